Source: an optimization exercise on an open RTL-to-GDS flow (aim: a short achievable clock period and few clock cycles). Production flows keep margins and buffers that such runs may drop.
RTL that was checked went through simulation tests only; none was proved equivalent to the original.
The runs stand in the order in which they began. Some may have run side by side, so a run need not build on the results above it, and the first need not be the original design.
Some runs may be left out. An edit can pass the tests and still lose a function that they never use.
For runs 4, 6, 8, 11 and 14 to 17, only the layout was checked, not whether the RTL still works.
No activity file was given, so power comes from the tool's default toggle rates.

<file path="flow/config.mk">
export PLATFORM = sky130hd
export DESIGN_NAME = romprog_core
export DESIGN_NICKNAME = romprog_core
export VERILOG_FILES = /design/flow/design.v
export SDC_FILE = /design/flow/constraint.sdc
export NUM_CORES = 4
export LEC_CHECK = 0
export CAP_MARGIN = 20
export CORE_MARGIN = 2
export CORE_UTILIZATION = 40
export PLACE_DENSITY = 0.6
export SLEW_MARGIN = 20
</file>
<file path="flow/constraint.sdc">
create_clock -name core_clock -period 10.0 [get_ports {clk}]
set_input_delay 2.0000 -clock core_clock [delete_from_list [all_inputs] [get_ports {clk}]]
set_output_delay 2.0000 -clock core_clock [all_outputs]
set_load 0.01 [all_outputs]
</file>
<file path="flow/design.v">
module romprog_decoder #(
    parameter MAX_PACKET = 71,
    parameter [7:0] MARKER  = 8'h7E,
    parameter [7:0] ESCAPE  = 8'h7D,
    parameter [7:0] ESC_XOR = 8'h20
) (
    input  wire                    clk,
    input  wire                    rst,
    input  wire                    in_valid,    
    input  wire [7:0]              in_byte,
    output wire                    frame_end,   
    output reg  [6:0]              frame_len,
    output wire [8*MAX_PACKET-1:0] buf_flat
);
    localparam [1:0] S_IDLE = 2'd0, S_INFRAME = 2'd1, S_ESCAPED = 2'd2;
    reg [1:0] dec_state;
    reg [6:0] rx_len;
    reg [7:0] rx_buf [0:MAX_PACKET-1];
    assign frame_end = in_valid && (dec_state == S_INFRAME) &&
                       (in_byte == MARKER) && (rx_len != 7'd0);
    genvar g;
    generate
        for (g = 0; g < MAX_PACKET; g = g + 1) begin : g_flat
            assign buf_flat[8*g +: 8] = rx_buf[g];
        end
    endgenerate
    always @(posedge clk) begin
        if (rst) begin
            dec_state  <= S_IDLE;
            rx_len     <= 7'd0;
            frame_len  <= 7'd0;
        end else begin
            if (in_valid) begin
                case (dec_state)
                    S_IDLE: begin
                        if (in_byte == MARKER) begin
                            rx_len    <= 7'd0;
                            dec_state <= S_INFRAME;
                        end
                    end
                    S_INFRAME: begin
                        if (in_byte == MARKER) begin
                            if (rx_len != 7'd0) begin
                                frame_len  <= rx_len;
                                rx_len     <= 7'd0;
                                dec_state  <= S_IDLE;
                            end
                        end else if (in_byte == ESCAPE) begin
                            dec_state <= S_ESCAPED;
                        end else if (rx_len == MAX_PACKET) begin
                            rx_len    <= 7'd0;      
                            dec_state <= S_IDLE;
                        end else begin
                            rx_buf[rx_len] <= in_byte;
                            rx_len         <= rx_len + 7'd1;
                        end
                    end
                    S_ESCAPED: begin
                        if (in_byte == MARKER) begin
                            rx_len    <= 7'd0;
                            dec_state <= S_INFRAME;
                        end else if (rx_len == MAX_PACKET) begin
                            rx_len    <= 7'd0;
                            dec_state <= S_IDLE;
                        end else begin
                            rx_buf[rx_len] <= in_byte ^ ESC_XOR;
                            rx_len         <= rx_len + 7'd1;
                            dec_state      <= S_INFRAME;
                        end
                    end
                    default: begin
                        rx_len    <= 7'd0;
                        dec_state <= S_IDLE;
                    end
                endcase
            end
        end
    end
endmodule
module romprog_encoder #(
    parameter MAX_REPLY = 68,
    parameter [7:0] MARKER  = 8'h7E,
    parameter [7:0] ESCAPE  = 8'h7D,
    parameter [7:0] ESC_XOR = 8'h20
) (
    input  wire       clk,
    input  wire       rst,
    input  wire       wr_en,
    input  wire [6:0] wr_addr,
    input  wire [7:0] wr_data,
    input  wire       start,
    input  wire [6:0] len,
    output wire       busy,
    output reg        done,       
    output reg        tx_valid,
    output reg  [7:0] tx_data,
    input  wire       tx_ready
);
    localparam [1:0] E_IDLE = 2'd0, E_OPEN = 2'd1, E_BODY = 2'd2, E_CLOSE = 2'd3;
    reg [7:0] rbuf [0:MAX_REPLY-1];
    reg [1:0] state;
    reg [6:0] idx;
    reg [6:0] rlen;
    reg       esc_half;    
    wire [7:0] cur      = rbuf[idx];
    wire       cur_esc  = (cur == MARKER) || (cur == ESCAPE);
    assign busy = (state != E_IDLE);
    always @(*) begin
        tx_valid = 1'b0;
        tx_data  = 8'h00;
        case (state)
            E_OPEN, E_CLOSE: begin
                tx_valid = 1'b1;
                tx_data  = MARKER;
            end
            E_BODY: begin
                tx_valid = 1'b1;
                if (esc_half)     tx_data = cur ^ ESC_XOR;
                else if (cur_esc) tx_data = ESCAPE;
                else              tx_data = cur;
            end
            default: ;
        endcase
    end
    always @(posedge clk) begin
        if (wr_en)
            rbuf[wr_addr] <= wr_data;
    end
    always @(posedge clk) begin
        if (rst) begin
            state    <= E_IDLE;
            idx      <= 7'd0;
            rlen     <= 7'd0;
            esc_half <= 1'b0;
            done     <= 1'b0;
        end else begin
            done <= 1'b0;
            case (state)
                E_IDLE: begin
                    if (start) begin
                        rlen     <= len;
                        idx      <= 7'd0;
                        esc_half <= 1'b0;
                        state    <= E_OPEN;
                    end
                end
                E_OPEN: begin
                    if (tx_ready) state <= E_BODY;
                end
                E_BODY: begin
                    if (tx_ready) begin
                        if (cur_esc && !esc_half) begin
                            esc_half <= 1'b1;
                        end else begin
                            esc_half <= 1'b0;
                            if (idx == rlen - 7'd1)
                                state <= E_CLOSE;
                            else
                                idx <= idx + 7'd1;
                        end
                    end
                end
                E_CLOSE: begin
                    if (tx_ready) begin
                        state <= E_IDLE;
                        done  <= 1'b1;
                    end
                end
            endcase
        end
    end
endmodule
module romprog_core (
    input  wire        clk,
    input  wire        rst,
    input  wire        rx_valid,
    input  wire [7:0]  rx_data,
    output wire        rx_ready,
    output wire        tx_valid,
    output wire [7:0]  tx_data,
    input  wire        tx_ready,
    output wire        flash_req_valid,
    output reg  [2:0]  flash_op,
    output reg  [31:0] flash_addr,
    output reg  [7:0]  flash_wdata,
    input  wire        flash_resp_valid,
    input  wire [7:0]  flash_rdata
);
    localparam [31:0] ROM_SIZE    = 32'd32768;
    localparam [31:0] SECTOR_SIZE = 32'd4096;
    localparam [7:0]  MTL         = 8'd64;
    localparam [7:0]  FW_MAJOR    = 8'h01;
    localparam [7:0]  FW_MINOR    = 8'h00;
    localparam [7:0]  MARKER      = 8'h7E;
    localparam [7:0]  ESCAPE      = 8'h7D;
    localparam [7:0]  ESC_XOR     = 8'h20;
    localparam        MAX_PACKET  = 7 + 64;    
    localparam        MAX_REPLY   = 3 + 65;    
    localparam [7:0] OPC_PING = 8'd0, OPC_IDENT = 8'd1, OPC_READ = 8'd2,
                     OPC_WRITE = 8'd3, OPC_CRC = 8'd4, OPC_ERASE = 8'd5,
                     OPC_CHIP = 8'd6;
    localparam [7:0] ST_NONE = 8'd0, ST_BADCMD = 8'd1, ST_BADADDR = 8'd2,
                     ST_BADLEN = 8'd3;
    localparam [2:0] F_READ = 3'd0, F_WRITE = 3'd1, F_ERASE_SECTOR = 3'd2,
                     F_ERASE_CHIP = 3'd3, F_ENTER_ID = 3'd4, F_LEAVE_ID = 3'd5,
                     F_READ_MFR = 3'd6, F_READ_DEV = 3'd7;
    localparam [1:0] P_RECV = 2'd0, P_EXEC = 2'd1, P_SEND = 2'd2;
    localparam [1:0] X_CHECK = 2'd0, X_OPS = 2'd1, X_FIN = 2'd2, X_START = 2'd3;
    reg  [1:0] phase;
    reg  [1:0] xstep;
    wire                    rx_take = rx_valid && rx_ready;
    wire                    frame_end;
    wire [6:0]              frame_len;
    wire [8*MAX_PACKET-1:0] buf_flat;
    assign rx_ready = (phase == P_RECV);
    romprog_decoder #(
        .MAX_PACKET (MAX_PACKET),
        .MARKER     (MARKER),
        .ESCAPE     (ESCAPE),
        .ESC_XOR    (ESC_XOR)
    ) u_dec (
        .clk       (clk),
        .rst       (rst),
        .in_valid  (rx_take),
        .in_byte   (rx_data),
        .frame_end (frame_end),
        .frame_len (frame_len),
        .buf_flat  (buf_flat)
    );
    function [7:0] cb;    
        input integer i;
        begin
            cb = buf_flat[8*i +: 8];
        end
    endfunction
    wire [7:0]  opcode    = cb(0);
    wire [15:0] total_len = {cb(2), cb(1)};
    wire [31:0] field_a   = {cb(6), cb(5), cb(4), cb(3)};    
    wire [31:0] field_b   = {cb(10), cb(9), cb(8), cb(7)};   
    wire [7:0]  read_len  = cb(7);
    wire [6:0]  pl_len    = frame_len - 7'd3;
    wire [6:0]  write_n   = frame_len - 7'd7;
    wire        hdr_ok    = (frame_len >= 7'd3) && (total_len == {9'd0, frame_len});
    wire [32:0] read_end  = {1'b0, field_a} + {25'd0, read_len};
    wire [32:0] write_end = {1'b0, field_a} + {26'd0, write_n};
    wire        read_rng  = (read_len != 8'd0) && (read_end <= {1'b0, ROM_SIZE});
    wire        write_rng = (write_n != 7'd0) && (write_end <= {1'b0, ROM_SIZE});
    wire        range_ok  = (field_a < field_b) && (field_b <= ROM_SIZE);
    wire        aligned   = ((field_a & (SECTOR_SIZE - 32'd1)) == 32'd0) &&
                            ((field_b & (SECTOR_SIZE - 32'd1)) == 32'd0);
    reg  [7:0]  chk_status;
    always @(*) begin
        chk_status = ST_NONE;
        if (!hdr_ok) begin
            chk_status = ST_BADCMD;
        end else begin
            case (opcode)
                OPC_PING, OPC_IDENT, OPC_CHIP:
                    if (pl_len != 7'd0) chk_status = ST_BADCMD;
                OPC_READ:
                    if (pl_len != 7'd5)        chk_status = ST_BADCMD;
                    else if (read_len > MTL)   chk_status = ST_BADLEN;
                    else if (!read_rng)        chk_status = ST_BADADDR;
                OPC_WRITE:
                    if (pl_len < 7'd5)                 chk_status = ST_BADCMD;
                    else if ({1'b0, write_n} > MTL)    chk_status = ST_BADLEN;
                    else if (!write_rng)               chk_status = ST_BADADDR;
                OPC_CRC:
                    if (pl_len != 7'd8)  chk_status = ST_BADCMD;
                    else if (!range_ok)  chk_status = ST_BADADDR;
                OPC_ERASE:
                    if (pl_len != 7'd8)              chk_status = ST_BADCMD;
                    else if (!(range_ok && aligned)) chk_status = ST_BADADDR;
                default:
                    chk_status = ST_BADCMD;
            endcase
        end
    end
    reg  [15:0] chk_count;
    always @(*) begin
        case (opcode)
            OPC_IDENT: chk_count = 16'd4;
            OPC_READ:  chk_count = {8'd0, read_len};
            OPC_WRITE: chk_count = {9'd0, write_n};
            OPC_CRC:   chk_count = field_b[15:0] - field_a[15:0];
            OPC_ERASE: chk_count = (field_b[15:0] - field_a[15:0]) >> 12;
            OPC_CHIP:  chk_count = 16'd1;
            default:   chk_count = 16'd0;
        endcase
    end
    reg  [7:0]  cmd_op;
    reg  [7:0]  status;
    reg  [15:0] op_idx;
    reg  [15:0] op_count;
    reg  [31:0] cur_addr;
    reg  [15:0] crc;
    reg  [7:0]  id_mfr, id_dev;
    reg  [6:0]  fin_idx;
    reg  [6:0]  reply_len;
    function [15:0] crc16_byte;
        input [15:0] c_in;
        input [7:0]  b;
        integer k;
        reg [15:0] c;
        begin
            c = c_in ^ {b, 8'h00};
            for (k = 0; k < 8; k = k + 1)
                c = c[15] ? ((c << 1) ^ 16'h1021) : (c << 1);
            crc16_byte = c;
        end
    endfunction
    assign flash_req_valid = (phase == P_EXEC) && (xstep == X_OPS);
    always @(*) begin
        flash_op    = F_READ;
        flash_addr  = 32'd0;
        flash_wdata = 8'd0;
        case (cmd_op)
            OPC_IDENT: begin
                case (op_idx[1:0])
                    2'd0: flash_op = F_ENTER_ID;
                    2'd1: flash_op = F_READ_MFR;
                    2'd2: flash_op = F_READ_DEV;
                    default: flash_op = F_LEAVE_ID;
                endcase
            end
            OPC_READ, OPC_CRC: begin
                flash_op   = F_READ;
                flash_addr = cur_addr;
            end
            OPC_WRITE: begin
                flash_op    = F_WRITE;
                flash_addr  = cur_addr;
                flash_wdata = cb(7 + op_idx[5:0]);
            end
            OPC_ERASE: begin
                flash_op   = F_ERASE_SECTOR;
                flash_addr = cur_addr;
            end
            OPC_CHIP: flash_op = F_ERASE_CHIP;
            default: ;
        endcase
    end
    reg [7:0] fin_byte;
    always @(*) begin
        case (fin_idx)
            7'd0: fin_byte = cmd_op;
            7'd1: fin_byte = {1'b0, reply_len};
            7'd2: fin_byte = 8'd0;
            7'd3: fin_byte = status;
            default: begin
                fin_byte = 8'd0;
                if (cmd_op == OPC_PING) begin
                    case (fin_idx)
                        7'd4:  fin_byte = FW_MAJOR;
                        7'd5:  fin_byte = FW_MINOR;
                        7'd6:  fin_byte = ROM_SIZE[7:0];
                        7'd7:  fin_byte = ROM_SIZE[15:8];
                        7'd8:  fin_byte = ROM_SIZE[23:16];
                        7'd9:  fin_byte = ROM_SIZE[31:24];
                        7'd10: fin_byte = MTL;
                        default: fin_byte = 8'd0;
                    endcase
                end else if (cmd_op == OPC_CRC) begin
                    fin_byte = (fin_idx == 7'd4) ? crc[7:0] : crc[15:8];
                end else if (cmd_op == OPC_IDENT) begin
                    fin_byte = (fin_idx == 7'd4) ? id_mfr : id_dev;
                end
            end
        endcase
    end
    wire [6:0] fin_count = (status != ST_NONE)  ? 7'd4  :
                           (cmd_op == OPC_PING)  ? 7'd11 :
                           (cmd_op == OPC_CRC)   ? 7'd6  :
                           (cmd_op == OPC_IDENT) ? 7'd6  : 7'd4;
    reg        rb_we;
    reg  [6:0] rb_addr;
    reg  [7:0] rb_data;
    always @(*) begin
        rb_we   = 1'b0;
        rb_addr = fin_idx;
        rb_data = fin_byte;
        if (phase == P_EXEC && xstep == X_FIN) begin
            rb_we = 1'b1;
        end else if (flash_req_valid && flash_resp_valid && cmd_op == OPC_READ) begin
            rb_we   = 1'b1;
            rb_addr = 7'd4 + op_idx[6:0];
            rb_data = flash_rdata;
        end
    end
    wire enc_done;
    wire enc_start = (phase == P_EXEC) && (xstep == X_START);
    romprog_encoder #(
        .MAX_REPLY (MAX_REPLY),
        .MARKER    (MARKER),
        .ESCAPE    (ESCAPE),
        .ESC_XOR   (ESC_XOR)
    ) u_enc (
        .clk      (clk),
        .rst      (rst),
        .wr_en    (rb_we),
        .wr_addr  (rb_addr),
        .wr_data  (rb_data),
        .start    (enc_start),
        .len      (reply_len),
        .busy     (),
        .done     (enc_done),
        .tx_valid (tx_valid),
        .tx_data  (tx_data),
        .tx_ready (tx_ready)
    );
    always @(posedge clk) begin
        if (rst) begin
            phase     <= P_RECV;
            xstep     <= X_CHECK;
            cmd_op    <= 8'd0;
            status    <= ST_NONE;
            op_idx    <= 16'd0;
            op_count  <= 16'd0;
            cur_addr  <= 32'd0;
            crc       <= 16'd0;
            id_mfr    <= 8'd0;
            id_dev    <= 8'd0;
            fin_idx   <= 7'd0;
            reply_len <= 7'd0;
        end else begin
            case (phase)
                P_RECV: begin
                    if (frame_end) begin
                        phase <= P_EXEC;
                        xstep <= X_CHECK;
                    end
                end
                P_EXEC: begin
                    case (xstep)
                        X_CHECK: begin
                            cmd_op   <= opcode;
                            status   <= chk_status;
                            op_idx   <= 16'd0;
                            op_count <= chk_count;
                            cur_addr <= field_a;
                            crc      <= 16'd0;
                            fin_idx  <= 7'd0;
                            if (chk_status != ST_NONE)
                                reply_len <= 7'd4;
                            else case (opcode)
                                OPC_PING:  reply_len <= 7'd11;
                                OPC_IDENT: reply_len <= 7'd6;
                                OPC_READ:  reply_len <= 7'd4 + read_len[6:0];
                                OPC_CRC:   reply_len <= 7'd6;
                                default:   reply_len <= 7'd4;
                            endcase
                            if (chk_status == ST_NONE && chk_count != 16'd0)
                                xstep <= X_OPS;
                            else
                                xstep <= X_FIN;
                        end
                        X_OPS: begin
                            if (flash_resp_valid) begin
                                if (cmd_op == OPC_CRC)
                                    crc <= crc16_byte(crc, flash_rdata);
                                if (cmd_op == OPC_IDENT && op_idx[1:0] == 2'd1)
                                    id_mfr <= flash_rdata;
                                if (cmd_op == OPC_IDENT && op_idx[1:0] == 2'd2)
                                    id_dev <= flash_rdata;
                                if (cmd_op == OPC_ERASE)
                                    cur_addr <= cur_addr + SECTOR_SIZE;
                                else
                                    cur_addr <= cur_addr + 32'd1;
                                op_idx <= op_idx + 16'd1;
                                if (op_idx + 16'd1 == op_count)
                                    xstep <= X_FIN;
                            end
                        end
                        X_FIN: begin
                            fin_idx <= fin_idx + 7'd1;
                            if (fin_idx + 7'd1 == fin_count)
                                xstep <= X_START;
                        end
                        X_START: begin
                            phase <= P_SEND;
                        end
                    endcase
                end
                P_SEND: begin
                    if (enc_done)
                        phase <= P_RECV;
                end
                default: phase <= P_RECV;
            endcase
        end
    end
endmodule
</file>
<file path="flow/run.sh">
#!/bin/bash
# synth_recipe.tcl (not shown) runs the flow's synth.tcl, then flattens the netlist and writes it again
# the make line also repeats each setting of config.mk as NAME=value (left out here)
make -C /OpenROAD-flow-scripts/flow DESIGN_CONFIG=/design/flow/config.mk WORK_HOME=/design/flow/orfs CLKGATE_MAP_FILE= SYNTH_SCRIPT=/design/flow/synth_recipe.tcl finish
</file>
==> key figures, run 1 <==
Worst hold path
  – Worst Hold Endpoint: id_mfr[2]
  – Worst hold start: id_mfr[2]
  – Hold depth: 2
  – HP Class: flip-flop to flip-flop

GRT
  – Initial antenna violation count: 1
  – GRT Total Usage: between 20% and 30%
  – Largest net degree at the start of global routing: ~110
  – Grt ovf: 0
  – Vias in the first global route: roughly 34k
  – First-pass GRT wire length: approximately 220000 µm

Setup path
  – Worst reg2reg setup slack: ~4.5 ns
  – Worst setup EP type: primary output
  – Req. time, crit path: 8.00 ns
  – CP Class: flip-flop to primary output
  – Worst Path Max Fanout: between 60 and 70
  – Startpoint Class: flip-flop
  – Arrival time worst endpoint: 5.45 ns
  – FF-to-FF End: xstep[0]
  – FF-to-FF path depth: 15
  – Worst r2r src: u_dec.frame_len[1]

Synth
  – Mapped Area: roughly 57000 µm²
  – Synthesis warning total: 3
  – FFs w/ async S/R, synth: 0%
  – Most used DFF post-synth: edfxtp_1
  – Post-synth EDFFs: between 1k and 1.5k
  – Yosys cell types: roughly 110
  – Post-Syn Instances: a little under 4k
  – Average cell area after synthesis: ~15 µm²
  – Flip-flop and latch count after synthesis: ~1.3k
  – Sequential fraction of the synthesis area: 64.04%

Place
  – DP HPWL: between 90000 and 100000 µm
  – IO Port Bufs: 74
  – GPL Wtd Cong: a little over 0.9
  – Dpl cell area: 59870 µm²

CTS
  – Clk pin slew, worst setup/hold paths: about 0.060 ns
  – Post-CTS resize count: 0
  – Clock buffer depth: 3
  – H-tree lvl count: 4
  – CTS Buf Count: 133
  – Post-CTS Hold Buffers: 0
  – Root Driver: clkbuf_16
  – Clock latency (worst-skew pair): a little under 0.8 ns
  – CTS tree: done
  – Clock sink total: roughly 1.3k
  – Postcts setup bufs: 0

Timing
  – # setup viols final: 0
  – Measured slew at the worst slew-check pin: approximately 1.2 ns
  – Final Max Tran Viols: 0
  – Min Hold Slack: between 0.4 and 0.5 ns
  – Clock skew: around 0.032 ns
  – RSZ-0062 raised after global routing: no
  – Slew headroom: between 20% and 30%
  – Crit path time final: about 7.5 ns
  – Setup TNS: 0 ns
  – Final period utilization: 74.51%
  – Final hold violations: 0
  – Max frequency: between 100 and 150 MHz

Die
  – Die Ht: 382.5 µm
  – CORE AREA: between 100000 and 150000 µm²
  – Die extent in x: between 300 and 400 µm
  – Ports: 75
  – # rows: between 100 and 150
  – Initial core utilization: approximately two fifths
  – Die ar.: roughly 150000 µm²

Drt
  – Routed vias/inst: between 5 and 6
  – 1st-pass router iterations: 6
  – Routed vias: roughly 34k
  – DRT iter0 DRCs: 4125
  – Drt total wl: around 150000 µm
  – DRC Markers: 0
  – Final ANT Viol Nets: 0
  – DR WL/cell: approximately 25 µm

Power
  – Tot Pwr: approximately 11 mW
  – Peak supply drop: 0.0001691 V
  – Pwr dens: around 170 nW/µm²
  – Leak: between 20 and 25 nW

Finish
  – Area growth syn-to-layout: 12.19%
  – Post-route cell area: about 64000 µm²
  – Layout Nets: 4091
  – Share of layout cells above drive strength 1: roughly 15%

Outcome
  – Status: finished clean

Run
  – Max Cap Viol: 0
## area by class of cell
cell class                 instances  area [µm²]
sequential                      1277       36710
timing repair buffer             126        1144
inverter                         102       382.9
clock buffer                     162        3521
multi-input combinational       2332       19260
antenna                            1       2.502
fill                           12502       77640
tap                             1890        2365
clock inverter                    76       897.1
## cell families (layout without fill, tap and decap cells)
kind of cell    after synthesis  in the layout  share of synthesized area, %
compound gates              618            618                         7.029
xor+xnor                    125            125                         1.961
fa+ha+maj                    98             98                         2.179
buf+inv                     317            466                         2.537
flops                      1277           1277                         64.04
mux                         359            359                         12.59
other cells                   0              1                             0
simple gates               1132           1132                         9.662
## how the worst max path moves through the flow
stage / startpoint / endpoint / slack (ns)
after global routing: flip-flop / tx_data[1] / 2.25
after floorplan: fin_idx[0] / u_enc.rbuf[0][7] / 4.56
after CTS: flip-flop / tx_data[1] / 2.55
after global placement: flip-flop / tx_data[1] / 3.37
final: flip-flop / tx_data[1] / 2.55
after detailed placement: flip-flop / tx_data[1] / 3.40
## stage by stage
step | instances | util (%) | setup slack [ns]
3_3_place_gp | 5727 | 42.18 | 3.366
3_5_place_dp | 5727 | 42.18 | 3.399
2_1_floorplan | 3926 | - | 4.559
4_1_cts | 5965 | 45.29 | 2.552
5_1_grt | 5965 | 45.29 | 2.252
6_report | 5966 | 45.29 | 2.549
## state kept, by name (all words and copies together), names as in the netlist, 8 cells and up, named ones only
name	count
cmd_op	8
crc	16
cur_addr	32
id_dev	8
id_mfr	8
op_count	16
op_idx	16
u_dec.rx_buf	568
u_enc.rbuf	544
## synth_stat cells (all sizes together) (13+ instances only)
cell type	count	share of area, %
nand3	157	1.4
and2	45	0.49
nand4	44	0.49
clkbuf	129	0.86
mux4	289	11
nand2	280	1.8
inv	100	0.66
nor2	325	2.1
o31ai	16	0.22
ha	95	2.1
xor2	64	0.98
a22oi	43	0.56
xnor2	59	0.90
nand3b	15	0.20
a211oi	31	0.41
a21oi	193	1.7
a21o	16	0.21
a31oi	35	0.38
mux2i	64	1.1
o21ai	111	0.99
o211ai	13	0.17
a22o	16	0.24
dfxtp	165	5.8
edfxtp	1112	58
o21a	15	0.20
nor2b	37	0.40
o22ai	31	0.34
buf	85	0.98
nor3	56	0.53
nor4	39	0.48
and3	35	0.38
a221oi	19	0.30
nand2b	25	0.27
or3	15	0.17
## power breakdown
| group | internal, mW | total [mW] | switching, mW | leakage [nW] |
|---|---|---|---|---|
| combinational | 0.0292 | 0.128 | 0.0984 | 6.48 |
| clock | 2.90 | 5.01 | 2.11 | 2.14 |
| sequential | 5.75 | 5.75 | 0.00221 | 12.1 |
## cell usage in the layout (no fill, tap or decap), types with 58 or more instances in the layout
cell type,n
o21ai_0,101
nand2_1,279
mux4_2,289
a21oi_1,186
dfxtp_1,159
nand3_1,152
ha_1,94
inv_1,97
clkdlybuf4s50_1,66
clkbuf_16,136
edfxtp_1,1112
xor2_1,64
xnor2_1,58
nor2_1,324
mux2i_1,64
## routing by layer
metal / global-route usage, % / vias up / share of wire, %
met5: 0 / - / 0
met1: 28.95 / 17597 / 44
met4: 5.949 / 0 / 2.2
li1: - / 15457 / -
met3: 2.993 / 207 / 6.3
met2: 32.23 / 1225 / 48
## critical path, stage by stage, from the launching register on
cell             delay, ns
dfxtp_4               0.79
buf_12                0.48
mux4_2                0.58
a22o_1                0.26
a221oi_1              0.43
o22ai_1               0.25
a211oi_1              0.41
or4_1                 0.22
o21ai_1               0.07
nand2_2               0.25
nand3_1               0.12
a21oi_1               0.18
clkdlybuf4s50_1       0.54
Testbench counts, summed over its fixed seeds: cycles 48,817.
==> run 2, diff against run 1 <==
==> flow/design.v (replaced) <==
module romprog_core (
    input  wire        clk,
    input  wire        rst,
    input  wire        rx_valid,
    input  wire [7:0]  rx_data,
    output wire        rx_ready,
    output wire        tx_valid,
    output wire [7:0]  tx_data,
    input  wire        tx_ready,
    output wire        flash_req_valid,
    output wire [2:0]  flash_op,
    output wire [31:0] flash_addr,
    output wire [7:0]  flash_wdata,
    input  wire        flash_resp_valid,
    input  wire [7:0]  flash_rdata
);
    localparam [7:0]  MTL         = 8'd64;
    localparam [7:0]  MARKER      = 8'h7E;
    localparam [7:0]  ESCAPE      = 8'h7D;
    localparam [7:0]  ESC_XOR     = 8'h20;
    localparam [6:0]  MAX_PACKET  = 7'd71;
    localparam [7:0] OPC_PING = 8'd0, OPC_IDENT = 8'd1, OPC_READ = 8'd2,
                     OPC_WRITE = 8'd3, OPC_CRC = 8'd4, OPC_ERASE = 8'd5,
                     OPC_CHIP = 8'd6;
    localparam [7:0] ST_NONE = 8'd0, ST_BADCMD = 8'd1, ST_BADADDR = 8'd2,
                     ST_BADLEN = 8'd3;
    localparam [2:0] F_READ = 3'd0, F_WRITE = 3'd1, F_ERASE_SECTOR = 3'd2,
                     F_ERASE_CHIP = 3'd3, F_ENTER_ID = 3'd4, F_LEAVE_ID = 3'd5,
                     F_READ_MFR = 3'd6, F_READ_DEV = 3'd7;
    localparam [1:0] D_IDLE = 2'd0, D_INFRAME = 2'd1, D_ESCAPED = 2'd2;
    reg        rx_ready_r;
    reg  [1:0] ds;
    reg  [6:0] rl;           
    reg        rl_nz;        
    reg        rl_full;      
    reg  [6:0] flen;         
    reg        wv_q;         
    reg  [6:0] wa_q;
    reg  [7:0] wd_q;
    reg        chk;          
    assign rx_ready = rx_ready_r;
    wire take   = rx_valid && rx_ready_r;
    wire is_m   = (rx_data == MARKER);
    wire is_e   = (rx_data == ESCAPE);
    wire close_now = take && is_m && (ds == D_INFRAME) && rl_nz;
    always @(posedge clk) begin
        wa_q <= rl;
        wd_q <= rx_data ^ ((ds == D_ESCAPED) ? ESC_XOR : 8'h00);
        wv_q <= 1'b0;
        chk  <= 1'b0;
        if (rst) begin
            ds      <= D_IDLE;
            rl      <= 7'd0;
            rl_nz   <= 1'b0;
            rl_full <= 1'b0;
        end else if (take) begin
            case (ds)
                D_IDLE: begin
                    if (is_m) begin
                        ds <= D_INFRAME;
                        rl <= 7'd0; rl_nz <= 1'b0; rl_full <= 1'b0;
                    end
                end
                D_INFRAME: begin
                    if (is_m) begin
                        if (rl_nz) begin
                            chk  <= 1'b1;
                            flen <= rl;
                            ds   <= D_IDLE;
                            rl <= 7'd0; rl_nz <= 1'b0; rl_full <= 1'b0;
                        end
                    end else if (is_e) begin
                        ds <= D_ESCAPED;
                    end else if (rl_full) begin
                        ds <= D_IDLE;
                        rl <= 7'd0; rl_nz <= 1'b0; rl_full <= 1'b0;
                    end else begin
                        wv_q    <= 1'b1;
                        rl      <= rl + 7'd1;
                        rl_nz   <= 1'b1;
                        rl_full <= (rl == MAX_PACKET - 7'd1);
                    end
                end
                default: begin
                    if (is_m) begin
                        ds <= D_INFRAME;
                        rl <= 7'd0; rl_nz <= 1'b0; rl_full <= 1'b0;
                    end else if (rl_full) begin
                        ds <= D_IDLE;
                        rl <= 7'd0; rl_nz <= 1'b0; rl_full <= 1'b0;
                    end else begin
                        wv_q    <= 1'b1;
                        ds      <= D_INFRAME;
                        rl      <= rl + 7'd1;
                        rl_nz   <= 1'b1;
                        rl_full <= (rl == MAX_PACKET - 7'd1);
                    end
                end
            endcase
        end
    end
    reg  [7:0] h0, h1, h2, h3, h4, h5, h6, h7, h8, h9, h10;
    reg  [7:0] mem [0:63];
    reg        msp [0:63];    
    reg        rcap_q;        
    reg  [7:0] rd_q;
    reg  [5:0] ridx;
    always @(posedge clk) begin
        if (wv_q) begin
            case (wa_q)
                7'd0:  h0  <= wd_q;
                7'd1:  h1  <= wd_q;
                7'd2:  h2  <= wd_q;
                7'd3:  h3  <= wd_q;
                7'd4:  h4  <= wd_q;
                7'd5:  h5  <= wd_q;
                7'd6:  h6  <= wd_q;
                7'd7:  h7  <= wd_q;
                7'd8:  h8  <= wd_q;
                7'd9:  h9  <= wd_q;
                7'd10: h10 <= wd_q;
                default: ;
            endcase
        end
    end
    wire       mw_dec = wv_q && (wa_q >= 7'd7);
    wire [6:0] wa_m7  = wa_q - 7'd7;
    wire [5:0] mw_idx = mw_dec ? wa_m7[5:0] : ridx;
    wire [7:0] mw_dat = mw_dec ? wd_q : rd_q;
    wire       mw_en  = mw_dec || rcap_q;
    always @(posedge clk) begin
        if (mw_en) begin
            mem[mw_idx] <= mw_dat;
            msp[mw_idx] <= (mw_dat == MARKER) || (mw_dat == ESCAPE);
        end
    end
    wire [7:0]  opcode    = h0;
    wire [15:0] total_len = {h2, h1};
    wire [31:0] field_a   = {h6, h5, h4, h3};
    wire [31:0] field_b   = {h10, h9, h8, h7};
    wire [7:0]  read_len  = h7;
    wire [6:0]  pl_len    = flen - 7'd3;
    wire [6:0]  write_n   = flen - 7'd7;
    wire        hdr_ok    = (flen >= 7'd3) && (total_len == {9'd0, flen});
    wire        a_hi0     = (field_a[31:16] == 16'd0);
    wire        b_hi0     = (field_b[31:16] == 16'd0);
    wire [16:0] read_end  = {1'b0, field_a[15:0]} + {9'd0, read_len};
    wire [16:0] write_end = {1'b0, field_a[15:0]} + {10'd0, write_n};
    wire        read_rng  = (read_len != 8'd0) && a_hi0 && (read_end <= 17'd32768);
    wire        write_rng = (write_n != 7'd0) && a_hi0 && (write_end <= 17'd32768);
    wire        range_ok  = a_hi0 && b_hi0 && (field_b[15:0] <= 16'h8000) &&
                            (field_a[15:0] < field_b[15:0]);
    wire        aligned   = (field_a[11:0] == 12'd0) && (field_b[11:0] == 12'd0);
    reg  [1:0]  chk_status;
    always @(*) begin
        chk_status = 2'd0;
        if (!hdr_ok) begin
            chk_status = 2'd1;
        end else begin
            case (opcode)
                OPC_PING, OPC_IDENT, OPC_CHIP:
                    if (pl_len != 7'd0) chk_status = 2'd1;
                OPC_READ:
                    if (pl_len != 7'd5)        chk_status = 2'd1;
                    else if (read_len > MTL)   chk_status = 2'd3;
                    else if (!read_rng)        chk_status = 2'd2;
                OPC_WRITE:
                    if (pl_len < 7'd5)                 chk_status = 2'd1;
                    else if ({1'b0, write_n} > MTL)    chk_status = 2'd3;
                    else if (!write_rng)               chk_status = 2'd2;
                OPC_CRC:
                    if (pl_len != 7'd8)  chk_status = 2'd1;
                    else if (!range_ok)  chk_status = 2'd2;
                OPC_ERASE:
                    if (pl_len != 7'd8)              chk_status = 2'd1;
                    else if (!(range_ok && aligned)) chk_status = 2'd2;
                default:
                    chk_status = 2'd1;
            endcase
        end
    end
    wire        ok      = (chk_status == 2'd0);
    wire        o_ident = (opcode == OPC_IDENT);
    wire        o_read  = (opcode == OPC_READ);
    wire        o_write = (opcode == OPC_WRITE);
    wire        o_crc   = (opcode == OPC_CRC);
    wire        o_erase = (opcode == OPC_ERASE);
    wire        o_chip  = (opcode == OPC_CHIP);
    wire        o_ping  = (opcode == OPC_PING);
    wire [15:0] span = field_b[15:0] - field_a[15:0];
    reg  [15:0] chk_count;
    always @(*) begin
        case (opcode)
            OPC_IDENT: chk_count = 16'd4;
            OPC_READ:  chk_count = {8'd0, read_len};
            OPC_WRITE: chk_count = {9'd0, write_n};
            OPC_CRC:   chk_count = span;
            OPC_ERASE: chk_count = {12'd0, span[15:12]};
            OPC_CHIP:  chk_count = 16'd1;
            default:   chk_count = 16'd0;
        endcase
    end
    wire has_ops  = ok && !o_ping;                  
    wire has_two  = ok && (o_ident || o_read || o_write || o_crc || o_erase) &&
                    (chk_count[15:1] != 15'd0);
    reg         fv;
    reg  [2:0]  fop;
    reg  [14:0] faddr;
    reg  [7:0]  fwd;
    reg         nv;
    reg  [2:0]  nop;
    reg  [14:0] naddr;
    reg  [7:0]  nwd;
    reg  [15:0] fcnt;       
    reg  [6:0]  wp;         
    reg         c_ident, c_read, c_write, c_crc, c_erase;
    reg         iseq;       
    assign flash_req_valid = fv;
    assign flash_op        = fop;
    assign flash_addr      = {17'd0, faddr};
    assign flash_wdata     = fwd;
    wire resp     = flash_resp_valid && fv;
    wire last_rsp = resp && !nv;
    reg  [2:0] first_op;
    always @(*) begin
        case (opcode)
            OPC_IDENT: first_op = F_ENTER_ID;
            OPC_WRITE: first_op = F_WRITE;
            OPC_ERASE: first_op = F_ERASE_SECTOR;
            OPC_CHIP:  first_op = F_ERASE_CHIP;
            default:   first_op = F_READ;
        endcase
    end
    wire [14:0] a15    = (o_ident || o_chip) ? 15'd0 : field_a[14:0];
    wire [14:0] a15_n  = o_erase ? (field_a[14:0] + 15'd4096) : (field_a[14:0] + 15'd1);
    always @(posedge clk) begin
        if (rst) begin
            fv <= 1'b0;
            nv <= 1'b0;
        end else if (chk) begin
            fv      <= has_ops;
            nv      <= has_two;
            fop     <= first_op;
            faddr   <= a15;
            fwd     <= o_write ? mem[0] : 8'd0;
            nop     <= o_ident ? F_READ_MFR : first_op;
            naddr   <= (o_ident || o_chip) ? 15'd0 : a15_n;
            nwd     <= o_write ? mem[1] : 8'd0;
            fcnt    <= chk_count;
            wp      <= 7'd2;
            iseq    <= 1'b0;
            c_ident <= o_ident;
            c_read  <= o_read;
            c_write <= o_write;
            c_crc   <= o_crc;
            c_erase <= o_erase;
        end else if (resp) begin
            fv    <= nv;
            fop   <= nop;
            faddr <= naddr;
            fwd   <= nwd;
            nv    <= (fcnt[15:2] != 14'd0) || (fcnt[1:0] == 2'd3);
            nop   <= c_ident ? (iseq ? F_LEAVE_ID : F_READ_DEV) : nop;
            naddr <= c_erase ? (naddr + 15'd4096) :
                     c_ident ? 15'd0 : (naddr + 15'd1);
            nwd   <= c_write ? mem[wp[5:0]] : 8'd0;
            fcnt  <= fcnt - 16'd1;
            wp    <= wp + 7'd1;
            iseq  <= 1'b1;
        end
    end
    reg         crc_q, mfr_q, dev_q;
    reg  [15:0] crc;
    reg  [7:0]  id_mfr, id_dev;
    reg         mfr_sp, dev_sp;
    function [15:0] crc16_byte;
        input [15:0] c_in;
        input [7:0]  b;
        integer k;
        reg [15:0] c;
        begin
            c = c_in ^ {b, 8'h00};
            for (k = 0; k < 8; k = k + 1)
                c = c[15] ? ((c << 1) ^ 16'h1021) : (c << 1);
            crc16_byte = c;
        end
    endfunction
    always @(posedge clk) begin
        rd_q   <= flash_rdata;
        rcap_q <= 1'b0;
        crc_q  <= 1'b0;
        mfr_q  <= 1'b0;
        dev_q  <= 1'b0;
        if (!rst && !chk && resp) begin
            rcap_q <= c_read;
            crc_q  <= c_crc;
            mfr_q  <= (fop == F_READ_MFR);
            dev_q  <= (fop == F_READ_DEV);
        end
        if (chk) begin
            ridx <= 6'd0;
            crc  <= 16'd0;
        end else begin
            if (rcap_q) ridx <= ridx + 6'd1;
            if (crc_q)  crc  <= crc16_byte(crc, rd_q);
        end
        if (mfr_q) begin
            id_mfr <= rd_q;
            mfr_sp <= (rd_q == MARKER) || (rd_q == ESCAPE);
        end
        if (dev_q) begin
            id_dev <= rd_q;
            dev_sp <= (rd_q == MARKER) || (rd_q == ESCAPE);
        end
    end
    localparam [1:0] P_IDLE = 2'd0, P_OPEN = 2'd1, P_BODY = 2'd2, P_CLOSE = 2'd3;
    reg  [1:0] pst;
    reg  [6:0] pj;          
    reg  [5:0] pk;          
    reg  [6:0] prem;        
    reg        eh;          
    reg  [7:0] r_op;
    reg        r_op_sp;
    reg  [6:0] r_len;
    reg  [1:0] r_st;
    reg        r_ping, r_ident, r_read, r_crc;
    reg        go;          
    reg        tv;          
    reg        v0, v1;      
    reg  [7:0] q0d, q1d;
    reg        q0l, q1l;    
    assign tx_valid = tv;
    assign tx_data  = q0d;
    wire pop = tv && tx_ready;
    reg  [7:0] pb;
    reg        pb_sp;
    always @(*) begin
        pb    = 8'd0;
        pb_sp = 1'b0;
        case (pj)
            7'd0: begin pb = r_op; pb_sp = r_op_sp; end
            7'd1: pb = {1'b0, r_len};
            7'd2: pb = 8'd0;
            7'd3: pb = {6'd0, r_st};
            default: begin
                if (r_read) begin
                    pb    = mem[pk];
                    pb_sp = msp[pk];
                end else if (r_crc) begin
                    pb    = pj[0] ? crc[15:8] : crc[7:0];
                    pb_sp = (pb == MARKER) || (pb == ESCAPE);
                end else if (r_ident) begin
                    pb    = pj[0] ? id_dev : id_mfr;
                    pb_sp = pj[0] ? dev_sp : mfr_sp;
                end else begin
                    case (pj)
                        7'd4:  pb = 8'h01;
                        7'd5:  pb = 8'h00;
                        7'd6:  pb = 8'h00;
                        7'd7:  pb = 8'h80;
                        7'd8:  pb = 8'h00;
                        7'd9:  pb = 8'h00;
                        7'd10: pb = MTL;
                        default: pb = 8'h00;
                    endcase
                end
            end
        endcase
    end
    wire allow = go || (pst == P_OPEN) || (pst == P_BODY && pj[6:2] == 5'd0);
    wire prod  = (pst != P_IDLE) && !v1 && allow;
    reg  [7:0] g;
    reg        gl;
    always @(*) begin
        gl = 1'b0;
        case (pst)
            P_BODY:  g = eh ? (pb ^ ESC_XOR) : (pb_sp ? ESCAPE : pb);
            P_CLOSE: begin g = MARKER; gl = 1'b1; end
            default: g = MARKER;
        endcase
    end
    wire done_now = pop && q0l;
    wire go_set   = last_rsp || (chk && !has_ops);
    wire go_nx    = !done_now && (go || go_set);
    wire v0_nx    = pop ? (v1 || prod) : (v0 || prod);
    always @(posedge clk) begin
        if (rst) begin
            pst <= P_IDLE;
            go  <= 1'b0;
            tv  <= 1'b0;
            v0  <= 1'b0;
            v1  <= 1'b0;
        end else begin
            go <= go_nx;
            tv <= v0_nx && go_nx;
            v0 <= v0_nx;
            v1 <= !pop && (v1 || (v0 && prod));
            if (chk) begin
                pst     <= P_OPEN;
                pj      <= 7'd0;
                pk      <= 6'd60;
                eh      <= 1'b0;
                r_op    <= opcode;
                r_op_sp <= (opcode == MARKER) || (opcode == ESCAPE);
                r_st    <= chk_status;
                r_ping  <= o_ping && ok;
                r_ident <= o_ident && ok;
                r_read  <= o_read && ok;
                r_crc   <= o_crc && ok;
                if (!ok) begin
                    r_len <= 7'd4;  prem <= 7'd3;
                end else if (o_ping) begin
                    r_len <= 7'd11; prem <= 7'd10;
                end else if (o_ident || o_crc) begin
                    r_len <= 7'd6;  prem <= 7'd5;
                end else if (o_read) begin
                    r_len <= 7'd4 + read_len[6:0]; prem <= 7'd3 + read_len[6:0];
                end else begin
                    r_len <= 7'd4;  prem <= 7'd3;
                end
            end else if (prod) begin
                case (pst)
                    P_OPEN: pst <= P_BODY;
                    P_BODY: begin
                        if (!eh && pb_sp) begin
                            eh <= 1'b1;
                        end else begin
                            eh <= 1'b0;
                            if (prem == 7'd0) begin
                                pst <= P_CLOSE;
                            end else begin
                                pj   <= pj + 7'd1;
                                pk   <= pk + 6'd1;
                                prem <= prem - 7'd1;
                            end
                        end
                    end
                    default: pst <= P_IDLE;
                endcase
            end
        end
    end
    always @(posedge clk) begin
        if (pop) begin
            q0d <= v1 ? q1d : g;
            q0l <= v1 ? q1l : gl;
            q1d <= g;
            q1l <= gl;
        end else begin
            if (!v0) begin
                q0d <= g;
                q0l <= gl;
            end
            if (!v1) begin
                q1d <= g;
                q1l <= gl;
            end
        end
    end
    always @(posedge clk) begin
        if (rst)
            rx_ready_r <= 1'b1;
        else if (rx_ready_r)
            rx_ready_r <= !close_now;
        else
            rx_ready_r <= done_now;
    end
endmodule
==> run 2 against run 1 <==
Effect of this change:
- cell area decreased by 23%
- synthesized area decreased by 23%
- die area decreased by 23%
- critical endpoint is now prem[1]
- via count decreased by 20%
- sequential share of layout area decreased by 3.6 points
- register-to-register slack improved by 0.50 ns
- cell count decreased by 24%
- non-clock buffer count decreased by 4
- hold slack got worse by 0.019 ns
- worst setup slack improved by 2.4 ns
- core utilization increased by 0.086 points
- still clean
- highest routed layer unchanged
==> key figures, run 2 <==
Outcome
  – Status: finished clean

Worst hold path
  – Worst hold start: rl[6]
  – HP Class: flip-flop to flip-flop
  – Worst Hold Endpoint: wa_q[6]
  – Hold depth: 0

Finish
  – Core Util, Final: around 45%
  – Largest registers: mem (512), msp (64)
  – Most frequent cells in the layout: edfxtp_1 (820), mux4_2 (326), nor2_1 (193)
  – Area growth syn-to-layout: 12.26%
  – Max reg flops: between 500 and 600
  – Biggest register: mem
  – Layout Nets: roughly 3.1k
  – Commonest non-fill, non-tap cell in the layout: edfxtp_1
  – Share of layout cells above drive strength 1: 20.01%
  – Antenna cells: 0

Timing
  – Slew headroom: between 20% and 30%
  – Clock skew: 0.04359 ns
  – Max frequency: between 150 and 200 MHz
  – Final period utilization: between 50% and 60%
  – # setup viols final: 0
  – Crit path time final: around 5.0 ns
  – RSZ-0062 raised after global routing: no
  – Post-route setup slack: 4.986 ns
  – Final Max Tran Viols: 0
  – Final hold violations: 0
  – Measured slew at the worst slew-check pin: 1.152 ns
  – Setup TNS: 0 ns

Synth
  – Flip-flop and latch count after synthesis: about 900
  – Average cell area after synthesis: about 15 µm²
  – Mapped Area: 44120 µm²
  – Most used DFF post-synth: edfxtp_1
  – Post-synth top area share: 55.81%
  – FFs w/ async S/R, synth: 0%
  – Post-Syn Instances: ~2.9k
  – Post-synth EDFFs: 820
  – Biggest area consumer among synthesized cells: edfxtp_1
  – Most frequent cell after synthesis: edfxtp_1
  – Yosys cell types: a little over 90
  – Synthesis warning total: 1
  – Sequential fraction of the synthesis area: roughly three fifths
  – Top cells by area, synth: edfxtp_1 (56%), mux4_2 (17%), dfxtp_1 (4.2%)
  – Synth top cells by count: edfxtp_1 (820), mux4_2 (326), nor2_1 (213)

Run
  – Max Cap Viol: 0

Die
  – Die ar.: 113000 µm²
  – Ports: 75
  – Die extent in x: roughly 340 µm
  – # rows: 121
  – CORE AREA: 109200 µm²
  – Die Ht: ~340 µm
  – Initial core utilization: about 40%

Setup path
  – Req. time, crit path: 10.40 ns
  – Worst setup EP type: flip-flop
  – FF-to-FF path depth: 13
  – FF-to-FF End: prem[1]
  – CP Class: flip-flop to flip-flop
  – Arrival time worst endpoint: about 5.4 ns
  – Worst r2r src: flen[0]
  – Startpoint Class: flip-flop
  – Worst reg2reg setup slack: 4.99 ns
  – Worst Path Max Fanout: 11

GRT
  – GRT Total Usage: roughly 22%
  – Grt ovf: 0
  – Vias in the first global route: roughly 27k
  – Largest net degree at the start of global routing: between 70 and 80
  – First-pass GRT wire length: approximately 190000 µm
  – Initial antenna violation count: 4

Place
  – IO Port Bufs: 57
  – DP HPWL: a little under 90000 µm
  – GPL Wtd Cong: 0.9203
  – Setup WS pre-CTS: approximately 5 ns

Drt
  – Routed vias: roughly 27k
  – Drt total wl: about 130000 µm
  – Final ANT Viol Nets: 0
  – DRC Markers: 0
  – 1st-pass router iterations: 7
  – Routed vias/inst: between 6 and 7
  – DRT iter0 DRCs: 3080
  – DR WL/cell: ~28 µm

CTS
  – CTS tree: done
  – Postcts setup bufs: 0
  – Clk pin slew, worst setup/hold paths: around 0.06 ns
  – Root Driver: clkbuf_16
  – Post-CTS Hold Buffers: 0
  – H-tree lvl count: 3
  – Clock sink total: around 900
  – Clock buffer depth: 3
  – Clock latency (worst-skew pair): approximately 0.70 ns
  – CTS Buf Count: 96
  – Post-CTS resize count: 0

Power
  – Peak supply drop: 0.0001201 V
  – Pwr dens: ~160 nW/µm²
  – Leak: between 15 and 20 nW
-- run 2: worst max-delay path by stage --
| stage | start | end | slack (ns) | depth (start not counted) |
|---|---|---|---|---|
| 5_1_grt | flip-flop | pj[0] | 4.69 | 9 |
| 3_5_place_dp | flip-flop | prem[3] | 4.99 | 9 |
| 6_report | flen[0] | prem[1] | 4.99 | 13 |
| 3_3_place_gp | flip-flop | prem[1] | 5.17 | 9 |
| 2_1_floorplan | wa_q[0] | msp[0] | 3.21 | 9 |
| 4_1_cts | flip-flop | pj[0] | 4.99 | 9 |
-- run 2: layout make-up --
type                       count  area, µm²
timing repair buffer         122       1082
clock buffer                 119       2530
inverter                      74      277.8
tap                         1476       1847
clock inverter                57      653.1
multi-input combinational   1754      16660
fill                        9435      59620
sequential                   912      26490
-- run 2: kinds of logic after synthesis --
kind of cell	share of synthesized area (%)
AOI/OAI and AO/OA	6.377
xor gates and xnor gates	2.878
adders and majority gates	2.008
buffers and inverters	2.677
DFF	59.98
muxes	18.01
other	0.008499
and+or+nand+nor	8.065
-- run 2: layer usage --
| metal | global-route usage, % | wire, µm | vias up |
|---|---|---|---|
| li1 | - | - | 11686 |
| met1 | 30.46 | 51160 | 14297 |
| met2 | 36.83 | 61610 | 1296 |
| met3 | 4.077 | 10710 | 189 |
| met4 | 6.631 | 3463 | 0 |
| met5 | 0 | 0 | - |
-- run 2: worst max-delay path, stage by stage, from the launching register on --
cell and delay (ns):
edfxtp_1 0.47, and2_1 0.33, a211oi_1 0.32, xor2_1 0.42
ha_1 0.35, a21o_1 0.20, a21oi_1 0.23, a21boi_1 0.18
a2111oi_2 0.46, nand2_1 0.09, o41ai_1 0.58, o221ai_2 0.37
or4_4 0.58, a2bb2oi_1 0.17
-- run 2: power breakdown --
group          internal, mW  switching [mW]
Clock                  2.11            1.53
Combinational        0.0248          0.0686
Sequential             4.14          0.0100
-- run 2: per-stage QoR --
stage / total power, mW / instances / area, µm² / hold WS (ns)
3_3_place_gp: 4.318 / 4332 / 46230 / 0.4001
4_1_cts: 7.930 / 4510 / 49470 / 0.4295
5_1_grt: 8.080 / 4514 / 49540 / 0.4496
3_5_place_dp: 4.322 / 4334 / 46290 / 0.4075
6_report: 7.881 / 4514 / 49540 / 0.4352
2_1_floorplan: 4.276 / 2919 / 44180 / 0.3721
Testbench counts for the RTL of run 2, summed over its fixed seeds: cycles 46,189.
==> run 3, diff against run 2 <==
==> flow/flow/run.sh (new file) <==
#!/bin/bash
# The standard layout, with repair_timing asked to reach more setup slack
# than the clock period alone demands (the SDC and period are unchanged).
set -euo pipefail
bash standard.sh SETUP_SLACK_MARGIN=7 finish > standard_flow.log 2>&1
==> flow/standard.sh (new file) <==
#!/bin/bash
# synth_recipe.tcl (not shown) runs the flow's synth.tcl, then flattens the netlist and writes it again
# the make line also repeats each setting of config.mk as NAME=value (left out here)
make -C /OpenROAD-flow-scripts/flow DESIGN_CONFIG=/design/flow/config.mk WORK_HOME=/design/flow/orfs CLKGATE_MAP_FILE= SYNTH_SCRIPT=/design/flow/synth_recipe.tcl "${@:-finish}"
removed: flow/run.sh
==> run 3 against run 2 <==
Effect of this change:
- power decreased by 0.80%
- cell area increased by 8.5%
- first-iteration DRC count increased by 20%
- critical path type unchanged
- synthesized cell count unchanged
- cell count increased by 4.3%
- sequential share of layout area decreased by 4.2 points
- sequential power about the same
- highest routed layer is now met5
- critical endpoint unchanged
- synthesized area unchanged
==> key figures, run 3 <==
Setup path
  – Critical Path Source: flen[1]
  – Worst Path Max Fanout: 4
  – FF-to-FF path depth: 13
  – Worst reg2reg setup slack: approximately 6.0 ns
  – CP Class: flip-flop to flip-flop
  – FF-to-FF End: prem[1]
  – Worst r2r src: flen[1]
  – Arrival time worst endpoint: between 4 and 5 ns
  – Req. time, crit path: about 10 ns
  – Worst setup EP type: flip-flop
  – Startpoint Class: flip-flop

Finish
  – Commonest non-fill, non-tap cell in the layout: edfxtp_1
  – Antenna cells: 0
  – Footprint of the multi-input gates: around 19000 µm²
  – Area growth syn-to-layout: 21.84%
  – Biggest register: mem
  – Largest registers: mem (512), msp (64)
  – Max reg flops: between 500 and 600
  – Most frequent cells in the layout: edfxtp_1 (820), mux4_2 (326), nor2_1 (163)
  – Share of layout cells above drive strength 1: between 30% and 40%
  – Sequential cell area: 26500 µm²
  – Fill cells: 8976
  – Finished Layout Cells: 4708
  – Layout Nets: ~3.2k

GRT
  – GRT Total Usage: between 20% and 30%
  – Grt ovf: 0
  – Largest net degree at the start of global routing: between 60 and 70
  – Vias in the first global route: 28.75k
  – Initial antenna violation count: 3
  – First-pass GRT wire length: about 200000 µm

Synth
  – Most used DFF post-synth: edfxtp_1
  – Sequential fraction of the synthesis area: around three fifths
  – Mux share of post-synthesis cell area: a little under a fifth
  – Synth top cells by count: edfxtp_1 (820), mux4_2 (326), nor2_1 (213)
  – Synthesized-area fraction occupied by xor and xnor cells: about 2.9%
  – Mapped Area: between 40000 and 50000 µm²
  – Largest family of logic cells by synthesized area: multiplexers
  – Average cell area after synthesis: about 15 µm²
  – Adder-Cell Fraction of Synth Area: 2.008%
  – Compound-Gate Fraction of Synth Area: 6.377%
  – FFs w/ async S/R, synth: 0%
  – Flip-flop and latch count after synthesis: approximately 900
  – Biggest area consumer among synthesized cells: edfxtp_1
  – Post-synth EDFFs: 820
  – Top cells by area, synth: edfxtp_1 (56%), mux4_2 (17%), dfxtp_1 (4.2%)
  – Most frequent cell after synthesis: edfxtp_1
  – Post-Syn Instances: between 2k and 3k
  – Synthesis warning total: 1
  – Simple-gate share of the synthesized area: about 8%
  – Yosys cell types: between 90 and 100
  – Post-synth top area share: a little under three fifths

Drt
  – 1st-pass router iterations: 6
  – Drt total wl: ~140000 µm
  – DR WL/cell: ~30 µm
  – Final ANT Viol Nets: 0
  – Routed vias/inst: a little over 6
  – DRC Markers: 0
  – Routed vias: just under 30k
  – DRT iter0 DRCs: 3697

Die
  – Die Ht: roughly 340 µm
  – Initial core utilization: 40.42%
  – CORE AREA: 109200 µm²
  – Die ar.: about 110000 µm²
  – Ports: 75
  – # rows: 121
  – Die extent in x: ~340 µm

Worst hold path
  – Hold depth: 0
  – Worst hold start: rl[6]
  – HP Class: flip-flop to flip-flop
  – Worst Hold Endpoint: wa_q[6]

Place
  – DP HPWL: 84210 µm
  – Placed Cells incl. Taps: 4339
  – IO Port Bufs: 57
  – GPL Wtd Cong: approximately 0.93

Timing
  – Min Hold Slack: between 0.4 and 0.5 ns
  – Slew headroom: roughly 36%
  – Setup TNS: 0 ns
  – Final Max Tran Viols: 0
  – Final period utilization: between 30% and 40%
  – Measured slew at the worst slew-check pin: 0.9526 ns
  – Crit path time final: slightly below 4 ns
  – Clock skew: between 0.06 and 0.07 ns
  – # setup viols final: 0
  – Max frequency: roughly 250 MHz
  – RSZ-0062 raised after global routing: yes
  – Final hold violations: 0

CTS
  – Clk pin slew, worst setup/hold paths: approximately 0.060 ns
  – Clock sink total: approximately 910
  – H-tree lvl count: 3
  – CTS tree: done
  – CTS Buf Count: 95
  – Root Driver: clkbuf_16
  – Clock latency (worst-skew pair): 0.72 ns
  – Clock buffer depth: 3

Outcome
  – Status: finished clean

Power
  – Leak: around 17 nW
  – Tot Pwr: between 7 and 8 mW
  – Peak supply drop: approximately 0.00012 V
  – Pwr dens: between 100 and 150 nW/µm²

Run
  – Max Cap Viol: 0
## run 3: metal layers
metal	wire length, µm	vias to the layer above	global-route usage (%)
met5	18	-	0
met4	5429	4	8.272
met3	14120	290	5.554
met2	67140	1610	38.56
met1	54550	15100	32.04
li1	-	12102	-
## run 3: metrics by stage
step           util, %  setup slack, ns  cell area [µm²]
2_1_floorplan        -            6.284            44690
4_1_cts          47.77            6.020            52140
3_5_place_dp     42.76            5.390            46680
5_1_grt          49.25            5.889            53760
3_3_place_gp     42.73            5.481            46640
6_report         49.25            6.036            53760
## run 3: critical path, cell delays in order (launching register included)
cell	delay, ns
edfxtp_1	0.49
and2_4	0.20
a211oi_4	0.28
xor2_4	0.28
ha_4	0.25
a21o_4	0.22
a21oi_4	0.19
a21boi_4	0.11
a2111oi_4	0.33
nand2_1	0.14
o41ai_4	0.42
o221ai_4	0.22
or4_4	0.45
a2bb2oi_1	0.14
## run 3: power breakdown
group | internal [mW] | switching, mW | total [mW]
Clock | 2.03 | 1.53 | 3.56
Sequential | 4.14 | 0.0138 | 4.15
Combinational | 0.0285 | 0.0779 | 0.106
## run 3: layout make-up
| class | instances | share of cell area [%] |
|---|---|---|
| Clock buffer | 126 | 4.790 |
| Clock inverter | 48 | 1.015 |
| Inverter | 74 | 0.5539 |
| Multi-Input combinational cell | 1766 | 34.67 |
| Sequential cell | 912 | 49.29 |
| Tap cell | 1476 | 3.435 |
| Timing Repair Buffer | 303 | 6.170 |
| Timing Repair inverter | 3 | 0.07448 |
## run 3: cell families after synthesis
family	count (synthesis)
XOR/XNOR	145
AO/OA/AOI/OAI	406
AND/OR/NAND/NOR	733
adder cells (fa/ha/maj)	69
multiplexers	384
buffers and inverters	253
flip-flops	912
other	1
## run 3: worst max path at each step
stage	endpoint	cells past startpoint
6_report	prem[1]	13
5_1_grt	prem[1]	13
4_1_cts	prem[1]	13
3_5_place_dp	nop[1]	5
3_3_place_gp	nop[0]	5
2_1_floorplan	prem[1]	14
## run 3: timing repair
action,4_1_cts,5_1_grt
hold buffers,0,0
setup endpoints to repair,814,534
gates resized for setup,428,193
cloned,22,20
setup buffers,106,47
pin swaps,43,102
==> run 4, diff against run 3 <==
==> flow/design.v (replaced) <==
module romprog_core (
    input  wire        clk,
    input  wire        rst,
    input  wire        rx_valid,
    input  wire [7:0]  rx_data,
    output wire        rx_ready,
    output wire        tx_valid,
    output wire [7:0]  tx_data,
    input  wire        tx_ready,
    output wire        flash_req_valid,
    output wire [2:0]  flash_op,
    output wire [31:0] flash_addr,
    output wire [7:0]  flash_wdata,
    input  wire        flash_resp_valid,
    input  wire [7:0]  flash_rdata
);
    localparam [7:0]  MTL         = 8'd64;
    localparam [7:0]  MARKER      = 8'h7E;
    localparam [7:0]  ESCAPE      = 8'h7D;
    localparam [7:0]  ESC_XOR     = 8'h20;
    localparam [6:0]  MAX_PACKET  = 7'd71;
    localparam [7:0] OPC_PING = 8'd0, OPC_IDENT = 8'd1, OPC_READ = 8'd2,
                     OPC_WRITE = 8'd3, OPC_CRC = 8'd4, OPC_ERASE = 8'd5,
                     OPC_CHIP = 8'd6;
    localparam [2:0] F_READ = 3'd0, F_WRITE = 3'd1, F_ERASE_SECTOR = 3'd2,
                     F_ERASE_CHIP = 3'd3, F_ENTER_ID = 3'd4, F_LEAVE_ID = 3'd5,
                     F_READ_MFR = 3'd6, F_READ_DEV = 3'd7;
    function is_special;    
        input [7:0] b;
        begin
            is_special = (b[7:2] == 6'b011111) && (b[1] != b[0]);
        end
    endfunction
    localparam [1:0] D_IDLE = 2'd0, D_INFRAME = 2'd1, D_ESCAPED = 2'd2;
    reg        rx_ready_r;
    reg  [1:0] ds;
    reg  [6:0] rl;           
    reg        rl_nz;        
    reg        rl_full;      
    reg        wv_q;         
    reg  [6:0] wa_q;
    reg  [5:0] wm_q;         
    reg        wm_v;         
    reg  [7:0] wd_q;
    assign rx_ready = rx_ready_r;
    wire take      = rx_valid && rx_ready_r;
    wire is_m      = (rx_data == MARKER);
    wire is_e      = (rx_data == ESCAPE);
    wire close_now = take && is_m && (ds == D_INFRAME) && rl_nz;
    wire [6:0] rl_m7 = rl - 7'd7;
    always @(posedge clk) begin
        wa_q <= rl;
        wm_q <= rl_m7[5:0];
        wm_v <= (rl >= 7'd7);
        wd_q <= rx_data ^ ((ds == D_ESCAPED) ? ESC_XOR : 8'h00);
        wv_q <= 1'b0;
        if (rst) begin
            ds      <= D_IDLE;
            rl      <= 7'd0;
            rl_nz   <= 1'b0;
            rl_full <= 1'b0;
        end else if (take) begin
            case (ds)
                D_IDLE: begin
                    if (is_m) begin
                        ds <= D_INFRAME;
                        rl <= 7'd0; rl_nz <= 1'b0; rl_full <= 1'b0;
                    end
                end
                D_INFRAME: begin
                    if (is_m) begin
                        if (rl_nz) begin
                            ds <= D_IDLE;
                            rl <= 7'd0; rl_nz <= 1'b0; rl_full <= 1'b0;
                        end
                    end else if (is_e) begin
                        ds <= D_ESCAPED;
                    end else if (rl_full) begin
                        ds <= D_IDLE;
                        rl <= 7'd0; rl_nz <= 1'b0; rl_full <= 1'b0;
                    end else begin
                        wv_q    <= 1'b1;
                        rl      <= rl + 7'd1;
                        rl_nz   <= 1'b1;
                        rl_full <= (rl == MAX_PACKET - 7'd1);
                    end
                end
                default: begin
                    if (is_m) begin
                        ds <= D_INFRAME;
                        rl <= 7'd0; rl_nz <= 1'b0; rl_full <= 1'b0;
                    end else if (rl_full) begin
                        ds <= D_IDLE;
                        rl <= 7'd0; rl_nz <= 1'b0; rl_full <= 1'b0;
                    end else begin
                        wv_q    <= 1'b1;
                        ds      <= D_INFRAME;
                        rl      <= rl + 7'd1;
                        rl_nz   <= 1'b1;
                        rl_full <= (rl == MAX_PACKET - 7'd1);
                    end
                end
            endcase
        end
    end
    reg  [7:0] h0, h1, h2, h3, h4, h5, h6, h7, h8, h9, h10;
    reg  [7:0] mem [0:63];
    reg        rcap_q;        
    reg  [7:0] rd_q;
    reg  [5:0] ridx;
    always @(posedge clk) begin
        if (wv_q) begin
            case (wa_q)
                7'd0:  h0  <= wd_q;
                7'd1:  h1  <= wd_q;
                7'd2:  h2  <= wd_q;
                7'd3:  h3  <= wd_q;
                7'd4:  h4  <= wd_q;
                7'd5:  h5  <= wd_q;
                7'd6:  h6  <= wd_q;
                7'd7:  h7  <= wd_q;
                7'd8:  h8  <= wd_q;
                7'd9:  h9  <= wd_q;
                7'd10: h10 <= wd_q;
                default: ;
            endcase
        end
    end
    wire       mw_dec = wv_q && wm_v;
    wire [5:0] mw_idx = mw_dec ? wm_q : ridx;
    wire [7:0] mw_dat = mw_dec ? wd_q : rd_q;
    wire       mw_en  = mw_dec || rcap_q;
    always @(posedge clk) begin
        if (mw_en)
            mem[mw_idx] <= mw_dat;
    end
    reg  [7:0]  pc_room;      
    reg         pc_room_ok;   
    reg  [14:0] pc_a1;        
    reg  [14:0] pc_a4k;       
    reg         pc_rng;       
    reg         pc_align;     
    reg  [15:0] pc_span;      
    reg         pc_span2;     
    reg         pc_sec2;      
    wire [15:0] a16  = {h4, h3};
    wire [15:0] b16  = {h8, h7};
    wire [16:0] room = 17'h08000 - {1'b0, a16};
    wire [15:0] span = b16 - a16;
    always @(posedge clk) begin
        pc_room_ok <= !room[16];
        pc_room    <= (room[15:8] != 8'd0) ? 8'hFF : room[7:0];
        pc_a1      <= a16[14:0] + 15'd1;
        pc_a4k     <= a16[14:0] + 15'd4096;
        pc_rng     <= (a16 < b16) && (b16 <= 16'h8000);
        pc_align   <= (a16[11:0] == 12'd0) && (b16[11:0] == 12'd0);
        pc_span    <= span;
        pc_span2   <= (span[15:1] != 15'd0);
        pc_sec2    <= (span[15:13] != 3'd0);
    end
    wire       wl_0  = wv_q && (wa_q == 7'd0);
    wire       wl_2  = wv_q && (wa_q == 7'd2);
    wire       wl_7  = wv_q && (wa_q == 7'd7);
    wire       wl_8  = wv_q && (wa_q == 7'd8);
    wire       wl_10 = wv_q && (wa_q == 7'd10);
    wire [7:0] e0    = wl_0  ? wd_q : h0;
    wire [7:0] e2    = wl_2  ? wd_q : h2;
    wire [7:0] e7    = wl_7  ? wd_q : h7;
    wire [7:0] e10   = wl_10 ? wd_q : h10;
    wire [7:0] m0    = wl_7  ? wd_q : mem[0];
    wire [7:0] m1    = wl_8  ? wd_q : mem[1];
    wire [6:0]  flen      = rl;           
    wire [7:0]  opcode    = e0;
    wire [7:0]  read_len  = e7;
    wire [6:0]  write_n   = flen - 7'd7;
    wire        hdr_ok    = (flen >= 7'd3) && (e2 == 8'd0) && (h1 == {1'b0, flen});
    wire        a_hi0     = (h5 == 8'd0) && (h6 == 8'd0);
    wire        b_hi0     = (h9 == 8'd0) && (e10 == 8'd0);
    wire        len3      = (flen == 7'd3);
    wire        len8      = (flen == 7'd8);
    wire        len11     = (flen == 7'd11);
    wire        read_rng  = (read_len != 8'd0) && a_hi0 && pc_room_ok &&
                            (read_len <= pc_room);
    wire        write_rng = a_hi0 && pc_room_ok && ({1'b0, write_n} <= pc_room);
    wire        range_ok  = a_hi0 && b_hi0 && pc_rng;
    wire        o_ping  = (opcode == OPC_PING);
    wire        o_ident = (opcode == OPC_IDENT);
    wire        o_read  = (opcode == OPC_READ);
    wire        o_write = (opcode == OPC_WRITE);
    wire        o_crc   = (opcode == OPC_CRC);
    wire        o_erase = (opcode == OPC_ERASE);
    wire        o_chip  = (opcode == OPC_CHIP);
    reg  [1:0]  chk_status;
    always @(*) begin
        chk_status = 2'd0;
        if (!hdr_ok) begin
            chk_status = 2'd1;
        end else begin
            case (opcode)
                OPC_PING, OPC_IDENT, OPC_CHIP:
                    if (!len3) chk_status = 2'd1;
                OPC_READ:
                    if (!len8)                 chk_status = 2'd1;
                    else if (read_len > MTL)   chk_status = 2'd3;
                    else if (!read_rng)        chk_status = 2'd2;
                OPC_WRITE:
                    if (flen < 7'd8)                   chk_status = 2'd1;
                    else if ({1'b0, write_n} > MTL)    chk_status = 2'd3;
                    else if (!write_rng)               chk_status = 2'd2;
                OPC_CRC:
                    if (!len11)          chk_status = 2'd1;
                    else if (!range_ok)  chk_status = 2'd2;
                OPC_ERASE:
                    if (!len11)                       chk_status = 2'd1;
                    else if (!(range_ok && pc_align)) chk_status = 2'd2;
                default:
                    chk_status = 2'd1;
            endcase
        end
    end
    wire        ok      = (chk_status == 2'd0);
    wire        has_ops = ok && !o_ping;        
    wire        two     = o_ident ||
                          (o_read  && (read_len[7:1] != 7'd0)) ||
                          (o_write && (write_n[6:1] != 6'd0)) ||
                          (o_crc   && pc_span2) ||
                          (o_erase && pc_sec2);
    reg  [15:0] chk_count;
    always @(*) begin
        case (opcode)
            OPC_IDENT: chk_count = 16'd4;
            OPC_READ:  chk_count = {8'd0, read_len};
            OPC_WRITE: chk_count = {9'd0, write_n};
            OPC_CRC:   chk_count = pc_span;
            OPC_ERASE: chk_count = {12'd0, pc_span[15:12]};
            default:   chk_count = 16'd1;
        endcase
    end
    reg  [2:0] first_op;
    always @(*) begin
        case (opcode)
            OPC_IDENT: first_op = F_ENTER_ID;
            OPC_WRITE: first_op = F_WRITE;
            OPC_ERASE: first_op = F_ERASE_SECTOR;
            OPC_CHIP:  first_op = F_ERASE_CHIP;
            default:   first_op = F_READ;
        endcase
    end
    reg         fv;
    reg  [2:0]  fop;
    reg  [14:0] faddr;
    reg  [7:0]  fwd;
    reg         nv;
    reg  [2:0]  nop;
    reg  [14:0] naddr;
    reg  [7:0]  nwd;
    reg  [15:0] fcnt;       
    reg  [6:0]  wp;         
    reg         c_ident, c_read, c_write, c_crc, c_erase;
    reg         iseq;       
    assign flash_req_valid = fv;
    assign flash_op        = fop;
    assign flash_addr      = {17'd0, faddr};
    assign flash_wdata     = fwd;
    wire resp     = flash_resp_valid && fv;
    wire last_rsp = resp && !nv;
    always @(posedge clk) begin
        if (rst) begin
            fv <= 1'b0;
        end else if (rx_ready_r) begin
            fv <= close_now && has_ops;
        end else if (resp) begin
            fv <= nv;
        end
    end
    always @(posedge clk) begin
        if (rx_ready_r) begin
            nv      <= two;
            fop     <= first_op;
            faddr   <= (o_ident || o_chip) ? 15'd0 : h3_h4_15;
            fwd     <= o_write ? m0 : 8'd0;
            nop     <= o_ident ? F_READ_MFR : first_op;
            naddr   <= (o_ident || o_chip) ? 15'd0 : (o_erase ? pc_a4k : pc_a1);
            nwd     <= o_write ? m1 : 8'd0;
            fcnt    <= chk_count;
            wp      <= 7'd2;
            iseq    <= 1'b0;
            c_ident <= o_ident;
            c_read  <= o_read;
            c_write <= o_write;
            c_crc   <= o_crc;
            c_erase <= o_erase;
        end else if (resp) begin
            fop   <= nop;
            faddr <= naddr;
            fwd   <= nwd;
            nv    <= (fcnt[15:2] != 14'd0) || (fcnt[1:0] == 2'd3);
            nop   <= c_ident ? (iseq ? F_LEAVE_ID : F_READ_DEV) : nop;
            naddr <= c_erase ? (naddr + 15'd4096) :
                     c_ident ? 15'd0 : (naddr + 15'd1);
            nwd   <= c_write ? mem[wp[5:0]] : 8'd0;
            fcnt  <= fcnt - 16'd1;
            wp    <= wp + 7'd1;
            iseq  <= 1'b1;
        end
    end
    wire [14:0] h3_h4_15 = {h4[6:0], h3};
    reg         crc_q, mfr_q, dev_q;
    reg  [15:0] crc;
    reg  [7:0]  id_mfr, id_dev;
    function [15:0] crc16_byte;
        input [15:0] c_in;
        input [7:0]  b;
        integer k;
        reg [15:0] c;
        begin
            c = c_in ^ {b, 8'h00};
            for (k = 0; k < 8; k = k + 1)
                c = c[15] ? ((c << 1) ^ 16'h1021) : (c << 1);
            crc16_byte = c;
        end
    endfunction
    always @(posedge clk) begin
        rd_q   <= flash_rdata;
        rcap_q <= 1'b0;
        crc_q  <= 1'b0;
        mfr_q  <= 1'b0;
        dev_q  <= 1'b0;
        if (!rst && !rx_ready_r && resp) begin
            rcap_q <= c_read;
            crc_q  <= c_crc;
            mfr_q  <= (fop == F_READ_MFR);
            dev_q  <= (fop == F_READ_DEV);
        end
        if (rx_ready_r) begin
            ridx <= 6'd0;
            crc  <= 16'd0;
        end else begin
            if (rcap_q) ridx <= ridx + 6'd1;
            if (crc_q)  crc  <= crc16_byte(crc, rd_q);
        end
        if (mfr_q) id_mfr <= rd_q;
        if (dev_q) id_dev <= rd_q;
    end
    localparam [1:0] P_IDLE = 2'd0, P_BODY = 2'd2, P_CLOSE = 2'd3;
    reg  [1:0] pst;
    reg  [6:0] pj;          
    reg  [5:0] pkn;         
    reg  [6:0] prem;        
    reg        eh;          
    reg  [7:0] cur;         
    reg        cur_sp;
    reg  [6:0] r_len;
    reg  [1:0] r_st;
    reg        r_ident, r_read, r_crc;
    reg        go;          
    reg        tv;          
    reg        v0, v1;      
    reg  [7:0] q0d, q1d;
    reg        q0l, q1l;    
    assign tx_valid = tv;
    assign tx_data  = q0d;
    wire pop = tv && tx_ready;
    reg  [7:0] nb;
    always @(*) begin
        case (pj)
            7'd0: nb = {1'b0, r_len};
            7'd1: nb = 8'd0;
            7'd2: nb = {6'd0, r_st};
            default: begin
                if (r_read)
                    nb = mem[pkn];
                else if (r_crc)
                    nb = pkn[0] ? crc[15:8] : crc[7:0];
                else if (r_ident)
                    nb = pkn[0] ? id_dev : id_mfr;
                else begin
                    case (pkn[2:0])
                        3'd0: nb = 8'h01;
                        3'd3: nb = 8'h80;
                        3'd6: nb = MTL;
                        default: nb = 8'h00;
                    endcase
                end
            end
        endcase
    end
    wire allow = go || (pj == 7'd0);
    wire prod  = (pst != P_IDLE) && !v1 && allow;
    wire adv   = eh || !cur_sp;          
    reg  [7:0] g;
    reg        gl;
    always @(*) begin
        gl = 1'b0;
        if (pst == P_CLOSE) begin
            g  = MARKER;
            gl = 1'b1;
        end else if (eh)
            g = cur ^ ESC_XOR;
        else if (cur_sp)
            g = ESCAPE;
        else
            g = cur;
    end
    wire done_now = pop && q0l;
    wire go_nx    = rx_ready_r ? (close_now && !has_ops) :
                    (!done_now && (go || last_rsp));
    always @(posedge clk) begin
        if (rst) begin
            pst <= P_IDLE;
            go  <= 1'b0;
            tv  <= 1'b0;
            v0  <= 1'b0;
            v1  <= 1'b0;
        end else if (rx_ready_r) begin
            go  <= go_nx;
            tv  <= go_nx;
            v0  <= close_now;
            v1  <= 1'b0;
            pst <= close_now ? P_BODY : P_IDLE;
        end else begin
            go <= go_nx;
            tv <= (pop ? (v1 || prod) : (v0 || prod)) && go_nx;
            v0 <= pop ? (v1 || prod) : (v0 || prod);
            v1 <= !pop && (v1 || (v0 && prod));
            if (prod) begin
                if (pst == P_BODY) begin
                    if (adv && prem == 7'd0)
                        pst <= P_CLOSE;
                end else
                    pst <= P_IDLE;
            end
        end
    end
    always @(posedge clk) begin
        if (rx_ready_r) begin
            pj      <= 7'd0;
            pkn     <= 6'd61;
            eh      <= 1'b0;
            cur     <= opcode;
            cur_sp  <= is_special(opcode);
            r_st    <= chk_status;
            r_ident <= o_ident && ok;
            r_read  <= o_read && ok;
            r_crc   <= o_crc && ok;
            if (!ok) begin
                r_len <= 7'd4;  prem <= 7'd3;
            end else if (o_ping) begin
                r_len <= 7'd11; prem <= 7'd10;
            end else if (o_ident || o_crc) begin
                r_len <= 7'd6;  prem <= 7'd5;
            end else if (o_read) begin
                r_len <= 7'd4 + read_len[6:0]; prem <= 7'd3 + read_len[6:0];
            end else begin
                r_len <= 7'd4;  prem <= 7'd3;
            end
        end else if (prod && pst == P_BODY) begin
            if (adv) begin
                eh <= 1'b0;
                if (prem != 7'd0) begin
                    pj     <= pj + 7'd1;
                    pkn    <= pkn + 6'd1;
                    prem   <= prem - 7'd1;
                    cur    <= nb;
                    cur_sp <= is_special(nb);
                end
            end else begin
                eh <= 1'b1;
            end
        end
    end
    always @(posedge clk) begin
        if (rx_ready_r) begin
            q0d <= MARKER;
            q0l <= 1'b0;
        end else if (pop) begin
            q0d <= v1 ? q1d : g;
            q0l <= v1 ? q1l : gl;
        end else if (!v0) begin
            q0d <= g;
            q0l <= gl;
        end
        if (pop || !v1) begin
            q1d <= g;
            q1l <= gl;
        end
    end
    always @(posedge clk) begin
        if (rst)
            rx_ready_r <= 1'b1;
        else if (rx_ready_r)
            rx_ready_r <= !close_now;
        else
            rx_ready_r <= done_now;
    end
endmodule
==> run 4 against run 3 <==
Effect of this change:
- highest routed layer is now met4
- cell count decreased by 4.6%
- still clean on timing, DRC and antenna
- critical path depth increased by 4
- first-iteration DRC count decreased by 20%
- cell area decreased by 6.6%
- sequential cell count decreased by 8
- die area decreased by 4.4%
- synthesized area decreased by 4.5%
- sequential share of layout area increased by 1.4 points
- critical endpoint is now go
- global-route usage decreased by 0.43 points
==> key figures, run 4 <==
Place
  – Placed Cells incl. Taps: roughly 4.2k
  – IO Port Bufs: between 50 and 60
  – GPL Wtd Cong: ~0.89
  – DP HPWL: 80120 µm

Finish
  – Layout Nets: a little over 3k
  – Max reg flops: 512
  – Area growth syn-to-layout: 19.09%
  – Fill cells: approximately 8.9k
  – Commonest non-fill, non-tap cell in the layout: edfxtp_1
  – Finished Layout Cells: around 4.5k
  – Biggest register: mem
  – Share of layout cells above drive strength 1: between 30% and 40%
  – Footprint of the multi-input gates: ~17000 µm²
  – Antenna cells: 0
  – Sequential cell area: roughly 25000 µm²
  – Most frequent cells in the layout: edfxtp_1 (727), mux4_2 (295), nor2_1 (173)

Timing
  – Setup TNS: 0 ns
  – # setup viols final: 0
  – Final hold violations: 0
  – Slew headroom: roughly a quarter
  – Crit path time final: about 3.6 ns
  – RSZ-0062 raised after global routing: yes
  – Max frequency: ~280 MHz
  – Final Max Tran Viols: 0
  – Clock skew: about 0.045 ns
  – Final period utilization: ~36%
  – Measured slew at the worst slew-check pin: 1.134 ns

Drt
  – Routed vias/inst: roughly 6.1
  – 1st-pass router iterations: 5
  – DR WL/cell: around 29 µm
  – DRC Markers: 0
  – Final ANT Viol Nets: 0
  – Drt total wl: 128800 µm
  – DRT iter0 DRCs: 2959
  – Routed vias: between 20k and 30k

CTS
  – Clk pin slew, worst setup/hold paths: 0.06 ns
  – Clock latency (worst-skew pair): about 0.70 ns
  – Root Driver: clkbuf_16
  – H-tree lvl count: 3
  – Post-CTS Hold Buffers: 0
  – CTS Buf Count: 95
  – Clock buffer depth: 3
  – CTS tree: done
  – Clock sink total: ~900

GRT
  – Grt ovf: 0
  – Largest net degree at the start of global routing: 65
  – Vias in the first global route: 27.22k
  – Initial antenna violation count: 2
  – First-pass GRT wire length: around 190000 µm
  – GRT Total Usage: between 20% and 30%

Setup path
  – Critical path's slowest cell: or3_4
  – Req. time, crit path: about 11 ns
  – Worst Path Max Fanout: 6
  – Worst path cell trace: or3_4, nor3_4, buf_12, mux2i_4, buf_6, ha_4, nand2_4, or3_4, a211oi_2, a21oi_1, o21ai_1, nand4_2, nand4b_4, buf_6, buf_4, o21bai_4, a21oi_2
  – CP Class: flip-flop to flip-flop
  – Startpoint Class: flip-flop
  – Largest stage delay on the critical path: just under 0.4 ns
  – Worst setup EP type: flip-flop
  – Arrival time worst endpoint: between 4 and 5 ns
  – Critical path's top delay family: simple AND/OR/NAND/NOR gates
  – Buf+Inv Stages, Crit Path: 4

Power
  – Switching power: around 1.6 mW
  – Leak: 16.82 nW
  – Pwr dens: around 150 nW/µm²
  – Part of the power in combinational logic: 1.1%
  – Clock share of power: between 40% and 50%
  – Peak supply drop: 0.0001364 V
  – Switching Share: about a fifth
  – Register share of total power: 52.5%
  – Pint: a little over 6 mW

Outcome
  – Status: finished clean

Die
  – CORE AREA: between 100000 and 150000 µm²
  – Die ar.: roughly 110000 µm²
  – Initial core utilization: between 40% and 50%
  – Die Ht: 328.6 µm
  – Die extent in x: roughly 330 µm
  – # rows: roughly 120
  – Ports: 75

Synth
  – Post-synth top area share: a little over 50%
  – Post-Syn Instances: roughly 2.8k
  – Synth top cells by count: edfxtp_1 (727), mux4_2 (295), nor2_1 (238)
  – Mapped Area: 42140 µm²
  – Yosys cell types: 88
  – Flip-flop and latch count after synthesis: 904
  – Most frequent cell after synthesis: edfxtp_1
  – Most used DFF post-synth: edfxtp_1
  – Top cells by area, synth: edfxtp_1 (52%), mux4_2 (16%), dfxtp_1 (8.4%)
  – Average cell area after synthesis: around 15 µm²
  – Sequential fraction of the synthesis area: roughly three fifths
  – Synthesis warning total: 1
  – FFs w/ async S/R, synth: 0%
  – Biggest area consumer among synthesized cells: edfxtp_1
  – Post-synth EDFFs: 727

Run
  – Max Cap Viol: 0

Worst hold path
  – HP Class: flip-flop to flip-flop
## run 4: worst register-to-register path, cell delays in order (launching register included)
cell,delay [ns]
dfxtp_2,0.31
or3_4,0.39
nor3_4,0.19
buf_12,0.18
mux2i_4,0.31
buf_6,0.15
ha_4,0.14
nand2_4,0.05
or3_4,0.39
a211oi_2,0.24
a21oi_1,0.06
o21ai_1,0.20
nand4_2,0.13
nand4b_4,0.24
buf_6,0.18
buf_4,0.14
o21bai_4,0.14
a21oi_2,0.07
## run 4: per-layer routing
layer / up-vias / track usage (%) / part of all wire [%]
li1: 11485 / - / -
met1: 14061 / 31.26 / 39
met2: 1401 / 38.04 / 48
met3: 280 / 4.643 / 9.2
met4: 0 / 9.539 / 4.0
met5: - / 0 / 0
## run 4: per-stage QoR
| stage | setup WS [ns] | power (mW) | instance area, µm² | util (%) | hold slack (ns) |
|---|---|---|---|---|---|
| floorplan | 6.382 | 4.179 | 42390 | - | 0.3258 |
| finish | 6.372 | 7.720 | 50190 | 47.88 | 0.4650 |
| global route | 6.214 | 7.913 | 50190 | 47.88 | 0.4697 |
| global placement | 5.730 | 4.218 | 44280 | 42.24 | 0.4236 |
| CTS | 6.321 | 7.756 | 49230 | 46.96 | 0.4598 |
| detailed placement | 5.685 | 4.222 | 44290 | 42.26 | 0.4332 |
## run 4: kinds of logic after synthesis
logic type | after synthesis | share of synthesized area, %
AO/OA/AOI/OAI | 363 | 5.686
multiplexers | 413 | 18.69
flip-flops | 904 | 60.21
adder cells (fa/ha/maj) | 62 | 1.859
other | 1 | 0.008899
AND/OR/NAND/NOR | 711 | 8.076
XOR/XNOR | 130 | 2.702
buffers and inverters | 260 | 2.764
## run 4: area by class of cell
type	instances	area share, %
Timing Repair inverter	1	0.009972
Inverter	87	0.7030
Clock inverter	62	1.319
Multi-Input combinational cell	1697	33.75
Timing Repair Buffer	234	5.151
Tap cell	1391	3.468
Sequential cell	904	50.66
Clock buffer	117	4.941
## run 4: timing repair
action | CTS | global route
pin swaps | 36 | 44
setup buffers | 77 | 32
gates resized for setup | 388 | 142
endpoints found under the hold margin | 0 | 0
endpoints found under the setup margin | 590 | 453
gates cloned | 17 | 4
## run 4: final timing paths
check          start  endpoint  cells past startpoint  slack (ns)
min reg2reg   q0d[3]    q0d[3]                      2        0.47
min           q0d[3]    q0d[3]                      2        0.47
max          wa_q[4]        go                     17        6.37
max reg2reg  wa_q[4]        go                     17        6.37
## run 4: power by group through the flow
stage	sequential, mW	combinational, mW	clock, mW
after floorplan	4.14	0.0412	0
after global placement	4.14	0.0809	0
after detailed placement	4.14	0.0847	0
after CTS	4.06	0.0857	3.61
after global routing	4.05	0.0941	3.76
final	4.06	0.0883	3.58
==> run 5, diff against run 4 <==
--- a/flow/design.v
+++ b/flow/design.v
@@ -38,3 +38,2 @@
     reg        rl_nz;        
-    reg        rl_full;      
     reg        wv_q;         
@@ -44,2 +43,3 @@
     reg  [7:0] wd_q;
+    reg        wl0, wl2, wl7, wl8, wl10;    
     assign rx_ready = rx_ready_r;
@@ -48,3 +48,9 @@
     wire is_e      = (rx_data == ESCAPE);
-    wire close_now = take && is_m && (ds == D_INFRAME) && rl_nz;
+    wire in_frame  = (ds == D_INFRAME);
+    wire in_esc    = (ds == D_ESCAPED);
+    wire close_now = take && is_m && in_frame && rl_nz;
+    wire       rl_full = (rl == MAX_PACKET);
+    wire [6:0] rl_nx   = rl_full ? 7'd0 : (rl + 7'd1);
+    wire data_byte = take && !is_m && (in_esc || (in_frame && !is_e));
+    wire append    = data_byte && !rl_full;
     wire [6:0] rl_m7 = rl - 7'd7;
@@ -54,51 +60,25 @@
         wm_v <= (rl >= 7'd7);
-        wd_q <= rx_data ^ ((ds == D_ESCAPED) ? ESC_XOR : 8'h00);
-        wv_q <= 1'b0;
+        wd_q <= rx_data ^ (in_esc ? ESC_XOR : 8'h00);
+        wv_q <= append;
+        wl0  <= append && (rl == 7'd0);
+        wl2  <= append && (rl == 7'd2);
+        wl7  <= append && (rl == 7'd7);
+        wl8  <= append && (rl == 7'd8);
+        wl10 <= append && (rl == 7'd10);
         if (rst) begin
-            ds      <= D_IDLE;
-            rl      <= 7'd0;
-            rl_nz   <= 1'b0;
-            rl_full <= 1'b0;
+            ds     <= D_IDLE;
+            rl     <= 7'd0;
+            rl_nz  <= 1'b0;
         end else if (take) begin
-            case (ds)
-                D_IDLE: begin
-                    if (is_m) begin
-                        ds <= D_INFRAME;
-                        rl <= 7'd0; rl_nz <= 1'b0; rl_full <= 1'b0;
-                    end
-                end
-                D_INFRAME: begin
-                    if (is_m) begin
-                        if (rl_nz) begin
-                            ds <= D_IDLE;
-                            rl <= 7'd0; rl_nz <= 1'b0; rl_full <= 1'b0;
-                        end
-                    end else if (is_e) begin
-                        ds <= D_ESCAPED;
-                    end else if (rl_full) begin
-                        ds <= D_IDLE;
-                        rl <= 7'd0; rl_nz <= 1'b0; rl_full <= 1'b0;
-                    end else begin
-                        wv_q    <= 1'b1;
-                        rl      <= rl + 7'd1;
-                        rl_nz   <= 1'b1;
-                        rl_full <= (rl == MAX_PACKET - 7'd1);
-                    end
-                end
-                default: begin
-                    if (is_m) begin
-                        ds <= D_INFRAME;
-                        rl <= 7'd0; rl_nz <= 1'b0; rl_full <= 1'b0;
-                    end else if (rl_full) begin
-                        ds <= D_IDLE;
-                        rl <= 7'd0; rl_nz <= 1'b0; rl_full <= 1'b0;
-                    end else begin
-                        wv_q    <= 1'b1;
-                        ds      <= D_INFRAME;
-                        rl      <= rl + 7'd1;
-                        rl_nz   <= 1'b1;
-                        rl_full <= (rl == MAX_PACKET - 7'd1);
-                    end
-                end
-            endcase
+            if (is_m) begin
+                ds     <= (ds == D_INFRAME) ? (rl_nz ? D_IDLE : D_INFRAME) : D_INFRAME;
+                rl     <= 7'd0;
+                rl_nz  <= 1'b0;
+            end else if (in_frame && is_e) begin
+                ds <= D_ESCAPED;
+            end else if (ds != D_IDLE) begin
+                ds     <= rl_full ? D_IDLE : D_INFRAME;
+                rl     <= rl_nx;
+                rl_nz  <= !rl_full;
+            end
         end
@@ -160,13 +140,8 @@
     end
-    wire       wl_0  = wv_q && (wa_q == 7'd0);
-    wire       wl_2  = wv_q && (wa_q == 7'd2);
-    wire       wl_7  = wv_q && (wa_q == 7'd7);
-    wire       wl_8  = wv_q && (wa_q == 7'd8);
-    wire       wl_10 = wv_q && (wa_q == 7'd10);
-    wire [7:0] e0    = wl_0  ? wd_q : h0;
-    wire [7:0] e2    = wl_2  ? wd_q : h2;
-    wire [7:0] e7    = wl_7  ? wd_q : h7;
-    wire [7:0] e10   = wl_10 ? wd_q : h10;
-    wire [7:0] m0    = wl_7  ? wd_q : mem[0];
-    wire [7:0] m1    = wl_8  ? wd_q : mem[1];
+    wire [7:0] e0    = wl0  ? wd_q : h0;
+    wire [7:0] e2    = wl2  ? wd_q : h2;
+    wire [7:0] e7    = wl7  ? wd_q : h7;
+    wire [7:0] e10   = wl10 ? wd_q : h10;
+    wire [7:0] m0    = wl7  ? wd_q : mem[0];
+    wire [7:0] m1    = wl8  ? wd_q : mem[1];
     wire [6:0]  flen      = rl;           
@@ -276,7 +251,19 @@
     always @(posedge clk) begin
+        if (rst) begin
+            fop   <= 3'd0;
+            faddr <= 15'd0;
+            fwd   <= 8'd0;
+        end else if (rx_ready_r) begin
+            fop   <= first_op;
+            faddr <= (o_ident || o_chip) ? 15'd0 : h3_h4_15;
+            fwd   <= o_write ? m0 : 8'd0;
+        end else if (resp) begin
+            fop   <= nop;
+            faddr <= naddr;
+            fwd   <= nwd;
+        end
+    end
+    always @(posedge clk) begin
         if (rx_ready_r) begin
             nv      <= two;
-            fop     <= first_op;
-            faddr   <= (o_ident || o_chip) ? 15'd0 : h3_h4_15;
-            fwd     <= o_write ? m0 : 8'd0;
             nop     <= o_ident ? F_READ_MFR : first_op;
@@ -293,5 +280,2 @@
         end else if (resp) begin
-            fop   <= nop;
-            faddr <= naddr;
-            fwd   <= nwd;
             nv    <= (fcnt[15:2] != 14'd0) || (fcnt[1:0] == 2'd3);
@@ -348,3 +332,4 @@
     reg  [5:0] pkn;         
-    reg  [6:0] prem;        
+    reg  [6:0] pcnt;        
+    reg        pj3;         
     reg        eh;          
@@ -352,3 +337,2 @@
     reg        cur_sp;
-    reg  [6:0] r_len;
     reg  [1:0] r_st;
@@ -366,3 +350,3 @@
         case (pj)
-            7'd0: nb = {1'b0, r_len};
+            7'd0: nb = {1'b0, pcnt + 7'd4};    
             7'd1: nb = 8'd0;
@@ -390,2 +374,3 @@
     wire adv   = eh || !cur_sp;          
+    wire last  = pj3 && (pcnt == 7'd0);   
     reg  [7:0] g;
@@ -427,3 +412,3 @@
                 if (pst == P_BODY) begin
-                    if (adv && prem == 7'd0)
+                    if (adv && last)
                         pst <= P_CLOSE;
@@ -445,13 +430,13 @@
             r_crc   <= o_crc && ok;
-            if (!ok) begin
-                r_len <= 7'd4;  prem <= 7'd3;
-            end else if (o_ping) begin
-                r_len <= 7'd11; prem <= 7'd10;
-            end else if (o_ident || o_crc) begin
-                r_len <= 7'd6;  prem <= 7'd5;
-            end else if (o_read) begin
-                r_len <= 7'd4 + read_len[6:0]; prem <= 7'd3 + read_len[6:0];
-            end else begin
-                r_len <= 7'd4;  prem <= 7'd3;
-            end
+            pj3     <= 1'b0;
+            if (!ok)
+                pcnt <= 7'd0;
+            else if (o_ping)
+                pcnt <= 7'd7;
+            else if (o_ident || o_crc)
+                pcnt <= 7'd2;
+            else if (o_read)
+                pcnt <= read_len[6:0];
+            else
+                pcnt <= 7'd0;
         end else if (prod && pst == P_BODY) begin
@@ -459,6 +444,7 @@
                 eh <= 1'b0;
-                if (prem != 7'd0) begin
+                if (!last) begin
                     pj     <= pj + 7'd1;
+                    pj3    <= pj3 || (pj == 7'd2);
                     pkn    <= pkn + 6'd1;
-                    prem   <= prem - 7'd1;
+                    if (pj3) pcnt <= pcnt - 7'd1;
                     cur    <= nb;
@@ -472,3 +458,6 @@
     always @(posedge clk) begin
-        if (rx_ready_r) begin
+        if (rst) begin
+            q0d <= MARKER;
+            q0l <= 1'b0;
+        end else if (rx_ready_r) begin
             q0d <= MARKER;
==> run 5 against run 4 <==
Effect of this change:
- die area fell by 0.65%
- hold slack improved by 0.015 ns
- sequential cell count fell by 2
- cell count rose by 0.51%
- maximum frequency rose by 13%
- critical path type unchanged
- highest routed layer unchanged
==> key figures, run 5 <==
Outcome
  – Status: finished clean

Synth
  – Sequential fraction of the synthesis area: about three fifths
  – Flip-flop and latch count after synthesis: 902
  – Most frequent cell after synthesis: edfxtp_1
  – Post-Syn Instances: between 2k and 3k
  – Most used DFF post-synth: edfxtp_1
  – Synth top cells by count: edfxtp_1 (694), mux4_2 (289), nor2_1 (267)
  – Post-synth top area share: around half
  – Biggest area consumer among synthesized cells: edfxtp_1
  – FFs w/ async S/R, synth: 0%
  – Synthesis warning total: 1
  – Post-synth EDFFs: 694
  – Mapped Area: between 40000 and 50000 µm²
  – Average cell area after synthesis: about 14 µm²
  – Yosys cell types: 84
  – Top cells by area, synth: edfxtp_1 (50%), mux4_2 (16%), dfxtp_1 (9.9%)

Timing
  – Post-route setup slack: between 6 and 7 ns
  – Clock skew: about 0.046 ns
  – Final hold violations: 0
  – Crit path time final: about 3.2 ns
  – Slew headroom: about 10%
  – Max frequency: 310.6 MHz
  – RSZ-0062 raised after global routing: yes
  – Setup TNS: 0 ns
  – Final Max Tran Viols: 0
  – # setup viols final: 0
  – Measured slew at the worst slew-check pin: 1.341 ns
  – Final period utilization: between 30% and 40%

Drt
  – Final ANT Viol Nets: 0
  – Routed vias/inst: approximately 6
  – Highest routed metal layer: met4
  – DRT iter0 DRCs: ~2.9k
  – M1 WL: between 50000 and 60000 µm
  – DR WL/cell: roughly 28 µm
  – Drt total wl: ~130000 µm
  – 1st-pass router iterations: 7
  – Total length of routed met2 wires: a little under 60000 µm
  – DR WL met3: ~10000 µm
  – Routed vias: roughly 27k
  – DRC Markers: 0

CTS
  – H-tree lvl count: 3
  – Root Driver: clkbuf_16
  – CTS Buf Count: 96
  – Clock buffer depth: 3
  – Clk pin slew, worst setup/hold paths: around 0.060 ns
  – Post-CTS Hold Buffers: 0
  – CTS tree: done
  – Clock sink total: ~900
  – Clock latency (worst-skew pair): approximately 0.69 ns

Setup path
  – Worst setup EP type: flip-flop
  – Largest stage delay on the critical path: 0.53 ns
  – Critical path's slowest cell: or4b_1
  – Startpoint Class: flip-flop
  – Req. time, crit path: 10.54 ns
  – Worst path cell trace: inv_2, ha_1, a2111oi_2, a211o_1, a21boi_2, o21a_1, o31a_1, or4b_1, or4_1
  – CP Class: flip-flop to flip-flop
  – Arrival time worst endpoint: approximately 3.8 ns
  – Worst Path Max Fanout: 6

Place
  – DP HPWL: about 77000 µm
  – IO Port Bufs: 57
  – GPL Wtd Cong: a little over 0.9
  – Setup WS pre-CTS: 5.640 ns
  – Placed Cells incl. Taps: about 4.2k

Finish
  – Area growth syn-to-layout: 18.24%
  – Commonest non-fill, non-tap cell in the layout: edfxtp_1
  – Share of layout cells above drive strength 1: between 20% and 30%
  – Most frequent cells in the layout: edfxtp_1 (694), mux4_2 (289), nor2_1 (198)
  – Biggest register: mem
  – Layout Nets: approximately 3.1k
  – Finished Layout Cells: roughly 4.5k
  – Max reg flops: 512
  – Core Util, Final: between 40% and 50%

GRT
  – GRT Total Usage: around 23%
  – First-pass GRT wire length: approximately 180000 µm
  – Grt ovf: 0
  – Largest net degree at the start of global routing: 73
  – Initial antenna violation count: 2
  – Vias in the first global route: 27.06k

Die
  – Initial core utilization: between 40 and 50%
  – Ports: 75
  – # rows: around 120
  – Die extent in x: between 300 and 400 µm
  – CORE AREA: a little over 100000 µm²
  – Die ar.: ~110000 µm²
  – Die Ht: around 330 µm

Power
  – Leak: 16.57 nW
  – Tot Pwr: about 7.9 mW
  – Peak supply drop: about 0.00014 V
  – Pwr dens: between 150 and 200 nW/µm²

Worst hold path
  – HP Class: flip-flop to flip-flop

Run
  – Max Cap Viol: 0
## run 5: cell count changes in the layout (fill, tap and decap cells not counted), sizes merged, moves of 12 or more
| cell | previous run | this run |
|---|---|---|
| edfxtp | 727 | 694 |
| dfxtp | 177 | 208 |
| buf | 211 | 190 |
| mux2 | 36 | 14 |
| o2bb2ai | 17 | 0 |
| o21a | 7 | 20 |
| nor2b | 19 | 33 |
| nand3 | 83 | 70 |
| nor3 | 47 | 60 |
| nor2 | 238 | 267 |
| xnor2 | 78 | 63 |
| clkinv | 50 | 38 |
## run 5: worst max-delay path, delay by kind of cell, from the launching register on
family                   cells  cell delay, ns
buffers and inverters        1            0.16
adder cells (fa/ha/maj)      1            0.32
AO/OA/AOI/OAI                5            1.20
flip-flops                   1            0.46
AND/OR/NAND/NOR              2            0.93
## run 5: cell families (layout without fill, tap and decap cells)
group | count (synthesis) | in the layout | synth area share, %
xor gates and xnor gates | 117 | 117 | 2.448
buffers and inverters | 263 | 473 | 2.765
DFF | 902 | 902 | 59.73
muxes | 396 | 396 | 18.15
AOI/OAI and AO/OA | 383 | 383 | 6.142
and+or+nand+nor | 785 | 786 | 8.954
adders and majority gates | 60 | 60 | 1.811
other | 1 | 19 | 0.008957
## run 5: through the flow
step                      hold slack, ns  cell area, µm²
after floorplan                   0.3258           41990
after global placement            0.4423           43760
after detailed placement          0.4518           43780
after CTS                         0.4623           48640
after global routing              0.5016           49500
final                             0.4802           49500
## run 5: report_power, final
| part | internal [mW] | switching (mW) | total (mW) | leakage [nW] |
|---|---|---|---|---|
| Clock | 2.12 | 1.52 | 3.64 | 1.57 |
| Sequential | 4.04 | 0.0194 | 4.06 | 8.15 |
| Combinational | 0.0473 | 0.107 | 0.154 | 6.84 |
## run 5: layer usage
metal,up-vias,track usage (%)
li1,11627,-
met1,13975,30.84
met2,1402,36.18
met3,279,4.154
met4,0,9.683
met5,-,0
## run 5: cell type report
cell class / instances / area (µm²)
repair buffers: 214 / 2341
clock inverters: 59 / 584.3
multi-input cells: 1759 / 16820
well taps: 1380 / 1727
diodes: 2 / 5.005
fillers: 8773 / 54140
inverters: 82 / 311.5
flip-flops and latches: 902 / 25100
clock buffers: 117 / 2606
repair inverters: 1 / 7.507
## run 5: repair_timing
item / 4_1_cts / 5_1_grt
setup buffers: 69 / 39
pin swaps: 26 / 35
hold endpoints to repair: 0 / 0
resized for setup: 447 / 107
gates cloned: 9 / 5
setup endpoints to repair: 629 / 492
## run 5: path summary, 6_finish.rpt
path | from | endpoint | slack [ns] | depth (start not counted)
worst max-delay path | h3[7] | pc_span2 | 6.78 | 9
worst min-delay path | wd_q[1] | h4[1] | 0.48 | 0
worst max register to register | h3[7] | pc_span2 | 6.78 | 9
worst min register to register | wd_q[1] | h4[1] | 0.48 | 0
Testbench counts for the RTL of run 5, summed over its fixed seeds: cycles 45,774.
==> run 6, diff against run 5 <==
--- a/flow/design.v
+++ b/flow/design.v
@@ -33,5 +33,5 @@
     endfunction
-    localparam [1:0] D_IDLE = 2'd0, D_INFRAME = 2'd1, D_ESCAPED = 2'd2;
     reg        rx_ready_r;
-    reg  [1:0] ds;
+    reg        in_frame;     
+    reg        in_esc;       
     reg  [6:0] rl;           
@@ -48,4 +48,2 @@
     wire is_e      = (rx_data == ESCAPE);
-    wire in_frame  = (ds == D_INFRAME);
-    wire in_esc    = (ds == D_ESCAPED);
     wire close_now = take && is_m && in_frame && rl_nz;
@@ -68,16 +66,20 @@
         if (rst) begin
-            ds     <= D_IDLE;
-            rl     <= 7'd0;
-            rl_nz  <= 1'b0;
+            in_frame <= 1'b0;
+            in_esc   <= 1'b0;
+            rl       <= 7'd0;
+            rl_nz    <= 1'b0;
         end else if (take) begin
             if (is_m) begin
-                ds     <= (ds == D_INFRAME) ? (rl_nz ? D_IDLE : D_INFRAME) : D_INFRAME;
-                rl     <= 7'd0;
-                rl_nz  <= 1'b0;
+                in_frame <= !(in_frame && rl_nz);
+                in_esc   <= 1'b0;
+                rl       <= 7'd0;
+                rl_nz    <= 1'b0;
             end else if (in_frame && is_e) begin
-                ds <= D_ESCAPED;
-            end else if (ds != D_IDLE) begin
-                ds     <= rl_full ? D_IDLE : D_INFRAME;
-                rl     <= rl_nx;
-                rl_nz  <= !rl_full;
+                in_frame <= 1'b0;
+                in_esc   <= 1'b1;
+            end else if (in_frame || in_esc) begin
+                in_frame <= !rl_full;
+                in_esc   <= 1'b0;
+                rl       <= rl_nx;
+                rl_nz    <= !rl_full;
             end
@@ -123,4 +125,3 @@
     reg  [15:0] pc_span;      
-    reg         pc_span2;     
-    reg         pc_sec2;      
+    reg  [6:0]  pc_room7;     
     wire [15:0] a16  = {h4, h3};
@@ -137,4 +138,4 @@
         pc_span    <= span;
-        pc_span2   <= (span[15:1] != 15'd0);
-        pc_sec2    <= (span[15:13] != 3'd0);
+        pc_room7   <= (room[15:7] != 9'd0 || room[6:0] > 7'd120) ? 7'd127 :
+                      (room[6:0] + 7'd7);
     end
@@ -158,3 +159,3 @@
                             (read_len <= pc_room);
-    wire        write_rng = a_hi0 && pc_room_ok && ({1'b0, write_n} <= pc_room);
+    wire        write_rng = a_hi0 && pc_room_ok && (flen <= pc_room7);
     wire        range_ok  = a_hi0 && b_hi0 && pc_rng;
@@ -197,7 +198,2 @@
     wire        has_ops = ok && !o_ping;        
-    wire        two     = o_ident ||
-                          (o_read  && (read_len[7:1] != 7'd0)) ||
-                          (o_write && (write_n[6:1] != 6'd0)) ||
-                          (o_crc   && pc_span2) ||
-                          (o_erase && pc_sec2);
     reg  [15:0] chk_count;
@@ -227,3 +223,2 @@
     reg  [7:0]  fwd;
-    reg         nv;
     reg  [2:0]  nop;
@@ -240,2 +235,3 @@
     wire resp     = flash_resp_valid && fv;
+    wire nv       = (fcnt[15:1] != 15'd0);    
     wire last_rsp = resp && !nv;
@@ -267,3 +263,2 @@
         if (rx_ready_r) begin
-            nv      <= two;
             nop     <= o_ident ? F_READ_MFR : first_op;
@@ -280,3 +275,2 @@
         end else if (resp) begin
-            nv    <= (fcnt[15:2] != 14'd0) || (fcnt[1:0] == 2'd3);
             nop   <= c_ident ? (iseq ? F_LEAVE_ID : F_READ_DEV) : nop;
@@ -336,3 +330,2 @@
     reg  [7:0] cur;         
-    reg        cur_sp;
     reg  [1:0] r_st;
@@ -373,2 +366,3 @@
     wire prod  = (pst != P_IDLE) && !v1 && allow;
+    wire cur_sp = is_special(cur);
     wire adv   = eh || !cur_sp;          
@@ -425,3 +419,2 @@
             cur     <= opcode;
-            cur_sp  <= is_special(opcode);
             r_st    <= chk_status;
@@ -450,3 +443,2 @@
                     cur    <= nb;
-                    cur_sp <= is_special(nb);
                 end
==> run 6 against run 5 <==
Effect of this change:
- sequential power hardly changed
- sequential share of layout area increased by 0.76 points
- clock power is 1% higher
- synthesized area decreased by 0.56%
- power decreased by 0.25%
- register-to-register slack improved by 0.22 ns
==> key figures, run 6 <==
Outcome
  – Status: finished clean

Synth
  – Mapped Area: between 40000 and 50000 µm²
  – Post-synth EDFFs: roughly 690
  – Most used DFF post-synth: edfxtp_1
  – Biggest area consumer among synthesized cells: edfxtp_1
  – Top cells by area, synth: edfxtp_1 (50%), mux4_2 (16%), dfxtp_1 (10%)
  – Most frequent cell after synthesis: edfxtp_1
  – Synth top cells by count: edfxtp_1 (692), mux4_2 (304), nor2_1 (256)
  – Yosys cell types: 73
  – FFs w/ async S/R, synth: 0%
  – Synthesis warning total: 1
  – Flip-flop and latch count after synthesis: between 900 and 1k
  – Average cell area after synthesis: 14.74 µm²
  – Post-synth top area share: between 40 and 50%
  – Post-Syn Instances: approximately 2.8k
  – Sequential fraction of the synthesis area: 60.16%

Finish
  – Max reg flops: 512
  – Area growth syn-to-layout: 17.30%
  – Commonest non-fill, non-tap cell in the layout: edfxtp_1
  – Layout Nets: 3017
  – Core Util, Final: 47.25%
  – Antenna cells: 0
  – Biggest register: mem
  – Share of layout cells above drive strength 1: between 20% and 30%
  – Most frequent cells in the layout: edfxtp_1 (692), mux4_2 (304), nor2_1 (188)
  – Finished Layout Cells: 4400

Timing
  – # setup viols final: 0
  – Final period utilization: roughly a third
  – Crit path time final: ~3.2 ns
  – RSZ-0062 raised after global routing: yes
  – Final Max Tran Viols: 0
  – Max frequency: between 300 and 400 MHz
  – Setup TNS: 0 ns
  – Measured slew at the worst slew-check pin: 1.054 ns
  – Slew headroom: between 20% and 30%
  – Clock skew: 0.04588 ns
  – Final hold violations: 0

Die
  – # rows: ~120
  – Die ar.: 106700 µm²
  – Ports: 75
  – Initial core utilization: about two fifths
  – CORE AREA: just over 100000 µm²
  – Die Ht: ~330 µm
  – Die extent in x: 326.6 µm

Drt
  – Final ANT Viol Nets: 0
  – 1st-pass router iterations: 8
  – DRC Markers: 0
  – DR WL/cell: ~28 µm
  – DRT iter0 DRCs: between 2k and 3k
  – Routed vias: about 26k
  – Drt total wl: about 120000 µm
  – Routed vias/inst: roughly 6

Power
  – Pwr dens: 160.4 nW/µm²
  – Leak: 16.20 nW
  – Peak supply drop: between 0.0001 and 0.00015 V

Setup path
  – Worst Path Max Fanout: 2
  – Req. time, crit path: ~8 ns
  – CP Class: flip-flop to primary output
  – Arrival time worst endpoint: 1.15 ns
  – Worst path cell trace: buf_6
  – Largest stage delay on the critical path: between 0.3 and 0.4 ns
  – Buf+Inv Stages, Crit Path: 1
  – Critical path's top delay family: flip-flops
  – Critical path's slowest cell: dfxtp_4
  – Worst setup EP type: primary output
  – Startpoint Class: flip-flop

Place
  – IO Port Bufs: 57
  – GPL Wtd Cong: roughly 0.90
  – Placed Cells incl. Taps: around 4.2k
  – DP HPWL: 78080 µm

CTS
  – Root Driver: clkbuf_16
  – CTS tree: done
  – Clk pin slew, worst setup/hold paths: 0.06 ns
  – Clock buffer depth: 3
  – CTS Buf Count: between 90 and 100
  – Clock sink total: 905
  – Clock latency (worst-skew pair): around 0.7 ns
  – H-tree lvl count: 3

GRT
  – Vias in the first global route: roughly 26k
  – Largest net degree at the start of global routing: 65
  – Initial antenna violation count: 4
  – Grt ovf: 0
  – GRT Total Usage: between 20% and 30%
  – First-pass GRT wire length: 179600 µm

Worst hold path
  – HP Class: flip-flop to flip-flop

Run
  – Max Cap Viol: 0
run 6: cell types whose count changed after synthesis, moves of 18 or more:
cell / change
a221oi_1: +24
buf_2: -21
a21oi_1: -20
a31oi_1: -20
nor2b_1: -19
xnor2_1: +19
a211oi_1: -18
run 6: layout make-up:
| cell class | count | area (µm²) |
|---|---|---|
| Clock buffer | 125 | 2614 |
| Timing Repair Buffer | 168 | 1892 |
| Sequential cell | 905 | 25130 |
| Tap cell | 1380 | 1727 |
| Inverter | 84 | 331.6 |
| Fill cell | 8783 | 54520 |
| Clock inverter | 52 | 640.6 |
| Multi-Input combinational cell | 1686 | 16500 |
run 6: path summary, 6_finish.rpt:
kind / start / end / slack [ns] / cells after the start
setup / recovery: rx_ready_r / rx_ready / 6.85 / 1
hold / removal: h4[3] / pc_a4k[11] / 0.45 / 0
setup reg to reg: flip-flop / nwd[0] / 7.00 / 6
hold reg to reg: h4[3] / pc_a4k[11] / 0.45 / 0
run 6: per-stage QoR:
| step | hold slack (ns) | instance area, µm² | setup slack (ns) | power (mW) |
|---|---|---|---|---|
| after floorplan | 0.3462 | 41770 | 6.410 | 4.171 |
| after global placement | 0.4422 | 43690 | 5.607 | 4.214 |
| after detailed placement | 0.4377 | 43700 | 5.472 | 4.220 |
| after CTS | 0.4488 | 48400 | 6.808 | 7.879 |
| after global routing | 0.4705 | 48830 | 6.810 | 8.029 |
| final | 0.4547 | 48830 | 6.848 | 7.834 |
run 6: repair_timing:
| action | CTS | global route |
|---|---|---|
| hold buffers | 0 | 0 |
| resized for setup | 424 | 64 |
| setup buffers | 56 | 10 |
| gates cloned | 5 | 2 |
| pin swaps | 18 | 18 |
| endpoints found under the setup margin | 660 | 335 |
run 6: kinds of logic (layout without fill, tap and decap cells):
family          after synthesis  in the layout  share of synthesized area [%]
flops                       905            905                          60.16
simple gates                737            737                          8.274
buf+inv                     250            429                          2.482
fa+ha+maj                    56             56                          1.701
xor+xnor                    127            127                          2.672
other cells                   1             17                       0.009008
compound gates              336            336                          5.575
mux                         413            413                          19.13
run 6: per-layer routing:
metal / vias to the layer above / GRT usage, % / part of all wire [%]
li1: 11281 / - / -
met1: 13539 / 31.31 / 41
met2: 1202 / 36.53 / 47
met3: 227 / 4.348 / 8.6
met4: 4 / 7.808 / 3.6
met5: - / 0 / 0.019
run 6: worst reg2reg max path, stage by stage, from the launching register on:
cell	delay (ns)
dfxtp_4	0.48
buf_16	0.28
mux4_2	0.60
mux4_2	0.57
mux2i_1	0.44
o22ai_1	0.17
o21bai_1	0.18
run 6: where the power goes:
group,switching (mW),internal (mW)
Sequential,0.00791,4.04
Combinational,0.0727,0.0234
Clock,1.53,2.16
==> run 7, diff against run 6 <==
--- a/flow/design.v
+++ b/flow/design.v
@@ -36,4 +36,4 @@
     reg        in_esc;       
-    reg  [6:0] rl;           
-    reg        rl_nz;        
+    reg  [6:0] rl_q;         
+    reg        clr_q;        
     reg        wv_q;         
@@ -45,2 +45,5 @@
     assign rx_ready = rx_ready_r;
+    wire [6:0] rl      = clr_q ? 7'd0 : (wv_q ? (rl_q + 7'd1) : rl_q);
+    wire       rl_nz   = (rl != 7'd0);
+    wire       rl_full = (rl == MAX_PACKET);
     wire take      = rx_valid && rx_ready_r;
@@ -49,4 +52,2 @@
     wire close_now = take && is_m && in_frame && rl_nz;
-    wire       rl_full = (rl == MAX_PACKET);
-    wire [6:0] rl_nx   = rl_full ? 7'd0 : (rl + 7'd1);
     wire data_byte = take && !is_m && (in_esc || (in_frame && !is_e));
@@ -59,3 +60,2 @@
         wd_q <= rx_data ^ (in_esc ? ESC_XOR : 8'h00);
-        wv_q <= append;
         wl0  <= append && (rl == 7'd0);
@@ -68,18 +68,20 @@
             in_esc   <= 1'b0;
-            rl       <= 7'd0;
-            rl_nz    <= 1'b0;
-        end else if (take) begin
-            if (is_m) begin
-                in_frame <= !(in_frame && rl_nz);
-                in_esc   <= 1'b0;
-                rl       <= 7'd0;
-                rl_nz    <= 1'b0;
-            end else if (in_frame && is_e) begin
-                in_frame <= 1'b0;
-                in_esc   <= 1'b1;
-            end else if (in_frame || in_esc) begin
-                in_frame <= !rl_full;
-                in_esc   <= 1'b0;
-                rl       <= rl_nx;
-                rl_nz    <= !rl_full;
+            rl_q     <= 7'd0;
+            clr_q    <= 1'b0;
+            wv_q     <= 1'b0;
+        end else begin
+            rl_q  <= rl;
+            clr_q <= take && (is_m || (data_byte && rl_full));
+            wv_q  <= append;
+            if (take) begin
+                if (is_m) begin
+                    in_frame <= !(in_frame && rl_nz);
+                    in_esc   <= 1'b0;
+                end else if (in_frame && is_e) begin
+                    in_frame <= 1'b0;
+                    in_esc   <= 1'b1;
+                end else if (in_frame || in_esc) begin
+                    in_frame <= !rl_full;
+                    in_esc   <= 1'b0;
+                end
             end
--- a/flow/config.mk
+++ b/flow/config.mk
@@ -9,4 +9,4 @@
 export CORE_MARGIN = 2
-export CORE_UTILIZATION = 40
-export PLACE_DENSITY = 0.6
+export CORE_UTILIZATION = 60
+export PLACE_DENSITY = 0.72
 export SLEW_MARGIN = 20
==> run 7 against run 6 <==
Effect of this change:
- global-route usage grew 10 points
- cell count down 10%
- core utilization up 24 points
- clock skew fell by 0.015 ns
- synthesized cell count is 1.7% lower
- sequential cell count did not move
- power shrank 0.40%
- cell area grew 0.16%
- synthesized area increased by 0.40%
- critical endpoint is now mem[8][3]
- largest power group unchanged
==> key figures, run 7 <==
Outcome
  – Status: finished clean

Setup path
  – Startpoint Class: flip-flop
  – Worst setup EP type: flip-flop
  – Worst Path Max Fanout: 24
  – FF-to-FF path depth: 4
  – Req. time, crit path: between 10 and 15 ns
  – Arrival time worst endpoint: 3.49 ns
  – CP Class: flip-flop to flip-flop

CTS
  – Clock buffer depth: 3
  – Post-CTS Hold Buffers: 0
  – Clk pin slew, worst setup/hold paths: roughly 0.070 ns
  – CTS tree: done
  – CTS Buf Count: 93
  – Clock latency (worst-skew pair): around 0.67 ns
  – Clock sink total: between 900 and 1k
  – H-tree lvl count: 3
  – Root Driver: clkbuf_16

GRT
  – GRT Total Usage: about a third
  – Largest net degree at the start of global routing: 68
  – Grt ovf: 0
  – First-pass GRT wire length: between 150000 and 200000 µm
  – Vias in the first global route: approximately 27k
  – Initial antenna violation count: 2

Finish
  – Commonest non-fill, non-tap cell in the layout: edfxtp_1
  – Share of layout cells above drive strength 1: 30.83%
  – Biggest register: mem
  – Most frequent cells in the layout: edfxtp_1 (692), mux4_2 (336), nor2_1 (189)
  – Area growth syn-to-layout: 17.01%
  – Post-route cell area: between 40000 and 50000 µm²
  – Core Util, Final: between 70% and 80%
  – Layout Nets: 3024
  – Max reg flops: about 510

Die
  – CORE AREA: just under 70000 µm²
  – Ports: 75
  – # rows: 96
  – Die Ht: 267.9 µm
  – Initial core utilization: 60.73%
  – Die ar.: ~72000 µm²
  – Die extent in x: approximately 270 µm

Synth
  – Synthesis warning total: 1
  – Sequential fraction of the synthesis area: between 50% and 60%
  – Average cell area after synthesis: 15.06 µm²
  – Yosys cell types: between 80 and 90
  – Post-synth top area share: 49.71%
  – Mapped Area: ~42000 µm²
  – Top cells by area, synth: edfxtp_1 (50%), mux4_2 (18%), dfxtp_1 (10%)
  – FFs w/ async S/R, synth: 0%
  – Flip-flop and latch count after synthesis: 905
  – Post-Syn Instances: approximately 2.8k
  – Adder-Cell Fraction of Synth Area: around 1.7%
  – Compound-Gate Fraction of Synth Area: 4.762%
  – Post-synth EDFFs: around 690
  – Largest family of logic cells by synthesized area: multiplexers
  – Most frequent cell after synthesis: edfxtp_1
  – Mux share of post-synthesis cell area: approximately a fifth
  – Simple-gate share of the synthesized area: around 8.2%
  – Most used DFF post-synth: edfxtp_1
  – Synth top cells by count: edfxtp_1 (692), mux4_2 (336), nor2_1 (256)
  – Synthesized-area fraction occupied by xor and xnor cells: approximately 2.6%
  – Biggest area consumer among synthesized cells: edfxtp_1

Worst hold path
  – Hold depth: 0
  – HP Class: flip-flop to flip-flop

Drt
  – DRC Markers: 0
  – Routed vias: between 20k and 30k
  – Routed vias/inst: just under 7
  – 1st-pass router iterations: 6
  – Drt total wl: ~120000 µm
  – DRT iter0 DRCs: ~3.3k
  – DR WL/cell: about 30 µm
  – Final ANT Viol Nets: 0

Power
  – Leak: 16.57 nW
  – Tot Pwr: slightly below 8 mW
  – Clock share of power: between 40% and 50%
  – Switching power: ~1.6 mW
  – Register share of total power: between 50% and 60%
  – Peak supply drop: ~0.00025 V
  – Pint: between 6 and 7 mW
  – Part of the power in combinational logic: under 10%
  – Pwr dens: 159.5 nW/µm²
  – Switching Share: between 20% and 30%

Timing
  – Clock skew: about 0.030 ns
  – # setup viols final: 0
  – Measured slew at the worst slew-check pin: 1.138 ns
  – Final Max Tran Viols: 0
  – Crit path time final: ~3.2 ns
  – Setup TNS: 0 ns
  – Final hold violations: 0
  – Post-route setup slack: ~6.8 ns
  – Max frequency: 313.3 MHz
  – Final period utilization: between 30% and 40%
  – RSZ-0062 raised after global routing: yes
  – Slew headroom: 23.61%

Place
  – DP HPWL: approximately 70000 µm
  – IO Port Bufs: 57
  – GPL Wtd Cong: about 0.92
  – Dpl cell area: 43240 µm²
  – Setup WS pre-CTS: 5.480 ns

Run
  – Max Cap Viol: 0
## run 7: changes by cell type in the layout (fill, tap and decap cells not counted), sizes merged, moves of 14 or more
cell    previous run  this run
inv               90        72
mux2i             88        74
nand4             19        34
o21ai             52        74
mux4             304       336
a221oi            32         8
nand3             66        51
clkinv            23        39
buf              153       201
a22oi             24         4
## run 7: final cells by class
type                            count  area [µm²]
Antenna cell                        3       7.507
Clock buffer                      117        2574
Clock inverter                     57       654.4
Fill cell                        4315       19920
Inverter                           73       287.8
Multi-Input combinational cell   1648       16560
Sequential cell                   905       25130
Tap cell                          931        1165
Timing Repair Buffer              226        2531
## run 7: cells by family (layout without fill, tap and decap cells)
kind of cell	Yosys count	in the layout
mux	429	429
xor+xnor	124	124
buf+inv	240	473
other cells	1	20
flops	905	905
simple gates	716	717
fa+ha+maj	57	57
compound gates	304	304
## run 7: per-stage QoR
step,hold WS [ns],cells
floorplan,0.3462,2792
global placement,0.4225,3642
detailed placement,0.4394,3643
CTS,0.4548,3894
global route,0.4590,3957
finish,0.4594,3960
## run 7: worst paths after layout
kind | start | end | slack, ns
min | h4[3] | pc_a4k[11] | 0.46
max reg2reg | wv_q | mem[8][3] | 6.81
max | wv_q | mem[8][3] | 6.81
min reg2reg | h4[3] | pc_a4k[11] | 0.46
## run 7: what timing repair did
action / in CTS / in global routing
setup endpoints to repair: 707 / 505
gates cloned: 5 / 10
setup buffers: 72 / 52
hold endpoints to repair: 0 / 0
pin swaps: 25 / 33
resized for setup: 388 / 75
## run 7: power groups by stage
stage,combinational [mW],clock (mW),sequential [mW]
final,0.0876,3.67,4.04
after global routing,0.0933,3.83,4.04
after CTS,0.0839,3.68,4.04
after detailed placement,0.0824,0,4.12
after global placement,0.0790,0,4.12
after floorplan,0.0387,0,4.13
## run 7: worst max-delay path: stages (launching register included)
cell and delay (ns):
dfxtp_4 0.40, nand2_1 0.49, o21ai_1 0.62, nand2_1 0.57, nor2_2 0.74
## run 7: routing by layer
layer,part of all wire (%),up-vias,GRT usage (%)
met5,0,-,0
met4,5.6,0,15.48
met3,9.5,367,6.387
met2,49,1656,54.90
met1,36,13588,42.36
li1,-,11221,-
Testbench counts for the RTL of run 7, summed over its fixed seeds: cycles 45,774.
==> run 8, diff against run 7 <==
--- a/flow/design.v
+++ b/flow/design.v
@@ -40,5 +40,3 @@
     reg  [6:0] wa_q;
-    reg  [5:0] wm_q;         
-    reg        wm_v;         
-    reg  [7:0] wd_q;
+    reg  [7:0] wd_q;         
     reg        wl0, wl2, wl7, wl8, wl10;    
@@ -57,5 +55,3 @@
         wa_q <= rl;
-        wm_q <= rl_m7[5:0];
-        wm_v <= (rl >= 7'd7);
-        wd_q <= rx_data ^ (in_esc ? ESC_XOR : 8'h00);
+        wd_q <= rx_ready_r ? (rx_data ^ (in_esc ? ESC_XOR : 8'h00)) : flash_rdata;
         wl0  <= append && (rl == 7'd0);
@@ -91,5 +87,6 @@
     reg  [7:0] mem [0:63];
-    reg        rcap_q;        
-    reg  [7:0] rd_q;
-    reg  [5:0] ridx;
+    reg        mwen;          
+    reg  [5:0] widx;
+    reg  [7:0] whi, wlo;      
+    reg        x1;            
     always @(posedge clk) begin
@@ -112,10 +109,2 @@
     end
-    wire       mw_dec = wv_q && wm_v;
-    wire [5:0] mw_idx = mw_dec ? wm_q : ridx;
-    wire [7:0] mw_dat = mw_dec ? wd_q : rd_q;
-    wire       mw_en  = mw_dec || rcap_q;
-    always @(posedge clk) begin
-        if (mw_en)
-            mem[mw_idx] <= mw_dat;
-    end
     reg  [7:0]  pc_room;      
@@ -236,2 +225,3 @@
     assign flash_wdata     = fwd;
+    wire [14:0] h3_h4_15 = {h4[6:0], h3};
     wire resp     = flash_resp_valid && fv;
@@ -286,3 +276,23 @@
     end
-    wire [14:0] h3_h4_15 = {h4[6:0], h3};
+    wire [5:0] widx_nx = rx_ready_r ? rl_m7[5:0] :
+                         x1 ? 6'd0 : (mwen ? (widx + 6'd1) : widx);
+    always @(posedge clk) begin
+        x1   <= rx_ready_r;
+        widx <= widx_nx;
+        whi  <= 8'd1 << widx_nx[5:3];
+        wlo  <= 8'd1 << widx_nx[2:0];
+        if (rst)
+            mwen <= 1'b0;
+        else
+            mwen <= rx_ready_r ? (append && (rl >= 7'd7)) : (resp && c_read);
+    end
+    genvar gi;
+    generate
+        for (gi = 0; gi < 64; gi = gi + 1) begin : g_mem
+            always @(posedge clk) begin
+                if (mwen && whi[gi / 8] && wlo[gi % 8])
+                    mem[gi] <= wd_q;
+            end
+        end
+    endgenerate
     reg         crc_q, mfr_q, dev_q;
@@ -303,4 +313,2 @@
     always @(posedge clk) begin
-        rd_q   <= flash_rdata;
-        rcap_q <= 1'b0;
         crc_q  <= 1'b0;
@@ -309,3 +317,2 @@
         if (!rst && !rx_ready_r && resp) begin
-            rcap_q <= c_read;
             crc_q  <= c_crc;
@@ -314,11 +321,8 @@
         end
-        if (rx_ready_r) begin
-            ridx <= 6'd0;
-            crc  <= 16'd0;
-        end else begin
-            if (rcap_q) ridx <= ridx + 6'd1;
-            if (crc_q)  crc  <= crc16_byte(crc, rd_q);
-        end
-        if (mfr_q) id_mfr <= rd_q;
-        if (dev_q) id_dev <= rd_q;
+        if (rx_ready_r)
+            crc <= 16'd0;
+        else if (crc_q)
+            crc <= crc16_byte(crc, wd_q);
+        if (mfr_q) id_mfr <= wd_q;
+        if (dev_q) id_dev <= wd_q;
     end
--- a/flow/flow/run.sh
+++ b/flow/flow/run.sh
@@ -4,2 +4,2 @@
 set -euo pipefail
-bash standard.sh SETUP_SLACK_MARGIN=7 finish > standard_flow.log 2>&1
+bash standard.sh SETUP_SLACK_MARGIN=6.88 finish > standard_flow.log 2>&1
--- a/flow/config.mk
+++ b/flow/config.mk
@@ -9,4 +9,4 @@
 export CORE_MARGIN = 2
-export CORE_UTILIZATION = 60
-export PLACE_DENSITY = 0.72
+export CORE_UTILIZATION = 40
+export PLACE_DENSITY = 0.6
 export SLEW_MARGIN = 20
==> run 8 against run 7 <==
Effect of this change:
- cell area increased by 4.4%
- clock skew fell by 0.0018 ns
- synthesized area down 2.6%
- synthesized cell count is 23% higher
- critical path type unchanged
- highest routed layer is now met5
==> key figures, run 8 <==
Place
  – Placed Cells incl. Taps: slightly below 5k
  – IO Port Bufs: between 50 and 60
  – GPL Wtd Cong: between 1 and 1.5
  – Setup WS pre-CTS: about 5.1 ns
  – DP HPWL: roughly 190000 µm

Finish
  – Area growth syn-to-layout: 25.48%
  – Max reg flops: between 500 and 600
  – Finished Layout Cells: 5266
  – Biggest register: mem
  – Core Util, Final: approximately half
  – Layout Nets: 3878
  – Most frequent cells in the layout: edfxtp_1 (692), a22oi_1 (371), buf_4 (282)
  – Commonest non-fill, non-tap cell in the layout: edfxtp_1
  – Share of layout cells above drive strength 1: a little over a quarter

Synth
  – FFs w/ async S/R, synth: 0%
  – Synthesis warning total: 2
  – Most used DFF post-synth: edfxtp_1
  – Average cell area after synthesis: ~12 µm²
  – Mapped Area: between 40000 and 50000 µm²
  – Most frequent cell after synthesis: edfxtp_1
  – Post-Syn Instances: between 3k and 4k
  – Post-synth top area share: 51.05%
  – Synth top cells by count: edfxtp_1 (692), a22oi_1 (453), nor2_1 (321)
  – Sequential fraction of the synthesis area: 61.04%
  – Flip-flop and latch count after synthesis: about 900
  – Biggest area consumer among synthesized cells: edfxtp_1
  – Post-synth EDFFs: about 690
  – Yosys cell types: a little over 90
  – Top cells by area, synth: edfxtp_1 (51%), dfxtp_1 (10%), a22oi_1 (8.4%)

CTS
  – CTS tree: done
  – Root Driver: clkbuf_16
  – Clock latency (worst-skew pair): between 0.7 and 0.8 ns
  – Clk pin slew, worst setup/hold paths: roughly 0.060 ns
  – Clock sink total: between 800 and 900
  – H-tree lvl count: 3
  – Clock buffer depth: 3
  – CTS Buf Count: 100

Timing
  – Setup TNS: 0 ns
  – Measured slew at the worst slew-check pin: around 1.4 ns
  – Clock skew: approximately 0.029 ns
  – # setup viols final: 0
  – Crit path time final: between 3 and 4 ns
  – Final Max Tran Viols: 0
  – Post-route setup slack: approximately 6.6 ns
  – Max frequency: about 290 MHz
  – Final period utilization: 34.35%
  – Final hold violations: 0
  – RSZ-0062 raised after global routing: yes
  – Slew headroom: under 10%

GRT
  – GRT met1 Usage: 62.16%
  – Met2 GRT Util: 62.78%
  – Grt ovf: 0
  – First-pass GRT wire length: roughly 320000 µm
  – Largest net degree at the start of global routing: 70
  – GRT Total Usage: about 48%
  – Initial antenna violation count: ~40
  – Met3 usage: a little over a fifth
  – Vias in the first global route: 33.15k
  – Busiest grt layer: met2

Drt
  – Routed vias: between 30k and 40k
  – DRT iter0 DRCs: between 6k and 7k
  – DR WL/cell: a little under 50 µm
  – Final ANT Viol Nets: 0
  – Routed vias/inst: between 7 and 8
  – DRC Markers: 0
  – 1st-pass router iterations: 8
  – Drt total wl: around 250000 µm

Setup path
  – Arrival time worst endpoint: approximately 3.9 ns
  – Startpoint Class: flip-flop
  – Req. time, crit path: ~10 ns
  – CP Class: flip-flop to flip-flop
  – Worst setup EP type: flip-flop
  – Worst Path Max Fanout: 8

Run
  – Max Cap Viol: 0

Die
  – CORE AREA: 101300 µm²
  – Die ar.: 104300 µm²
  – Ports: 75
  – Initial core utilization: 40.18%
  – # rows: 117
  – Die extent in x: between 300 and 400 µm
  – Die Ht: between 300 and 400 µm

Worst hold path
  – HP Class: flip-flop to flip-flop

Outcome
  – Status: finished clean
==> run 8: cell count changes after synthesis, sizes merged, moves of 17 or more <==
cell    change
a22oi     +449
mux4      -335
nand2     +127
nor2       +67
and3       +63
nand4      +50
nor4       +33
nand3      +30
a211oi     +20
o22ai      +19
a22o       +18
inv        +18
a21oi      +17
a221oi     +17
==> run 8: logic make-up (layout without fill, tap and decap cells) <==
| logic type | Yosys count | in the layout | synth area share [%] |
|---|---|---|---|
| flip-flops | 895 | 895 | 61.04 |
| XOR/XNOR | 127 | 127 | 2.733 |
| AND/OR/NAND/NOR | 1127 | 1127 | 13.69 |
| adder cells (fa/ha/maj) | 61 | 61 | 1.894 |
| multiplexers | 105 | 105 | 2.736 |
| buffers and inverters | 238 | 679 | 2.511 |
| AO/OA/AOI/OAI | 868 | 868 | 15.39 |
| other | 1 | 36 | 0.009213 |
==> run 8: layout make-up <==
class                      count  area (µm²)
fill                        8945       50230
sequential                   895       24980
multi-input combinational   2305       16680
timing repair buffer         405        3735
clock buffer                 129        2885
tap                         1368        1712
clock inverter                56       673.1
inverter                      89       356.6
antenna                       19       47.55
==> run 8: layer usage <==
layer  vias to the layer above  wire [µm]
li1                      14083          -
met1                     18709      96090
met2                      3302      97410
met3                       822      37030
met4                        28      22350
met5                         -        429
==> run 8: path summary, 6_finish.rpt <==
check,startpoint,end,slack (ns),depth (start not counted)
min,iseq,iseq,0.48,2
min reg2reg,iseq,iseq,0.48,2
max reg2reg,wp[1],nwd[4],6.57,13
max,wp[1],nwd[4],6.57,13
==> run 8: critical path, stage by stage, from the launching register on <==
cell,delay (ns)
dfxtp_4,0.37
buf_4,0.14
ha_4,0.19
nand3b_1,0.17
buf_4,0.15
buf_4,0.10
nor2_2,0.03
buf_4,0.23
a22oi_2,0.58
nand2_1,0.14
nor3_2,0.17
nand4_1,0.47
a21oi_2,0.28
o22ai_1,0.12
==> run 8: repair_timing <==
item	CTS	global route
setup buffers	80	100
cloned	1	0
resized for setup	511	159
hold buffers	0	0
hold endpoints to repair	0	0
pin swaps	74	111
endpoints found under the setup margin	161	122
==> run 8: stage by stage <==
step           instance area, µm²  hold WS [ns]
4_1_cts                     49530        0.4738
6_report                    51070        0.4831
2_1_floorplan               40820        0.3427
5_1_grt                     51030        0.5142
3_3_place_gp                43860        0.4531
3_5_place_dp                43900        0.4599
Power of run 8 is not shown: the default activity estimate is doubtful for this run.
==> run 9, diff against run 8 <==
==> flow/design.v: back to that of run 7 <==
--- a/flow/flow/run.sh
+++ b/flow/flow/run.sh
@@ -4,2 +4,2 @@
 set -euo pipefail
-bash standard.sh SETUP_SLACK_MARGIN=6.88 finish > standard_flow.log 2>&1
+bash standard.sh SETUP_SLACK_MARGIN=7 finish > standard_flow.log 2>&1
==> run 9 against run 8 <==
Effect of this change:
- synthesized area up 2.7%
- critical path type is now flip-flop to primary output
- sequential share of layout area up 2.2 points
- still clean on timing, DRC and antenna
- cell count down 16%
- register-to-register slack better by 0.33 ns
- largest cell class unchanged
- first-iteration DRC count down 56%
- worst setup slack better by 0.28 ns
==> key figures, run 9 <==
Finish
  – Max reg flops: roughly 510
  – Area growth syn-to-layout: 17.76%
  – Layout Nets: between 3k and 4k
  – Biggest register: mem
  – Share of layout cells above drive strength 1: between 20% and 30%
  – Commonest non-fill, non-tap cell in the layout: edfxtp_1
  – Most frequent cells in the layout: edfxtp_1 (692), mux4_2 (336), nor2_1 (212)

Setup path
  – Req. time, crit path: 8.00 ns
  – Worst setup EP type: primary output
  – Worst r2r src: wv_q
  – Startpoint Class: flip-flop
  – CP Class: flip-flop to primary output
  – Worst path cell trace: buf_6
  – Worst Path Max Fanout: 2
  – Largest stage delay on the critical path: approximately 0.38 ns
  – Critical path's slowest cell: dfxtp_4
  – Arrival time worst endpoint: 1.16 ns
  – Critical path's top delay family: flip-flops
  – Buf+Inv Stages, Crit Path: 1
  – Critical Path Source: rx_ready_r

CTS
  – Clock buffer depth: 3
  – CTS tree: done
  – CTS Buf Count: 94
  – Clk pin slew, worst setup/hold paths: ~0.060 ns
  – Clock sink total: 905
  – Clock latency (worst-skew pair): between 0.6 and 0.7 ns
  – H-tree lvl count: 3
  – Root Driver: clkbuf_16

Timing
  – Final hold violations: 0
  – # setup viols final: 0
  – Slew headroom: around 28%
  – Measured slew at the worst slew-check pin: between 1 and 1.5 ns
  – RSZ-0062 raised after global routing: yes
  – Final Max Tran Viols: 0
  – Min Hold Slack: 0.4827 ns
  – Final period utilization: about a third
  – Crit path time final: 3.160 ns
  – Max frequency: 316.5 MHz
  – Clock skew: 0.04261 ns
  – Setup TNS: 0 ns

GRT
  – Grt ovf: 0
  – Initial antenna violation count: 1
  – First-pass GRT wire length: roughly 180000 µm
  – Vias in the first global route: about 26k
  – Largest net degree at the start of global routing: 66
  – GRT Total Usage: around 23%

Place
  – GPL Wtd Cong: between 0.9 and 1
  – IO Port Bufs: 57
  – DP HPWL: around 77000 µm

Power
  – Pint: 6.143 mW
  – Leak: 16.47 nW
  – Peak supply drop: 0.0001479 V
  – Part of the power in combinational logic: 1.2%
  – Register share of total power: a little over half
  – Switching power: roughly 1.6 mW
  – Pwr dens: 157.0 nW/µm²
  – Tot Pwr: between 7 and 8 mW
  – Clock share of power: between 40% and 50%
  – Switching Share: 20.52%

Die
  – Initial core utilization: 40.33%
  – Die ar.: ~110000 µm²
  – Die extent in x: roughly 330 µm
  – Die Ht: about 330 µm
  – # rows: between 100 and 150
  – CORE AREA: between 100000 and 150000 µm²
  – Ports: 75

Synth
  – Most used DFF post-synth: edfxtp_1
  – Synth top cells by count: edfxtp_1 (692), mux4_2 (336), nor2_1 (256)
  – Post-synth top area share: slightly below 50%
  – Post-Syn Instances: around 2.8k
  – Yosys cell types: 85
  – FFs w/ async S/R, synth: 0%
  – Average cell area after synthesis: 15.06 µm²
  – Most frequent cell after synthesis: edfxtp_1
  – Top cells by area, synth: edfxtp_1 (50%), mux4_2 (18%), dfxtp_1 (10%)
  – Sequential fraction of the synthesis area: between 50% and 60%
  – Biggest area consumer among synthesized cells: edfxtp_1
  – Post-synth EDFFs: ~700
  – Flip-flop and latch count after synthesis: 905
  – Mapped Area: 41800 µm²
  – Synthesis warning total: 1

Drt
  – Routed vias: roughly 26k
  – DR WL/cell: roughly 28 µm
  – Routed vias/inst: 5.995
  – 1st-pass router iterations: 5
  – Final ANT Viol Nets: 0
  – Drt total wl: 123400 µm
  – DRT iter0 DRCs: roughly 3.0k
  – DRC Markers: 0

Worst hold path
  – HP Class: flip-flop to flip-flop
  – Worst hold start: iseq

Outcome
  – Status: finished clean

Run
  – Max Cap Viol: 0
## run 9: power by group through the flow
stage | clock (mW) | combinational (mW) | sequential, mW
floorplan | 0 | 0.0387 | 4.13
global placement | 0 | 0.0832 | 4.12
detailed placement | 0 | 0.0878 | 4.12
global route | 3.80 | 0.0957 | 4.04
finish | 3.60 | 0.0893 | 4.04
CTS | 3.64 | 0.0877 | 4.04
## run 9: logic make-up after synthesis
logic type,after synthesis,synth area share [%]
flip-flops,905,59.92
AND/OR/NAND/NOR,716,8.172
multiplexers,429,20.41
AO/OA/AOI/OAI,304,4.763
buffers and inverters,240,2.419
XOR/XNOR,124,2.598
adder cells (fa/ha/maj),57,1.718
other,1,0.008972
## run 9: final cells by class
type | count | area, µm²
clock buffers | 131 | 2751
inverters | 73 | 291.5
well taps | 1380 | 1727
fillers | 8782 | 54420
diodes | 1 | 2.502
flip-flops and latches | 905 | 25140
multi-input cells | 1647 | 16440
repair buffers | 220 | 2427
clock inverters | 44 | 442.9
## run 9: path summary, 6_finish.rpt
check | end | slack (ns) | cells past startpoint
worst max-delay path | rx_ready | 6.84 | 1
worst min-delay path | iseq | 0.48 | 2
worst max register to register | mem[9][3] | 6.90 | 5
worst min register to register | iseq | 0.48 | 2
## run 9: repair_timing
action	CTS	global route
hold buffers	0	0
hold endpoints to repair	0	0
setup endpoints to repair	604	369
setup buffers	62	34
gates cloned	4	6
pin swaps	27	32
resized for setup	346	78
## run 9: stage by stage
stage / cell area (µm²) / setup slack [ns] / util, % / instances
2_1_floorplan: 41910 / 6.767 / - / 2792
3_3_place_gp: 43890 / 5.715 / 42.35 / 4111
3_5_place_dp: 44000 / 5.774 / 42.45 / 4119
4_1_cts: 48420 / 6.814 / 46.72 / 4360
5_1_grt: 49220 / 6.829 / 47.49 / 4400
6_report: 49220 / 6.840 / 47.49 / 4401
## run 9: per-layer routing
layer  global-route usage (%)  vias up  part of all wire [%]
li1                         -    11196                     -
met5                        0        -                     0
met4                    9.643        0                   4.6
met1                    30.13    13580                    39
met2                    36.03     1328                    47
met3                    5.020      280                   9.5
Testbench counts for the RTL of run 9, summed over its fixed seeds: cycles 45,774.
==> run 10, diff against run 9 <==
==> flow/flow/run.sh (replaced) <==
#!/bin/bash
# The standard layout, with repair_timing asked to reach more setup slack
# than the clock period alone demands (the SDC and period are unchanged),
# and smaller, denser clock sink clusters.
set -euo pipefail
bash standard.sh SETUP_SLACK_MARGIN=7 \
  "CTS_ARGS=-sink_clustering_enable -repair_clock_nets -sink_clustering_size 30 -sink_clustering_max_diameter 60" \
  finish > standard_flow.log 2>&1
==> run 10 against run 9 <==
Effect of this change:
- clock-buffer cell count shrank 57
- synthesized cell count is the same
- combinational power is essentially flat
- global-route usage is essentially flat
- power shrank 6.7%
- sequential power is essentially flat
- largest cell class unchanged
==> key figures, run 10 <==
Outcome
  – Status: finished clean

Power
  – Switching power: 1.655 mW
  – Switching Share: 22.96%
  – Pint: between 5 and 6 mW
  – Peak supply drop: about 0.00011 V
  – Pwr dens: 148.6 nW/µm²
  – Clock share of power: a little over two fifths
  – Leak: around 16 nW
  – Tot Pwr: slightly above 7 mW
  – Register share of total power: between 50% and 60%
  – Part of the power in combinational logic: under 10%

GRT
  – Largest net degree at the start of global routing: 66
  – First-pass GRT wire length: approximately 180000 µm
  – Initial antenna violation count: 2
  – Busiest grt layer: met2
  – Met2 GRT Util: a little over a third
  – Grt ovf: 0
  – GRT Total Usage: between 20 and 25%
  – Met3 usage: under 10%
  – GRT met1 Usage: a little under a third
  – Vias in the first global route: between 20k and 30k

Setup path
  – Critical path's top delay family: flip-flops
  – Critical path's slowest cell: dfxtp_4
  – Worst setup endpoint: rx_ready
  – Worst r2r src: wv_q
  – Number of cells on the critical path: 1
  – FF-to-FF path depth: 5
  – Worst Path Max Fanout: 2
  – CP Class: flip-flop to primary output
  – Startpoint Class: flip-flop
  – Critical Path Source: rx_ready_r
  – Worst setup EP type: primary output
  – Worst path cell trace: buf_6
  – Buf+Inv Stages, Crit Path: 1
  – Arrival time worst endpoint: ~1.1 ns
  – Largest stage delay on the critical path: 0.37 ns
  – FF-to-FF End: mem[0][5]
  – Worst reg2reg setup slack: about 6.9 ns
  – Req. time, crit path: around 8.0 ns

CTS
  – Clk pin slew, worst setup/hold paths: around 0.08 ns
  – Clock buffer depth: 3
  – H-tree lvl count: 3
  – Root Driver: clkbuf_16
  – Post-CTS Hold Buffers: 0
  – CTS Buf Count: 69
  – Clock latency (worst-skew pair): about 0.66 ns
  – CTS tree: done
  – Clock sink total: ~910

Synth
  – Synthesis warning total: 1
  – Top cells by area, synth: edfxtp_1 (50%), mux4_2 (18%), dfxtp_1 (10%)
  – Biggest area consumer among synthesized cells: edfxtp_1
  – Average cell area after synthesis: 15.06 µm²
  – Sequential fraction of the synthesis area: about 60%
  – FFs w/ async S/R, synth: 0%
  – Mapped Area: ~42000 µm²
  – Post-synth top area share: 49.71%
  – Yosys cell types: between 80 and 90
  – Synth top cells by count: edfxtp_1 (692), mux4_2 (336), nor2_1 (256)
  – Most used DFF post-synth: edfxtp_1
  – Post-Syn Instances: 2776
  – Flip-flop and latch count after synthesis: 905
  – Most frequent cell after synthesis: edfxtp_1
  – Post-synth EDFFs: between 600 and 700

Run
  – Max Cap Viol: 0

Die
  – # rows: 118
  – Die extent in x: approximately 330 µm
  – CORE AREA: ~100000 µm²
  – Die Ht: around 330 µm
  – Initial core utilization: slightly above 40%
  – Die ar.: 107100 µm²
  – Ports: 75

Timing
  – RSZ-0062 raised after global routing: yes
  – Measured slew at the worst slew-check pin: between 1 and 1.5 ns
  – Min Hold Slack: roughly 0.48 ns
  – Max frequency: 319.4 MHz
  – Setup TNS: 0 ns
  – Slew headroom: 26.28%
  – Final period utilization: 31.31%
  – Crit path time final: between 3 and 4 ns
  – Clock skew: about 0.034 ns
  – Final hold violations: 0
  – Post-route setup slack: 6.869 ns
  – # setup viols final: 0
  – Final Max Tran Viols: 0

Place
  – Setup WS pre-CTS: around 5.8 ns
  – GPL Wtd Cong: just over 0.9
  – IO Port Bufs: 57
  – DP HPWL: approximately 77000 µm

Drt
  – DRT iter0 DRCs: 3422
  – Routed vias/inst: 6.042
  – 1st-pass router iterations: 5
  – Drt total wl: between 100000 and 150000 µm
  – Routed vias: roughly 26k
  – Final ANT Viol Nets: 0
  – DR WL/cell: ~28 µm
  – DRC Markers: 0

Finish
  – Layout Nets: 2989
  – Share of layout cells above drive strength 1: slightly below 30%
  – Antenna cells: 0
  – Core Util, Final: between 40 and 50%
  – Biggest register: mem
  – Max reg flops: ~510
  – Commonest non-fill, non-tap cell in the layout: edfxtp_1
  – Area growth syn-to-layout: 16.10%
  – Most frequent cells in the layout: edfxtp_1 (692), mux4_2 (336), nor2_1 (211)

Worst hold path
  – HP Class: flip-flop to flip-flop
run 10: cell types whose count changed in the layout (fill, tap and decap cells not counted), moves of 5 or more:
cell / before / now
clkbuf_8: 9 / 0
clkinv_2: 15 / 2
clkinv_1: 13 / 2
clkbuf_16: 109 / 79
clkbuf_1: 20 / 3
clkinv_8: 0 / 12
inv_16: 1 / 7
inv_6: 2 / 7
inv_8: 0 / 5
run 10: worst min-delay path by stage:
stage | cells past startpoint | endpoint | start
2_1_floorplan | 0 | pc_a4k[3] | h3[3]
3_3_place_gp | 2 | iseq | iseq
3_5_place_dp | 0 | pc_a4k[11] | h4[3]
4_1_cts | 2 | q0d[5] | q0d[5]
5_1_grt | 0 | pc_a4k[11] | h4[3]
6_report | 0 | pc_a4k[11] | h4[3]
run 10: stage by stage:
stage	std cells	area, µm²
floorplan	2792	41910
global placement	4111	43890
detailed placement	4119	44000
CTS	4314	47800
global route	4349	48530
finish	4349	48530
run 10: cells by family after synthesis:
logic type | synth area share [%]
adder cells (fa/ha/maj) | 1.718
other | 0.008972
AND/OR/NAND/NOR | 8.172
flip-flops | 59.92
multiplexers | 20.41
XOR/XNOR | 2.598
buffers and inverters | 2.419
AO/OA/AOI/OAI | 4.763
run 10: layer usage:
layer	wire, µm	vias up
met3	10930	256
met2	57950	1321
met4	5493	0
met5	0	-
li1	-	11129
met1	49000	13570
run 10: power groups by stage:
stage	combinational, mW	sequential (mW)	clock [mW]
6_report	0.0896	4.04	3.08
5_1_grt	0.0955	4.04	3.28
4_1_cts	0.0877	4.04	3.13
3_5_place_dp	0.0878	4.12	0
3_3_place_gp	0.0832	4.12	0
2_1_floorplan	0.0387	4.13	0
run 10: worst reg2reg max path: stages (launching register included):
cell and delay [ns]:
dfxtp_4 0.41, nand2_1 0.46, or3_1 0.53, o31ai_1 0.11, nand2_1 0.47, nor2_1 0.78
run 10: final cells by class:
| type | instances | area (µm²) |
|---|---|---|
| clock buffer | 74 | 1788 |
| clock inverter | 54 | 767.0 |
| fill | 8829 | 55120 |
| inverter | 73 | 291.5 |
| multi-input combinational | 1647 | 16430 |
| sequential | 905 | 25140 |
| tap | 1380 | 1727 |
| timing repair buffer | 216 | 2390 |
run 10: timing repair:
action	in CTS	in global routing
pin swaps	27	27
resized for setup	357	74
hold endpoints to repair	0	0
setup buffers	63	27
setup endpoints to repair	603	377
gates cloned	4	8
==> run 11, diff against run 10 <==
--- a/flow/design.v
+++ b/flow/design.v
@@ -40,5 +40,3 @@
     reg  [6:0] wa_q;
-    reg  [5:0] wm_q;         
-    reg        wm_v;         
-    reg  [7:0] wd_q;
+    reg  [7:0] wd_q;         
     reg        wl0, wl2, wl7, wl8, wl10;    
@@ -57,5 +55,3 @@
         wa_q <= rl;
-        wm_q <= rl_m7[5:0];
-        wm_v <= (rl >= 7'd7);
-        wd_q <= rx_data ^ (in_esc ? ESC_XOR : 8'h00);
+        wd_q <= rx_ready_r ? (rx_data ^ (in_esc ? ESC_XOR : 8'h00)) : flash_rdata;
         wl0  <= append && (rl == 7'd0);
@@ -91,5 +87,5 @@
     reg  [7:0] mem [0:63];
-    reg        rcap_q;        
-    reg  [7:0] rd_q;
-    reg  [5:0] ridx;
+    reg        mwen;          
+    reg  [5:0] widx;
+    reg        x1;            
     always @(posedge clk) begin
@@ -112,10 +108,2 @@
     end
-    wire       mw_dec = wv_q && wm_v;
-    wire [5:0] mw_idx = mw_dec ? wm_q : ridx;
-    wire [7:0] mw_dat = mw_dec ? wd_q : rd_q;
-    wire       mw_en  = mw_dec || rcap_q;
-    always @(posedge clk) begin
-        if (mw_en)
-            mem[mw_idx] <= mw_dat;
-    end
     reg  [7:0]  pc_room;      
@@ -236,2 +224,3 @@
     assign flash_wdata     = fwd;
+    wire [14:0] h3_h4_15 = {h4[6:0], h3};
     wire resp     = flash_resp_valid && fv;
@@ -286,3 +275,16 @@
     end
-    wire [14:0] h3_h4_15 = {h4[6:0], h3};
+    wire [5:0] widx_nx = rx_ready_r ? rl_m7[5:0] :
+                         x1 ? 6'd0 : (mwen ? (widx + 6'd1) : widx);
+    always @(posedge clk) begin
+        x1   <= rx_ready_r;
+        widx <= widx_nx;
+        if (rst)
+            mwen <= 1'b0;
+        else
+            mwen <= rx_ready_r ? (append && (rl >= 7'd7)) : (resp && c_read);
+    end
+    always @(posedge clk) begin
+        if (mwen)
+            mem[widx] <= wd_q;
+    end
     reg         crc_q, mfr_q, dev_q;
@@ -303,4 +305,2 @@
     always @(posedge clk) begin
-        rd_q   <= flash_rdata;
-        rcap_q <= 1'b0;
         crc_q  <= 1'b0;
@@ -309,3 +309,2 @@
         if (!rst && !rx_ready_r && resp) begin
-            rcap_q <= c_read;
             crc_q  <= c_crc;
@@ -314,11 +313,8 @@
         end
-        if (rx_ready_r) begin
-            ridx <= 6'd0;
-            crc  <= 16'd0;
-        end else begin
-            if (rcap_q) ridx <= ridx + 6'd1;
-            if (crc_q)  crc  <= crc16_byte(crc, rd_q);
-        end
-        if (mfr_q) id_mfr <= rd_q;
-        if (dev_q) id_dev <= rd_q;
+        if (rx_ready_r)
+            crc <= 16'd0;
+        else if (crc_q)
+            crc <= crc16_byte(crc, wd_q);
+        if (mfr_q) id_mfr <= wd_q;
+        if (dev_q) id_dev <= wd_q;
     end
==> flow/flow/run.sh (replaced) <==
#!/bin/bash
# The standard layout, with repair_timing asked to reach more setup slack
# than the clock period alone demands (the SDC and period are unchanged).
set -euo pipefail
bash standard.sh SETUP_SLACK_MARGIN=7 finish > standard_flow.log 2>&1
==> run 11 against run 10 <==
Effect of this change:
- still clean on timing, DRC and antenna
- non-clock buffer count rose by 9
- critical endpoint is now flash_wdata[5]
- largest power group unchanged
- largest cell class unchanged
- synthesized cell count fell by 2.2%
- combinational power rose by 18%
==> key figures, run 11 <==
Timing
  – Final period utilization: a little under a third
  – Setup TNS: 0 ns
  – Slew headroom: between 20% and 30%
  – # setup viols final: 0
  – Min Hold Slack: ~0.5 ns
  – Max frequency: approximately 310 MHz
  – Crit path time final: approximately 3.2 ns
  – Final hold violations: 0
  – Final Max Tran Viols: 0
  – Measured slew at the worst slew-check pin: approximately 1.2 ns
  – Clock skew: 0.02442 ns
  – RSZ-0062 raised after global routing: yes

Drt
  – Routed vias/inst: a little over 6
  – DR WL/cell: 29.50 µm
  – Drt total wl: about 130000 µm
  – DRT iter0 DRCs: around 3.2k
  – DRC Markers: 0
  – Routed vias: about 26k
  – Final ANT Viol Nets: 0
  – 1st-pass router iterations: 8

Setup path
  – Critical path's slowest cell: dfxtp_4
  – Buf+Inv Stages, Crit Path: 1
  – Worst r2r src: wv_q
  – Arrival time worst endpoint: 1.19 ns
  – FF-to-FF End: pcnt[5]
  – Worst reg2reg setup slack: 7.00 ns
  – Critical path's top delay family: flip-flops
  – Worst Path Max Fanout: 2
  – Req. time, crit path: 8.00 ns
  – Critical Path Source: fwd[5]
  – Worst path cell trace: buf_6
  – CP Class: flip-flop to primary output
  – Largest stage delay on the critical path: between 0.3 and 0.4 ns
  – Startpoint Class: flip-flop
  – Number of cells on the critical path: 1
  – Worst setup endpoint: flash_wdata[5]
  – Worst setup EP type: primary output
  – FF-to-FF path depth: 12

Outcome
  – Status: finished clean

Die
  – Ports: 75
  – Initial core utilization: 40.17%
  – # rows: around 120
  – Die Ht: approximately 330 µm
  – Die extent in x: roughly 330 µm
  – Die ar.: 106200 µm²
  – CORE AREA: just over 100000 µm²

GRT
  – Met2 GRT Util: between 30% and 40%
  – Busiest grt layer: met2
  – First-pass GRT wire length: about 180000 µm
  – Grt ovf: 0
  – Initial antenna violation count: 2
  – GRT Total Usage: a little under a quarter
  – Largest net degree at the start of global routing: 85
  – Met3 usage: under 10%
  – Vias in the first global route: ~26k
  – GRT met1 Usage: a little under a third

Power
  – Pwr dens: 157.8 nW/µm²
  – Leak: about 16 nW
  – Tot Pwr: 7.763 mW
  – Peak supply drop: ~0.00016 V

Synth
  – Yosys cell types: 88
  – Post-synth EDFFs: 698
  – Mapped Area: 41450 µm²
  – Post-Syn Instances: between 2k and 3k
  – Post-synth top area share: roughly half
  – Biggest area consumer among synthesized cells: edfxtp_1
  – FFs w/ async S/R, synth: 0%
  – Sequential fraction of the synthesis area: between 50% and 60%
  – Most frequent cell after synthesis: edfxtp_1
  – Most used DFF post-synth: edfxtp_1
  – Average cell area after synthesis: between 15 and 20 µm²
  – Top cells by area, synth: edfxtp_1 (51%), mux4_2 (18%), dfxtp_1 (9.3%)
  – Flip-flop and latch count after synthesis: between 800 and 900
  – Synthesis warning total: 1
  – Synth top cells by count: edfxtp_1 (698), mux4_2 (336), nor2_1 (249)

Finish
  – Max reg flops: about 500
  – Layout Nets: around 3k
  – Most frequent cells in the layout: edfxtp_1 (698), mux4_2 (336), nor2_1 (213)
  – Share of layout cells above drive strength 1: a little under a third
  – Post-route cell area: between 40000 and 50000 µm²
  – Biggest register: mem
  – Commonest non-fill, non-tap cell in the layout: edfxtp_1
  – Area growth syn-to-layout: 18.66%

Run
  – Max Cap Viol: 0

CTS
  – Clock latency (worst-skew pair): roughly 0.70 ns
  – CTS Buf Count: 95
  – H-tree lvl count: 3
  – Root Driver: clkbuf_16
  – Clock sink total: 891
  – Post-CTS Hold Buffers: 0
  – CTS tree: done
  – Clock buffer depth: 3
  – Clk pin slew, worst setup/hold paths: approximately 0.06 ns

Place
  – DP HPWL: a little under 80000 µm
  – GPL Wtd Cong: 0.9242
  – IO Port Bufs: 57
  – Dpl cell area: 43490 µm²

Worst hold path
  – HP Class: flip-flop to flip-flop
  – Hold depth: 2
## run 11: cell count changes in the layout (fill, tap and decap cells not counted), sizes merged, moves of 12 or more
| cell | change |
|---|---|
| inv | -18 |
| o21ai | -14 |
| nand2 | -32 |
| nor3 | -29 |
| a211oi | +15 |
| clkbuf | +48 |
| dfxtp | -20 |
| a22oi | +22 |
| nand3 | +15 |
| nor4 | +12 |
## run 11: worst min path at each step
| stage | start | endpoint | slack (ns) |
|---|---|---|---|
| after global placement | iseq | iseq | 0.45 |
| after global routing | q0d[5] | q0d[5] | 0.51 |
| after detailed placement | iseq | iseq | 0.47 |
| after floorplan | h4[3] | pc_a4k[11] | 0.35 |
| final | iseq | iseq | 0.49 |
| after CTS | iseq | iseq | 0.49 |
## run 11: routing by layer
metal  share of wire, %  vias to the layer above
met5             0.0094                        -
met4                4.7                        2
met3                8.9                      323
met2                 48                     1424
met1                 38                    13628
li1                   -                    11067
## run 11: area by class of cell
cell class                 instances  area [µm²]
clock inverter                    54       659.4
fill                            8600       54020
multi-input combinational       1594       16260
sequential                       891       24960
timing repair buffer             225        2694
antenna                            2       5.005
inverter                          75       299.0
tap                             1380        1727
clock buffer                     122        2581
## run 11: through the flow
stage,std cells,setup WS (ns),utilization (%)
after floorplan,2731,6.616,-
after global placement,4036,5.663,42.06
after detailed placement,4038,5.693,42.14
after CTS,4283,6.790,46.73
after global routing,4341,6.755,47.66
final,4343,6.813,47.66
## run 11: logic make-up after synthesis
group / synth area share (%)
AO/OA/AOI/OAI: 4.718
XOR/XNOR: 2.683
adder cells (fa/ha/maj): 1.708
buffers and inverters: 2.533
flip-flops: 59.89
multiplexers: 20.87
other: 0.009047
AND/OR/NAND/NOR: 7.589
## run 11: power by group
| part | switching (mW) | leakage, nW | total [mW] | internal [mW] |
|---|---|---|---|---|
| clock | 1.51 | 1.57 | 3.67 | 2.16 |
| sequential | 0.00516 | 8.07 | 3.98 | 3.98 |
| combinational | 0.0744 | 6.78 | 0.106 | 0.0313 |
## run 11: timing repair
action	in CTS	in global routing
resized for setup	391	83
endpoints found under the setup margin	211	139
gates cloned	10	7
pin swaps	21	29
setup buffers	59	50
## run 11: tightest hold or removal path, delay by kind of cell, from the launching register on
family	cells	cell delay (ns)
flip-flops	1	0.32
AND/OR/NAND/NOR	2	0.13
==> run 12, diff against run 11 <==
--- a/flow/design.v
+++ b/flow/design.v
@@ -1 +1,30 @@
+module romprog_rx_class (
+    input  wire [7:0] d,
+    output wire       is_m,
+    output wire       is_e
+);
+    assign is_m = (d == 8'h7E);
+    assign is_e = (d == 8'h7D);
+endmodule
+module romprog_late_set (
+    input  wire m,
+    input  wire v,
+    input  wire a,
+    input  wire c,
+    input  wire r,
+    output wire y
+);
+    assign y = !r && ((m && v && a) || c);
+endmodule
+module romprog_late_clr (
+    input  wire m,
+    input  wire v,
+    input  wire a,
+    input  wire b,
+    input  wire c,
+    input  wire r,
+    output wire y
+);
+    assign y = r || (!(m && v && a) && b) || c;
+endmodule
 module romprog_core (
@@ -47,5 +76,6 @@
     wire take      = rx_valid && rx_ready_r;
-    wire is_m      = (rx_data == MARKER);
-    wire is_e      = (rx_data == ESCAPE);
-    wire close_now = take && is_m && in_frame && rl_nz;
+    wire is_m, is_e;
+    romprog_rx_class u_rx_class (.d(rx_data), .is_m(is_m), .is_e(is_e));
+    wire cl_ok     = rx_ready_r && in_frame && rl_nz;    
+    wire close_now = rx_valid && is_m && cl_ok;
     wire data_byte = take && !is_m && (in_esc || (in_frame && !is_e));
@@ -228,11 +258,7 @@
     wire last_rsp = resp && !nv;
-    always @(posedge clk) begin
-        if (rst) begin
-            fv <= 1'b0;
-        end else if (rx_ready_r) begin
-            fv <= close_now && has_ops;
-        end else if (resp) begin
-            fv <= nv;
-        end
-    end
+    wire fv_d;
+    romprog_late_set u_fv (.m(is_m), .v(rx_valid), .a(cl_ok && has_ops),
+                           .c(!rx_ready_r && (resp ? nv : fv)), .r(rst), .y(fv_d));
+    always @(posedge clk)
+        fv <= fv_d;
     always @(posedge clk) begin
@@ -382,30 +408,31 @@
     wire done_now = pop && q0l;
-    wire go_nx    = rx_ready_r ? (close_now && !has_ops) :
-                    (!done_now && (go || last_rsp));
-    always @(posedge clk) begin
-        if (rst) begin
-            pst <= P_IDLE;
-            go  <= 1'b0;
-            tv  <= 1'b0;
-            v0  <= 1'b0;
-            v1  <= 1'b0;
-        end else if (rx_ready_r) begin
-            go  <= go_nx;
-            tv  <= go_nx;
-            v0  <= close_now;
-            v1  <= 1'b0;
-            pst <= close_now ? P_BODY : P_IDLE;
-        end else begin
-            go <= go_nx;
-            tv <= (pop ? (v1 || prod) : (v0 || prod)) && go_nx;
-            v0 <= pop ? (v1 || prod) : (v0 || prod);
-            v1 <= !pop && (v1 || (v0 && prod));
-            if (prod) begin
-                if (pst == P_BODY) begin
-                    if (adv && last)
-                        pst <= P_CLOSE;
-                end else
-                    pst <= P_IDLE;
-            end
-        end
+    wire       go_x  = !done_now && (go || last_rsp);    
+    wire       v0_x  = pop ? (v1 || prod) : (v0 || prod);
+    reg  [1:0] pst_x;
+    always @(*) begin
+        pst_x = pst;
+        if (prod) begin
+            if (pst == P_BODY) begin
+                if (adv && last)
+                    pst_x = P_CLOSE;
+            end else
+                pst_x = P_IDLE;
+        end
+    end
+    wire go_d, tv_d, v0_d, pst1_d;
+    romprog_late_set u_go  (.m(is_m), .v(rx_valid), .a(cl_ok && !has_ops),
+                            .c(!rx_ready_r && go_x), .r(rst), .y(go_d));
+    romprog_late_set u_tv  (.m(is_m), .v(rx_valid), .a(cl_ok && !has_ops),
+                            .c(!rx_ready_r && go_x && v0_x), .r(rst), .y(tv_d));
+    romprog_late_set u_v0  (.m(is_m), .v(rx_valid), .a(cl_ok),
+                            .c(!rx_ready_r && v0_x), .r(rst), .y(v0_d));
+    romprog_late_set u_pst (.m(is_m), .v(rx_valid), .a(cl_ok),
+                            .c(!rx_ready_r && pst_x[1]), .r(rst), .y(pst1_d));
+    always @(posedge clk) begin
+        go     <= go_d;
+        tv     <= tv_d;
+        v0     <= v0_d;
+        pst[1] <= pst1_d;
+        pst[0] <= !rst && !rx_ready_r && pst_x[0];
+        v1     <= !rst && !rx_ready_r && !pop && (v1 || (v0 && prod));
     end
@@ -466,10 +493,7 @@
     end
-    always @(posedge clk) begin
-        if (rst)
-            rx_ready_r <= 1'b1;
-        else if (rx_ready_r)
-            rx_ready_r <= !close_now;
-        else
-            rx_ready_r <= done_now;
-    end
+    wire rx_ready_d;
+    romprog_late_clr u_rx_ready (.m(is_m), .v(rx_valid), .a(cl_ok), .b(rx_ready_r),
+                                 .c(!rx_ready_r && done_now), .r(rst), .y(rx_ready_d));
+    always @(posedge clk)
+        rx_ready_r <= rx_ready_d;
 endmodule
--- a/flow/config.mk
+++ b/flow/config.mk
@@ -12 +12,2 @@
 export SLEW_MARGIN = 20
+export SYNTH_HIERARCHICAL = 1
==> run 12 against run 11 <==
Effect of this change:
- non-clock buffer count shrank 1
- clock power shrank 6.3%
- synthesized area is 0.23% lower
- sequential power about the same
- register-to-register slack worse by 0.15 ns
- cell area shrank 0.70%
- clock-buffer cell count fell by 8
- combinational power fell by 17%
==> key figures, run 12 <==
Outcome
  – Status: finished clean

Timing
  – Clock skew: 0.04925 ns
  – Slew headroom: about a quarter
  – # setup viols final: 0
  – Final hold violations: 0
  – Setup TNS: 0 ns
  – Max frequency: ~320 MHz
  – Final period utilization: around a third
  – Crit path time final: ~3.2 ns
  – RSZ-0062 raised after global routing: yes
  – Measured slew at the worst slew-check pin: 1.119 ns
  – Final Max Tran Viols: 0

Setup path
  – Startpoint Class: flip-flop
  – Buf+Inv Stages, Crit Path: 1
  – Critical path's slowest cell: dfxtp_4
  – Largest stage delay on the critical path: roughly 0.36 ns
  – Req. time, crit path: around 8.0 ns
  – Worst path cell trace: buf_6
  – CP Class: flip-flop to primary output
  – Worst setup EP type: primary output
  – Critical path's top delay family: flip-flops
  – Arrival time worst endpoint: 1.16 ns
  – Worst Path Max Fanout: 2

Die
  – Ports: 75
  – Initial core utilization: about two fifths
  – Die ar.: about 110000 µm²
  – # rows: 117
  – Die extent in x: about 330 µm
  – CORE AREA: 102200 µm²
  – Die Ht: between 300 and 400 µm

Drt
  – Routed vias: around 26k
  – 1st-pass router iterations: 5
  – Drt total wl: 121300 µm
  – DR WL/cell: ~28 µm
  – Final ANT Viol Nets: 0
  – DRT iter0 DRCs: between 3k and 4k
  – DRC Markers: 0
  – Routed vias/inst: ~6.0

Place
  – GPL Wtd Cong: between 0.9 and 1
  – Dpl cell area: between 40000 and 50000 µm²
  – IO Port Bufs: between 50 and 60
  – DP HPWL: around 73000 µm

CTS
  – Clock sink total: between 800 and 900
  – H-tree lvl count: 3
  – Root Driver: clkbuf_16
  – Post-CTS Hold Buffers: 0
  – Clk pin slew, worst setup/hold paths: around 0.060 ns
  – CTS Buf Count: 93
  – CTS tree: done
  – Clock buffer depth: 3
  – Clock latency (worst-skew pair): roughly 0.69 ns

Finish
  – Layout Nets: 2978
  – Footprint of the multi-input gates: around 16000 µm²
  – Max reg flops: approximately 510
  – Sequential cell area: about 25000 µm²
  – Area growth syn-to-layout: 18.09%
  – Biggest register: mem
  – Fill cells: roughly 8.6k
  – Commonest non-fill, non-tap cell in the layout: edfxtp_1
  – Antenna cells: 0
  – Post-route cell area: between 40000 and 50000 µm²
  – Share of layout cells above drive strength 1: about 30%
  – Most frequent cells in the layout: edfxtp_1 (698), mux4_2 (334), nor2_1 (244)

Power
  – Register share of total power: between 50% and 60%
  – Pint: 5.943 mW
  – Pwr dens: approximately 150 nW/µm²
  – Part of the power in combinational logic: under 10%
  – Switching Share: between 20% and 30%
  – Leak: 16.39 nW
  – Peak supply drop: between 0.0001 and 0.00015 V
  – Switching power: 1.583 mW
  – Clock share of power: 45.8%

Run
  – Max Cap Viol: 0

Synth
  – Most used DFF post-synth: edfxtp_1
  – Synthesis warning total: 7
  – Post-synth top area share: around half
  – Mapped Area: around 41000 µm²
  – FFs w/ async S/R, synth: 0%
  – Post-synth EDFFs: between 600 and 700
  – Top cells by area, synth: edfxtp_1 (51%), mux4_2 (18%), dfxtp_1 (9.3%)
  – Yosys cell types: between 80 and 90
  – Flip-flop and latch count after synthesis: approximately 900
  – Sequential fraction of the synthesis area: about three fifths
  – Biggest area consumer among synthesized cells: edfxtp_1
  – Post-Syn Instances: between 2k and 3k
  – Average cell area after synthesis: roughly 15 µm²
  – Most frequent cell after synthesis: edfxtp_1
  – Synth top cells by count: edfxtp_1 (698), mux4_2 (334), nor2_1 (257)

GRT
  – Largest net degree at the start of global routing: around 70
  – Initial antenna violation count: 2
  – GRT Total Usage: between 20 and 25%
  – Grt ovf: 0
  – Vias in the first global route: roughly 26k
  – First-pass GRT wire length: ~170000 µm

Worst hold path
  – HP Class: flip-flop to flip-flop
[run 12: cell types whose count changed in the layout (fill, tap and decap cells not counted), moves of 12 or more]
cell	previous run	this run
a22oi_1	26	1
nor3_1	34	64
mux2i_1	70	58
nor2_2	34	12
nor2_1	213	244
a211oi_1	32	14
o21a_1	3	16
[run 12: Yosys stat by module (local to each module, per instance)]
module	cells inside	copies in the design
romprog_late_clr	2	1
romprog_core	2720	1
romprog_late_set	2	5
romprog_rx_class	5	1
[run 12: cell families (layout without fill, tap and decap cells)]
family,Yosys count,in the layout,synth area share [%]
AO/OA/AOI/OAI,289,289,4.432
XOR/XNOR,134,134,2.838
adder cells (fa/ha/maj),57,57,1.743
buffers and inverters,252,474,2.617
flip-flops,891,891,60.02
multiplexers,419,419,20.32
other,1,17,0.009067
AND/OR/NAND/NOR,694,694,8.014
[run 12: through the flow]
| step | instances | hold slack, ns | util (%) | setup slack [ns] | power (mW) |
|---|---|---|---|---|---|
| 5_1_grt | 4343 | 0.5030 | 47.80 | 6.791 | 7.729 |
| 4_1_cts | 4287 | 0.4602 | 46.88 | 6.804 | 7.579 |
| 3_5_place_dp | 4037 | 0.4460 | 42.34 | 5.663 | 4.156 |
| 6_report | 4343 | 0.4694 | 47.80 | 6.839 | 7.525 |
| 2_1_floorplan | 2753 | 0.3462 | - | 6.827 | 4.112 |
| 3_3_place_gp | 4037 | 0.4346 | 42.33 | 5.519 | 4.151 |
[run 12: area by class of cell]
type | count | share of cell area (%)
repair buffers | 224 | 5.631
clock inverters | 56 | 1.086
multi-input cells | 1610 | 32.89
well taps | 1368 | 3.505
clock buffers | 114 | 5.093
inverters | 80 | 0.7045
flip-flops and latches | 891 | 51.09
[run 12: final timing paths]
| check | to | startpoint | slack, ns | cells past startpoint |
|---|---|---|---|---|
| min | iseq | iseq | 0.47 | 2 |
| max | flash_wdata[7] | fwd[7] | 6.84 | 1 |
| min reg2reg | iseq | iseq | 0.47 | 2 |
| max reg2reg | cur[3] | flip-flop | 6.85 | 9 |
[run 12: power groups by stage]
stage	Clock (mW)	Sequential, mW	Combinational (mW)
floorplan	0	4.09	0.0247
global placement	0	4.08	0.0729
detailed placement	0	4.08	0.0769
CTS	3.50	3.99	0.0878
global route	3.64	3.99	0.0943
finish	3.44	3.99	0.0885
[run 12: what timing repair did]
item	CTS	global route
setup endpoints to repair	165	157
setup buffers	68	41
pin swaps	25	24
endpoints found under the hold margin	0	0
gates resized for setup	359	68
gates cloned	12	14
[run 12: layer usage]
metal | part of all wire (%) | track usage (%) | vias to the layer above
met5 | 0 | 0 | -
met4 | 3.0 | 7.053 | 0
met3 | 9.2 | 4.390 | 215
met2 | 48 | 35.79 | 1292
met1 | 40 | 30.67 | 13331
li1 | - | - | 11057
Testbench counts for the RTL of run 12, summed over its fixed seeds: cycles 45,774.
==> run 13, diff against run 12 <==
--- a/flow/config.mk
+++ b/flow/config.mk
@@ -12,2 +12 @@
 export SLEW_MARGIN = 20
-export SYNTH_HIERARCHICAL = 1
==> run 13 against run 12 <==
Effect of this change:
- still clean on timing, DRC and antenna
- first-iteration DRC count is 4.7% higher
- clock-buffer cell count rose by 12
- maximum frequency hardly changed
- sequential cell count unchanged
- sequential power hardly changed
- hold slack got worse by 0.015 ns
- critical path type unchanged
==> key figures, run 13 <==
CTS
  – Root Driver: clkbuf_16
  – Clock sink total: ~900
  – CTS tree: done
  – CTS Buf Count: 94
  – Clk pin slew, worst setup/hold paths: 0.06 ns
  – Post-CTS Hold Buffers: 0
  – Clock buffer depth: 3
  – H-tree lvl count: 3
  – Clock latency (worst-skew pair): around 0.68 ns

Timing
  – Slew headroom: between 20% and 30%
  – Setup TNS: 0 ns
  – Final Max Tran Viols: 0
  – Clock skew: around 0.043 ns
  – Max frequency: 316.3 MHz
  – Measured slew at the worst slew-check pin: around 1.2 ns
  – Final hold violations: 0
  – Crit path time final: between 3 and 4 ns
  – Min Hold Slack: ~0.45 ns
  – Final period utilization: a little under a third
  – RSZ-0062 raised after global routing: yes
  – # setup viols final: 0

Synth
  – Post-Syn Instances: roughly 2.7k
  – Synthesis warning total: 1
  – Most frequent cell after synthesis: edfxtp_1
  – Post-synth EDFFs: between 600 and 700
  – Sequential fraction of the synthesis area: between 60 and 70%
  – Synth top cells by count: edfxtp_1 (698), mux4_2 (334), nor2_1 (272)
  – Biggest area consumer among synthesized cells: edfxtp_1
  – Flip-flop and latch count after synthesis: ~890
  – FFs w/ async S/R, synth: 0%
  – Most used DFF post-synth: edfxtp_1
  – Post-synth top area share: 50.80%
  – Average cell area after synthesis: 15.20 µm²
  – Mapped Area: between 40000 and 50000 µm²
  – Top cells by area, synth: edfxtp_1 (51%), mux4_2 (18%), dfxtp_1 (9.4%)
  – Yosys cell types: 83

Power
  – Pint: just over 6 mW
  – Peak supply drop: about 0.00012 V
  – Switching Share: approximately a fifth
  – Register share of total power: between 50% and 60%
  – Tot Pwr: 7.636 mW
  – Switching power: 1.556 mW
  – Pwr dens: around 160 nW/µm²
  – Leak: around 17 nW
  – Part of the power in combinational logic: about 1.3%
  – Clock share of power: between 40% and 50%

Place
  – DP HPWL: 75010 µm
  – IO Port Bufs: between 50 and 60
  – Placed Cells incl. Taps: 4012
  – GPL Wtd Cong: ~0.91

Die
  – Die Ht: between 300 and 400 µm
  – CORE AREA: roughly 100000 µm²
  – Die ar.: between 100000 and 150000 µm²
  – Initial core utilization: 40.44%
  – Die extent in x: ~330 µm
  – # rows: 117
  – Ports: 75

Setup path
  – Worst setup EP type: primary output
  – Buf+Inv Stages, Crit Path: 1
  – Req. time, crit path: 8.00 ns
  – Arrival time worst endpoint: between 1 and 1.5 ns
  – CP Class: flip-flop to primary output
  – Startpoint Class: flip-flop
  – Largest stage delay on the critical path: between 0.3 and 0.4 ns
  – Worst path cell trace: buf_6
  – Critical path's top delay family: flip-flops
  – Worst Path Max Fanout: 4
  – Critical path's slowest cell: dfxtp_4

Finish
  – Core Util, Final: 48.23%
  – Max reg flops: 512
  – Most frequent cells in the layout: edfxtp_1 (698), mux4_2 (334), nor2_1 (257)
  – Commonest non-fill, non-tap cell in the layout: edfxtp_1
  – Area growth syn-to-layout: 19.28%
  – Biggest register: mem
  – Share of layout cells above drive strength 1: a little under a third
  – Finished Layout Cells: approximately 4.3k
  – Layout Nets: around 3k

GRT
  – GRT Total Usage: between 20% and 30%
  – First-pass GRT wire length: between 150000 and 200000 µm
  – Grt ovf: 0
  – Largest net degree at the start of global routing: 83
  – Vias in the first global route: approximately 26k
  – Initial antenna violation count: 3

Drt
  – DR WL/cell: between 20 and 30 µm
  – Drt total wl: 126400 µm
  – DRC Markers: 0
  – Final ANT Viol Nets: 0
  – 1st-pass router iterations: 5
  – DRT iter0 DRCs: between 3k and 4k
  – Routed vias/inst: about 6
  – Routed vias: 26.46k

Run
  – Max Cap Viol: 0

Outcome
  – Status: finished clean

Worst hold path
  – HP Class: flip-flop to flip-flop
-- run 13: worst paths after layout --
path | end | start | slack, ns | depth (start not counted)
hold reg to reg | pc_a4k[11] | h4[3] | 0.45 | 0
setup / recovery | flash_req_valid | fv | 6.84 | 1
hold / removal | pc_a4k[11] | h4[3] | 0.45 | 0
setup reg to reg | cur[7] | flip-flop | 6.88 | 10
-- run 13: routing by layer --
layer / part of all wire, % / GRT usage, % / vias to the layer above
met5: 0 / 0 / -
met4: 3.7 / 8.877 / 0
met3: 10 / 5.470 / 250
met2: 46 / 36.74 / 1438
met1: 40 / 31.89 / 13701
li1: - / - / 11066
-- run 13: layout make-up --
cell class,instances,area [µm²]
fill,8507,52820
tap,1368,1712
multi-input combinational,1593,16130
inverter,70,276.5
timing repair buffer,236,3043
antenna,2,5.005
clock inverter,47,480.5
sequential,891,24950
clock buffer,126,2618
-- run 13: logic make-up after synthesis --
kind of cell	after synthesis	synth area share, %
other cells	1	0.009089
buf+inv	246	2.429
xor+xnor	121	2.569
compound gates	296	4.764
mux	423	20.50
simple gates	680	7.845
flops	891	60.17
fa+ha+maj	56	1.716
-- run 13: power groups by stage --
stage               clock network [mW]  registers [mW]  logic, mW
floorplan                            0            4.09     0.0242
global placement                     0            4.07     0.0773
detailed placement                   0            4.07     0.0812
CTS                               3.58            3.99     0.0941
global route                      3.73            3.99      0.105
finish                            3.55            3.99     0.0984
-- run 13: timing repair --
action | CTS | global route
cloned | 19 | 9
setup buffers | 80 | 35
endpoints found under the setup margin | 199 | 142
gates resized for setup | 393 | 74
pin swaps | 25 | 33
endpoints found under the hold margin | 0 | 0
-- run 13: metrics by stage --
step | instance area [µm²] | setup slack (ns)
6_report | 49210 | 6.838
4_1_cts | 48360 | 6.811
2_1_floorplan | 41400 | 6.884
3_3_place_gp | 43220 | 5.693
3_5_place_dp | 43230 | 5.647
5_1_grt | 49210 | 6.816
==> run 14, diff against run 13 <==
--- a/flow/design.v
+++ b/flow/design.v
@@ -62,3 +62,5 @@
     endfunction
-    reg        rx_ready_r;
+    reg        rx_ready_o;
+    reg        busy;         
+    wire       rx_ready_r = !busy;
     reg        in_frame;     
@@ -71,3 +73,3 @@
     reg        wl0, wl2, wl7, wl8, wl10;    
-    assign rx_ready = rx_ready_r;
+    assign rx_ready = rx_ready_o;
     wire [6:0] rl      = clr_q ? 7'd0 : (wv_q ? (rl_q + 7'd1) : rl_q);
@@ -161,6 +163,27 @@
     end
+    reg        f_ping, f_ident, f_read, f_write, f_crc, f_erase, f_chip;
+    reg        z2, z10, rd_badlen, rd_zero, rd_fit;
+    wire [7:0] rx_byte = rx_data ^ (in_esc ? ESC_XOR : 8'h00);
+    always @(posedge clk) begin
+        if (append && rl == 7'd0) begin
+            f_ping  <= (rx_byte == OPC_PING);
+            f_ident <= (rx_byte == OPC_IDENT);
+            f_read  <= (rx_byte == OPC_READ);
+            f_write <= (rx_byte == OPC_WRITE);
+            f_crc   <= (rx_byte == OPC_CRC);
+            f_erase <= (rx_byte == OPC_ERASE);
+            f_chip  <= (rx_byte == OPC_CHIP);
+        end
+        if (append && rl == 7'd2)
+            z2 <= (rx_byte == 8'd0);
+        if (append && rl == 7'd10)
+            z10 <= (rx_byte == 8'd0);
+        if (append && rl == 7'd7) begin
+            rd_badlen <= (rx_byte > MTL);
+            rd_zero   <= (rx_byte == 8'd0);
+            rd_fit    <= pc_room_ok && (rx_byte <= pc_room);
+        end
+    end
     wire [7:0] e0    = wl0  ? wd_q : h0;
-    wire [7:0] e2    = wl2  ? wd_q : h2;
     wire [7:0] e7    = wl7  ? wd_q : h7;
-    wire [7:0] e10   = wl10 ? wd_q : h10;
     wire [7:0] m0    = wl7  ? wd_q : mem[0];
@@ -171,5 +194,5 @@
     wire [6:0]  write_n   = flen - 7'd7;
-    wire        hdr_ok    = (flen >= 7'd3) && (e2 == 8'd0) && (h1 == {1'b0, flen});
+    wire        hdr_ok    = (flen >= 7'd3) && z2 && (h1 == {1'b0, flen});
     wire        a_hi0     = (h5 == 8'd0) && (h6 == 8'd0);
-    wire        b_hi0     = (h9 == 8'd0) && (e10 == 8'd0);
+    wire        b_hi0     = (h9 == 8'd0) && z10;
     wire        len3      = (flen == 7'd3);
@@ -177,39 +200,30 @@
     wire        len11     = (flen == 7'd11);
-    wire        read_rng  = (read_len != 8'd0) && a_hi0 && pc_room_ok &&
-                            (read_len <= pc_room);
     wire        write_rng = a_hi0 && pc_room_ok && (flen <= pc_room7);
     wire        range_ok  = a_hi0 && b_hi0 && pc_rng;
-    wire        o_ping  = (opcode == OPC_PING);
-    wire        o_ident = (opcode == OPC_IDENT);
-    wire        o_read  = (opcode == OPC_READ);
-    wire        o_write = (opcode == OPC_WRITE);
-    wire        o_crc   = (opcode == OPC_CRC);
-    wire        o_erase = (opcode == OPC_ERASE);
-    wire        o_chip  = (opcode == OPC_CHIP);
+    wire        o_ping  = f_ping;
+    wire        o_ident = f_ident;
+    wire        o_read  = f_read;
+    wire        o_write = f_write;
+    wire        o_crc   = f_crc;
+    wire        o_erase = f_erase;
+    wire        o_chip  = f_chip;
     reg  [1:0]  chk_status;
     always @(*) begin
-        chk_status = 2'd0;
-        if (!hdr_ok) begin
-            chk_status = 2'd1;
-        end else begin
-            case (opcode)
-                OPC_PING, OPC_IDENT, OPC_CHIP:
-                    if (!len3) chk_status = 2'd1;
-                OPC_READ:
-                    if (!len8)                 chk_status = 2'd1;
-                    else if (read_len > MTL)   chk_status = 2'd3;
-                    else if (!read_rng)        chk_status = 2'd2;
-                OPC_WRITE:
-                    if (flen < 7'd8)                   chk_status = 2'd1;
-                    else if ({1'b0, write_n} > MTL)    chk_status = 2'd3;
-                    else if (!write_rng)               chk_status = 2'd2;
-                OPC_CRC:
-                    if (!len11)          chk_status = 2'd1;
-                    else if (!range_ok)  chk_status = 2'd2;
-                OPC_ERASE:
-                    if (!len11)                       chk_status = 2'd1;
-                    else if (!(range_ok && pc_align)) chk_status = 2'd2;
-                default:
-                    chk_status = 2'd1;
-            endcase
+        chk_status = 2'd1;
+        if (hdr_ok) begin
+            if (o_ping || o_ident || o_chip) begin
+                if (len3) chk_status = 2'd0;
+            end else if (o_read) begin
+                if (len8)
+                    chk_status = rd_badlen ? 2'd3 :
+                                 (rd_zero || !a_hi0 || !rd_fit) ? 2'd2 : 2'd0;
+            end else if (o_write) begin
+                if (flen >= 7'd8)
+                    chk_status = ({1'b0, write_n} > MTL) ? 2'd3 :
+                                 write_rng ? 2'd0 : 2'd2;
+            end else if (o_crc) begin
+                if (len11) chk_status = range_ok ? 2'd0 : 2'd2;
+            end else if (o_erase) begin
+                if (len11) chk_status = (range_ok && pc_align) ? 2'd0 : 2'd2;
+            end
         end
@@ -220,10 +234,8 @@
     always @(*) begin
-        case (opcode)
-            OPC_IDENT: chk_count = 16'd4;
-            OPC_READ:  chk_count = {8'd0, read_len};
-            OPC_WRITE: chk_count = {9'd0, write_n};
-            OPC_CRC:   chk_count = pc_span;
-            OPC_ERASE: chk_count = {12'd0, pc_span[15:12]};
-            default:   chk_count = 16'd1;
-        endcase
+        if (o_ident)      chk_count = 16'd4;
+        else if (o_read)  chk_count = {8'd0, read_len};
+        else if (o_write) chk_count = {9'd0, write_n};
+        else if (o_crc)   chk_count = pc_span;
+        else if (o_erase) chk_count = {12'd0, pc_span[15:12]};
+        else              chk_count = 16'd1;
     end
@@ -231,11 +243,11 @@
     always @(*) begin
-        case (opcode)
-            OPC_IDENT: first_op = F_ENTER_ID;
-            OPC_WRITE: first_op = F_WRITE;
-            OPC_ERASE: first_op = F_ERASE_SECTOR;
-            OPC_CHIP:  first_op = F_ERASE_CHIP;
-            default:   first_op = F_READ;
-        endcase
-    end
-    reg         fv;
+        if (o_ident)      first_op = F_ENTER_ID;
+        else if (o_write) first_op = F_WRITE;
+        else if (o_erase) first_op = F_ERASE_SECTOR;
+        else if (o_chip)  first_op = F_ERASE_CHIP;
+        else              first_op = F_READ;
+    end
+    reg         fv_o;
+    reg         fv_n;       
+    wire        fv = !fv_n;
     reg  [2:0]  fop;
@@ -250,3 +262,3 @@
     reg         iseq;       
-    assign flash_req_valid = fv;
+    assign flash_req_valid = fv_o;
     assign flash_op        = fop;
@@ -262,3 +274,6 @@
     always @(posedge clk)
-        fv <= fv_d;
+    begin
+        fv_o <= fv_d;
+        fv_n <= !fv_d;
+    end
     always @(posedge clk) begin
@@ -350,2 +365,4 @@
     reg  [5:0] pkn;         
+    reg  [5:0] pkn1;        
+    reg  [7:0] mpf;         
     reg  [6:0] pcnt;        
@@ -357,3 +374,5 @@
     reg        go;          
-    reg        tv;          
+    reg        tv_o;        
+    reg        tv_n;        
+    wire       tv = !tv_n;
     reg        v0, v1;      
@@ -361,3 +380,3 @@
     reg        q0l, q1l;    
-    assign tx_valid = tv;
+    assign tx_valid = tv_o;
     assign tx_data  = q0d;
@@ -372,3 +391,3 @@
                 if (r_read)
-                    nb = mem[pkn];
+                    nb = mpf;
                 else if (r_crc)
@@ -432,3 +451,4 @@
         go     <= go_d;
-        tv     <= tv_d;
+        tv_o   <= tv_d;
+        tv_n   <= !tv_d;
         v0     <= v0_d;
@@ -442,2 +462,3 @@
             pkn     <= 6'd61;
+            pkn1    <= 6'd62;
             eh      <= 1'b0;
@@ -465,3 +486,5 @@
                     pj3    <= pj3 || (pj == 7'd2);
-                    pkn    <= pkn + 6'd1;
+                    pkn    <= pkn1;
+                    pkn1   <= pkn1 + 6'd1;
+                    mpf    <= mem[pkn1];
                     if (pj3) pcnt <= pcnt - 7'd1;
@@ -497,3 +520,6 @@
     always @(posedge clk)
-        rx_ready_r <= rx_ready_d;
+    begin
+        rx_ready_o <= rx_ready_d;
+        busy       <= !rx_ready_d;
+    end
 endmodule
==> run 14 against run 13 <==
Effect of this change:
- still clean
- synthesized cell count fell by 1.3%
- core utilization fell by 1.2 points
- clock-buffer cell count fell by 8
- power rose by 2.3%
- cell count fell by 2.4%
- combinational power fell by 22%
- highest routed layer unchanged
==> key figures, run 14 <==
Outcome
  – Status: finished clean

Place
  – Dpl cell area: 43330 µm²
  – DP HPWL: approximately 70000 µm
  – Placed Cells incl. Taps: ~4k
  – GPL Wtd Cong: about 0.94
  – IO Port Bufs: 57

Finish
  – Commonest non-fill, non-tap cell in the layout: edfxtp_1
  – Finished Layout Cells: around 4.2k
  – Biggest register: mem
  – Most frequent cells in the layout: edfxtp_1 (702), mux4_2 (336), nor2_1 (212)
  – Antenna cells: 0
  – Layout Nets: roughly 2.9k
  – Post-route cell area: about 48000 µm²
  – Area growth syn-to-layout: 16.08%
  – Share of layout cells above drive strength 1: 28.89%
  – Max reg flops: slightly above 500

Timing
  – Final hold violations: 0
  – Max frequency: ~310 MHz
  – Min Hold Slack: 0.4795 ns
  – RSZ-0062 raised after global routing: yes
  – Measured slew at the worst slew-check pin: approximately 1.1 ns
  – Final period utilization: about a third
  – Final Max Tran Viols: 0
  – Crit path time final: around 3.2 ns
  – # setup viols final: 0
  – Slew headroom: between 20% and 30%
  – Setup TNS: 0 ns
  – Clock skew: 0.04303 ns

Synth
  – Post-synth EDFFs: between 700 and 800
  – Most used DFF post-synth: edfxtp_1
  – Post-synth top area share: just over 50%
  – Synthesis warning total: 1
  – Yosys cell types: slightly below 90
  – Synth top cells by count: edfxtp_1 (702), mux4_2 (336), nor2_1 (220)
  – Flip-flop and latch count after synthesis: a little under 900
  – Average cell area after synthesis: around 15 µm²
  – Most frequent cell after synthesis: edfxtp_1
  – Mapped Area: 41390 µm²
  – Top cells by area, synth: edfxtp_1 (51%), mux4_2 (18%), dfxtp_1 (9.2%)
  – FFs w/ async S/R, synth: 0%
  – Sequential fraction of the synthesis area: 60.17%
  – Biggest area consumer among synthesized cells: edfxtp_1
  – Post-Syn Instances: around 2.7k

GRT
  – Vias in the first global route: around 25k
  – First-pass GRT wire length: ~170000 µm
  – Largest net degree at the start of global routing: a little over 80
  – Grt ovf: 0
  – GRT Total Usage: a little over a fifth
  – Initial antenna violation count: 1

Die
  – Ports: 75
  – # rows: between 100 and 150
  – Die extent in x: ~330 µm
  – Initial core utilization: around 40%
  – Die ar.: about 110000 µm²
  – Die Ht: between 300 and 400 µm
  – CORE AREA: between 100000 and 150000 µm²

Drt
  – Routed vias: 24.88k
  – DR WL/cell: roughly 27 µm
  – 1st-pass router iterations: 6
  – DRC Markers: 0
  – Routed vias/inst: roughly 5.9
  – Final ANT Viol Nets: 0
  – DRT iter0 DRCs: roughly 2.6k
  – Drt total wl: roughly 110000 µm

Setup path
  – Worst path cell trace: buf_6
  – Critical path's top delay family: flip-flops
  – Startpoint Class: flip-flop
  – Largest stage delay on the critical path: approximately 0.40 ns
  – Worst Path Max Fanout: 2
  – CP Class: flip-flop to primary output
  – Worst setup EP type: primary output
  – Req. time, crit path: approximately 8.0 ns
  – Arrival time worst endpoint: around 1.2 ns
  – Critical path's slowest cell: dfxtp_4
  – Buf+Inv Stages, Crit Path: 1

Power
  – Pint: 6.206 mW
  – Clock share of power: 47.7%
  – Peak supply drop: 0.0001497 V
  – Leak: 15.86 nW
  – Part of the power in combinational logic: 1.0%
  – Tot Pwr: roughly 7.8 mW
  – Switching power: between 1.5 and 2 mW
  – Switching Share: roughly 21%
  – Pwr dens: 162.6 nW/µm²
  – Register share of total power: about half

CTS
  – CTS Buf Count: 96
  – Clock sink total: about 900
  – H-tree lvl count: 3
  – Root Driver: clkbuf_16
  – Clock buffer depth: 3
  – Post-CTS Hold Buffers: 0
  – Clk pin slew, worst setup/hold paths: about 0.06 ns
  – Clock latency (worst-skew pair): 0.68 ns
  – CTS tree: done

Worst hold path
  – HP Class: flip-flop to flip-flop

Run
  – Max Cap Viol: 0
==> run 14: cell types whose count changed after synthesis, moves of 14 or more <==
| cell | before | now |
|---|---|---|
| a211oi_1 | 17 | 35 |
| mux2i_1 | 58 | 76 |
| a21oi_1 | 74 | 52 |
| o21ai_0 | 55 | 69 |
| nand2_1 | 114 | 133 |
| nor2_1 | 272 | 220 |
| buf_1 | 46 | 22 |
| nor3_1 | 70 | 36 |
==> run 14: final cells by class <==
cell class	instances	area [µm²]
well taps	1368	1712
repair buffers	162	1722
multi-input cells	1550	15950
flip-flops and latches	893	25010
clock buffers	118	2673
inverters	77	305.3
fillers	8744	54140
clock inverters	63	670.6
==> run 14: final timing paths <==
path	startpoint	end	slack (ns)	cells past startpoint
worst min-delay path	iseq	iseq	0.48	2
worst max register to register	rl_q[0]	pcnt[6]	7.01	13
worst min register to register	iseq	iseq	0.48	2
worst max-delay path	fwd[6]	flash_wdata[6]	6.81	1
==> run 14: stage by stage <==
stage,utilization [%],setup slack [ns]
detailed placement,42.41,5.661
global placement,42.41,5.714
CTS,46.65,6.776
floorplan,-,6.541
global route,47.02,6.764
finish,47.02,6.808
==> run 14: metal layers <==
layer | global-route usage (%) | up-vias | routed length, µm
met2 | 35.99 | 995 | 56850
li1 | - | 10732 | -
met3 | 3.812 | 244 | 8051
met4 | 6.953 | 0 | 3991
met5 | 0 | - | 0
met1 | 27.22 | 12907 | 44220
==> run 14: cell families (layout without fill, tap and decap cells) <==
logic type,Yosys count,in the layout,synth area share (%)
xor gates and xnor gates,131,131,2.772
other,1,17,0.009060
and+or+nand+nor,624,625,7.283
DFF,893,893,60.17
buffers and inverters,254,420,2.609
AOI/OAI and AO/OA,287,288,4.644
adders and majority gates,54,54,1.651
muxes,435,435,20.86
==> run 14: repair_timing <==
action                     4_1_cts  5_1_grt
hold endpoints to repair         0        0
resized for setup              323       27
cloned                           6        2
setup endpoints to repair      185       95
setup buffers                   48       26
pin swaps                       22       16
==> run 14: power groups by stage <==
stage | Combinational [mW] | Sequential, mW | Clock, mW
final | 0.0771 | 4.01 | 3.72
after global routing | 0.0825 | 4.01 | 3.93
after CTS | 0.0756 | 4.01 | 3.79
after detailed placement | 0.0759 | 4.09 | 0
after global placement | 0.0732 | 4.09 | 0
after floorplan | 0.0270 | 4.10 | 0
==> run 15, diff against run 14 <==
--- a/flow/config.mk
+++ b/flow/config.mk
@@ -9,4 +9,4 @@
 export CORE_MARGIN = 2
-export CORE_UTILIZATION = 40
-export PLACE_DENSITY = 0.6
+export CORE_UTILIZATION = 55
+export PLACE_DENSITY = 0.7
 export SLEW_MARGIN = 20
==> run 15 against run 14 <==
Effect of this change:
- non-clock buffer count increased by 12
- clock power decreased by 2%
- first-iteration DRC count increased by 7.4%
- global-route usage increased by 7.8 points
- hold slack improved by 0.0032 ns
- power decreased by 1.1%
- cell count decreased by 9.4%
- core utilization increased by 17 points
- worst setup slack got worse by 0.025 ns
==> key figures, run 15 <==
Drt
  – Routed vias/inst: roughly 6.6
  – DR WL/cell: a little under 30 µm
  – 1st-pass router iterations: 6
  – Drt total wl: ~110000 µm
  – Final ANT Viol Nets: 0
  – DRT iter0 DRCs: 2829
  – DRC Markers: 0
  – Routed vias: 25.36k

Setup path
  – Buf+Inv Stages, Crit Path: 4
  – Worst path cell trace: ha_4, mux2i_1, or2_4, inv_6, ha_4, nor3b_4, nand4_1, buf_4, o41ai_4, a211oi_4, buf_6, buf_6, or3_4, a22o_1
  – Number of cells on the critical path: 14
  – Startpoint Class: flip-flop
  – Largest stage delay on the critical path: 0.41 ns
  – FF-to-FF path depth: 14
  – CP Class: flip-flop to flip-flop
  – Req. time, crit path: 10.53 ns
  – Arrival time worst endpoint: around 3.8 ns
  – Critical path's slowest cell: or3_4
  – Worst setup EP type: flip-flop
  – Critical path's top delay family: simple AND/OR/NAND/NOR gates
  – Worst Path Max Fanout: 5

CTS
  – Clock latency (worst-skew pair): approximately 0.67 ns
  – CTS Buf Count: 91
  – Clock sink total: between 800 and 900
  – CTS tree: done
  – Clock buffer depth: 3
  – Clk pin slew, worst setup/hold paths: about 0.06 ns
  – Root Driver: clkbuf_16
  – H-tree lvl count: 3

Synth
  – Synth top cells by count: edfxtp_1 (702), mux4_2 (336), nor2_1 (220)
  – Flip-flop and latch count after synthesis: between 800 and 900
  – Post-synth top area share: between 50% and 60%
  – Biggest area consumer among synthesized cells: edfxtp_1
  – Sequential fraction of the synthesis area: between 60% and 70%
  – Synthesized-area fraction occupied by xor and xnor cells: about 2.8%
  – Mapped Area: approximately 41000 µm²
  – Largest family of logic cells by synthesized area: multiplexers
  – Yosys cell types: ~90
  – Adder-Cell Fraction of Synth Area: roughly 1.7%
  – FFs w/ async S/R, synth: 0%
  – Top cells by area, synth: edfxtp_1 (51%), mux4_2 (18%), dfxtp_1 (9.2%)
  – Post-synth EDFFs: between 700 and 800
  – Most frequent cell after synthesis: edfxtp_1
  – Average cell area after synthesis: 15.45 µm²
  – Mux share of post-synthesis cell area: 20.86%
  – Post-Syn Instances: 2679
  – Synthesis warning total: 1
  – Simple-gate share of the synthesized area: under 10%
  – Most used DFF post-synth: edfxtp_1
  – Compound-Gate Fraction of Synth Area: roughly 4.6%

GRT
  – Initial antenna violation count: 7
  – Largest net degree at the start of global routing: 81
  – Vias in the first global route: between 20k and 30k
  – First-pass GRT wire length: 165300 µm
  – Grt ovf: 0
  – GRT Total Usage: just under 30%

Timing
  – Max frequency: between 300 and 400 MHz
  – Slew headroom: between 10% and 20%
  – Clock skew: 0.04303 ns
  – # setup viols final: 0
  – Final Max Tran Viols: 0
  – Final hold violations: 0
  – Final period utilization: 32.17%
  – Setup TNS: 0 ns
  – Crit path time final: around 3.2 ns
  – Post-route setup slack: 6.783 ns
  – RSZ-0062 raised after global routing: yes
  – Measured slew at the worst slew-check pin: 1.209 ns

Place
  – Setup WS pre-CTS: about 5.7 ns
  – GPL Wtd Cong: roughly 0.93
  – Placed Cells incl. Taps: around 3.6k
  – DP HPWL: about 69000 µm
  – IO Port Bufs: 57

Finish
  – Share of layout cells above drive strength 1: between 20% and 30%
  – Layout Nets: 2862
  – Fill cells: 5142
  – Finished Layout Cells: between 3k and 4k
  – Biggest register: mem
  – Commonest non-fill, non-tap cell in the layout: edfxtp_1
  – Area growth syn-to-layout: 14.92%
  – Core Util, Final: 63.89%
  – Most frequent cells in the layout: edfxtp_1 (702), mux4_2 (336), nor2_1 (205)
  – Max reg flops: around 510

Die
  – Die extent in x: 278.3 µm
  – Die ar.: between 70000 and 80000 µm²
  – Die Ht: 278.3 µm
  – # rows: 100
  – Ports: between 70 and 80
  – Initial core utilization: 55.59%
  – CORE AREA: between 70000 and 80000 µm²

Power
  – Pwr dens: approximately 160 nW/µm²
  – Tot Pwr: 7.725 mW
  – Peak supply drop: roughly 0.00018 V
  – Leak: 15.86 nW

Outcome
  – Status: finished clean

Run
  – Max Cap Viol: 0

Worst hold path
  – HP Class: flip-flop to flip-flop
  – Hold depth: 0
## run 15: kinds of logic (layout without fill, tap and decap cells)
| logic type | after synthesis | in the layout |
|---|---|---|
| mux | 435 | 435 |
| fa+ha+maj | 54 | 54 |
| flops | 893 | 893 |
| simple gates | 624 | 625 |
| compound gates | 287 | 288 |
| xor+xnor | 131 | 131 |
| other cells | 1 | 18 |
| buf+inv | 254 | 420 |
## run 15: report_power, final
group	switching [mW]	internal [mW]	total, mW
Combinational	0.0655	0.0208	0.0863
Sequential	0.00692	3.99	4.00
Clock	1.49	2.15	3.64
## run 15: metal layers
metal,vias up,global-route usage (%),routed length [µm]
met5,-,0,72
met1,12896,37.21,41050
met3,325,5.297,9368
met2,1383,47.72,55460
met4,10,14.11,6139
li1,10748,-,-
## run 15: cell type report
cell class / count / area [µm²] / area share [%]
Antenna cell: 1 / 2.502 / 0.005261
Clock inverter: 57 / 720.7 / 1.515
Timing Repair Buffer: 174 / 1846 / 3.880
Multi-Input combinational cell: 1550 / 15980 / 33.59
Tap cell: 969 / 1212 / 2.549
Inverter: 77 / 307.8 / 0.6471
Sequential cell: 893 / 25010 / 52.58
Clock buffer: 112 / 2491 / 5.237
## run 15: path summary, 6_finish.rpt
path                               from  slack [ns]          to
worst max-delay path            rl_q[0]        6.78        tv_n
worst min-delay path              h4[3]        0.48  pc_a4k[11]
worst max register to register  rl_q[0]        6.78        tv_n
worst min register to register    h4[3]        0.48  pc_a4k[11]
## run 15: what timing repair did
item	4_1_cts	5_1_grt
hold endpoints to repair	0	0
cloned	3	2
resized for setup	338	25
setup buffers	57	33
endpoints found under the setup margin	201	122
hold buffers	0	0
pin swaps	22	16
## run 15: stage by stage
stage	hold WS, ns	cell area [µm²]
6_report	0.4826	47570
3_5_place_dp	0.4638	42840
3_3_place_gp	0.4515	42800
4_1_cts	0.4754	47130
5_1_grt	0.5041	47560
2_1_floorplan	0.3427	41670
==> run 16, diff against run 15 <==
--- a/flow/flow/run.sh
+++ b/flow/flow/run.sh
@@ -4,2 +4,2 @@
 set -euo pipefail
-bash standard.sh SETUP_SLACK_MARGIN=7 finish > standard_flow.log 2>&1
+bash standard.sh SETUP_SLACK_MARGIN=7.3 finish > standard_flow.log 2>&1
--- a/flow/config.mk
+++ b/flow/config.mk
@@ -9,4 +9,4 @@
 export CORE_MARGIN = 2
-export CORE_UTILIZATION = 55
-export PLACE_DENSITY = 0.7
+export CORE_UTILIZATION = 40
+export PLACE_DENSITY = 0.6
 export SLEW_MARGIN = 20
==> run 16 against run 15 <==
Effect of this change:
- still clean
- cell count increased by 12%
- core utilization fell by 15 points
- synthesized area is the same
- clock-buffer cell count is 14 higher
- hold slack lost 0.0075 ns
- routed wire length increased by 6.1%
- sequential cell count is the same
- maximum frequency grew 0.61%
- global-route usage shrank 7.1 points
- first-iteration DRC count is 20% lower
- register-to-register slack gained 0.17 ns
- die area is 37% higher
- largest cell class unchanged
- largest power group unchanged
==> key figures, run 16 <==
Timing
  – Setup TNS: 0 ns
  – Measured slew at the worst slew-check pin: 1.083 ns
  – Max frequency: 312.7 MHz
  – Slew headroom: 27.73%
  – Clock skew: 0.04272 ns
  – # setup viols final: 0
  – Final hold violations: 0
  – Final period utilization: between 30% and 40%
  – Final Max Tran Viols: 0
  – RSZ-0062 raised after global routing: yes
  – Crit path time final: ~3.2 ns

Finish
  – Biggest register: mem
  – Area growth syn-to-layout: 19.80%
  – Max reg flops: between 500 and 600
  – Most frequent cells in the layout: edfxtp_1 (702), mux4_2 (336), nor2_1 (175)
  – Core Util, Final: approximately 49%
  – Share of layout cells above drive strength 1: 33.49%
  – Layout Nets: 2923
  – Commonest non-fill, non-tap cell in the layout: edfxtp_1

Synth
  – Largest family of logic cells by synthesized area: multiplexers
  – Synth top cells by count: edfxtp_1 (702), mux4_2 (336), nor2_1 (220)
  – Synthesized-area fraction occupied by xor and xnor cells: under 10%
  – Flip-flop and latch count after synthesis: 893
  – Compound-Gate Fraction of Synth Area: 4.643%
  – Synthesis warning total: 1
  – Post-Syn Instances: ~2.7k
  – Most used DFF post-synth: edfxtp_1
  – Most frequent cell after synthesis: edfxtp_1
  – Yosys cell types: between 80 and 90
  – Top cells by area, synth: edfxtp_1 (51%), mux4_2 (18%), dfxtp_1 (9.2%)
  – FFs w/ async S/R, synth: 0%
  – Mux share of post-synthesis cell area: a little over a fifth
  – Post-synth top area share: between 50% and 60%
  – Average cell area after synthesis: approximately 15 µm²
  – Biggest area consumer among synthesized cells: edfxtp_1
  – Sequential fraction of the synthesis area: between 60% and 70%
  – Post-synth EDFFs: between 700 and 800
  – Simple-gate share of the synthesized area: under 10%
  – Mapped Area: approximately 41000 µm²
  – Adder-Cell Fraction of Synth Area: 1.651%

Drt
  – DR WL/cell: 27.66 µm
  – Final ANT Viol Nets: 0
  – DRC Markers: 0
  – Drt total wl: 118900 µm
  – 1st-pass router iterations: 5
  – Routed vias/inst: between 5 and 6
  – DRT iter0 DRCs: approximately 2.3k
  – Routed vias: between 20k and 30k

Outcome
  – Status: finished clean

GRT
  – Largest net degree at the start of global routing: about 80
  – Met2 GRT Util: between 30% and 40%
  – Grt ovf: 0
  – Met3 usage: 4.092%
  – GRT Total Usage: a little over a fifth
  – Initial antenna violation count: 4
  – First-pass GRT wire length: ~170000 µm
  – Vias in the first global route: about 26k
  – GRT met1 Usage: between 20% and 30%
  – Busiest grt layer: met2

Setup path
  – Worst path cell trace: buf_6
  – Buf+Inv Stages, Crit Path: 1
  – FF-to-FF path depth: 12
  – Critical path's slowest cell: dfxtp_4
  – Number of cells on the critical path: 1
  – CP Class: flip-flop to primary output
  – Arrival time worst endpoint: around 1.2 ns
  – Worst reg2reg setup slack: just under 7 ns
  – Req. time, crit path: roughly 8 ns
  – Worst Path Max Fanout: 2
  – Startpoint Class: flip-flop
  – Worst setup EP type: primary output
  – Largest stage delay on the critical path: roughly 0.4 ns
  – Critical path's top delay family: flip-flops

CTS
  – CTS Buf Count: roughly 100
  – H-tree lvl count: 3
  – Clk pin slew, worst setup/hold paths: 0.06 ns
  – Clock sink total: 893
  – Root Driver: clkbuf_16
  – CTS tree: done
  – Clock buffer depth: 3
  – Clock latency (worst-skew pair): about 0.68 ns

Place
  – GPL Wtd Cong: roughly 0.85
  – DP HPWL: a little over 70000 µm
  – IO Port Bufs: 57

Worst hold path
  – HP Class: flip-flop to flip-flop
  – Hold depth: 2

Power
  – Pint: between 6 and 7 mW
  – Pwr dens: 157.9 nW/µm²
  – Clock share of power: a little under half
  – Switching power: 1.590 mW
  – Leak: approximately 16 nW
  – Switching Share: between 20 and 25%
  – Peak supply drop: 0.0001250 V
  – Register share of total power: around half
  – Part of the power in combinational logic: ~1.1%

Die
  – Die extent in x: 325.7 µm
  – Ports: 75
  – CORE AREA: roughly 100000 µm²
  – # rows: 117
  – Die Ht: ~330 µm
  – Die ar.: around 110000 µm²
  – Initial core utilization: 40.51%

Run
  – Max Cap Viol: 0
## run 16: cell counts after synthesis
Identical to the previous run, type by type.
## run 16: metrics by stage
| stage | cells | power, mW | setup slack (ns) | hold WS (ns) | instance area (µm²) |
|---|---|---|---|---|---|
| floorplan | 2695 | 4.123 | 6.541 | 0.3427 | 41850 |
| global placement | 3970 | 4.162 | 5.683 | 0.4546 | 43430 |
| detailed placement | 3970 | 4.166 | 5.662 | 0.4601 | 43450 |
| CTS | 4259 | 7.877 | 6.784 | 0.4743 | 48800 |
| global route | 4297 | 8.037 | 6.779 | 0.4978 | 49580 |
| finish | 4298 | 7.832 | 6.802 | 0.4751 | 49590 |
## run 16: layout make-up
type | count | area (µm²)
Clock buffer | 126 | 2681
Tap cell | 1368 | 1712
Antenna cell | 1 | 2.502
Timing Repair Buffer | 226 | 2809
Inverter | 77 | 316.6
Multi-Input combinational cell | 1552 | 16410
Fill cell | 8600 | 52600
Clock inverter | 55 | 629.4
Sequential cell | 893 | 25020
## run 16: layer usage
layer | up-vias | wire, µm
li1 | 10880 | -
met1 | 13280 | 47790
met2 | 1101 | 58330
met3 | 238 | 8550
met4 | 6 | 4157
met5 | - | 46
## run 16: final timing paths
path,from,endpoint
worst min register to register,iseq,iseq
worst max register to register,rl_q[1],pcnt[3]
worst min-delay path,iseq,iseq
worst max-delay path,fwd[5],flash_wdata[5]
## run 16: power by group through the flow
stage / registers [mW] / clock network, mW / logic, mW
4_1_cts: 4.00 / 3.79 / 0.0868
6_report: 4.00 / 3.74 / 0.0895
3_5_place_dp: 4.08 / 0 / 0.0824
3_3_place_gp: 4.08 / 0 / 0.0792
5_1_grt: 4.00 / 3.94 / 0.0960
2_1_floorplan: 4.10 / 0 / 0.0273
## run 16: logic make-up (layout without fill, tap and decap cells)
| kind of cell | Yosys count | count (layout) |
|---|---|---|
| buf+inv | 254 | 484 |
| compound gates | 287 | 288 |
| mux | 435 | 435 |
| fa+ha+maj | 54 | 54 |
| flops | 893 | 893 |
| simple gates | 624 | 627 |
| xor+xnor | 131 | 131 |
| other cells | 1 | 18 |
## run 16: what timing repair did
action                     in CTS  in global routing
setup buffers                  92                 29
hold buffers                    0                  0
resized for setup             431                100
pin swaps                      40                 37
setup endpoints to repair     330                315
cloned                         16                  9
==> run 17, diff against run 16 <==
--- a/flow/design.v
+++ b/flow/design.v
@@ -252,5 +252,8 @@
     wire        fv = !fv_n;
-    reg  [2:0]  fop;
-    reg  [14:0] faddr;
-    reg  [7:0]  fwd;
+    reg  [2:0]  fop_o, fop_n;
+    reg  [14:0] faddr_o, faddr_n;
+    reg  [7:0]  fwd_o, fwd_n;
+    wire [2:0]  fop   = ~fop_n;
+    wire [14:0] faddr = ~faddr_n;
+    wire [7:0]  fwd   = ~fwd_n;
     reg  [2:0]  nop;
@@ -263,5 +266,5 @@
     assign flash_req_valid = fv_o;
-    assign flash_op        = fop;
-    assign flash_addr      = {17'd0, faddr};
-    assign flash_wdata     = fwd;
+    assign flash_op        = fop_o;
+    assign flash_addr      = {17'd0, faddr_o};
+    assign flash_wdata     = fwd_o;
     wire [14:0] h3_h4_15 = {h4[6:0], h3};
@@ -278,15 +281,21 @@
     end
-    always @(posedge clk) begin
+    reg  [2:0]  fop_d;
+    reg  [14:0] faddr_d;
+    reg  [7:0]  fwd_d;
+    always @(*) begin
+        fop_d   = fop;
+        faddr_d = faddr;
+        fwd_d   = fwd;
         if (rst) begin
-            fop   <= 3'd0;
-            faddr <= 15'd0;
-            fwd   <= 8'd0;
+            fop_d   = 3'd0;
+            faddr_d = 15'd0;
+            fwd_d   = 8'd0;
         end else if (rx_ready_r) begin
-            fop   <= first_op;
-            faddr <= (o_ident || o_chip) ? 15'd0 : h3_h4_15;
-            fwd   <= o_write ? m0 : 8'd0;
+            fop_d   = first_op;
+            faddr_d = (o_ident || o_chip) ? 15'd0 : h3_h4_15;
+            fwd_d   = o_write ? m0 : 8'd0;
         end else if (resp) begin
-            fop   <= nop;
-            faddr <= naddr;
-            fwd   <= nwd;
+            fop_d   = nop;
+            faddr_d = naddr;
+            fwd_d   = nwd;
         end
@@ -294,2 +303,10 @@
     always @(posedge clk) begin
+        fop_o   <= fop_d;
+        faddr_o <= faddr_d;
+        fwd_o   <= fwd_d;
+        fop_n   <= ~fop_d;
+        faddr_n <= ~faddr_d;
+        fwd_n   <= ~fwd_d;
+    end
+    always @(posedge clk) begin
         if (rx_ready_r) begin
@@ -378,6 +395,8 @@
     reg        v0, v1;      
-    reg  [7:0] q0d, q1d;
+    reg  [7:0] q0d_o, q0d_n, q1d;
+    wire [7:0] q0d = ~q0d_n;
+    reg  [7:0] q0d_d;
     reg        q0l, q1l;    
     assign tx_valid = tv_o;
-    assign tx_data  = q0d;
+    assign tx_data  = q0d_o;
     wire pop = tv && tx_ready;
@@ -497,16 +516,24 @@
     end
+    always @(*) begin
+        if (rst || rx_ready_r)
+            q0d_d = MARKER;
+        else if (pop)
+            q0d_d = v1 ? q1d : g;
+        else if (!v0)
+            q0d_d = g;
+        else
+            q0d_d = q0d;
+    end
     always @(posedge clk) begin
         if (rst) begin
-            q0d <= MARKER;
             q0l <= 1'b0;
         end else if (rx_ready_r) begin
-            q0d <= MARKER;
             q0l <= 1'b0;
         end else if (pop) begin
-            q0d <= v1 ? q1d : g;
             q0l <= v1 ? q1l : gl;
         end else if (!v0) begin
-            q0d <= g;
             q0l <= gl;
         end
+        q0d_o <= q0d_d;
+        q0d_n <= ~q0d_d;
         if (pop || !v1) begin
--- a/flow/flow/run.sh
+++ b/flow/flow/run.sh
@@ -4,2 +4,2 @@
 set -euo pipefail
-bash standard.sh SETUP_SLACK_MARGIN=7.3 finish > standard_flow.log 2>&1
+bash standard.sh SETUP_SLACK_MARGIN=7 finish > standard_flow.log 2>&1
==> run 17 against run 16 <==
Effect of this change:
- still clean on timing, DRC and antenna
- die area grew 1.5%
- first-iteration DRC count grew 14%
- synthesized area grew 1.5%
- combinational power shrank about 10%
- clock power grew 4%
- sequential cell count grew 34
- synthesized cell count grew 3.2%
- clock-buffer cell count shrank 6
- critical path depth grew 9
- power grew 3.4%
- largest cell class unchanged
==> key figures, run 17 <==
GRT
  – Grt ovf: 0
  – GRT Total Usage: 21.72%
  – Largest net degree at the start of global routing: between 70 and 80
  – GRT met1 Usage: 28.35%
  – Met3 usage: under 10%
  – Vias in the first global route: roughly 26k
  – Initial antenna violation count: 3
  – Met2 GRT Util: 34.87%
  – First-pass GRT wire length: about 170000 µm
  – Busiest grt layer: met2

Setup path
  – Worst setup endpoint: pcnt[2]
  – FF-to-FF End: pcnt[2]
  – Worst r2r src: f_write
  – Req. time, crit path: roughly 11 ns
  – Largest stage delay on the critical path: 0.76 ns
  – Critical Path Source: f_write
  – Worst path cell trace: inv_1, o211ai_1, a2111oi_4, nor3_2, o41ai_2, o211ai_1, buf_4, buf_12, buf_8, o31ai_1
  – Worst setup EP type: flip-flop
  – Most frequent CP cell: o211ai_1
  – Worst Path Max Fanout: 15
  – Worst reg2reg setup slack: between 6 and 7 ns
  – Arrival time worst endpoint: ~3.8 ns
  – Startpoint Class: flip-flop
  – CP Class: flip-flop to flip-flop
  – FF-to-FF path depth: 10
  – Critical path's slowest cell: edfxtp_1

CTS
  – Post-CTS Hold Buffers: 0
  – Clock buffer depth: 3
  – Clock sink total: approximately 930
  – H-tree lvl count: 3
  – Root Driver: clkbuf_16
  – Clock latency (worst-skew pair): about 0.7 ns
  – CTS tree: done
  – Clk pin slew, worst setup/hold paths: roughly 0.060 ns
  – CTS Buf Count: 101

Timing
  – # setup viols final: 0
  – Final period utilization: between 30% and 40%
  – Measured slew at the worst slew-check pin: between 1 and 1.5 ns
  – Crit path time final: between 3 and 4 ns
  – Max frequency: 306.5 MHz
  – Final hold violations: 0
  – Setup TNS: 0 ns
  – RSZ-0062 raised after global routing: yes
  – Slew headroom: 21.63%
  – Clock skew: 0.04758 ns
  – Final Max Tran Viols: 0

Synth
  – Synthesis warning total: 1
  – Post-Syn Instances: 2766
  – Yosys cell types: 78
  – Post-synth EDFFs: around 700
  – Biggest area consumer among synthesized cells: edfxtp_1
  – Average cell area after synthesis: ~15 µm²
  – Flip-flop and latch count after synthesis: roughly 900
  – Post-synth top area share: between 50% and 60%
  – Top cells by area, synth: edfxtp_1 (50%), mux4_2 (18%), dfxtp_1 (11%)
  – Sequential fraction of the synthesis area: roughly three fifths
  – Most frequent cell after synthesis: edfxtp_1
  – Mapped Area: ~42000 µm²
  – Most used DFF post-synth: edfxtp_1
  – FFs w/ async S/R, synth: 0%
  – Synth top cells by count: edfxtp_1 (702), mux4_2 (336), dfxtp_1 (225)

Die
  – Die ar.: roughly 110000 µm²
  – Die extent in x: 328.1 µm
  – Ports: 75
  – Initial core utilization: between 40% and 50%
  – CORE AREA: 103800 µm²
  – Die Ht: ~330 µm
  – # rows: between 100 and 150

Drt
  – 1st-pass router iterations: 5
  – Routed vias/inst: just under 6
  – Drt total wl: 118000 µm
  – DRC Markers: 0
  – DR WL/cell: between 20 and 30 µm
  – DRT iter0 DRCs: 2579
  – Routed vias: ~26k
  – Final ANT Viol Nets: 0

Finish
  – Max reg flops: 512
  – Area growth syn-to-layout: 16.44%
  – Finished Layout Cells: 4333
  – Share of layout cells above drive strength 1: roughly 28%
  – Layout Nets: between 2k and 3k
  – Fill cells: approximately 8.7k
  – Most frequent cells in the layout: edfxtp_1 (702), mux4_2 (336), dfxtp_1 (185)
  – Commonest non-fill, non-tap cell in the layout: edfxtp_1
  – Biggest register: mem
  – Post-route cell area: ~49000 µm²

Place
  – IO Port Bufs: 57
  – Placed Cells incl. Taps: between 4k and 5k
  – DP HPWL: about 76000 µm
  – Dpl cell area: 44180 µm²
  – GPL Wtd Cong: a little under 0.9

Power
  – Peak supply drop: roughly 0.00013 V
  – Leak: about 17 nW
  – Pwr dens: about 170 nW/µm²
  – Tot Pwr: between 8 and 9 mW

Worst hold path
  – HP Class: flip-flop to flip-flop

Outcome
  – Status: finished clean

Run
  – Max Cap Viol: 0
==> run 17: cell types whose count changed in the layout (fill, tap and decap cells not counted), sizes merged, moves of 19 or more <==
cell	previous run	this run
inv	79	115
nand2	136	156
o21ai	73	93
nor2	222	190
dfxtp	191	225
mux2i	81	54
or2	9	28
buf	205	139
==> run 17: how the worst min path moves through the flow <==
stage | from | endpoint | slack (ns) | depth (start not counted)
after floorplan | h4[3] | pc_a4k[11] | 0.35 | 0
after global placement | iseq | iseq | 0.45 | 2
after detailed placement | iseq | iseq | 0.46 | 2
after CTS | iseq | iseq | 0.48 | 2
after global routing | fop_n[0] | dev_q | 0.51 | 1
final | iseq | iseq | 0.49 | 2
==> run 17: cell families after synthesis <==
group	after synthesis	synth area share, %
buffers and inverters	290	2.784
adders and majority gates	54	1.626
xor gates and xnor gates	129	2.689
other	1	0.008926
AOI/OAI and AO/OA	324	4.979
DFF	927	60.90
and+or+nand+nor	634	7.263
muxes	407	19.75
==> run 17: critical path: cells and delay by family (launching register included) <==
family | cells | cell delay (ns)
compound gates | 5 | 1.34
buf+inv | 4 | 0.86
flops | 1 | 0.76
simple gates | 1 | 0.11
==> run 17: final cells by class <==
class / count / area (µm²) / share of cell area, %
well taps: 1380 / 1727 / 3.529
repair buffers: 159 / 1677 / 3.427
clock buffers: 120 / 2681 / 5.481
inverters: 109 / 419.2 / 0.8568
clock inverters: 71 / 780.7 / 1.596
flip-flops and latches: 927 / 25660 / 52.45
multi-input cells: 1565 / 15970 / 32.65
diodes: 2 / 5.005 / 0.01023
==> run 17: layer usage <==
| layer | part of all wire (%) | routed length [µm] | vias up |
|---|---|---|---|
| li1 | - | - | 10974 |
| met1 | 40 | 46750 | 13204 |
| met2 | 47 | 55820 | 1145 |
| met3 | 8.1 | 9547 | 273 |
| met4 | 5.0 | 5875 | 2 |
| met5 | 0.0085 | 10 | - |
==> run 17: stage by stage <==
step	hold WS [ns]	setup WS [ns]	util (%)
global route	0.5129	6.657	47.13
finish	0.4888	6.738	47.14
floorplan	0.3462	6.739	-
detailed placement	0.4629	5.577	42.56
CTS	0.4761	6.785	46.77
global placement	0.4540	5.574	42.56
==> run 17: timing repair <==
| item | 4_1_cts | 5_1_grt |
|---|---|---|
| pin swaps | 23 | 14 |
| gates resized for setup | 305 | 47 |
| endpoints found under the setup margin | 221 | 154 |
| gates cloned | 5 | 3 |
| setup buffers | 42 | 21 |
| endpoints found under the hold margin | 0 | 0 |
==> run 17: where the power goes <==
group	switching [mW]	internal (mW)	leakage, nW
registers	0.0169	4.13	8.32
logic	0.0601	0.0201	6.54
clock network	1.59	2.29	1.69

==> what the ideal ports hide <==
How much do the figures lean on ideal ports? The routed layouts below were timed once more, with nothing changed but the port constraints. Step 1 (the two cells are an assumption about what drives the block):
set clk [get_ports {clk}]
set_driving_cell -lib_cell sky130_fd_sc_hd__clkbuf_16 $clk
set_driving_cell -lib_cell sky130_fd_sc_hd__buf_2 [delete_from_list [all_inputs] $clk]
Step 2 moves the port delays by t, midway between the first and last clock arrival at a register: inputs arrive t later, outputs are due t later. That takes back most of the time a late clock gives input paths. Slacks: no drivers / after step 1 / after step 2; pairs: no drivers / after step 1.
| run | t (ns) | slack for setup (ns) | worst slew at a driven data input, ns |
|---|---|---|---|
| run 1 | 0.835 | 2.549 / 2.477 / 3.312 | 0.08 |
| run 2 | 0.761 | 4.986 / 4.986 / 4.986 | 0.05 |
| run 3 | 0.752 | 6.036 / 6.036 / 5.457 | 0.09 |
| run 4 | 0.752 | 6.372 / 6.372 / 6.184 | 0.05 |
| run 5 | 0.740 | 6.781 / 6.781 / 6.202 | 0.04 |
| run 6 | 0.738 | 6.848 / 6.772 / 6.165 | 0.04 |
| run 7 | 0.718 | 6.808 / 6.808 / 6.187 | 0.08 |
| run 8 | 0.789 | 6.565 / 6.565 / 6.186 | 0.08 |
| run 9 | 0.732 | 6.840 / 6.768 / 6.285 | 0.06 |
| run 10 | 0.713 | 6.869 / 6.803 / 6.351 | 0.06 |
| run 11 | 0.752 | 6.813 / 6.743 / 6.119 | 0.08 |
| run 12 | 0.744 | 6.839 / 6.762 / 6.352 | 0.05 |
| run 13 | 0.739 | 6.838 / 6.762 / 6.341 | 0.05 |
| run 14 | 0.730 | 6.808 / 6.742 / 6.275 | 0.06 |
| run 15 | 0.722 | 6.783 / 6.783 / 6.295 | 0.05 |
| run 16 | 0.733 | 6.802 / 6.729 / 6.233 | 0.06 |
| run 17 | 0.757 | 6.738 / 6.737 / 6.190 | 0.04 |
After both steps every run listed still meets setup and hold. For run 11, which loses most, drivers alone change the setup slack by -0.070 ns; drivers and shift together by -0.694 ns.
